Source: an optimization exercise on an open RTL-to-GDS flow (aim: small area). Production flows keep margins and buffers that such runs may drop. RTL that was checked went through simulation tests only; none was proved equivalent to the original. Runs are listed by start time; runs that overlapped did not see each other's results, and the first one shown may already differ from the original design. Some runs may be left out. An edit can pass the tests and still lose a function that they never use. No functional check of the RTL was part of runs 3, 9 to 11, 15, 16, 18 and 20. Power and IR drop assume default switching activity.

`config.mk`:
```
export PLATFORM = sky130hd
export DESIGN_NAME = xn_decoder
export DESIGN_NICKNAME = xn_decoder
export VERILOG_FILES = /design/flow/design.v
export SDC_FILE = /design/flow/constraint.sdc
export NUM_CORES = 4
export LEC_CHECK = 0
export CAP_MARGIN = 20
export CORE_MARGIN = 2
export CORE_UTILIZATION = 40
export SLEW_MARGIN = 20
```
`constraint.sdc`:
```
create_clock -name core_clock -period 12.0 [get_ports {clk}]
set_input_delay 2.4000 -clock core_clock [delete_from_list [all_inputs] [get_ports {clk}]]
set_output_delay 2.4000 -clock core_clock [all_outputs]
set_load 0.01 [all_outputs]
```
`design.v`:
```
module xn_catalog (
    output wire [32*48-1:0] words
);
    assign words[ 0*48 +: 48] = {2'd2, 1'b1, 1'b0, 1'b0, 8'h00, 1'b0, 4'd0, 1'b0, 8'h00, 1'b0, 3'd0, 8'd0, 8'd255, 1'b0};  
    assign words[ 1*48 +: 48] = {2'd3, 1'b0, 1'b1, 1'b1, 8'h40, 1'b1, 4'd0, 1'b0, 8'h00, 1'b0, 3'd0, 8'd0, 8'd255, 1'b1};  
    assign words[ 2*48 +: 48] = {2'd3, 1'b1, 1'b0, 1'b1, 8'h63, 1'b0, 4'd2, 1'b1, 8'h21, 1'b0, 3'd0, 8'd0, 8'd255, 1'b1};  
    assign words[ 3*48 +: 48] = {2'd3, 1'b1, 1'b0, 1'b1, 8'h62, 1'b0, 4'd1, 1'b1, 8'h22, 1'b0, 3'd0, 8'd30, 8'd255, 1'b1};  
    assign words[ 4*48 +: 48] = {2'd3, 1'b1, 1'b0, 1'b1, 8'h62, 1'b0, 4'd1, 1'b1, 8'h23, 1'b0, 3'd0, 8'd0, 8'd29, 1'b1};  
    assign words[ 5*48 +: 48] = {2'd3, 1'b1, 1'b0, 1'b1, 8'hE4, 1'b0, 4'd2, 1'b1, 8'h10, 1'b1, 3'd4, 8'd30, 8'd255, 1'b1};  
    assign words[ 6*48 +: 48] = {2'd3, 1'b1, 1'b0, 1'b1, 8'h52, 1'b0, 4'd1, 1'b0, 8'h00, 1'b0, 3'd0, 8'd0, 8'd29, 1'b1};  
    assign words[ 7*48 +: 48] = {2'd3, 1'b1, 1'b0, 1'b1, 8'h52, 1'b0, 4'd2, 1'b0, 8'h00, 1'b0, 3'd0, 8'd30, 8'd255, 1'b1};  
    assign words[ 8*48 +: 48] = {2'd3, 1'b1, 1'b0, 1'b1, 8'h21, 1'b0, 4'd0, 1'b1, 8'h80, 1'b0, 3'd0, 8'd30, 8'd255, 1'b1};  
    assign words[ 9*48 +: 48] = {2'd3, 1'b1, 1'b0, 1'b1, 8'h21, 1'b0, 4'd1, 1'b0, 8'h00, 1'b0, 3'd0, 8'd0, 8'd29, 1'b1};  
    assign words[10*48 +: 48] = {2'd0, 1'b1, 1'b0, 1'b0, 8'h00, 1'b0, 4'd0, 1'b0, 8'h00, 1'b0, 3'd0, 8'd0, 8'd255, 1'b0};  
    assign words[11*48 +: 48] = {2'd3, 1'b1, 1'b0, 1'b1, 8'hF6, 1'b0, 4'd15, 1'b1, 8'h00, 1'b0, 3'd0, 8'd0, 8'd255, 1'b1};  
    assign words[12*48 +: 48] = {2'd3, 1'b0, 1'b1, 1'b1, 8'h61, 1'b0, 4'd0, 1'b1, 8'h01, 1'b0, 3'd0, 8'd0, 8'd255, 1'b1};  
    assign words[13*48 +: 48] = {2'd3, 1'b0, 1'b1, 1'b1, 8'h61, 1'b0, 4'd0, 1'b1, 8'h00, 1'b0, 3'd0, 8'd0, 8'd255, 1'b1};  
    assign words[14*48 +: 48] = {2'd3, 1'b0, 1'b1, 1'b1, 8'h81, 1'b0, 4'd0, 1'b1, 8'h00, 1'b0, 3'd0, 8'd0, 8'd255, 1'b1};  
    assign words[15*48 +: 48] = {2'd3, 1'b1, 1'b0, 1'b1, 8'h42, 1'b0, 4'd2, 1'b0, 8'h00, 1'b0, 3'd0, 8'd0, 8'd255, 1'b1};  
    assign words[16*48 +: 48] = {2'd3, 1'b1, 1'b0, 1'b1, 8'hE4, 1'b0, 4'd4, 1'b1, 8'h00, 1'b1, 3'd4, 8'd0, 8'd255, 1'b1};  
    assign words[17*48 +: 48] = {2'd3, 1'b1, 1'b0, 1'b1, 8'hE4, 1'b0, 4'd5, 1'b1, 8'h20, 1'b1, 3'd3, 8'd36, 8'd255, 1'b1};  
    assign words[18*48 +: 48] = {2'd3, 1'b1, 1'b0, 1'b1, 8'h70, 1'b1, 4'd0, 1'b0, 8'h00, 1'b0, 3'd0, 8'd0, 8'd255, 1'b1};  
    assign words[19*48 +: 48] = {2'd3, 1'b1, 1'b0, 1'b1, 8'hA0, 1'b1, 4'd0, 1'b1, 8'h55, 1'b0, 3'd0, 8'd0, 8'd255, 1'b1};  
    assign words[20*48 +: 48] = {2'd3, 1'b1, 1'b0, 1'b1, 8'h93, 1'b0, 4'd1, 1'b0, 8'h00, 1'b0, 3'd0, 8'd0, 8'd255, 1'b1};  
    assign words[21*48 +: 48] = {2'd3, 1'b1, 1'b0, 1'b1, 8'h93, 1'b0, 4'd3, 1'b0, 8'h00, 1'b0, 3'd0, 8'd20, 8'd40, 1'b1};  
    assign words[22*48 +: 48] = {2'd3, 1'b1, 1'b0, 1'b1, 8'h94, 1'b0, 4'd2, 1'b1, 8'h01, 1'b0, 3'd0, 8'd0, 8'd40, 1'b1};  
    assign words[23*48 +: 48] = {2'd3, 1'b1, 1'b0, 1'b1, 8'h94, 1'b0, 4'd2, 1'b1, 8'h01, 1'b1, 3'd7, 8'd35, 8'd255, 1'b1};  
    assign words[24*48 +: 48] = {2'd3, 1'b1, 1'b0, 1'b1, 8'h95, 1'b0, 4'd1, 1'b1, 8'h33, 1'b0, 3'd0, 8'd0, 8'd255, 1'b1};  
    assign words[25*48 +: 48] = {2'd3, 1'b1, 1'b0, 1'b1, 8'h95, 1'b0, 4'd2, 1'b0, 8'h00, 1'b0, 3'd0, 8'd0, 8'd255, 1'b1};  
    assign words[26*48 +: 48] = {2'd3, 1'b1, 1'b0, 1'b1, 8'hF5, 1'b0, 4'd15, 1'b0, 8'h00, 1'b0, 3'd0, 8'd0, 8'd255, 1'b1};  
    assign words[27*48 +: 48] = {2'd3, 1'b1, 1'b0, 1'b1, 8'h61, 1'b0, 4'd0, 1'b1, 8'h02, 1'b0, 3'd0, 8'd0, 8'd255, 1'b1};  
    assign words[28*48 +: 48] = {2'd3, 1'b1, 1'b0, 1'b1, 8'h61, 1'b0, 4'd0, 1'b1, 8'h80, 1'b1, 3'd1, 8'd0, 8'd255, 1'b1};  
    assign words[29*48 +: 48] = {2'd3, 1'b1, 1'b0, 1'b1, 8'h63, 1'b0, 4'd2, 1'b1, 8'h10, 1'b1, 3'd4, 8'd20, 8'd255, 1'b1};  
    assign words[30*48 +: 48] = {2'd3, 1'b1, 1'b0, 1'b1, 8'h40, 1'b1, 4'd0, 1'b0, 8'h00, 1'b0, 3'd0, 8'd0, 8'd29, 1'b1};  
    assign words[31*48 +: 48] = {2'd3, 1'b1, 1'b0, 1'b1, 8'h40, 1'b1, 4'd0, 1'b1, 8'hC0, 1'b1, 3'd2, 8'd30, 8'd255, 1'b1};  
endmodule
module xn_decoder #(
    parameter integer TSW      = 16,
    parameter [7:0]   VER_INIT = 8'd30
) (
    input  wire             clk,
    input  wire             rst,
    input  wire             in_valid,
    input  wire [7:0]       in_byte,
    input  wire [TSW-1:0]   in_ts,
    input  wire             ver_wr,
    input  wire [7:0]       ver_wdata,
    input  wire             discard,
    output reg              out_valid,
    output reg              out_ok,
    output reg  [2:0]       out_reason,
    output reg  [7:0]       out_call_raw,
    output reg  [TSW-1:0]   out_call_ts,
    output reg              out_cf_valid,
    output reg  [2:0]       out_kind,
    output reg  [4:0]       out_addr,
    output reg              out_bcast,
    output reg              out_def_valid,
    output reg  [4:0]       out_def,
    output reg              out_hdr_valid,
    output reg  [7:0]       out_hdr,
    output reg              out_id_valid,
    output reg  [7:0]       out_id,
    output reg  [3:0]       out_payload_len,
    output reg  [15*8-1:0]  out_payload,
    output reg              out_checksum_valid,
    output reg  [4:0]       out_raw_len,
    output reg  [18*8-1:0]  out_raw,
    output reg              diag_ambiguous,
    output reg  [2:0]       st,
    output reg  [2:0]       fr
);
    localparam integer NDEF   = 32;
    localparam integer BUFCAP = 18;
    localparam [2:0] S_WAIT_CALL = 3'd0, S_WAIT_HDR = 3'd1, S_WAIT_ID = 3'd2,
                     S_WAIT_DATA = 3'd3, S_EMIT = 3'd5, S_FAIL = 3'd6;
    localparam [2:0] K_SEND = 3'd0, K_RESEND = 3'd1, K_FRAMED = 3'd2,
                     K_BPOLL = 3'd3, K_UNKNOWN = 3'd4;
    localparam [2:0] R_NONE = 3'd0, R_PARITY = 3'd1, R_UNCLASS = 3'd2,
                     R_NOMATCH = 3'd3, R_AMBIG = 3'd4, R_CHECKSUM = 3'd5;
    wire [NDEF*48-1:0] cat;
    xn_catalog u_cat (.words(cat));
    wire [1:0] c_type  [0:NDEF-1];
    wire       c_preq  [0:NDEF-1];
    wire       c_bcast [0:NDEF-1];
    wire       c_hv    [0:NDEF-1];
    wire [7:0] c_hval  [0:NDEF-1];
    wire       c_var   [0:NDEF-1];
    wire [3:0] c_n     [0:NDEF-1];
    wire       c_idv   [0:NDEF-1];
    wire [7:0] c_idval [0:NDEF-1];
    wire [7:0] c_idmsk [0:NDEF-1];
    wire [7:0] c_vmin  [0:NDEF-1];
    wire [7:0] c_vmax  [0:NDEF-1];
    wire       c_ck    [0:NDEF-1];
    genvar g;
    generate
        for (g = 0; g < NDEF; g = g + 1) begin : g_cat
            wire [47:0] w = cat[g*48 +: 48];
            assign c_type[g]  = w[47:46];
            assign c_preq[g]  = w[45];
            assign c_bcast[g] = w[44];
            assign c_hv[g]    = w[43];
            assign c_hval[g]  = w[42:35];
            assign c_var[g]   = w[34];
            assign c_n[g]     = w[33:30];
            assign c_idv[g]   = w[29];
            assign c_idval[g] = w[28:21];
            assign c_idmsk[g] = w[20] ? (8'hFF << (4'd8 - {1'b0, w[19:17]})) : 8'hFF;
            assign c_vmin[g]  = w[16:9];
            assign c_vmax[g]  = w[8:1];
            assign c_ck[g]    = w[0];
        end
    endgenerate
    reg             cf_valid;
    reg  [2:0]      cf_kind;
    reg  [7:0]      cf_raw;
    reg  [TSW-1:0]  cf_ts;
    reg  [NDEF-1:0] cand;
    reg  [BUFCAP*8-1:0] buf_q;    
    reg  [4:0]      len;
    reg  [4:0]      need;
    reg  [7:0]      ver;
    reg             n_cf_valid;
    reg  [2:0]      n_cf_kind;
    reg  [7:0]      n_cf_raw;
    reg  [TSW-1:0]  n_cf_ts;
    reg  [NDEF-1:0] n_cand;
    reg  [BUFCAP*8-1:0] n_buf;
    reg  [4:0]      n_len;
    reg  [4:0]      n_need;
    reg  [7:0]      n_ver;
    reg  [2:0]      n_st;
    reg  [2:0]      n_fr;
    reg             r_valid;
    reg             r_ok;
    reg  [2:0]      r_reason;
    reg  [7:0]      r_call_raw;
    reg  [TSW-1:0]  r_call_ts;
    reg             r_cf_valid;
    reg  [2:0]      r_kind;
    reg             r_def_valid;
    reg  [4:0]      r_def;
    reg             r_hdr_valid;
    reg  [7:0]      r_hdr;
    reg             r_id_valid;
    reg  [7:0]      r_id;
    reg  [3:0]      r_payload_len;
    reg  [15*8-1:0] r_payload;
    reg  [4:0]      r_raw_len;
    reg  [18*8-1:0] r_raw;
    reg  [2:0]      kind;
    reg             pv, bc, class_ok;
    reg  [2:0]      class_fail;
    reg  [NDEF-1:0] c1, c2;
    reg             any_id;
    reg             do_enter, do_process, fail_now;
    reg  [2:0]      fail_reason;
    reg             agree;
    reg             have_f;
    reg  [4:0]      f_common, f_i;
    reg  [5:0]      count;
    reg  [4:0]      sel;
    reg  [7:0]      xsum;
    reg  [3:0]      dl;
    integer         base;
    integer         i, k;
    wire [3:0] hdr_nib = (st == S_WAIT_HDR && !discard) ? in_byte[3:0] : buf_q[3:0];
    wire [4:0] c_flen [0:NDEF-1];
    generate
        for (g = 0; g < NDEF; g = g + 1) begin : g_flen
            assign c_flen[g] = 5'd1 + {4'd0, c_idv[g]}
                             + {1'b0, (c_var[g] ? hdr_nib : c_n[g])}
                             + {4'd0, c_ck[g]};
        end
    endgenerate
    always @(*) begin
        n_cf_valid = cf_valid;
        n_cf_kind  = cf_kind;
        n_cf_raw   = cf_raw;
        n_cf_ts    = cf_ts;
        n_cand     = cand;
        n_buf      = buf_q;
        n_len      = len;
        n_need     = need;
        n_ver      = ver;
        n_st       = st;
        n_fr       = fr;
        r_valid       = 1'b0;
        r_ok          = 1'b0;
        r_reason      = R_NONE;
        r_call_raw    = 8'd0;
        r_call_ts     = {TSW{1'b0}};
        r_cf_valid    = 1'b0;
        r_kind        = 3'd0;
        r_def_valid   = 1'b0;
        r_def         = 5'd0;
        r_hdr_valid   = 1'b0;
        r_hdr         = 8'd0;
        r_id_valid    = 1'b0;
        r_id          = 8'd0;
        r_payload_len = 4'd0;
        r_payload     = {15*8{1'b0}};
        r_raw_len     = 5'd0;
        r_raw         = {18*8{1'b0}};
        kind = K_SEND; pv = 1'b0; bc = 1'b0; class_ok = 1'b0;
        class_fail = R_NONE;
        c1 = {NDEF{1'b0}}; c2 = {NDEF{1'b0}};
        any_id = 1'b0; do_enter = 1'b0; do_process = 1'b0; fail_now = 1'b0;
        fail_reason = R_NONE; agree = 1'b1; have_f = 1'b0;
        f_common = 5'd0; f_i = 5'd0; count = 6'd0; sel = 5'd0; xsum = 8'd0;
        dl = 4'd0; base = 0;
        if (ver_wr)
            n_ver = ver_wdata;
        if (discard) begin
            n_cf_valid = 1'b0;
            n_cand     = {NDEF{1'b0}};
            n_len      = 5'd0;
            n_need     = 5'd0;
            n_fr       = R_NONE;
            n_st       = S_WAIT_CALL;
        end
        if (in_valid) begin
            case (n_st)
                S_WAIT_HDR: begin
                    n_buf[7:0] = in_byte;
                    n_len    = 5'd1;
                    for (i = 0; i < NDEF; i = i + 1)
                        c1[i] = n_cand[i] &
                                (!c_hv[i] ||
                                 ( c_var[i] && (c_hval[i][7:4] == in_byte[7:4])) ||
                                 (!c_var[i] && (c_hval[i] == in_byte)));
                    n_cand = c1;
                    for (i = 0; i < NDEF; i = i + 1)
                        if (c1[i] && c_idv[i]) any_id = 1'b1;
                    if (c1 == {NDEF{1'b0}}) begin
                        fail_now = 1'b1; fail_reason = R_NOMATCH;
                    end else if (any_id) begin
                        n_st = S_WAIT_ID;
                    end else begin
                        do_enter = 1'b1;
                    end
                end
                S_WAIT_ID: begin
                    n_buf[15:8] = in_byte;
                    n_len    = 5'd2;
                    for (i = 0; i < NDEF; i = i + 1)
                        c1[i] = n_cand[i] &
                                (!c_idv[i] || ((in_byte & c_idmsk[i]) == (c_idval[i] & c_idmsk[i])));
                    n_cand = c1;
                    if (c1 == {NDEF{1'b0}}) begin
                        fail_now = 1'b1; fail_reason = R_NOMATCH;
                    end else begin
                        do_enter = 1'b1;
                    end
                end
                S_WAIT_DATA: begin
                    n_buf[n_len*8 +: 8] = in_byte;
                    n_len  = n_len + 5'd1;
                    n_need = n_need - 5'd1;
                    if (n_need == 5'd0)
                        do_process = 1'b1;
                end
                default: begin
                    n_cf_valid = 1'b0;
                    n_cand     = {NDEF{1'b0}};
                    n_len      = 5'd0;
                    n_need     = 5'd0;
                    n_fr       = R_NONE;
                    pv = ^in_byte[6:0];
                    bc = (in_byte[4:0] == 5'd0);
                    class_ok = 1'b1;
                    if      (in_byte[6:5] == 2'b10 && pv)        kind = K_SEND;
                    else if (in_byte[6:5] == 2'b00 && pv && !bc) kind = K_RESEND;
                    else if (in_byte[6:5] == 2'b01 && pv && bc)  kind = K_BPOLL;
                    else if (in_byte[6:5] == 2'b11 && bc)        kind = K_FRAMED;
                    else if (in_byte[6:5] == 2'b11 && pv)        kind = K_FRAMED;
                    else if (in_byte[6:5] == 2'b01 && pv)        kind = K_UNKNOWN;
                    else if (!pv) begin class_ok = 1'b0; class_fail = R_PARITY;  end
                    else          begin class_ok = 1'b0; class_fail = R_UNCLASS; end
                    r_call_raw = in_byte;
                    r_call_ts  = in_ts;
                    if (!class_ok) begin
                        r_valid  = 1'b1;
                        r_reason = class_fail;
                        n_fr     = class_fail;
                        n_st     = S_FAIL;
                    end else begin
                        for (i = 0; i < NDEF; i = i + 1)
                            c1[i] = (c_type[i] == in_byte[6:5]) && (c_bcast[i] == bc) &&
                                    (!c_preq[i] || pv);
                        if (kind == K_FRAMED) begin
                            n_cf_valid = 1'b1;
                            n_cf_kind  = kind;
                            n_cf_raw   = in_byte;
                            n_cf_ts    = in_ts;
                            n_cand     = c1;
                            n_st       = S_WAIT_HDR;
                        end else begin
                            r_valid            = 1'b1;
                            r_ok               = 1'b1;
                            r_cf_valid         = 1'b1;
                            r_kind             = kind;
                            n_st               = S_EMIT;
                        end
                    end
                end
            endcase
            if (do_enter) begin
                c2 = n_cand;
                agree = 1'b1; have_f = 1'b0; f_common = 5'd0;
                for (i = 0; i < NDEF; i = i + 1) begin
                    if (c2[i]) begin
                        f_i = c_flen[i];
                        if (have_f && f_i != f_common) agree = 1'b0;
                        if (!have_f) f_common = f_i;
                        have_f = 1'b1;
                    end
                end
                if (!agree) begin
                    for (i = 0; i < NDEF; i = i + 1)
                        c2[i] = c2[i] && (c_vmin[i] <= n_ver) && (n_ver <= c_vmax[i]);
                    n_cand = c2;
                    agree = 1'b1; have_f = 1'b0; f_common = 5'd0;
                    for (i = 0; i < NDEF; i = i + 1) begin
                        if (c2[i]) begin
                            f_i = c_flen[i];
                            if (have_f && f_i != f_common) agree = 1'b0;
                            if (!have_f) f_common = f_i;
                            have_f = 1'b1;
                        end
                    end
                    if (c2 == {NDEF{1'b0}}) begin
                        fail_now = 1'b1; fail_reason = R_NOMATCH;
                    end else if (!agree) begin
                        fail_now = 1'b1; fail_reason = R_AMBIG;
                    end
                end
                if (!fail_now) begin
                    if (f_common < n_len) begin
                        fail_now = 1'b1; fail_reason = R_NOMATCH;
                    end else if (f_common == n_len) begin
                        do_process = 1'b1;
                    end else begin
                        n_need = f_common - n_len;
                        n_st   = S_WAIT_DATA;
                    end
                end
            end
            if (do_process) begin
                c2 = n_cand;
                for (i = 0; i < NDEF; i = i + 1)
                    c2[i] = c2[i] && (c_vmin[i] <= n_ver) && (n_ver <= c_vmax[i]);
                count = 6'd0; sel = 5'd0;
                for (i = 0; i < NDEF; i = i + 1) begin
                    count = count + {5'd0, c2[i]};
                    if (c2[i]) sel = sel | i[4:0];
                end
                if (count == 6'd0) begin
                    fail_now = 1'b1; fail_reason = R_NOMATCH;
                end else if (count > 6'd1) begin
                    fail_now = 1'b1; fail_reason = R_AMBIG;
                end else begin
                    r_def_valid = 1'b1;
                    r_def       = sel;
                    r_hdr_valid = c_hv[sel];
                    r_hdr       = c_hv[sel] ? n_buf[7:0] : 8'd0;
                    r_id_valid  = c_idv[sel];
                    r_id        = c_idv[sel] ? n_buf[15:8] : 8'd0;
                    dl          = c_var[sel] ? n_buf[3:0] : c_n[sel];
                    base        = c_idv[sel] ? 2 : 1;
                    r_payload_len = dl;
                    for (k = 0; k < 15; k = k + 1)
                        if (k < {28'd0, dl} && base + k < BUFCAP)
                            r_payload[k*8 +: 8] = n_buf[(base + k)*8 +: 8];
                    xsum = 8'd0;
                    for (k = 0; k < BUFCAP; k = k + 1)
                        if (k < {27'd0, n_len}) xsum = xsum ^ n_buf[k*8 +: 8];
                    if (c_ck[sel] && xsum != 8'd0) begin
                        fail_now = 1'b1; fail_reason = R_CHECKSUM;
                    end else begin
                        r_valid    = 1'b1;
                        r_ok       = 1'b1;
                        r_cf_valid = 1'b1;
                        r_kind     = n_cf_kind;
                        r_call_raw = n_cf_raw;
                        r_call_ts  = n_cf_ts;
                        r_raw_len  = n_len;
                        r_raw      = n_buf;
                        n_st = S_EMIT;
                        n_fr = R_NONE;
                    end
                end
            end
            if (fail_now) begin
                r_valid    = 1'b1;
                r_ok       = 1'b0;
                r_reason   = fail_reason;
                r_cf_valid = 1'b1;
                r_kind     = n_cf_kind;
                r_call_raw = n_cf_raw;
                r_call_ts  = n_cf_ts;
                r_raw_len  = n_len;
                r_raw      = n_buf;
                if (fail_reason != R_CHECKSUM) begin
                    r_def_valid   = 1'b0;
                    r_hdr_valid   = 1'b0;
                    r_id_valid    = 1'b0;
                    r_payload_len = 4'd0;
                end
                n_st = S_FAIL;
                n_fr = fail_reason;
            end
            if (r_valid) begin
                n_cf_valid = 1'b0;
                n_cand     = {NDEF{1'b0}};
                n_len      = 5'd0;
                n_need     = 5'd0;
            end
        end
    end
    always @(posedge clk) begin
        if (rst) begin
            st        <= S_WAIT_CALL;
            fr        <= R_NONE;
            cf_valid  <= 1'b0;
            cand      <= {NDEF{1'b0}};
            len       <= 5'd0;
            need      <= 5'd0;
            ver       <= VER_INIT;
            out_valid <= 1'b0;
        end else begin
            st        <= n_st;
            fr        <= n_fr;
            cf_valid  <= n_cf_valid;
            cand      <= n_cand;
            len       <= n_len;
            need      <= n_need;
            ver       <= n_ver;
            out_valid <= r_valid;
        end
    end
    always @(posedge clk) begin
        cf_kind <= n_cf_kind;
        cf_raw  <= n_cf_raw;
        cf_ts   <= n_cf_ts;
        buf_q   <= n_buf;
        if (r_valid) begin
            out_ok             <= r_ok;
            out_reason         <= r_reason;
            out_call_raw       <= r_call_raw;
            out_call_ts        <= r_call_ts;
            out_cf_valid       <= r_cf_valid;
            out_kind           <= r_kind;
            out_addr           <= r_call_raw[4:0];
            out_bcast          <= (r_call_raw[4:0] == 5'd0);
            out_def_valid      <= r_def_valid;
            out_def            <= r_def;
            out_hdr_valid      <= r_hdr_valid;
            out_hdr            <= r_hdr;
            out_id_valid       <= r_id_valid;
            out_id             <= r_id;
            out_payload_len    <= r_payload_len;
            out_payload        <= r_payload;
            out_checksum_valid <= r_ok;
            out_raw_len        <= r_raw_len;
            out_raw            <= r_raw;
            diag_ambiguous     <= (r_reason == R_AMBIG);
        end
    end
endmodule
```
`run.sh`:
```
#!/bin/bash
# synth_recipe.tcl (not shown) runs the flow's synth.tcl, then flattens the netlist and writes it again
# the make line also repeats each setting of config.mk as NAME=value (left out here)
make -C /OpenROAD-flow-scripts/flow DESIGN_CONFIG=/design/flow/config.mk WORK_HOME=/design/flow/orfs CLKGATE_MAP_FILE= SYNTH_SCRIPT=/design/flow/synth_recipe.tcl finish
```
==> impl_metrics.csv, run 1 <==
group,metric,value,unit
clock_tree,cts_setup_buffers,0,
logic_synthesis,synth_top_cell_area_share,45.7,%
route,drc,0,
route,first_pass_iters,6,
logic_synthesis,ys_ff_latch,559,
floorplanning,die_x,291,µm
setup_path,slowest_stage,"clkdlybuf4s50_1",
layout,area_growth,26.7,%
global_routing,grt_use_met2,53.7,%
global_routing,grt_first_pass_wirelength,208000,µm
clock_tree,cts_buffers,60,
timing,slew_violations,0,
place,dp_hpwl,111000,µm
logic_synthesis,syn-num-nets,3407,
layout,post-route-util,51.1,%
setup_path,cp_slowest_stage_delay,0.76,ns
pwr,finalPower,7.87,mW
global_routing,grt.met3_usage,6.04,%
logic_synthesis,synthArstFlopShare,0,%
route,wl_per_cell,29.7,µm
place,dp.cells,4798,
logic_synthesis,yosysSeqAreaShare,49.2,%
timing,final-setup-viol-count,0,
setup_path,critPathRequiredTime,12.43,ns
layout,final-seq-area,0.0162,mm²
setup_path,cp_max_fo,12,
route,initialDrtViolationCount,3960,
layout,final_cells,4912,
logic_synthesis,synth_ff_type,"edfxtp_1",
clock_tree,cts_resized,0,
clock_tree,clock_sink_count,559,
place,post_dp_cell_area,0.0396,mm²
clock_tree,clk_pin_slew,0.06,ns
route,vias_per_cell,6.15,
layout,fin_nets,3884,
timing,period_share,91.0,%
timing,hold_violations,0,
route,final_antenna_net_count,0,
setup_path,crit_path_start_kind,"primary input",
global_routing,grtUsageMet1,44.0,%
global_routing,gr-total-overflow,0,
logic_synthesis,syn_area,0.0330,mm²
clock_tree,cts_tree,"done",
floorplanning,die_area,0.0848,mm²
clock_tree,ctsRootBufferMaster,"clkbuf_16",
logic_synthesis,synthCells,3314,
setup_path,critPathKind,"primary input to flip-flop",
global_routing,antenna_found_initial,2,
worst_hold_path,hold_end,"st[0]$_SDFF_PP0_",
setup_path,end_kind,"flip-flop",
floorplanning,initial_utilization,40.3,%
place,dpl_worst_slack,0.574,ns
layout,drive_gt1_share,12.8,%
setup_path,r2r_end,"out_payload[116]$_SDFFCE_PP0P_",
status,outcome,"complete, no violations",
timing,fin_ws,1.08,ns
clock_tree,cts_hold_buffers,0,
floorplanning,io_pins,381,
setup_path,reg2reg_depth,28,
setup_path,r2r_setup_slack,2.92,ns
floorplanning,fp.dieH,291,µm
worst_hold_path,min_path_cells,2,
floorplanning,design.core.area,0.0818,mm²
worst_hold_path,hold_path.class,"flip-flop to flip-flop",
flow_run,cap_violations,0,
timing,grt_setup_unrepaired,"false",
place,io_buffers,380,
pwr,power.leakage,15.7,nW
logic_synthesis,synth_warnings,1,
timing,relSlewSlack,14.2,%
setup_path,reg2reg_from,"st[2]$_SDFF_PP0_",
clock_tree,clock_path_buffers,3,
floorplanning,rows,105,
layout,fillers,7488,
timing,worstMarginPinSlew,1.29,ns
global_routing,busiest_layer,"met2",
route,num_vias,30200,
global_routing,grt.total_usage,33.4,%
layout,multi_input_area,0.0155,mm²
pwr,power_density,188,mW/mm²
setup_path,cp.arrival,11.35,ns
logic_synthesis,avgSynthCellArea,9.95,µm²
logic_synthesis,synth_edf_count,502,
route,wl,146000,µm
timing,fmax,91.6,MHz
pwr,ir_drop,0.286,mV
timing,period_minus_slack,10.92,ns
place,gp_congestion,1.06,
clock_tree,clkLatencyLatePin,0.66,ns
logic_synthesis,ys_top_cells_by_area,"edfxtp_1, nor2_1, mux2i_1, dfxtp_1, xnor2_1",
layout,finalInstanceArea,0.0418,mm²
clock_tree,htreeDepth,2,
logic_synthesis,synth_top_area_cell,"edfxtp_1",
worst_hold_path,hold_path.startpoint,"st[0]$_SDFF_PP0_",
timing,finClkSkew,0.0357,ns
global_routing,grt_pass1_vias,29100,
logic_synthesis,synth_cell_types,111,
setup_path,crit_top_cell,"or4_1",
global_routing,grt_max_degree,241,
where the power goes:
group	total (mW)	switching (mW)	internal (mW)	leakage, nW
registers	2.49	0.0985	2.39	5.36
logic	3.33	2.14	1.19	9.25
clock network	2.05	0.850	1.20	1.04
metal layers:
layer	routed length, µm	vias to the layer above
met2	67300	1795
li1	-	13200
met3	13100	374
met5	13	-
met4	7390	2
met1	58300	14800
synth_stat cells (18+ instances only):
cell,count
a22o_1,25
o21ai_0,133
a31oi_1,35
and2_1,18
a32oi_1,24
o211ai_1,26
nor4_1,29
nor3_1,76
xor2_1,29
dfxtp_1,57
ha_1,31
clkbuf_1,154
inv_1,211
a211oi_1,98
edfxtp_1,502
mux2_2,32
nand4_1,19
nand2_1,175
buf_2,22
nor2_1,570
a22oi_1,20
o31ai_1,24
fa_1,25
and3_1,31
nand3_1,73
xnor2_1,122
a21oi_1,175
o22ai_1,34
a21o_1,24
nand2b_1,25
mux2i_1,136
a211oi_2,23
registers in the layout (all words and copies together) (netlist names), 8 cells and up:
register,flops
out_payload,120
cf_raw,8
out_call_ts,16
out_call_raw,8
ver,8
buf_q,144
cand,32
out_raw,144
out_id,8
out_hdr,8
cf_ts,16
layout make-up:
type	instances	share of cell area, %
tap	1070	3.20
timing repair buffer	607	13.8
inverter	216	1.94
sequential	559	38.8
antenna	1	0.00599
clock buffer	65	3.64
multi-input combinational	2347	37.1
clock inverter	47	1.52
kinds of logic after synthesis:
family	Yosys count	synth area share, %
buffers and inverters	408	4.88
muxes	169	5.26
DFF	559	49.2
adders and majority gates	56	2.69
and+or+nand+nor	1149	16.3
AOI/OAI and AO/OA	822	17.7
xor gates and xnor gates	151	4.01
critical path: cells and delay by family:
family,cells,cell delay (ns)
simple gates,13,4.51
buf+inv,3,1.20
fa+ha+maj,1,0.29
compound gates,12,2.92
how the worst max path moves through the flow:
stage | slack [ns] | startpoint | end
6_report | 1.08 | discard | out_payload[116]$_SDFFCE_PP0P_
3_5_place_dp | 0.57 | discard | out_payload[116]$_SDFFCE_PP0P_
3_3_place_gp | 0.50 | discard | out_payload[115]$_SDFFCE_PP0P_
2_1_floorplan | -1.96 | discard | diag_ambiguous$_DFFE_PP_
5_1_grt | 0.72 | discard | out_payload[116]$_SDFFCE_PP0P_
4_1_cts | 1.18 | discard | out_payload[116]$_SDFFCE_PP0P_
stage by stage:
step / hold slack [ns] / setup TNS (ns)
finish: 0.456 / 0
global route: 0.478 / 0
CTS: 0.461 / 0
detailed placement: 0.449 / 0
global placement: 0.439 / 0
floorplan: 0.465 / -647.63
cell usage in the layout, fill, tap and decap left out, types with 26 or more instances in the layout:
master           count
a31oi_1             33
clkdlybuf4s50_1    377
o22ai_1             32
and3_1              30
nor2_1             568
nand2_1            173
clkbuf_16           60
xor2_1              28
o211ai_1            26
mux2i_1            136
a21oi_1            169
ha_1                28
o21ai_0            130
nand3_1             72
edfxtp_1           502
dfxtp_1             57
inv_1              206
buf_4              205
nor3_1              75
mux2_2              30
nor4_1              28
a211oi_1            97
xnor2_1            120
==> inputs of run 2 (changes only) <==
==> design.v (replaced) <==
module xn_catalog (
    output wire [32*48-1:0] words
);
    assign words[ 0*48 +: 48] = {2'd2, 1'b1, 1'b0, 1'b0, 8'h00, 1'b0, 4'd0, 1'b0, 8'h00, 1'b0, 3'd0, 8'd0, 8'd255, 1'b0};  
    assign words[ 1*48 +: 48] = {2'd3, 1'b0, 1'b1, 1'b1, 8'h40, 1'b1, 4'd0, 1'b0, 8'h00, 1'b0, 3'd0, 8'd0, 8'd255, 1'b1};  
    assign words[ 2*48 +: 48] = {2'd3, 1'b1, 1'b0, 1'b1, 8'h63, 1'b0, 4'd2, 1'b1, 8'h21, 1'b0, 3'd0, 8'd0, 8'd255, 1'b1};  
    assign words[ 3*48 +: 48] = {2'd3, 1'b1, 1'b0, 1'b1, 8'h62, 1'b0, 4'd1, 1'b1, 8'h22, 1'b0, 3'd0, 8'd30, 8'd255, 1'b1};  
    assign words[ 4*48 +: 48] = {2'd3, 1'b1, 1'b0, 1'b1, 8'h62, 1'b0, 4'd1, 1'b1, 8'h23, 1'b0, 3'd0, 8'd0, 8'd29, 1'b1};  
    assign words[ 5*48 +: 48] = {2'd3, 1'b1, 1'b0, 1'b1, 8'hE4, 1'b0, 4'd2, 1'b1, 8'h10, 1'b1, 3'd4, 8'd30, 8'd255, 1'b1};  
    assign words[ 6*48 +: 48] = {2'd3, 1'b1, 1'b0, 1'b1, 8'h52, 1'b0, 4'd1, 1'b0, 8'h00, 1'b0, 3'd0, 8'd0, 8'd29, 1'b1};  
    assign words[ 7*48 +: 48] = {2'd3, 1'b1, 1'b0, 1'b1, 8'h52, 1'b0, 4'd2, 1'b0, 8'h00, 1'b0, 3'd0, 8'd30, 8'd255, 1'b1};  
    assign words[ 8*48 +: 48] = {2'd3, 1'b1, 1'b0, 1'b1, 8'h21, 1'b0, 4'd0, 1'b1, 8'h80, 1'b0, 3'd0, 8'd30, 8'd255, 1'b1};  
    assign words[ 9*48 +: 48] = {2'd3, 1'b1, 1'b0, 1'b1, 8'h21, 1'b0, 4'd1, 1'b0, 8'h00, 1'b0, 3'd0, 8'd0, 8'd29, 1'b1};  
    assign words[10*48 +: 48] = {2'd0, 1'b1, 1'b0, 1'b0, 8'h00, 1'b0, 4'd0, 1'b0, 8'h00, 1'b0, 3'd0, 8'd0, 8'd255, 1'b0};  
    assign words[11*48 +: 48] = {2'd3, 1'b1, 1'b0, 1'b1, 8'hF6, 1'b0, 4'd15, 1'b1, 8'h00, 1'b0, 3'd0, 8'd0, 8'd255, 1'b1};  
    assign words[12*48 +: 48] = {2'd3, 1'b0, 1'b1, 1'b1, 8'h61, 1'b0, 4'd0, 1'b1, 8'h01, 1'b0, 3'd0, 8'd0, 8'd255, 1'b1};  
    assign words[13*48 +: 48] = {2'd3, 1'b0, 1'b1, 1'b1, 8'h61, 1'b0, 4'd0, 1'b1, 8'h00, 1'b0, 3'd0, 8'd0, 8'd255, 1'b1};  
    assign words[14*48 +: 48] = {2'd3, 1'b0, 1'b1, 1'b1, 8'h81, 1'b0, 4'd0, 1'b1, 8'h00, 1'b0, 3'd0, 8'd0, 8'd255, 1'b1};  
    assign words[15*48 +: 48] = {2'd3, 1'b1, 1'b0, 1'b1, 8'h42, 1'b0, 4'd2, 1'b0, 8'h00, 1'b0, 3'd0, 8'd0, 8'd255, 1'b1};  
    assign words[16*48 +: 48] = {2'd3, 1'b1, 1'b0, 1'b1, 8'hE4, 1'b0, 4'd4, 1'b1, 8'h00, 1'b1, 3'd4, 8'd0, 8'd255, 1'b1};  
    assign words[17*48 +: 48] = {2'd3, 1'b1, 1'b0, 1'b1, 8'hE4, 1'b0, 4'd5, 1'b1, 8'h20, 1'b1, 3'd3, 8'd36, 8'd255, 1'b1};  
    assign words[18*48 +: 48] = {2'd3, 1'b1, 1'b0, 1'b1, 8'h70, 1'b1, 4'd0, 1'b0, 8'h00, 1'b0, 3'd0, 8'd0, 8'd255, 1'b1};  
    assign words[19*48 +: 48] = {2'd3, 1'b1, 1'b0, 1'b1, 8'hA0, 1'b1, 4'd0, 1'b1, 8'h55, 1'b0, 3'd0, 8'd0, 8'd255, 1'b1};  
    assign words[20*48 +: 48] = {2'd3, 1'b1, 1'b0, 1'b1, 8'h93, 1'b0, 4'd1, 1'b0, 8'h00, 1'b0, 3'd0, 8'd0, 8'd255, 1'b1};  
    assign words[21*48 +: 48] = {2'd3, 1'b1, 1'b0, 1'b1, 8'h93, 1'b0, 4'd3, 1'b0, 8'h00, 1'b0, 3'd0, 8'd20, 8'd40, 1'b1};  
    assign words[22*48 +: 48] = {2'd3, 1'b1, 1'b0, 1'b1, 8'h94, 1'b0, 4'd2, 1'b1, 8'h01, 1'b0, 3'd0, 8'd0, 8'd40, 1'b1};  
    assign words[23*48 +: 48] = {2'd3, 1'b1, 1'b0, 1'b1, 8'h94, 1'b0, 4'd2, 1'b1, 8'h01, 1'b1, 3'd7, 8'd35, 8'd255, 1'b1};  
    assign words[24*48 +: 48] = {2'd3, 1'b1, 1'b0, 1'b1, 8'h95, 1'b0, 4'd1, 1'b1, 8'h33, 1'b0, 3'd0, 8'd0, 8'd255, 1'b1};  
    assign words[25*48 +: 48] = {2'd3, 1'b1, 1'b0, 1'b1, 8'h95, 1'b0, 4'd2, 1'b0, 8'h00, 1'b0, 3'd0, 8'd0, 8'd255, 1'b1};  
    assign words[26*48 +: 48] = {2'd3, 1'b1, 1'b0, 1'b1, 8'hF5, 1'b0, 4'd15, 1'b0, 8'h00, 1'b0, 3'd0, 8'd0, 8'd255, 1'b1};  
    assign words[27*48 +: 48] = {2'd3, 1'b1, 1'b0, 1'b1, 8'h61, 1'b0, 4'd0, 1'b1, 8'h02, 1'b0, 3'd0, 8'd0, 8'd255, 1'b1};  
    assign words[28*48 +: 48] = {2'd3, 1'b1, 1'b0, 1'b1, 8'h61, 1'b0, 4'd0, 1'b1, 8'h80, 1'b1, 3'd1, 8'd0, 8'd255, 1'b1};  
    assign words[29*48 +: 48] = {2'd3, 1'b1, 1'b0, 1'b1, 8'h63, 1'b0, 4'd2, 1'b1, 8'h10, 1'b1, 3'd4, 8'd20, 8'd255, 1'b1};  
    assign words[30*48 +: 48] = {2'd3, 1'b1, 1'b0, 1'b1, 8'h40, 1'b1, 4'd0, 1'b0, 8'h00, 1'b0, 3'd0, 8'd0, 8'd29, 1'b1};  
    assign words[31*48 +: 48] = {2'd3, 1'b1, 1'b0, 1'b1, 8'h40, 1'b1, 4'd0, 1'b1, 8'hC0, 1'b1, 3'd2, 8'd30, 8'd255, 1'b1};  
endmodule
module xn_decoder #(
    parameter integer TSW      = 16,
    parameter [7:0]   VER_INIT = 8'd30
) (
    input  wire             clk,
    input  wire             rst,
    input  wire             in_valid,
    input  wire [7:0]       in_byte,
    input  wire [TSW-1:0]   in_ts,
    input  wire             ver_wr,
    input  wire [7:0]       ver_wdata,
    input  wire             discard,
    output reg              out_valid,
    output wire             out_ok,
    output wire [2:0]       out_reason,
    output wire [7:0]       out_call_raw,
    output wire [TSW-1:0]   out_call_ts,
    output wire             out_cf_valid,
    output wire [2:0]       out_kind,
    output wire [4:0]       out_addr,
    output wire             out_bcast,
    output wire             out_def_valid,
    output wire [4:0]       out_def,
    output wire             out_hdr_valid,
    output wire [7:0]       out_hdr,
    output wire             out_id_valid,
    output wire [7:0]       out_id,
    output wire [3:0]       out_payload_len,
    output wire [15*8-1:0]  out_payload,
    output wire             out_checksum_valid,
    output wire [4:0]       out_raw_len,
    output wire [18*8-1:0]  out_raw,
    output wire             diag_ambiguous,
    output reg  [2:0]       st,
    output reg  [2:0]       fr
);
    localparam integer NDEF   = 32;
    localparam integer BUFCAP = 18;
    localparam [2:0] S_WAIT_CALL = 3'd0, S_WAIT_HDR = 3'd1, S_WAIT_ID = 3'd2,
                     S_WAIT_DATA = 3'd3, S_EMIT = 3'd5, S_FAIL = 3'd6;
    localparam [2:0] K_SEND = 3'd0, K_RESEND = 3'd1, K_FRAMED = 3'd2,
                     K_BPOLL = 3'd3, K_UNKNOWN = 3'd4;
    localparam [2:0] R_NONE = 3'd0, R_PARITY = 3'd1, R_UNCLASS = 3'd2,
                     R_NOMATCH = 3'd3, R_AMBIG = 3'd4, R_CHECKSUM = 3'd5;
    wire [NDEF*48-1:0] cat;
    xn_catalog u_cat (.words(cat));
    wire       c_var   [0:NDEF-1];
    wire [3:0] c_n     [0:NDEF-1];
    wire       c_idv   [0:NDEF-1];
    wire       c_ck    [0:NDEF-1];
    genvar g;
    generate
        for (g = 0; g < NDEF; g = g + 1) begin : g_cat
            assign c_var[g] = cat[g*48 + 34];
            assign c_n[g]   = cat[g*48 + 30 +: 4];
            assign c_idv[g] = cat[g*48 + 29];
            assign c_ck[g]  = cat[g*48 + 0];
        end
    endgenerate
    reg  [7:0]          ver;
    reg  [7:0]          cf_raw;    
    reg  [TSW-1:0]      cf_ts;     
    reg  [BUFCAP*8-1:0] buf_q;     
    reg  [4:0]          len;
    reg  [7:0]          xacc;      
    reg  [4:0]          sel;
    wire [7:0] ver_n  = ver_wr ? ver_wdata : ver;
    wire [2:0] st_e   = discard ? S_WAIT_CALL : st;
    wire       is_hdr = (st_e == S_WAIT_HDR);
    wire       is_id  = (st_e == S_WAIT_ID);
    wire       is_dat = (st_e == S_WAIT_DATA);
    wire       framed_byte = is_hdr | is_id | is_dat;
    wire [7:0] b      = in_byte;
    wire [3:0] nib    = buf_q[3:0];
    wire [4:0] len_s  = len + 5'd1;
    wire [7:0] xsum   = xacc ^ b;
    wire ge20 = (ver_n >= 8'd20);
    wire ge30 = (ver_n >= 8'd30);
    wire ge35 = (ver_n >= 8'd35);
    wire ge36 = (ver_n >= 8'd36);
    wire ge41 = (ver_n >= 8'd41);
    function [3:0] classify;    
        input [7:0] c;
        reg pv, bc;
        begin
            pv = ^c[6:0];
            bc = (c[4:0] == 5'd0);
            if      (c[6:5] == 2'b10 && pv)        classify = {1'b1, K_SEND};
            else if (c[6:5] == 2'b00 && pv && !bc) classify = {1'b1, K_RESEND};
            else if (c[6:5] == 2'b01 && pv && bc)  classify = {1'b1, K_BPOLL};
            else if (c[6:5] == 2'b11 && bc)        classify = {1'b1, K_FRAMED};
            else if (c[6:5] == 2'b11 && pv)        classify = {1'b1, K_FRAMED};
            else if (c[6:5] == 2'b01 && pv)        classify = {1'b1, K_UNKNOWN};
            else if (!pv)                          classify = {1'b0, R_PARITY};
            else                                   classify = {1'b0, R_UNCLASS};
        end
    endfunction
    wire [3:0] cls_in = classify(b);
    wire [3:0] cls_cf = classify(cf_raw);
    wire       cf_bc  = (cf_raw[4:0] == 5'd0);
    function [4:0] flen;
        input [4:0] s;
        input [3:0] nb;
        flen = 5'd1 + {4'd0, c_idv[s]} + {1'b0, (c_var[s] ? nb : c_n[s])} + {4'd0, c_ck[s]};
    endfunction
    reg       h_fail, h_amb, h_id;
    reg [4:0] h_sel;
    always @(*) begin
        h_fail = 1'b0; h_amb = 1'b0; h_id = 1'b1; h_sel = 5'd0;
        if (cf_bc) begin
            casez (b)
                8'h4?: begin h_sel = 5'd1;  h_id = 1'b0; end
                8'h61: h_sel = 5'd12;
                8'h81: h_sel = 5'd14;
                default: h_fail = 1'b1;
            endcase
        end else begin
            casez (b)
                8'h63: h_sel = 5'd2;
                8'h62: h_sel = 5'd3;
                8'hE4: h_sel = 5'd5;
                8'h52: begin h_sel = ge30 ? 5'd7 : 5'd6; h_id = 1'b0; end
                8'h21: h_sel = 5'd8;
                8'hF6: h_sel = 5'd11;
                8'h42: h_sel = 5'd15;
                8'h7?: begin h_sel = 5'd18; h_id = 1'b0; end
                8'hA?: h_sel = 5'd19;
                8'h93: begin h_sel = 5'd20; h_id = 1'b0;
                             if (ge20 && !ge41) begin h_fail = 1'b1; h_amb = 1'b1; end end
                8'h94: h_sel = 5'd22;
                8'h95: h_sel = 5'd24;
                8'hF5: begin h_sel = 5'd26; h_id = 1'b0; end
                8'h61: h_sel = 5'd27;
                8'h4?: h_sel = 5'd30;
                default: h_fail = 1'b1;
            endcase
        end
    end
    reg       i_fail, i_amb;
    reg [4:0] i_sel;
    always @(*) begin
        i_fail = 1'b0; i_amb = 1'b0; i_sel = sel;
        case (sel)
            5'd12: if (b == 8'h01) i_sel = 5'd12; else if (b == 8'h00) i_sel = 5'd13; else i_fail = 1'b1;
            5'd14: if (b != 8'h00) i_fail = 1'b1;
            5'd2:  if (b == 8'h21) i_sel = 5'd2; else if (b[7:4] == 4'h1) i_sel = 5'd29; else i_fail = 1'b1;
            5'd3:  if (b == 8'h22) i_sel = 5'd3; else if (b == 8'h23) i_sel = 5'd4; else i_fail = 1'b1;
            5'd5:  if (b[7:4] == 4'h1) i_sel = 5'd5; else if (b[7:4] == 4'h0) i_sel = 5'd16;
                   else if (b[7:5] == 3'd1) i_sel = 5'd17; else i_fail = 1'b1;
            5'd8:  if (b != 8'h80) i_sel = 5'd9;
            5'd11: if (b != 8'h00) i_fail = 1'b1;
            5'd15: if (b[7:6] == 2'b11 && ge30) begin i_fail = 1'b1; i_amb = 1'b1; end
            5'd19: if (b != 8'h55) i_fail = 1'b1;
            5'd22: if (b == 8'h00) i_sel = 5'd23; else if (b != 8'h01) i_fail = 1'b1;
            5'd24: if (b != 8'h33) i_sel = 5'd25;
            5'd27: if (b == 8'h02) i_sel = 5'd27; else if (b[7]) i_sel = 5'd28; else i_fail = 1'b1;
            default: if (b[7:6] == 2'b11 && ge30) i_sel = 5'd31;    
        endcase
    end
    wire [4:0] psel = is_dat ? sel : i_sel;
    reg        p_none, p_amb;
    reg [4:0]  p_d;
    always @(*) begin
        p_none = 1'b0; p_amb = 1'b0; p_d = psel;
        case (psel)
            5'd8:  p_d = ge30 ? 5'd8 : 5'd9;
            5'd15: p_amb = !ge30;
            5'd22: if (ge41) p_d = 5'd23; else if (ge35) p_amb = 1'b1;
            5'd24: p_amb = 1'b1;
            5'd3, 5'd5, 5'd7, 5'd31: p_none = !ge30;
            5'd4, 5'd6, 5'd9, 5'd30: p_none = ge30;
            5'd17: p_none = !ge36;
            5'd23: p_none = !ge35;
            5'd29: p_none = !ge20;
            default: p_none = 1'b0;
        endcase
    end
    reg [2:0] n_st, n_fr;
    reg       n_valid;
    reg       do_proc, fail;
    reg [2:0] fr_code;
    reg [4:0] n_sel;
    always @(*) begin
        n_st = st_e;
        n_fr = discard ? R_NONE : fr;
        n_valid = 1'b0;
        n_sel = sel;
        do_proc = 1'b0; fail = 1'b0; fr_code = R_NOMATCH;
        if (in_valid) begin
            if (!framed_byte) begin
                n_fr = R_NONE;
                if (!cls_in[3]) begin
                    n_valid = 1'b1;
                    n_fr = cls_in[2:0];
                    n_st = S_FAIL;
                end else if (cls_in[2:0] == K_FRAMED) begin
                    n_st = S_WAIT_HDR;
                end else begin
                    n_valid = 1'b1;
                    n_st = S_EMIT;
                end
            end else if (is_hdr) begin
                n_sel = h_sel;
                if (h_fail) begin
                    fail = 1'b1; fr_code = h_amb ? R_AMBIG : R_NOMATCH;
                end else if (h_id)
                    n_st = S_WAIT_ID;
                else
                    n_st = S_WAIT_DATA;     
            end else if (is_id) begin
                n_sel = i_sel;
                if (i_fail) begin
                    fail = 1'b1; fr_code = i_amb ? R_AMBIG : R_NOMATCH;
                end else if (flen(i_sel, nib) == 5'd2)
                    do_proc = 1'b1;
                else
                    n_st = S_WAIT_DATA;
            end else begin
                do_proc = (len_s == flen(sel, nib));
            end
            if (do_proc) begin
                n_sel = p_d;
                if (p_none) begin
                    fail = 1'b1; fr_code = R_NOMATCH;
                end else if (p_amb) begin
                    fail = 1'b1; fr_code = R_AMBIG;
                end else if (c_ck[p_d] && xsum != 8'd0) begin
                    fail = 1'b1; fr_code = R_CHECKSUM;
                end else begin
                    n_valid = 1'b1;
                    n_st = S_EMIT;
                    n_fr = R_NONE;
                end
            end
            if (fail) begin
                n_valid = 1'b1;
                n_st = S_FAIL;
                n_fr = fr_code;
            end
        end
    end
    always @(posedge clk) begin
        if (rst) begin
            st        <= S_WAIT_CALL;
            fr        <= R_NONE;
            ver       <= VER_INIT;
            out_valid <= 1'b0;
        end else begin
            st        <= n_st;
            fr        <= n_fr;
            ver       <= ver_n;
            out_valid <= n_valid;
        end
    end
    integer k;
    always @(posedge clk) begin
        if (in_valid && !framed_byte) begin
            cf_raw <= b;
            cf_ts  <= in_ts;
        end
        if (in_valid) begin
            len  <= framed_byte ? len_s : 5'd0;
            xacc <= framed_byte ? xsum : 8'd0;
            sel  <= n_sel;
        end
        for (k = 0; k < BUFCAP; k = k + 1)
            if (in_valid && framed_byte && len == k)
                buf_q[k*8 +: 8] <= b;
    end
    wire cf_framed = cls_cf[3] && (cls_cf[2:0] == K_FRAMED);
    wire idv_o = c_idv[sel];
    assign out_ok             = (st == S_EMIT);
    assign out_checksum_valid = out_ok;
    assign out_reason         = fr;
    assign diag_ambiguous     = (fr == R_AMBIG);
    assign out_call_raw       = cf_raw;
    assign out_call_ts        = cf_ts;
    assign out_cf_valid       = cls_cf[3];
    assign out_kind           = cls_cf[3] ? cls_cf[2:0] : 3'd0;
    assign out_addr           = cf_raw[4:0];
    assign out_bcast          = cf_bc;
    assign out_def_valid      = (out_ok && cf_framed) || (fr == R_CHECKSUM);
    assign out_def            = sel;
    assign out_hdr_valid      = out_def_valid;
    assign out_hdr            = buf_q[7:0];
    assign out_id_valid       = out_def_valid && idv_o;
    assign out_id             = buf_q[15:8];
    assign out_payload_len    = out_def_valid ? (c_var[sel] ? nib : c_n[sel]) : 4'd0;
    assign out_payload        = idv_o ? buf_q[16 +: 120] : buf_q[8 +: 120];
    assign out_raw_len        = len;
    assign out_raw            = buf_q;
endmodule
==> run 2 against run 1 <==
Against the previous run:
- still clean on timing, DRC and antenna
- clock power is 68% lower
- sequential cell count decreased by 358
- clock-buffer cell count decreased by 41
- design area decreased by 61%
- critical path type unchanged
==> impl_metrics.csv, run 2 <==
group,metric,value,unit
setup_path,reg2reg_depth,19,
floorplanning,rows,61,
logic_synthesis,synth_cell_types,92,
global_routing,grt_first_pass_wirelength,61500,µm
layout,reg_top3,"buf_q (144), cf_ts (16)",
clock_tree,cts_hold_buffers,0,
global_routing,grt.total_usage,26.9,%
logic_synthesis,syn-num-nets,1065,
clock_tree,clkLatencyLatePin,0.50,ns
floorplanning,die_area,0.0300,mm²
logic_synthesis,syn_area,0.0115,mm²
timing,hold_violations,0,
logic_synthesis,yosysMostFrequentCell,"edfxtp_1",
route,wl_per_cell,24.2,µm
clock_tree,clock_path_buffers,3,
pwr,power.leakage,5.64,nW
global_routing,grt_max_degree,76,
timing,period_minus_slack,8.06,ns
flow_run,cap_violations,0,
pwr,intPower,1.35,mW
logic_synthesis,synth_commonest_cells,"edfxtp_1, mux2_2, nor2_1",
setup_path,cp_slowest_stage_delay,0.70,ns
setup_path,slowest_stage,"a211oi_1",
logic_synthesis,synthCells,1002,
pwr,p_sw,0.486,mW
setup_path,crit_path_start_kind,"primary input",
floorplanning,fp.dieH,173,µm
timing,relSlewSlack,36.3,%
setup_path,cp.arrival,8.29,ns
global_routing,grt_pass1_vias,9162,
logic_synthesis,ys_top_cells_by_area,"edfxtp_1, mux2_2, nor2_1, dfxtp_1, ha_1",
route,first_pass_iters,7,
floorplanning,die_x,173,µm
timing,finClkSkew,0.0109,ns
logic_synthesis,synth_warnings,1,
place,gp_congestion,0.912,
logic_synthesis,ys_ff_latch,201,
setup_path,cp-startpoint,"in_byte[5]",
layout,final_cell_mix,"clkdlybuf4s50_1, edfxtp_1, mux2_2",
layout,post-route-util,57.7,%
timing,slew_violations,0,
timing,grt_setup_unrepaired,"false",
layout,final_common_cell,"clkdlybuf4s50_1",
layout,fin_nets,1408,
clock_tree,ctsRootBufferMaster,"clkbuf_16",
setup_path,cp.depth,21,
pwr,swShare,26.5,%
logic_synthesis,synth_top_area_cell,"edfxtp_1",
route,initialDrtViolationCount,709,
clock_tree,htreeDepth,1,
layout,area_growth,40.8,%
layout,largest_register_ffs,144,
status,outcome,"complete, no violations",
place,dpl_worst_slack,3.45,ns
timing,fmax,124,MHz
pwr,ir_drop,0.115,mV
place,io_buffers,380,
route,drc,0,
worst_hold_path,min_path_cells,2,
route,vias_per_cell,5.54,
setup_path,r2r_end,"sel[0]$_DFFE_PP_",
logic_synthesis,synthArstFlopShare,0,%
setup_path,reg2reg_from,"sel[0]$_DFFE_PP_",
timing,period_share,67.2,%
clock_tree,clk_pin_slew,0.06,ns
timing,final-setup-viol-count,0,
global_routing,antenna_found_initial,1,
logic_synthesis,synth_ff_type,"edfxtp_1",
logic_synthesis,synth_top_cell_area_share,48.7,%
pwr,pwr-share-seq,43.4,%
timing,worstMarginPinSlew,0.953,ns
timing,fin_ws,3.94,ns
logic_synthesis,avgSynthCellArea,11.4,µm²
setup_path,critPathKind,"primary input to flip-flop",
route,num_vias,9627,
logic_synthesis,synth_edf_count,186,
floorplanning,initial_utilization,41.0,%
floorplanning,design.core.area,0.0280,mm²
setup_path,path_cells,"clkdlybuf4s50_1, buf_4, ha_1, and4bb_2, nand2_1, a211oi_1, a2111o_1, nor2_1, a2111o_1, a211oi_1, ha_1, inv_1, ha_1, inv_1, fa_1, a211oi_1, nand4_1, mux2i_2, a31oi_4, nor4_2, a21oi_1",
timing,setup_tns,0,ns
clock_tree,cts_resized,0,
layout,diodes,0,
clock_tree,cts_buffers,21,
route,final_antenna_net_count,0,
clock_tree,cts_setup_buffers,0,
global_routing,gr-total-overflow,0,
pwr,power_density,114,mW/mm²
place,dp_hpwl,32100,µm
setup_path,r2r_setup_slack,6.38,ns
logic_synthesis,yosysSeqAreaShare,51.3,%
pwr,p_comb_share,20.9,%
setup_path,critPathRequiredTime,12.23,ns
setup_path,path_buf_inv,4,
route,wl,42100,µm
setup_path,worstSetupEndpoint,"sel[0]$_DFFE_PP_",
clock_tree,clock_sink_count,201,
setup_path,end_kind,"flip-flop",
setup_path,cp_max_fo,28,
clock_tree,cts_tree,"done",
floorplanning,io_pins,381,
pwr,p_clk_share,35.6,%
layout,regMostFlops,"buf_q",
worst_hold_path,hold_path.class,"flip-flop to flip-flop",
setup_path,critPathTopFamily,"compound AO/OA/AOI/OAI gates",
layout,drive_gt1_share,13.9,%
## run 2: worst reg2reg max path, delay by kind of cell, from the launching register on
family	cells	cell delay (ns)
AOI/OAI and AO/OA	9	2.43
and+or+nand+nor	3	1.00
adders and majority gates	3	0.81
buffers and inverters	3	0.43
muxes	1	0.36
DFF	1	0.32
## run 2: final cells by class
| class | count | area, µm² |
|---|---|---|
| Fill cell | 2437 | 11900 |
| Sequential cell | 201 | 5890 |
| Multi-Input combinational cell | 688 | 5040 |
| Timing Repair Buffer | 398 | 3930 |
| Clock buffer | 24 | 537 |
| Tap cell | 378 | 473 |
| Clock inverter | 14 | 153 |
| Inverter | 35 | 131 |
## run 2: stage by stage
step                hold WS, ns  cell area [µm²]  instances  total power, mW
finish                    0.506            16200       1738             1.83
global route              0.543            16200       1738             1.91
CTS                       0.513            16200       1738             1.85
detailed placement        0.503            15500       1700             1.19
global placement          0.486            15500       1700             1.19
floorplan                 0.466            11500       1002             1.04
## run 2: worst min path at each step
stage | from | endpoint | slack (ns)
3_3_place_gp | ver[3]$_SDFF_PP1_ | ver[3]$_SDFF_PP1_ | 0.49
2_1_floorplan | ver[3]$_SDFF_PP1_ | ver[3]$_SDFF_PP1_ | 0.47
4_1_cts | ver[3]$_SDFF_PP1_ | ver[3]$_SDFF_PP1_ | 0.51
6_report | ver[3]$_SDFF_PP1_ | ver[3]$_SDFF_PP1_ | 0.51
5_1_grt | ver[3]$_SDFF_PP1_ | ver[3]$_SDFF_PP1_ | 0.54
3_5_place_dp | ver[3]$_SDFF_PP1_ | ver[3]$_SDFF_PP1_ | 0.50
## run 2: routing by layer
layer | share of wire, % | GRT usage [%] | wire (µm) | vias to the layer above
met5 | 0 | 0 | 0 | -
met4 | 2.6 | 7.31 | 1110 | 0
met3 | 6.0 | 4.56 | 2540 | 64
met2 | 50 | 47.1 | 21000 | 366
met1 | 41 | 34.3 | 17500 | 4743
li1 | - | - | - | 4454
## run 2: logic make-up (layout without fill, tap and decap cells)
kind of cell / count (synthesis) / in the layout / synth area share [%]
mux: 130 / 130 / 12.7
fa+ha+maj: 28 / 28 / 3.14
xor+xnor: 27 / 27 / 2.06
simple gates: 306 / 306 / 13.4
compound gates: 197 / 197 / 12.4
flops: 201 / 201 / 51.3
buf+inv: 113 / 471 / 4.92
## run 2: power by group through the flow
stage	sequential, mW	combinational, mW	clock (mW)
after global placement	0.812	0.380	0
final	0.797	0.384	0.653
after global routing	0.799	0.414	0.695
after floorplan	0.814	0.222	0
after CTS	0.797	0.384	0.668
after detailed placement	0.812	0.382	0
==> inputs of run 3 (changes only) <==
--- a/design.v
+++ b/design.v
@@ -93,14 +93,19 @@
             assign c_ck[g]  = cat[g*48 + 0];
         end
     endgenerate
-    reg  [7:0]          ver;
+    reg  [2:0]          vcl;       
     reg  [7:0]          cf_raw;    
     reg  [TSW-1:0]      cf_ts;     
     reg  [BUFCAP*8-1:0] buf_q;     
     reg  [4:0]          len;
     reg  [7:0]          xacc;      
     reg  [4:0]          sel;
-    wire [7:0] ver_n  = ver_wr ? ver_wdata : ver;
+    function [2:0] vclass;
+        input [7:0] v;
+        vclass = (v >= 8'd41) ? 3'd5 : (v >= 8'd36) ? 3'd4 : (v >= 8'd35) ? 3'd3 :
+                 (v >= 8'd30) ? 3'd2 : (v >= 8'd20) ? 3'd1 : 3'd0;
+    endfunction
+    wire [2:0] vcl_n  = ver_wr ? vclass(ver_wdata) : vcl;
     wire [2:0] st_e   = discard ? S_WAIT_CALL : st;
     wire       is_hdr = (st_e == S_WAIT_HDR);
     wire       is_id  = (st_e == S_WAIT_ID);
@@ -110,11 +115,11 @@
     wire [3:0] nib    = buf_q[3:0];
     wire [4:0] len_s  = len + 5'd1;
     wire [7:0] xsum   = xacc ^ b;
-    wire ge20 = (ver_n >= 8'd20);
-    wire ge30 = (ver_n >= 8'd30);
-    wire ge35 = (ver_n >= 8'd35);
-    wire ge36 = (ver_n >= 8'd36);
-    wire ge41 = (ver_n >= 8'd41);
+    wire ge20 = (vcl_n >= 3'd1);
+    wire ge30 = (vcl_n >= 3'd2);
+    wire ge35 = (vcl_n >= 3'd3);
+    wire ge36 = (vcl_n >= 3'd4);
+    wire ge41 = (vcl_n == 3'd5);
     function [3:0] classify;    
         input [7:0] c;
         reg pv, bc;
@@ -279,12 +284,12 @@
         if (rst) begin
             st        <= S_WAIT_CALL;
             fr        <= R_NONE;
-            ver       <= VER_INIT;
+            vcl       <= vclass(VER_INIT);
             out_valid <= 1'b0;
         end else begin
             st        <= n_st;
             fr        <= n_fr;
-            ver       <= ver_n;
+            vcl       <= vcl_n;
             out_valid <= n_valid;
         end
     end
==> flow/run.sh (new file) <==
#!/bin/bash
# The standard ORFS layout (standard.sh), with the port buffers that
# global placement inserts made of the smallest buffer cell instead of the
# resizer's default choice. Every input and output port still gets its own
# buffer. ORFS writes each step's log under orfs/logs; make's output goes to
# standard.log.
set -euo pipefail
export BUFFER_PORTS_ARGS="-buffer_cell sky130_fd_sc_hd__buf_1"
bash standard.sh > standard.log 2>&1
==> standard.sh (new file) <==
#!/bin/bash
# synth_recipe.tcl (not shown) runs the flow's synth.tcl, then flattens the netlist and writes it again
# the make line also repeats each setting of config.mk as NAME=value (left out here)
make -C /OpenROAD-flow-scripts/flow DESIGN_CONFIG=/design/flow/config.mk WORK_HOME=/design/flow/orfs CLKGATE_MAP_FILE= SYNTH_SCRIPT=/design/flow/synth_recipe.tcl "${@:-finish}"
removed: run.sh
==> run 3 against run 2 <==
Against the previous run:
- setup slack worse by 0.26 ns
- non-clock buffer count up 2
- wire length down 6.3%
- still clean on timing, DRC and antenna
- area after synthesis barely moved
- core utilization decreased by 8.6 points
- critical path depth is 4 higher
- register-to-register slack got worse by 0.95 ns
- fmax down 3.2%
- largest power group unchanged
- via count increased by 0.27%
- combinational power is 17% lower
- critical endpoint is now fr[0]$_SDFF_PP0_
==> impl_metrics.csv, run 3 <==
group,metric,value,unit
status,outcome,"complete, no violations",
clock_tree,cts_hold_buffers,0,
timing,fmax,120,MHz
pwr,p_sw,0.533,mW
pwr,p_comb_share,18.6,%
clock_tree,cts_resized,0,
logic_synthesis,yosysSeqAreaShare,50.5,%
timing,finClkSkew,0.0141,ns
floorplanning,design.core.area,0.0280,mm²
logic_synthesis,syn_area,0.0115,mm²
pwr,p_clk_share,36.2,%
setup_path,slowest_stage,"o22ai_1",
logic_synthesis,synth_top_cell_area_share,48.7,%
global_routing,gr-total-overflow,0,
global_routing,grt_first_pass_wirelength,57800,µm
clock_tree,htreeDepth,4,
clock_tree,clkLatencyLatePin,0.45,ns
worst_hold_path,hold_path.class,"flip-flop to flip-flop",
setup_path,critPathRequiredTime,12.36,ns
route,wl_met2,19800,µm
logic_synthesis,avgSynthCellArea,11.6,µm²
setup_path,cp_slowest_stage_delay,0.83,ns
timing,period_share,69.4,%
route,met1_length,16400,µm
place,dp_hpwl,29700,µm
floorplanning,rows,61,
clock_tree,ctsRootBufferMaster,"clkbuf_16",
layout,area_growth,20.0,%
logic_synthesis,synthCells,985,
timing,grt_setup_unrepaired,"false",
route,final_antenna_net_count,0,
clock_tree,clock_sink_count,196,
logic_synthesis,synth_warnings,1,
pwr,ir_drop,0.0840,mV
floorplanning,fp.dieH,173,µm
logic_synthesis,synth_top_area_cell,"edfxtp_1",
floorplanning,die_area,0.0300,mm²
route,drc,0,
logic_synthesis,ys_ff_latch,196,
layout,final_cell_mix,"buf_1, edfxtp_1, mux2_2",
clock_tree,clock_path_buffers,2,
logic_synthesis,synth_ff_type,"edfxtp_1",
floorplanning,io_pins,381,
timing,whs,0.551,ns
global_routing,antenna_found_initial,1,
pwr,power_density,125,mW/mm²
clock_tree,cts_setup_buffers,0,
setup_path,critPathKind,"primary input to flip-flop",
flow_run,cap_violations,0,
route,vias_per_cell,5.62,
global_routing,grt_pass1_vias,8825,
setup_path,crit_path_start_kind,"primary input",
route,top_layer_used,"met4",
layout,drive_gt1_share,16.9,%
timing,relSlewSlack,27.9,%
clock_tree,clk_pin_slew,0.08,ns
global_routing,grt_max_degree,72,
pwr,pwr-share-seq,45.2,%
timing,slew_violations,0,
pwr,intPower,1.19,mW
timing,setup_tns,0,ns
logic_synthesis,synthArstFlopShare,0,%
timing,period_minus_slack,8.33,ns
logic_synthesis,syn-num-nets,1047,
route,first_pass_iters,5,
place,io_buffers,380,
layout,fin_nets,1389,
clock_tree,cts_buffers,17,
layout,regMostFlops,"buf_q",
floorplanning,die_x,173,µm
logic_synthesis,synth_edf_count,186,
timing,final-setup-viol-count,0,
route,wl,39500,µm
setup_path,cp_max_fo,21,
logic_synthesis,synth_commonest_cells,"edfxtp_1, mux2_2, nor2_1",
pwr,power.leakage,4.61,nW
floorplanning,initial_utilization,40.9,%
setup_path,cp.arrival,8.69,ns
route,num_vias,9653,
layout,post-route-util,49.1,%
layout,final_common_cell,"buf_1",
logic_synthesis,yosysMostFrequentCell,"edfxtp_1",
setup_path,end_kind,"flip-flop",
route,wl_per_cell,23.0,µm
logic_synthesis,ys_top_cells_by_area,"edfxtp_1, mux2_2, ha_1, nor2_1, buf_4",
timing,hold_violations,0,
route,initialDrtViolationCount,872,
global_routing,grt.total_usage,25.3,%
clock_tree,cts_tree,"done",
layout,reg_top3,"buf_q (144), cf_ts (16)",
pwr,swShare,31.0,%
layout,largest_register_ffs,144,
logic_synthesis,synth_cell_types,104,
layout,fillers,2611,
timing,worstMarginPinSlew,1.08,ns
place,gp_congestion,0.931,
route,wl_met3,2420,µm
setup_path,crit_top_cell,"inv_1",
## run 3: cell count changes in the layout (fill, tap and decap cells not counted), sizes merged, moves of 6 or more
cell           change
buf              +379
clkdlybuf4s50    -379
nand2             -22
inv               +13
nor2               -8
and2               +7
mux2i              -7
and3               +6
nand2b             -6
nand3              +6
## run 3: per-stage QoR
| step | setup slack, ns | cells | cell area, µm² | power (mW) |
|---|---|---|---|---|
| after floorplan | 4.92 | 985 | 11500 | 1.02 |
| after global placement | 3.37 | 1686 | 13100 | 1.11 |
| after detailed placement | 3.29 | 1686 | 13100 | 1.11 |
| after CTS | 3.76 | 1718 | 13800 | 1.73 |
| after global routing | 3.16 | 1718 | 13800 | 1.79 |
| final | 3.67 | 1719 | 13800 | 1.72 |
## run 3: layout make-up
type                    count  area (µm²)  area share (%)
clock buffers              17         425            3.09
repair buffers            400        1580            11.5
flip-flops and latches    196        5790            42.1
multi-input cells         674        5110            37.2
inverters                  38         143            1.04
well taps                 378         473            3.44
diodes                      1        2.50          0.0182
clock inverters            15         233            1.69
## run 3: worst max-delay path, delay by kind of cell
family	cells	cell delay (ns)
AOI/OAI and AO/OA	10	3.60
adders and majority gates	4	1.22
buffers and inverters	7	0.69
and+or+nand+nor	4	0.77
## run 3: power by group through the flow
| stage | registers, mW | clock network, mW | logic, mW |
|---|---|---|---|
| floorplan | 0.793 | 0 | 0.223 |
| global placement | 0.793 | 0 | 0.315 |
| detailed placement | 0.793 | 0 | 0.316 |
| CTS | 0.778 | 0.635 | 0.318 |
| global route | 0.780 | 0.662 | 0.349 |
| finish | 0.777 | 0.623 | 0.319 |
## run 3: per-layer routing
metal	track usage (%)	vias to the layer above
met5	0	-
met4	7.27	0
li1	-	4421
met1	33.0	4748
met2	43.5	442
met3	4.10	42
## run 3: final timing paths
path                          from  cells past startpoint  slack (ns)                to
setup reg to reg  sel[4]$_DFFE_PP_                     22        5.43  fr[0]$_SDFF_PP0_
hold / removal    fr[2]$_SDFF_PP0_                      2        0.55  fr[2]$_SDFF_PP0_
setup / recovery        in_byte[3]                     25        3.67  fr[0]$_SDFF_PP0_
hold reg to reg   fr[2]$_SDFF_PP0_                      2        0.55  fr[2]$_SDFF_PP0_
## run 3: logic make-up after synthesis
family,count (synthesis),synth area share (%)
compound gates,206,13.3
xor+xnor,24,1.83
fa+ha+maj,25,2.86
buf+inv,115,5.12
flops,196,50.5
mux,123,12.1
simple gates,296,14.3
==> inputs of run 4 (changes only) <==
--- a/design.v
+++ b/design.v
@@ -147,63 +147,59 @@
     reg       h_fail, h_amb, h_id;
     reg [4:0] h_sel;
     always @(*) begin
-        h_fail = 1'b0; h_amb = 1'b0; h_id = 1'b1; h_sel = 5'd0;
+        h_fail = 1'b0; h_amb = 1'b0; h_id = 1'b0; h_sel = 5'd0;
         if (cf_bc) begin
             casez (b)
-                8'h4?: begin h_sel = 5'd1;  h_id = 1'b0; end
-                8'h61: h_sel = 5'd12;
-                8'h81: h_sel = 5'd14;
+                8'h4?: h_sel = 5'd1;
+                8'h61, 8'h81: h_id = 1'b1;
                 default: h_fail = 1'b1;
             endcase
         end else begin
             casez (b)
-                8'h63: h_sel = 5'd2;
-                8'h62: h_sel = 5'd3;
-                8'hE4: h_sel = 5'd5;
-                8'h52: begin h_sel = ge30 ? 5'd7 : 5'd6; h_id = 1'b0; end
-                8'h21: h_sel = 5'd8;
-                8'hF6: h_sel = 5'd11;
-                8'h42: h_sel = 5'd15;
-                8'h7?: begin h_sel = 5'd18; h_id = 1'b0; end
-                8'hA?: h_sel = 5'd19;
-                8'h93: begin h_sel = 5'd20; h_id = 1'b0;
+                8'h63, 8'h62, 8'hE4, 8'h21, 8'hF6, 8'h42, 8'hA?, 8'h94, 8'h95, 8'h61, 8'h4?:
+                       h_id = 1'b1;
+                8'h52: h_sel = ge30 ? 5'd7 : 5'd6;
+                8'h7?: h_sel = 5'd18;
+                8'h93: begin h_sel = 5'd20;
                              if (ge20 && !ge41) begin h_fail = 1'b1; h_amb = 1'b1; end end
-                8'h94: h_sel = 5'd22;
-                8'h95: h_sel = 5'd24;
-                8'hF5: begin h_sel = 5'd26; h_id = 1'b0; end
-                8'h61: h_sel = 5'd27;
-                8'h4?: h_sel = 5'd30;
+                8'hF5: h_sel = 5'd26;
                 default: h_fail = 1'b1;
             endcase
         end
     end
+    wire [7:0] h0 = buf_q[7:0];
     reg       i_fail, i_amb;
     reg [4:0] i_sel;
     always @(*) begin
-        i_fail = 1'b0; i_amb = 1'b0; i_sel = sel;
-        case (sel)
-            5'd12: if (b == 8'h01) i_sel = 5'd12; else if (b == 8'h00) i_sel = 5'd13; else i_fail = 1'b1;
-            5'd14: if (b != 8'h00) i_fail = 1'b1;
-            5'd2:  if (b == 8'h21) i_sel = 5'd2; else if (b[7:4] == 4'h1) i_sel = 5'd29; else i_fail = 1'b1;
-            5'd3:  if (b == 8'h22) i_sel = 5'd3; else if (b == 8'h23) i_sel = 5'd4; else i_fail = 1'b1;
-            5'd5:  if (b[7:4] == 4'h1) i_sel = 5'd5; else if (b[7:4] == 4'h0) i_sel = 5'd16;
-                   else if (b[7:5] == 3'd1) i_sel = 5'd17; else i_fail = 1'b1;
-            5'd8:  if (b != 8'h80) i_sel = 5'd9;
-            5'd11: if (b != 8'h00) i_fail = 1'b1;
-            5'd15: if (b[7:6] == 2'b11 && ge30) begin i_fail = 1'b1; i_amb = 1'b1; end
-            5'd19: if (b != 8'h55) i_fail = 1'b1;
-            5'd22: if (b == 8'h00) i_sel = 5'd23; else if (b != 8'h01) i_fail = 1'b1;
-            5'd24: if (b != 8'h33) i_sel = 5'd25;
-            5'd27: if (b == 8'h02) i_sel = 5'd27; else if (b[7]) i_sel = 5'd28; else i_fail = 1'b1;
-            default: if (b[7:6] == 2'b11 && ge30) i_sel = 5'd31;    
-        endcase
+        i_fail = 1'b0; i_amb = 1'b0; i_sel = 5'd0;
+        if (cf_bc) begin
+            if (h0 == 8'h61) begin
+                if (b == 8'h01) i_sel = 5'd12; else if (b == 8'h00) i_sel = 5'd13; else i_fail = 1'b1;
+            end else begin    
+                i_sel = 5'd14; if (b != 8'h00) i_fail = 1'b1;
+            end
+        end else begin
+            casez (h0)
+                8'h63: if (b == 8'h21) i_sel = 5'd2; else if (b[7:4] == 4'h1) i_sel = 5'd29; else i_fail = 1'b1;
+                8'h62: if (b == 8'h22) i_sel = 5'd3; else if (b == 8'h23) i_sel = 5'd4; else i_fail = 1'b1;
+                8'hE4: if (b[7:4] == 4'h1) i_sel = 5'd5; else if (b[7:4] == 4'h0) i_sel = 5'd16;
+                       else if (b[7:5] == 3'd1) i_sel = 5'd17; else i_fail = 1'b1;
+                8'h21: i_sel = (b == 8'h80) ? 5'd8 : 5'd9;
+                8'hF6: begin i_sel = 5'd11; if (b != 8'h00) i_fail = 1'b1; end
+                8'h42: begin i_sel = 5'd15; if (b[7:6] == 2'b11 && ge30) begin i_fail = 1'b1; i_amb = 1'b1; end end
+                8'hA?: begin i_sel = 5'd19; if (b != 8'h55) i_fail = 1'b1; end
+                8'h94: if (b == 8'h00) i_sel = 5'd23; else if (b == 8'h01) i_sel = 5'd22; else i_fail = 1'b1;
+                8'h95: i_sel = (b == 8'h33) ? 5'd24 : 5'd25;
+                8'h61: if (b == 8'h02) i_sel = 5'd27; else if (b[7]) i_sel = 5'd28; else i_fail = 1'b1;
+                default: i_sel = (b[7:6] == 2'b11 && ge30) ? 5'd31 : 5'd30;    
+            endcase
+        end
     end
-    wire [4:0] psel = is_dat ? sel : i_sel;
     reg        p_none, p_amb;
     reg [4:0]  p_d;
     always @(*) begin
-        p_none = 1'b0; p_amb = 1'b0; p_d = psel;
-        case (psel)
+        p_none = 1'b0; p_amb = 1'b0; p_d = sel;
+        case (sel)
             5'd8:  p_d = ge30 ? 5'd8 : 5'd9;
             5'd15: p_amb = !ge30;
             5'd22: if (ge41) p_d = 5'd23; else if (ge35) p_amb = 1'b1;
@@ -216,6 +212,8 @@
             default: p_none = 1'b0;
         endcase
     end
+    wire [3:0] dl_sel  = c_var[sel] ? nib : c_n[sel];
+    wire       idv_sel = c_idv[sel];
     reg [2:0] n_st, n_fr;
     reg       n_valid;
     reg       do_proc, fail;
@@ -252,20 +250,20 @@
                 n_sel = i_sel;
                 if (i_fail) begin
                     fail = 1'b1; fr_code = i_amb ? R_AMBIG : R_NOMATCH;
-                end else if (flen(i_sel, nib) == 5'd2)
-                    do_proc = 1'b1;
+                end else if (i_sel == 5'd30 && nib == 4'd0)
+                    do_proc = 1'b1;           
                 else
                     n_st = S_WAIT_DATA;
             end else begin
-                do_proc = (len_s == flen(sel, nib));
+                do_proc = (len_s == {1'b0, dl_sel} + {4'd0, idv_sel} + 5'd2);
             end
             if (do_proc) begin
-                n_sel = p_d;
-                if (p_none) begin
+                if (is_dat) n_sel = p_d;
+                if (is_dat ? p_none : ge30) begin
                     fail = 1'b1; fr_code = R_NOMATCH;
-                end else if (p_amb) begin
+                end else if (is_dat && p_amb) begin
                     fail = 1'b1; fr_code = R_AMBIG;
-                end else if (c_ck[p_d] && xsum != 8'd0) begin
+                end else if (xsum != 8'd0) begin    
                     fail = 1'b1; fr_code = R_CHECKSUM;
                 end else begin
                     n_valid = 1'b1;
@@ -309,7 +307,7 @@
                 buf_q[k*8 +: 8] <= b;
     end
     wire cf_framed = cls_cf[3] && (cls_cf[2:0] == K_FRAMED);
-    wire idv_o = c_idv[sel];
+    wire idv_o = idv_sel;
     assign out_ok             = (st == S_EMIT);
     assign out_checksum_valid = out_ok;
     assign out_reason         = fr;
@@ -326,7 +324,7 @@
     assign out_hdr            = buf_q[7:0];
     assign out_id_valid       = out_def_valid && idv_o;
     assign out_id             = buf_q[15:8];
-    assign out_payload_len    = out_def_valid ? (c_var[sel] ? nib : c_n[sel]) : 4'd0;
+    assign out_payload_len    = out_def_valid ? dl_sel : 4'd0;
     assign out_payload        = idv_o ? buf_q[16 +: 120] : buf_q[8 +: 120];
     assign out_raw_len        = len;
     assign out_raw            = buf_q;
==> flow/run.sh (replaced) <==
#!/bin/bash
# Standard ORFS layout (standard.sh) with: port buffers made of the
# smallest buffer cell (every port still gets one), and a clock tree built
# without dummy load cells. ORFS writes each step's log under orfs/logs;
# make's output goes to standard.log.
set -euo pipefail
export BUFFER_PORTS_ARGS="-buffer_cell sky130_fd_sc_hd__buf_1"
export CTS_ARGS="-sink_clustering_enable -repair_clock_nets -dont_use_dummy_load -buf_list {sky130_fd_sc_hd__clkbuf_8} -sink_clustering_size 20"
bash standard.sh > standard.log 2>&1
--- a/config.mk
+++ b/config.mk
@@ -7,5 +7,5 @@
 export LEC_CHECK = 0
 export CAP_MARGIN = 20
 export CORE_MARGIN = 2
-export CORE_UTILIZATION = 40
+export CORE_UTILIZATION = 70
 export SLEW_MARGIN = 20
==> run 4 against run 3 <==
Against the previous run:
- die area fell by 46%
- sequential cell count did not move
- register-to-register slack improved by 2.3 ns
- largest power group unchanged
- area after synthesis fell by 7.9%
- hold slack barely moved
- design area fell by 11%
- core utilization rose by 34 points
- wire length fell by 13%
==> impl_metrics.csv, run 4 <==
group,metric,value,unit
clock_tree,ctsRootBufferMaster,"clkbuf_8",
logic_synthesis,avgSynthCellArea,12.5,µm²
global_routing,grt_pass1_vias,8190,
pwr,power.leakage,4.06,nW
clock_tree,clk_pin_slew,0.07,ns
logic_synthesis,syn_area,0.0106,mm²
route,final_antenna_net_count,0,
place,io_buffers,380,
clock_tree,cts_tree,"done",
pwr,power_density,129,mW/mm²
floorplanning,die_area,0.0161,mm²
logic_synthesis,synth_commonest_cells,"edfxtp_1, mux2_2, nor2_1",
timing,slew_violations,0,
setup_path,critPathTopFamily,"buffers and inverters",
worst_hold_path,hold_path.class,"flip-flop to flip-flop",
timing,finClkSkew,0.0289,ns
logic_synthesis,yosysSeqAreaShare,54.8,%
place,gp_congestion,0.980,
global_routing,grt_first_pass_wirelength,49700,µm
route,drc,0,
floorplanning,fp.dieH,127,µm
logic_synthesis,yosysMostFrequentCell,"edfxtp_1",
logic_synthesis,synthCells,843,
pwr,ir_drop,0.101,mV
layout,reg_top3,"buf_q (144), cf_ts (16)",
timing,fmax,157,MHz
route,wl,34300,µm
setup_path,path_cells,"and2_1, nand2_1, a21oi_1, a211oi_1, o21ai_4, buf_4, buf_4, mux2_2, buf_1",
route,first_pass_iters,6,
timing,final-setup-viol-count,0,
floorplanning,design.core.area,0.0146,mm²
global_routing,antenna_found_initial,0,
clock_tree,clock_sink_count,196,
setup_path,path_buf_inv,3,
pwr,finalPower,1.58,mW
logic_synthesis,ys_top_cells_by_area,"edfxtp_1, mux2_2, ha_1, nor2_1, dfxtp_1",
setup_path,cp_slowest_stage_delay,0.85,ns
logic_synthesis,synthArstFlopShare,0,%
clock_tree,clock_path_buffers,2,
setup_path,cp.arrival,3.97,ns
clock_tree,cts_setup_buffers,0,
clock_tree,clkLatencyLatePin,0.47,ns
flow_run,cap_violations,0,
route,wl_per_cell,25.1,µm
layout,drive_gt1_share,15.0,%
floorplanning,rows,44,
setup_path,cp_max_fo,85,
logic_synthesis,syn-num-nets,899,
route,num_vias,9116,
logic_synthesis,synth_top_cell_area_share,52.9,%
timing,setup_tns,0,ns
layout,post-route-util,83.3,%
timing,relSlewSlack,25.7,%
floorplanning,die_x,127,µm
layout,final_cells,1370,
timing,grt_setup_unrepaired,"false",
clock_tree,cts_hold_buffers,0,
global_routing,grt_max_degree,86,
setup_path,critPathKind,"flip-flop to primary output",
timing,period_share,53.1,%
layout,fin_nets,1244,
setup_path,crit_top_cell,"buf_4",
status,outcome,"complete, no violations",
timing,hold_violations,0,
global_routing,grt.total_usage,41.6,%
logic_synthesis,synth_top_area_cell,"edfxtp_1",
setup_path,end_kind,"primary output",
floorplanning,initial_utilization,72.1,%
timing,whs,0.552,ns
route,initialDrtViolationCount,1004,
layout,regMostFlops,"buf_q",
setup_path,crit_path_start_kind,"flip-flop",
setup_path,slowest_stage,"buf_4",
logic_synthesis,synth_warnings,1,
floorplanning,io_pins,381,
place,dp.cells,1353,
clock_tree,htreeDepth,4,
logic_synthesis,ys_ff_latch,196,
route,vias_per_cell,6.65,
global_routing,gr-total-overflow,0,
logic_synthesis,synth_ff_type,"edfxtp_1",
layout,largest_register_ffs,144,
layout,diodes,0,
layout,area_growth,15.6,%
logic_synthesis,synth_cell_types,85,
clock_tree,cts_resized,0,
timing,period_minus_slack,6.37,ns
layout,final_common_cell,"buf_1",
layout,final_cell_mix,"buf_1, edfxtp_1, mux2_2",
timing,worstMarginPinSlew,1.11,ns
setup_path,critPathRequiredTime,9.60,ns
clock_tree,cts_buffers,17,
place,dp_hpwl,25200,µm
logic_synthesis,synth_edf_count,186,
## run 4: final cells by class
cell class                      instances  area, µm²
Sequential cell                       196       5790
Multi-Input combinational cell        555       4330
Fill cell                             823       2440
Timing Repair Buffer                  395       1540
Clock buffer                           17        234
Tap cell                              184        230
Inverter                               23       86.3
## run 4: power breakdown
| group | switching (mW) | internal [mW] |
|---|---|---|
| Clock | 0.203 | 0.126 |
| Sequential | 0.0283 | 0.768 |
| Combinational | 0.262 | 0.193 |
| Total | 0.493 | 1.09 |
## run 4: worst reg2reg max path, delay by kind of cell, from the launching register on
family / cells / cell delay [ns]
AO/OA/AOI/OAI: 6 / 1.51
XOR/XNOR: 1 / 0.30
adder cells (fa/ha/maj): 1 / 0.35
buffers and inverters: 1 / 0.33
flip-flops: 1 / 0.69
AND/OR/NAND/NOR: 5 / 0.99
## run 4: stage by stage
stage          worst slack, ns  instance area, µm²
3_5_place_dp              6.21               12000
3_3_place_gp              6.24               12000
4_1_cts                   5.73               12200
6_report                  5.63               12200
5_1_grt                   5.44               12200
2_1_floorplan             7.13               10600
## run 4: metal layers
metal	vias up	wire length [µm]	track usage, %
met5	-	0	0
met1	4305	11900	52.5
li1	3896	-	-
met4	0	1780	19.4
met3	138	4640	13.0
met2	777	16000	66.3
## run 4: cell families (layout without fill, tap and decap cells)
group	Yosys count	in the layout	share of synthesized area [%]
AOI/OAI and AO/OA	134	134	9.58
xor gates and xnor gates	23	23	2.04
adders and majority gates	19	19	2.25
buffers and inverters	92	435	4.36
DFF	196	196	54.8
muxes	122	122	13.0
and+or+nand+nor	257	257	14.0
## run 4: path summary, 6_finish.rpt
path / start / end / slack (ns) / cells past startpoint
worst min-delay path: st[2]$_SDFF_PP0_ / st[2]$_SDFF_PP0_ / 0.55 / 1
worst max register to register: sel[3]$_DFFE_PP_ / fr[2]$_SDFF_PP0_ / 7.72 / 14
worst min register to register: st[2]$_SDFF_PP0_ / st[2]$_SDFF_PP0_ / 0.55 / 1
worst max-delay path: sel[3]$_DFFE_PP_ / out_payload[26] / 5.63 / 9
==> inputs of run 5 (changes only) <==
--- a/flow/run.sh
+++ b/flow/run.sh
@@ -5,5 +5,5 @@
 # make's output goes to standard.log.
 set -euo pipefail
 export BUFFER_PORTS_ARGS="-buffer_cell sky130_fd_sc_hd__buf_1"
-export CTS_ARGS="-sink_clustering_enable -repair_clock_nets -dont_use_dummy_load -buf_list {sky130_fd_sc_hd__clkbuf_8} -sink_clustering_size 20"
+export CTS_ARGS="-sink_clustering_enable -repair_clock_nets -dont_use_dummy_load -buf_list {sky130_fd_sc_hd__clkbuf_4 sky130_fd_sc_hd__clkbuf_8} -sink_clustering_size 12"
 bash standard.sh > standard.log 2>&1
==> run 5 against run 4 <==
Against the previous run:
- still clean on timing, DRC and antenna
- non-clock buffer count unchanged
- final cell count unchanged
- setup slack is the same
- critical path depth stayed put
- sequential power hardly changed
- sequential cell count unchanged
- fmax unchanged
- first-iteration DRC count unchanged
- sequential share of layout area did not move
- highest routed layer unchanged
==> impl_metrics.csv, run 5 <==
group,metric,value,unit
timing,worstMarginPinSlew,1.11,ns
pwr,power_density,129,mW/mm²
layout,diodes,0,
setup_path,r2r_end,"fr[2]$_SDFF_PP0_",
timing,grt_setup_unrepaired,"false",
layout,reg_top3,"buf_q (144), cf_ts (16)",
route,wl,34300,µm
worst_hold_path,min_path_cells,1,
logic_synthesis,ys_top_cells_by_area,"edfxtp_1, mux2_2, ha_1, nor2_1, dfxtp_1",
setup_path,crit_path_start_kind,"flip-flop",
setup_path,cp.arrival,3.97,ns
logic_synthesis,synth_cell_types,85,
setup_path,end_kind,"primary output",
setup_path,path_cells,"and2_1, nand2_1, a21oi_1, a211oi_1, o21ai_4, buf_4, buf_4, mux2_2, buf_1",
route,final_antenna_net_count,0,
setup_path,r2r_setup_slack,7.72,ns
worst_hold_path,hold_path.startpoint,"st[2]$_SDFF_PP0_",
place,dp_hpwl,25200,µm
setup_path,critPathRequiredTime,9.60,ns
clock_tree,clock_sink_count,196,
logic_synthesis,synth_warnings,1,
timing,whs,0.552,ns
clock_tree,clock_path_buffers,2,
timing,final-setup-viol-count,0,
worst_hold_path,hold_path.class,"flip-flop to flip-flop",
logic_synthesis,yosysMostFrequentCell,"edfxtp_1",
status,outcome,"complete, no violations",
layout,multi_input_area,0.00433,mm²
place,post_dp_cell_area,0.0120,mm²
layout,regMostFlops,"buf_q",
clock_tree,cts_setup_buffers,0,
worst_hold_path,hold_end,"st[2]$_SDFF_PP0_",
timing,relSlewSlack,25.7,%
setup_path,slowest_stage,"buf_4",
layout,finalInstanceArea,0.0122,mm²
layout,largest_register_ffs,144,
clock_tree,clk_pin_slew,0.07,ns
logic_synthesis,ys_ff_latch,196,
logic_synthesis,avgSynthCellArea,12.5,µm²
layout,final-seq-area,0.00579,mm²
layout,fillers,823,
logic_synthesis,synth_edf_count,186,
route,vias_per_cell,6.65,
logic_synthesis,synthArstFlopShare,0,%
logic_synthesis,synth_top_area_cell,"edfxtp_1",
global_routing,grt_first_pass_wirelength,49700,µm
floorplanning,rows,44,
logic_synthesis,syn-num-nets,899,
clock_tree,clkLatencyLatePin,0.47,ns
layout,final_cell_mix,"buf_1, edfxtp_1, mux2_2",
route,initialDrtViolationCount,1004,
logic_synthesis,syn_area,0.0106,mm²
floorplanning,design.core.area,0.0146,mm²
layout,drive_gt1_share,15.0,%
clock_tree,cts_resized,0,
layout,area_growth,15.6,%
pwr,power.leakage,4.06,nW
global_routing,grt_max_degree,86,
global_routing,grt.total_usage,41.6,%
pwr,ir_drop,0.101,mV
route,wl_per_cell,25.1,µm
setup_path,cp_max_fo,85,
clock_tree,cts_tree,"done",
timing,slew_violations,0,
floorplanning,die_x,127,µm
logic_synthesis,yosysSeqAreaShare,54.8,%
global_routing,grt_pass1_vias,8190,
setup_path,reg2reg_depth,14,
logic_synthesis,synthCells,843,
setup_path,critPathKind,"flip-flop to primary output",
layout,fin_nets,1244,
place,gp_congestion,0.980,
clock_tree,htreeDepth,4,
timing,period_minus_slack,6.37,ns
layout,final_common_cell,"buf_1",
logic_synthesis,synth_top_cell_area_share,52.9,%
floorplanning,die_area,0.0161,mm²
setup_path,crit_top_cell,"buf_4",
logic_synthesis,synth_ff_type,"edfxtp_1",
route,drc,0,
timing,period_share,53.1,%
layout,post-route-util,83.3,%
clock_tree,ctsRootBufferMaster,"clkbuf_8",
timing,finClkSkew,0.0289,ns
timing,fmax,157,MHz
route,first_pass_iters,6,
route,num_vias,9116,
timing,setup_tns,0,ns
floorplanning,initial_utilization,72.1,%
global_routing,gr-total-overflow,0,
clock_tree,cts_buffers,17,
place,io_buffers,380,
setup_path,reg2reg_from,"sel[3]$_DFFE_PP_",
floorplanning,fp.dieH,127,µm
flow_run,cap_violations,0,
global_routing,antenna_found_initial,0,
logic_synthesis,synth_commonest_cells,"edfxtp_1, mux2_2, nor2_1",
clock_tree,cts_hold_buffers,0,
setup_path,cp_slowest_stage_delay,0.85,ns
floorplanning,io_pins,381,
timing,hold_violations,0,
-- run 5: cell counts in the layout (fill, tap and decap cells not counted) --
No cell type changed its count.
-- run 5: how the worst max path moves through the flow --
| stage | start | endpoint | cells past startpoint |
|---|---|---|---|
| floorplan | in_byte[4] | fr[2]$_SDFF_PP0_ | 11 |
| global placement | sel[3]$_DFFE_PP_ | out_payload[26] | 9 |
| detailed placement | sel[3]$_DFFE_PP_ | out_payload[26] | 9 |
| CTS | sel[3]$_DFFE_PP_ | out_payload[43] | 9 |
| global route | sel[3]$_DFFE_PP_ | out_payload[43] | 8 |
| finish | sel[3]$_DFFE_PP_ | out_payload[26] | 9 |
-- run 5: critical path, delay by kind of cell (launching register included) --
family	cells	cell delay (ns)
multiplexers	1	0.41
flip-flops	1	0.81
AND/OR/NAND/NOR	2	0.30
buffers and inverters	3	1.52
AO/OA/AOI/OAI	3	0.36
-- run 5: cell families after synthesis --
logic type,after synthesis,synth area share [%]
AOI/OAI and AO/OA,134,9.58
xor gates and xnor gates,23,2.04
adders and majority gates,19,2.25
buffers and inverters,92,4.36
DFF,196,54.8
muxes,122,13.0
and+or+nand+nor,257,14.0
-- run 5: power by group --
part	switching, mW	internal, mW	leakage [nW]
clock network	0.203	0.126	0.122
registers	0.0283	0.768	1.79
logic	0.262	0.193	2.14
-- run 5: area by class of cell --
class | count | share of cell area, %
multi-input cells | 555 | 35.5
clock buffers | 17 | 1.92
well taps | 184 | 1.89
repair buffers | 395 | 12.6
inverters | 23 | 0.707
flip-flops and latches | 196 | 47.4
-- run 5: metal layers --
metal / share of wire [%] / global-route usage (%) / wire length [µm] / vias to the layer above
met1: 35 / 52.5 / 11900 / 4305
li1: - / - / - / 3896
met2: 47 / 66.3 / 16000 / 777
met4: 5.2 / 19.4 / 1780 / 0
met5: 0 / 0 / 0 / -
met3: 14 / 13.0 / 4640 / 138
-- run 5: stage by stage --
stage / instances / total power [mW] / setup slack [ns]
floorplan: 843 / 1.12 / 7.13
CTS: 1370 / 1.56 / 5.73
finish: 1370 / 1.58 / 5.63
global route: 1370 / 1.62 / 5.44
global placement: 1353 / 1.24 / 6.24
detailed placement: 1353 / 1.25 / 6.21
==> inputs of run 6 (changes only) <==
--- a/design.v
+++ b/design.v
@@ -93,19 +93,18 @@
             assign c_ck[g]  = cat[g*48 + 0];
         end
     endgenerate
-    reg  [2:0]          vcl;       
+    reg  [4:0]          vcl;       
     reg  [7:0]          cf_raw;    
     reg  [TSW-1:0]      cf_ts;     
     reg  [BUFCAP*8-1:0] buf_q;     
     reg  [4:0]          len;
-    reg  [7:0]          xacc;      
+    wire [7:0]          xacc = buf_q[(BUFCAP-1)*8 +: 8];
     reg  [4:0]          sel;
-    function [2:0] vclass;
+    function [4:0] vclass;
         input [7:0] v;
-        vclass = (v >= 8'd41) ? 3'd5 : (v >= 8'd36) ? 3'd4 : (v >= 8'd35) ? 3'd3 :
-                 (v >= 8'd30) ? 3'd2 : (v >= 8'd20) ? 3'd1 : 3'd0;
+        vclass = {v >= 8'd41, v >= 8'd36, v >= 8'd35, v >= 8'd30, v >= 8'd20};
     endfunction
-    wire [2:0] vcl_n  = ver_wr ? vclass(ver_wdata) : vcl;
+    wire [4:0] vcl_n  = ver_wr ? vclass(ver_wdata) : vcl;
     wire [2:0] st_e   = discard ? S_WAIT_CALL : st;
     wire       is_hdr = (st_e == S_WAIT_HDR);
     wire       is_id  = (st_e == S_WAIT_ID);
@@ -115,16 +114,16 @@
     wire [3:0] nib    = buf_q[3:0];
     wire [4:0] len_s  = len + 5'd1;
     wire [7:0] xsum   = xacc ^ b;
-    wire ge20 = (vcl_n >= 3'd1);
-    wire ge30 = (vcl_n >= 3'd2);
-    wire ge35 = (vcl_n >= 3'd3);
-    wire ge36 = (vcl_n >= 3'd4);
-    wire ge41 = (vcl_n == 3'd5);
+    wire ge20 = vcl_n[0];
+    wire ge30 = vcl_n[1];
+    wire ge35 = vcl_n[2];
+    wire ge36 = vcl_n[3];
+    wire ge41 = vcl_n[4];
     function [3:0] classify;    
         input [7:0] c;
         reg pv, bc;
         begin
-            pv = ^c[6:0];
+            pv = ((c[0] ^ c[3]) ^ (c[1] ^ c[4])) ^ ((c[2] ^ c[5]) ^ c[6]);
             bc = (c[4:0] == 5'd0);
             if      (c[6:5] == 2'b10 && pv)        classify = {1'b1, K_SEND};
             else if (c[6:5] == 2'b00 && pv && !bc) classify = {1'b1, K_RESEND};
@@ -255,7 +254,7 @@
                 else
                     n_st = S_WAIT_DATA;
             end else begin
-                do_proc = (len_s == {1'b0, dl_sel} + {4'd0, idv_sel} + 5'd2);
+                do_proc = (len == {1'b0, dl_sel} + {4'd0, idv_sel} + 5'd1);
             end
             if (do_proc) begin
                 if (is_dat) n_sel = p_d;
@@ -299,12 +298,13 @@
         end
         if (in_valid) begin
             len  <= framed_byte ? len_s : 5'd0;
-            xacc <= framed_byte ? xsum : 8'd0;
             sel  <= n_sel;
         end
-        for (k = 0; k < BUFCAP; k = k + 1)
+        for (k = 0; k < BUFCAP - 1; k = k + 1)
             if (in_valid && framed_byte && len == k)
                 buf_q[k*8 +: 8] <= b;
+        if (in_valid && framed_byte)
+            buf_q[(BUFCAP-1)*8 +: 8] <= (is_hdr || len == BUFCAP - 1) ? b : xsum;
     end
     wire cf_framed = cls_cf[3] && (cls_cf[2:0] == K_FRAMED);
     wire idv_o = idv_sel;
==> run 6 against run 5 <==
Against the previous run:
- fmax down 5.4%
- die area fell by 3.6%
- setup slack worse by 0.36 ns
- sequential power down 3.4%
- clock-buffer cell count stayed put
- register-to-register slack got worse by 0.06 ns
- non-clock buffer count decreased by 7
- sequential cell count down 6
- synthesized cell count down 0.36%
- final cell count down 1.1%
- critical path type unchanged
==> impl_metrics.csv, run 6 <==
group,metric,value,unit
status,outcome,"complete, no violations",
route,num_vias,8776,
global_routing,grt_pass1_vias,7946,
clock_tree,cts_setup_buffers,0,
floorplanning,io_pins,381,
layout,drive_gt1_share,15.2,%
floorplanning,fp.dieH,124,µm
layout,fin_nets,1217,
setup_path,crit_path_start_kind,"flip-flop",
timing,worstMarginPinSlew,1.06,ns
route,vias_per_cell,6.48,
layout,reg_top3,"buf_q (144), cf_ts (16), cf_raw (8)",
clock_tree,clkLatencyLatePin,0.47,ns
setup_path,slowest_stage,"buf_4",
timing,hold_violations,0,
place,io_buffers,380,
setup_path,crit_top_cell,"buf_4",
floorplanning,initial_utilization,70.7,%
logic_synthesis,synth_top_cell_area_share,52.6,%
logic_synthesis,avgSynthCellArea,12.1,µm²
clock_tree,cts_tree,"done",
setup_path,cp.arrival,4.34,ns
route,wl_per_cell,23.6,µm
clock_tree,clk_pin_slew,0.07,ns
route,drc,0,
logic_synthesis,synth_ff_type,"edfxtp_1",
floorplanning,rows,44,
timing,grt_setup_unrepaired,"false",
logic_synthesis,synth_edf_count,178,
setup_path,critPathRequiredTime,9.60,ns
logic_synthesis,synth_top_area_cell,"edfxtp_1",
setup_path,path_cells,"nor2b_1, nand2_1, and3_1, o22ai_4, buf_4, buf_4, mux2_2, buf_1",
global_routing,grt.total_usage,40.0,%
pwr,finalPower,1.45,mW
timing,slew_violations,0,
layout,final_cell_mix,"buf_1, edfxtp_1, mux2_2",
global_routing,grt_max_degree,88,
clock_tree,htreeDepth,4,
route,top_layer_used,"met4",
setup_path,cp_slowest_stage_delay,0.82,ns
logic_synthesis,synthCells,840,
route,wl,31900,µm
logic_synthesis,synth_warnings,1,
pwr,ir_drop,0.0933,mV
route,wl_met3,3030,µm
logic_synthesis,synth_commonest_cells,"edfxtp_1, mux2_2, nor2_1",
pwr,power.leakage,3.82,nW
place,gp_congestion,0.950,
pwr,power_density,123,mW/mm²
clock_tree,clock_sink_count,190,
floorplanning,die_area,0.0155,mm²
worst_hold_path,hold_path.class,"flip-flop to flip-flop",
route,first_pass_iters,8,
timing,period_minus_slack,6.74,ns
route,wl_met2,15700,µm
layout,final_common_cell,"buf_1",
timing,setup_tns,0,ns
place,dp_hpwl,22600,µm
route,met1_length,11700,µm
route,initialDrtViolationCount,1109,
logic_synthesis,yosysSeqAreaShare,55.0,%
timing,fmax,148,MHz
layout,area_growth,15.8,%
flow_run,cap_violations,0,
clock_tree,cts_resized,0,
logic_synthesis,synth_cell_types,74,
clock_tree,cts_buffers,17,
floorplanning,die_x,124,µm
global_routing,antenna_found_initial,0,
layout,largest_register_ffs,144,
global_routing,grt_first_pass_wirelength,47500,µm
clock_tree,cts_hold_buffers,0,
setup_path,end_kind,"primary output",
timing,period_share,56.2,%
logic_synthesis,ys_top_cells_by_area,"edfxtp_1, mux2_2, dfxtp_1, nor2_1, nand2_1",
setup_path,cp_max_fo,87,
setup_path,critPathKind,"flip-flop to primary output",
logic_synthesis,syn-num-nets,884,
timing,final-setup-viol-count,0,
clock_tree,ctsRootBufferMaster,"clkbuf_8",
global_routing,gr-total-overflow,0,
layout,diodes,0,
layout,fillers,822,
logic_synthesis,syn_area,0.0102,mm²
floorplanning,design.core.area,0.0144,mm²
logic_synthesis,synthArstFlopShare,0,%
layout,regMostFlops,"buf_q",
timing,relSlewSlack,29.2,%
logic_synthesis,ys_ff_latch,190,
clock_tree,clock_path_buffers,2,
timing,finClkSkew,0.0270,ns
route,final_antenna_net_count,0,
logic_synthesis,yosysMostFrequentCell,"edfxtp_1",
## run 6: cell types whose count changed in the layout (fill, tap and decap cells not counted), sizes merged, moves of 6 or more
cell,before,now
xor2,6,12
or2,10,2
o211ai,6,0
buf,393,380
nor2b,12,19
nand2b,19,13
clkbuf,19,25
nand2,40,56
edfxtp,186,178
xnor2,16,24
nand3,13,24
inv,23,16
ha,19,7
## run 6: kinds of logic after synthesis
family                     Yosys count  share of synthesized area (%)
buffers and inverters               91                           4.48
muxes                              126                           13.9
AOI/OAI and AO/OA                  115                           8.11
DFF                                190                           55.0
xor gates and xnor gates            36                           3.10
and+or+nand+nor                    275                           14.6
adders and majority gates            7                          0.862
## run 6: worst paths after layout
kind | from | end | slack (ns) | cells past startpoint
hold reg to reg | fr[1]$_SDFF_PP0_ | fr[1]$_SDFF_PP0_ | 0.55 | 2
setup reg to reg | sel[2]$_DFFE_PP_ | sel[2]$_DFFE_PP_ | 7.66 | 12
hold / removal | fr[1]$_SDFF_PP0_ | fr[1]$_SDFF_PP0_ | 0.55 | 2
setup / recovery | sel[2]$_DFFE_PP_ | out_payload[100] | 5.26 | 8
## run 6: area by class of cell
class	count	area, µm²	area share, %
sequential	190	5590	47.5
multi-input combinational	559	4160	35.3
timing repair buffer	388	1500	12.7
clock buffer	17	234	1.99
tap	184	230	1.96
inverter	17	63.8	0.542
## run 6: critical path: cells and delay by family, from the launching register on
kind | cells | cell delay [ns]
muxes | 1 | 0.46
and+or+nand+nor | 3 | 0.62
buffers and inverters | 3 | 1.34
AOI/OAI and AO/OA | 1 | 0.57
DFF | 1 | 0.79
## run 6: metal layers
layer	global-route usage, %	vias to the layer above
met1	52.4	4191
met4	17.0	0
li1	-	3798
met2	66.1	686
met5	0	-
met3	7.52	101
## run 6: where the power goes
group	switching, mW	internal [mW]
Sequential	0.0267	0.742
Combinational	0.208	0.153
Clock	0.193	0.126
## run 6: stage by stage
stage / setup slack (ns) / utilization [%] / hold slack [ns] / instance area (µm²) / cells
2_1_floorplan: 6.95 / - / 0.518 / 10200 / 840
4_1_cts: 5.38 / 81.8 / 0.556 / 11700 / 1355
3_3_place_gp: 6.00 / 80.1 / 0.519 / 11500 / 1338
5_1_grt: 5.09 / 81.9 / 0.587 / 11800 / 1355
6_report: 5.26 / 81.9 / 0.549 / 11800 / 1355
3_5_place_dp: 5.85 / 80.1 / 0.540 / 11500 / 1338
==> inputs of run 7 (changes only) <==
--- a/config.mk
+++ b/config.mk
@@ -5,7 +5,7 @@
 export SDC_FILE = /design/flow/constraint.sdc
 export NUM_CORES = 4
 export LEC_CHECK = 0
-export CAP_MARGIN = 20
+export CAP_MARGIN = 0
 export CORE_MARGIN = 2
 export CORE_UTILIZATION = 70
-export SLEW_MARGIN = 20
+export SLEW_MARGIN = 0
==> run 7 against run 6 <==
Against the previous run:
- combinational power barely moved
- non-clock buffer count stayed put
- fmax is essentially flat
- final cell count is the same
- largest power group unchanged
- highest routed layer unchanged
==> impl_metrics.csv, run 7 <==
group,metric,value,unit
layout,drive_gt1_share,14.9,%
logic_synthesis,synthArstFlopShare,0,%
place,io_buffers,380,
flow_run,cap_violations,0,
global_routing,grt_first_pass_wirelength,47500,µm
layout,multi_input_area,0.00414,mm²
logic_synthesis,ys_top_cells_by_area,"edfxtp_1, mux2_2, dfxtp_1, nor2_1, nand2_1",
setup_path,critPathKind,"flip-flop to primary output",
clock_tree,cts_hold_buffers,0,
route,wl,31900,µm
layout,final-seq-area,0.00559,mm²
layout,largest_register_ffs,144,
clock_tree,htreeDepth,4,
floorplanning,rows,44,
logic_synthesis,yosys.area_share.adder,0.862,%
layout,final_common_cell,"buf_1",
setup_path,end_kind,"primary output",
place,dp.cells,1338,
timing,grt_setup_unrepaired,"false",
floorplanning,io_pins,381,
clock_tree,cts_resized,0,
global_routing,grt_max_degree,88,
logic_synthesis,synth_ff_type,"edfxtp_1",
place,dp_hpwl,22600,µm
logic_synthesis,synth_comb_area_leader,"simple AND/OR/NAND/NOR gates",
worst_hold_path,hold_path.class,"flip-flop to flip-flop",
place,gp_congestion,0.950,
logic_synthesis,synth_warnings,1,
floorplanning,die_area,0.0155,mm²
clock_tree,clock_path_buffers,2,
layout,fillers,822,
layout,final_cells,1355,
route,final_antenna_net_count,0,
logic_synthesis,syn_area,0.0102,mm²
route,first_pass_iters,6,
pwr,power_density,123,mW/mm²
layout,final_cell_mix,"buf_1, edfxtp_1, mux2_2",
route,initialDrtViolationCount,1086,
logic_synthesis,synthCells,840,
logic_synthesis,syn-num-nets,884,
layout,diodes,0,
global_routing,gr-total-overflow,0,
logic_synthesis,synth_top_area_cell,"edfxtp_1",
logic_synthesis,synth_commonest_cells,"edfxtp_1, mux2_2, nor2_1",
layout,reg_top3,"buf_q (144), cf_ts (16), cf_raw (8)",
timing,relSlewSlack,22.9,%
layout,area_growth,15.6,%
clock_tree,ctsRootBufferMaster,"clkbuf_8",
pwr,ir_drop,0.0938,mV
logic_synthesis,synth-simple-area-share,14.6,%
floorplanning,initial_utilization,70.7,%
logic_synthesis,yosysSeqAreaShare,55.0,%
clock_tree,clkLatencyLatePin,0.46,ns
global_routing,antenna_found_initial,0,
logic_synthesis,avgSynthCellArea,12.1,µm²
logic_synthesis,synth_xor_xnor_area_share,3.10,%
pwr,power.leakage,3.81,nW
setup_path,cp.arrival,4.33,ns
logic_synthesis,synth_compound_area_share,8.11,%
timing,period_minus_slack,6.73,ns
timing,slew_violations,0,
timing,setup_tns,0,ns
clock_tree,cts_setup_buffers,0,
route,num_vias,8868,
logic_synthesis,synthMuxAreaShare,13.9,%
status,outcome,"complete, no violations",
setup_path,cp_max_fo,87,
floorplanning,die_x,124,µm
timing,fmax,149,MHz
logic_synthesis,yosysMostFrequentCell,"edfxtp_1",
global_routing,grt_pass1_vias,7946,
clock_tree,clk_pin_slew,0.07,ns
route,drc,0,
timing,period_share,56.1,%
logic_synthesis,synth_cell_types,74,
logic_synthesis,synth_top_cell_area_share,52.6,%
layout,regMostFlops,"buf_q",
setup_path,critPathRequiredTime,9.60,ns
clock_tree,cts_tree,"done",
timing,worstMarginPinSlew,1.15,ns
timing,hold_violations,0,
clock_tree,clock_sink_count,190,
route,wl_per_cell,23.5,µm
route,vias_per_cell,6.54,
logic_synthesis,synth_edf_count,178,
layout,fin_nets,1217,
timing,final-setup-viol-count,0,
setup_path,crit_path_start_kind,"flip-flop",
floorplanning,design.core.area,0.0144,mm²
timing,finClkSkew,0.0238,ns
floorplanning,fp.dieH,124,µm
logic_synthesis,ys_ff_latch,190,
clock_tree,cts_buffers,17,
global_routing,grt.total_usage,40.0,%
run 7: worst max-delay path: stages (launching register included):
cell,delay (ns)
edfxtp_1,0.79
nor2b_1,0.32
nand2_1,0.08
and3_1,0.22
o22ai_4,0.58
buf_4,0.38
buf_4,0.82
mux2_2,0.46
buf_1,0.14
run 7: power breakdown:
| part | switching [mW] | total (mW) | internal (mW) | leakage, nW |
|---|---|---|---|---|
| clock | 0.193 | 0.319 | 0.126 | 0.122 |
| combinational | 0.208 | 0.361 | 0.153 | 1.96 |
| sequential | 0.0261 | 0.768 | 0.742 | 1.73 |
run 7: cell type report:
type	count	area share, %
Tap cell	184	1.96
Sequential cell	190	47.5
Clock buffer	17	1.99
Timing Repair Buffer	388	12.7
Inverter	17	0.543
Multi-Input combinational cell	559	35.2
run 7: per-layer routing:
metal,track usage [%],wire length [µm],vias up,part of all wire [%]
li1,-,-,3802,-
met1,52.4,11800,4284,37
met4,17.0,1480,0,4.6
met3,7.52,2970,110,9.3
met5,0,0,-,0
met2,66.1,15700,672,49
run 7: cell families after synthesis:
kind of cell | count (synthesis)
and+or+nand+nor | 275
buffers and inverters | 91
AOI/OAI and AO/OA | 115
adders and majority gates | 7
DFF | 190
xor gates and xnor gates | 36
muxes | 126
run 7: per-stage QoR:
step	util, %	power, mW	cell area [µm²]	setup slack [ns]	hold WS (ns)
3_5_place_dp	80.1	1.14	11500	5.85	0.540
3_3_place_gp	80.1	1.12	11500	6.00	0.519
2_1_floorplan	-	1.03	10200	6.95	0.518
5_1_grt	81.8	1.49	11700	5.09	0.587
6_report	81.8	1.45	11700	5.27	0.549
4_1_cts	81.8	1.44	11700	5.38	0.556
run 7: final timing paths:
path | from | to | slack, ns | cells after the start
worst min-delay path | fr[1]$_SDFF_PP0_ | fr[1]$_SDFF_PP0_ | 0.55 | 2
worst min register to register | fr[1]$_SDFF_PP0_ | fr[1]$_SDFF_PP0_ | 0.55 | 2
worst max-delay path | sel[2]$_DFFE_PP_ | out_payload[100] | 5.27 | 8
worst max register to register | sel[2]$_DFFE_PP_ | sel[2]$_DFFE_PP_ | 7.66 | 12
==> inputs of run 8 (changes only) <==
==> flow/run.sh (replaced) <==
#!/bin/bash
# Standard ORFS layout (standard.sh) with: port buffers made of the
# smallest buffer cell (every port still gets one), and a clock tree built
# without dummy load cells. ORFS writes each step's log under orfs/logs;
# make's output goes to standard.log.
set -euo pipefail
export BUFFER_PORTS_ARGS="-buffer_cell sky130_fd_sc_hd__buf_1"
export CTS_ARGS="-sink_clustering_enable -repair_clock_nets -dont_use_dummy_load -buf_list {sky130_fd_sc_hd__clkbuf_16} -sink_clustering_size 30 -sink_clustering_max_diameter 60"
bash standard.sh > standard.log 2>&1
--- a/config.mk
+++ b/config.mk
@@ -5,7 +5,7 @@
 export SDC_FILE = /design/flow/constraint.sdc
 export NUM_CORES = 4
 export LEC_CHECK = 0
-export CAP_MARGIN = 0
+export CAP_MARGIN = 20
 export CORE_MARGIN = 2
 export CORE_UTILIZATION = 70
-export SLEW_MARGIN = 0
+export SLEW_MARGIN = 20
==> run 8 against run 7 <==
Against the previous run:
- still clean on timing, DRC and antenna
- sequential power is essentially flat
- combinational power is essentially flat
- clock skew shrank 0.0076 ns
- global-route usage grew 0.84 points
- register-to-register slack is essentially flat
- clock-buffer cell count is the same
- design area grew 1.8%
- via count grew 0.56%
- non-clock buffer count is the same
- first-iteration DRC count grew 8.2%
- clock power grew 43%
- area after synthesis is the same
- critical path type unchanged
- critical endpoint unchanged
- largest power group unchanged
- highest routed layer unchanged
==> impl_metrics.csv, run 8 <==
group,metric,value,unit
setup_path,end_kind,"primary output",
clock_tree,ctsRootBufferMaster,"clkbuf_16",
layout,regMostFlops,"buf_q",
timing,worstMarginPinSlew,1.10,ns
logic_synthesis,avgSynthCellArea,12.1,µm²
floorplanning,die_area,0.0155,mm²
pwr,p_sw,0.448,mW
timing,slew_violations,0,
layout,fin_nets,1217,
logic_synthesis,synth_top_cell_area_share,52.6,%
setup_path,crit_top_cell,"buf_4",
logic_synthesis,synth_cell_types,74,
setup_path,cp_slowest_stage_delay,0.83,ns
pwr,swShare,28.1,%
timing,period_share,55.9,%
place,dp_hpwl,22600,µm
clock_tree,htreeDepth,4,
timing,relSlewSlack,26.0,%
setup_path,path_buf_inv,3,
clock_tree,clock_path_buffers,2,
timing,final-setup-viol-count,0,
global_routing,gr-total-overflow,0,
setup_path,critPathTopFamily,"buffers and inverters",
timing,grt_setup_unrepaired,"false",
route,final_antenna_net_count,0,
pwr,ir_drop,0.0929,mV
pwr,power_density,133,mW/mm²
layout,finalInstanceArea,0.0120,mm²
layout,final_cell_mix,"buf_1, edfxtp_1, mux2_2",
logic_synthesis,yosysSeqAreaShare,55.0,%
setup_path,critPathRequiredTime,9.60,ns
clock_tree,clk_pin_slew,0.06,ns
setup_path,path_cells,"nor2b_1, nand2_1, and3_1, o22ai_4, buf_4, buf_4, mux2_2, buf_1",
place,dp.cells,1338,
layout,fillers,783,
logic_synthesis,yosysMostFrequentCell,"edfxtp_1",
layout,reg_top3,"buf_q (144), cf_ts (16), cf_raw (8)",
route,wl,32400,µm
status,outcome,"complete, no violations",
global_routing,grt.total_usage,40.9,%
clock_tree,clkLatencyLatePin,0.44,ns
clock_tree,cts_hold_buffers,0,
route,drc,0,
setup_path,crit_path_start_kind,"flip-flop",
setup_path,critPathKind,"flip-flop to primary output",
logic_synthesis,ys_top_cells_by_area,"edfxtp_1, mux2_2, dfxtp_1, nor2_1, nand2_1",
timing,setup_tns,0,ns
logic_synthesis,synth_top_area_cell,"edfxtp_1",
setup_path,r2r_setup_slack,7.65,ns
pwr,p_clk_share,28.7,%
place,post_dp_cell_area,0.0115,mm²
logic_synthesis,ys_ff_latch,190,
global_routing,grt_first_pass_wirelength,48300,µm
worst_hold_path,hold_path.startpoint,"fr[1]$_SDFF_PP0_",
route,num_vias,8918,
route,vias_per_cell,6.58,
setup_path,reg2reg_from,"sel[2]$_DFFE_PP_",
pwr,power.leakage,3.90,nW
layout,final_cells,1355,
logic_synthesis,synth_ff_type,"edfxtp_1",
place,io_buffers,380,
timing,hold_violations,0,
timing,fmax,149,MHz
layout,final_common_cell,"buf_1",
logic_synthesis,synthCells,840,
setup_path,cp.arrival,4.31,ns
logic_synthesis,syn_area,0.0102,mm²
logic_synthesis,synth_warnings,1,
global_routing,grt_pass1_vias,8101,
worst_hold_path,min_path_cells,2,
floorplanning,initial_utilization,70.7,%
route,initialDrtViolationCount,1175,
timing,period_minus_slack,6.71,ns
clock_tree,cts_setup_buffers,0,
setup_path,cp_max_fo,87,
worst_hold_path,hold_path.class,"flip-flop to flip-flop",
logic_synthesis,synth_edf_count,178,
pwr,p_comb_share,22.9,%
layout,largest_register_ffs,144,
floorplanning,rows,44,
clock_tree,clock_sink_count,190,
route,first_pass_iters,6,
timing,finClkSkew,0.0162,ns
global_routing,grt_max_degree,88,
layout,drive_gt1_share,15.1,%
floorplanning,fp.dieH,124,µm
logic_synthesis,synth_commonest_cells,"edfxtp_1, mux2_2, nor2_1",
clock_tree,cts_resized,0,
pwr,pwr-share-seq,48.4,%
logic_synthesis,synthArstFlopShare,0,%
flow_run,cap_violations,0,
place,gp_congestion,0.950,
setup_path,reg2reg_depth,12,
clock_tree,cts_tree,"done",
route,wl_per_cell,23.9,µm
layout,area_growth,17.6,%
setup_path,r2r_end,"sel[2]$_DFFE_PP_",
clock_tree,cts_buffers,17,
logic_synthesis,syn-num-nets,884,
floorplanning,die_x,124,µm
floorplanning,io_pins,381,
floorplanning,design.core.area,0.0144,mm²
global_routing,antenna_found_initial,0,
setup_path,slowest_stage,"buf_4",
pwr,intPower,1.14,mW
worst_hold_path,hold_end,"fr[1]$_SDFF_PP0_",
layout,diodes,0,
-- run 8: cell counts after synthesis --
Identical to the previous run, type by type.
-- run 8: cells by family after synthesis --
family / synth area share, %
AOI/OAI and AO/OA: 8.11
xor gates and xnor gates: 3.10
and+or+nand+nor: 14.6
adders and majority gates: 0.862
DFF: 55.0
muxes: 13.9
buffers and inverters: 4.48
-- run 8: power by group through the flow --
stage          clock network [mW]  registers [mW]  logic, mW
3_5_place_dp                    0           0.782      0.353
2_1_floorplan                   0           0.774      0.255
4_1_cts                     0.453           0.769      0.357
6_report                    0.457           0.770      0.363
5_1_grt                     0.481           0.772      0.384
3_3_place_gp                    0           0.781      0.342
-- run 8: area by class of cell --
class	count	area (µm²)	area share (%)
Tap cell	184	230	1.93
Clock buffer	17	425	3.56
Multi-Input combinational cell	559	4150	34.7
Sequential cell	190	5590	46.7
Timing Repair Buffer	388	1500	12.5
Inverter	17	63.8	0.534
-- run 8: routing by layer --
metal	GRT usage, %	vias up	part of all wire, %
met1	52.5	4285	37
li1	-	3804	-
met3	8.93	125	9.3
met4	20.0	0	5.2
met2	66.4	704	48
met5	0	-	0
-- run 8: worst max path at each step --
stage                           startpoint               end  slack (ns)  depth (start not counted)
after global placement    sel[2]$_DFFE_PP_  out_payload[100]        6.00                          8
after global routing      sel[2]$_DFFE_PP_  out_payload[100]        5.12                          8
after detailed placement  sel[2]$_DFFE_PP_  out_payload[100]        5.85                          8
final                     sel[2]$_DFFE_PP_  out_payload[100]        5.29                          8
after CTS                 sel[2]$_DFFE_PP_  out_payload[100]        5.38                          8
after floorplan           sel[4]$_DFFE_PP_  out_payload[100]        6.95                          9
-- run 8: metrics by stage --
step                worst slack [ns]  power (mW)  hold slack (ns)  util [%]
global route                    5.12        1.64            0.584      83.2
global placement                6.00        1.12            0.519      80.1
finish                          5.29        1.59            0.546      83.2
floorplan                       6.95        1.03            0.518         -
CTS                             5.38        1.58            0.554      83.1
detailed placement              5.85        1.14            0.540      80.1
-- run 8: tightest hold or removal path: cells and delay by family (launching register included) --
kind | cells | cell delay (ns)
AOI/OAI and AO/OA | 1 | 0.07
buffers and inverters | 1 | 0.09
DFF | 1 | 0.33
==> inputs of run 9 (changes only) <==
--- a/design.v
+++ b/design.v
@@ -292,7 +292,7 @@
     end
     integer k;
     always @(posedge clk) begin
-        if (in_valid && !framed_byte) begin
+        if (!framed_byte) begin
             cf_raw <= b;
             cf_ts  <= in_ts;
         end
@@ -301,7 +301,7 @@
             sel  <= n_sel;
         end
         for (k = 0; k < BUFCAP - 1; k = k + 1)
-            if (in_valid && framed_byte && len == k)
+            if (len == k)
                 buf_q[k*8 +: 8] <= b;
         if (in_valid && framed_byte)
             buf_q[(BUFCAP-1)*8 +: 8] <= (is_hdr || len == BUFCAP - 1) ? b : xsum;
==> flow/run.sh (replaced) <==
#!/bin/bash
# Standard ORFS layout (standard.sh) with: port buffers made of the
# smallest buffer cell (every port still gets one), and a clock tree built
# without dummy load cells. ORFS writes each step's log under orfs/logs;
# make's output goes to standard.log.
set -euo pipefail
export BUFFER_PORTS_ARGS="-buffer_cell sky130_fd_sc_hd__buf_1"
export CTS_ARGS="-sink_clustering_enable -repair_clock_nets -dont_use_dummy_load -buf_list {sky130_fd_sc_hd__clkbuf_4 sky130_fd_sc_hd__clkbuf_8} -sink_clustering_size 12"
bash standard.sh > standard.log 2>&1
--- a/config.mk
+++ b/config.mk
@@ -5,7 +5,7 @@
 export SDC_FILE = /design/flow/constraint.sdc
 export NUM_CORES = 4
 export LEC_CHECK = 0
-export CAP_MARGIN = 20
+export CAP_MARGIN = 0
 export CORE_MARGIN = 2
 export CORE_UTILIZATION = 70
-export SLEW_MARGIN = 20
+export SLEW_MARGIN = 0
==> run 9 against run 8 <==
Against the previous run:
- sequential power rose by 4.2%
- synthesized cell count grew 0.48%
- still clean on timing, DRC and antenna
- clock skew is 0.0098 ns higher
- critical path depth down 1
- area after synthesis grew 1.4%
- clock-buffer cell count stayed put
- largest power group unchanged
==> impl_metrics.csv, run 9 <==
group,metric,value,unit
status,outcome,"complete, no violations",
floorplanning,rows,44,
layout,final_cells,1358,
setup_path,reg2reg_depth,16,
logic_synthesis,synth_ff_type,"edfxtp_1",
floorplanning,design.core.area,0.0145,mm²
clock_tree,cts_setup_buffers,0,
setup_path,critPathRequiredTime,9.60,ns
setup_path,worstSetupEndpoint,"out_payload[35]",
layout,final_common_cell,"buf_1",
global_routing,grt_first_pass_wirelength,52400,µm
timing,period_minus_slack,6.81,ns
pwr,power_density,139,mW/mm²
logic_synthesis,syn-num-nets,888,
timing,period_share,56.8,%
logic_synthesis,synth_edf_count,178,
global_routing,grt_max_degree,91,
logic_synthesis,synth_top_cell_area_share,51.9,%
timing,hold_violations,0,
setup_path,end_kind,"primary output",
floorplanning,die_x,125,µm
timing,final-setup-viol-count,0,
timing,fmax,147,MHz
clock_tree,cts_buffers,17,
floorplanning,fp.dieH,125,µm
logic_synthesis,syn_area,0.0103,mm²
timing,grt_setup_unrepaired,"false",
logic_synthesis,synthMuxAreaShare,14.3,%
logic_synthesis,synth_comb_area_leader,"simple AND/OR/NAND/NOR gates",
place,dp.cells,1341,
clock_tree,cts_resized,0,
setup_path,cp_max_fo,90,
logic_synthesis,synthArstFlopShare,0,%
logic_synthesis,synth_compound_area_share,8.70,%
layout,fin_nets,1220,
timing,setup_tns,0,ns
route,first_pass_iters,6,
logic_synthesis,yosysMostFrequentCell,"edfxtp_1",
route,num_vias,9222,
setup_path,path_cells,"nand2b_1, nor2_1, a21oi_1, o221ai_4, buf_4, mux2_2, buf_1",
global_routing,grt.total_usage,44.4,%
timing,finClkSkew,0.0260,ns
layout,regMostFlops,"buf_q",
setup_path,critPathKind,"flip-flop to primary output",
logic_synthesis,ys_top_cells_by_area,"edfxtp_1, mux2_2, xnor2_1, dfxtp_1, nor2_1",
logic_synthesis,synth_cell_types,85,
clock_tree,cts_hold_buffers,0,
place,gp_congestion,0.992,
clock_tree,ctsRootBufferMaster,"clkbuf_8",
clock_tree,clk_pin_slew,0.07,ns
setup_path,cp.arrival,4.41,ns
logic_synthesis,synth_top_area_cell,"edfxtp_1",
logic_synthesis,synth_xor_xnor_area_share,3.06,%
route,wl_per_cell,26.4,µm
layout,reg_top3,"buf_q (144), cf_ts (16), cf_raw (8)",
pwr,ir_drop,0.0991,mV
layout,final_cell_mix,"buf_1, edfxtp_1, mux2_2",
logic_synthesis,synth-simple-area-share,14.5,%
place,dpl_worst_slack,5.84,ns
layout,area_growth,15.2,%
layout,largest_register_ffs,144,
flow_run,cap_violations,0,
logic_synthesis,yosysSeqAreaShare,54.2,%
setup_path,reg2reg_from,"sel[4]$_DFFE_PP_",
clock_tree,cts_tree,"done",
setup_path,r2r_setup_slack,6.38,ns
timing,slew_violations,0,
pwr,power.leakage,3.89,nW
setup_path,slowest_stage,"buf_4",
place,io_buffers,380,
floorplanning,die_area,0.0157,mm²
clock_tree,clkLatencyLatePin,0.47,ns
floorplanning,io_pins,381,
layout,drive_gt1_share,15.2,%
global_routing,gr-total-overflow,0,
logic_synthesis,avgSynthCellArea,12.2,µm²
global_routing,antenna_found_initial,0,
setup_path,cp-startpoint,"sel[4]$_DFFE_PP_",
logic_synthesis,synth_warnings,1,
layout,final-seq-area,0.00559,mm²
route,wl,35800,µm
layout,multi_input_area,0.00429,mm²
route,drc,0,
setup_path,crit_path_start_kind,"flip-flop",
clock_tree,htreeDepth,4,
setup_path,cp_slowest_stage_delay,0.98,ns
clock_tree,clock_sink_count,190,
place,dp_hpwl,25200,µm
timing,fin_ws,5.19,ns
logic_synthesis,ys_ff_latch,190,
clock_tree,clock_path_buffers,2,
route,vias_per_cell,6.79,
floorplanning,initial_utilization,71.2,%
logic_synthesis,synthCells,844,
logic_synthesis,synth_commonest_cells,"edfxtp_1, mux2_2, nor2_1",
logic_synthesis,yosys.area_share.adder,0.850,%
route,initialDrtViolationCount,1461,
route,final_antenna_net_count,0,
worst_hold_path,hold_path.class,"flip-flop to flip-flop",
global_routing,grt_pass1_vias,8334,
timing,relSlewSlack,5.27,%
layout,fillers,846,
layout,diodes,0,
timing,worstMarginPinSlew,1.41,ns
setup_path,r2r_end,"fr[0]$_SDFF_PP0_",
[run 9: cell count changes after synthesis, moves of 7 or more]
cell,previous run,this run
xnor2_1,24,31
nand3_1,23,15
nor2b_1,19,10
xor2_1,12,5
o21ai_0,19,29
nand2_1,56,48
buf_2,1,8
[run 9: worst max-delay path: cells and delay by family (launching register included)]
kind,cells,cell delay [ns]
buffers and inverters,2,1.12
DFF,1,0.72
AOI/OAI and AO/OA,2,1.00
and+or+nand+nor,2,0.55
muxes,1,0.47
[run 9: per-stage QoR]
step	power [mW]	utilization [%]	hold WS [ns]	instance area, µm²
after global placement	1.31	80.4	0.516	11600
after global routing	1.71	82.0	0.583	11900
after CTS	1.64	82.0	0.548	11900
final	1.65	82.0	0.565	11900
after detailed placement	1.33	80.4	0.534	11600
after floorplan	1.17	-	0.482	10300
[run 9: where the power goes]
group / leakage [nW] / total, mW / internal (mW) / switching, mW
Sequential: 1.75 / 0.802 / 0.759 / 0.0435
Clock: 0.122 / 0.325 / 0.126 / 0.199
Combinational: 2.01 / 0.527 / 0.220 / 0.307
[run 9: how the worst min path moves through the flow]
stage | endpoint | slack [ns] | cells after the start | start
after floorplan | vcl[3]$_SDFF_PP0_ | 0.48 | 2 | vcl[3]$_SDFF_PP0_
after global placement | vcl[3]$_SDFF_PP0_ | 0.52 | 2 | vcl[3]$_SDFF_PP0_
after detailed placement | vcl[3]$_SDFF_PP0_ | 0.53 | 2 | vcl[3]$_SDFF_PP0_
after CTS | vcl[3]$_SDFF_PP0_ | 0.55 | 2 | vcl[3]$_SDFF_PP0_
after global routing | st[2]$_SDFF_PP0_ | 0.58 | 1 | st[2]$_SDFF_PP0_
final | st[2]$_SDFF_PP0_ | 0.56 | 1 | st[2]$_SDFF_PP0_
[run 9: final cells by class]
type                    instances  share of cell area (%)
clock buffers                  17                    1.97
inverters                      13                   0.411
multi-input cells             567                    36.1
flip-flops and latches        190                    47.0
well taps                     184                    1.94
repair buffers                387                    12.5
[run 9: cells by family after synthesis]
family	after synthesis
DFF	190
adders and majority gates	7
xor gates and xnor gates	36
muxes	132
AOI/OAI and AO/OA	127
buffers and inverters	87
and+or+nand+nor	265
[run 9: metal layers]
layer  GRT usage (%)  routed length (µm)  up-vias
met5            3.41                  71        -
met4            17.3                1850        2
met3            13.7                5070      164
met2            71.8               16800      874
met1            56.3               12000     4350
li1                -                   -     3832
==> inputs of run 10 (changes only) <==
--- a/design.v
+++ b/design.v
@@ -100,6 +100,7 @@
     reg  [4:0]          len;
     wire [7:0]          xacc = buf_q[(BUFCAP-1)*8 +: 8];
     reg  [4:0]          sel;
+    reg                 pay2, pay1;   
     function [4:0] vclass;
         input [7:0] v;
         vclass = {v >= 8'd41, v >= 8'd36, v >= 8'd35, v >= 8'd30, v >= 8'd20};
@@ -290,9 +291,14 @@
             out_valid <= n_valid;
         end
     end
+    wire pay2_n = is_dat && c_idv[sel] && !(sel == 5'd8 && !ge30);
+    always @(posedge clk) begin
+        pay2 <= pay2_n;
+        pay1 <= !pay2_n;
+    end
     integer k;
     always @(posedge clk) begin
-        if (!framed_byte) begin
+        if (in_valid && !framed_byte) begin
             cf_raw <= b;
             cf_ts  <= in_ts;
         end
@@ -301,7 +307,7 @@
             sel  <= n_sel;
         end
         for (k = 0; k < BUFCAP - 1; k = k + 1)
-            if (len == k)
+            if (in_valid && framed_byte && len == k)
                 buf_q[k*8 +: 8] <= b;
         if (in_valid && framed_byte)
             buf_q[(BUFCAP-1)*8 +: 8] <= (is_hdr || len == BUFCAP - 1) ? b : xsum;
@@ -322,10 +328,10 @@
     assign out_def            = sel;
     assign out_hdr_valid      = out_def_valid;
     assign out_hdr            = buf_q[7:0];
-    assign out_id_valid       = out_def_valid && idv_o;
+    assign out_id_valid       = out_def_valid && pay2;
     assign out_id             = buf_q[15:8];
     assign out_payload_len    = out_def_valid ? dl_sel : 4'd0;
-    assign out_payload        = idv_o ? buf_q[16 +: 120] : buf_q[8 +: 120];
+    assign out_payload        = (buf_q[8 +: 120] | {120{pay2}}) & (buf_q[16 +: 120] | {120{pay1}});
     assign out_raw_len        = len;
     assign out_raw            = buf_q;
 endmodule
==> run 10 against run 9 <==
Against the previous run:
- still clean
- wire length down 2.4%
- sequential cell count up 2
- synthesized cell count up 4.6%
- clock-buffer cell count unchanged
- final cell count up 1.5%
- setup slack better by 1.4 ns
- global-route usage down 0.76 points
- critical path depth unchanged
- non-clock buffer count unchanged
- register-to-register slack better by 0.83 ns
- first-iteration DRC count up 7.3%
- combinational power down 65%
- largest power group unchanged
- highest routed layer is now met4
==> impl_metrics.csv, run 10 <==
group,metric,value,unit
route,met1_length,12300,µm
logic_synthesis,synth_top_area_cell,"edfxtp_1",
setup_path,end_kind,"primary output",
timing,setup_tns,0,ns
pwr,ir_drop,0.0804,mV
global_routing,grt_max_degree,108,
timing,fmax,186,MHz
setup_path,cp.arrival,2.97,ns
layout,post-route-util,81.3,%
route,first_pass_iters,6,
setup_path,critPathRequiredTime,9.60,ns
route,num_vias,9759,
place,io_buffers,380,
route,wl_met3,4340,µm
setup_path,cp_max_fo,7,
layout,largest_register_ffs,144,
floorplanning,die_area,0.0156,mm²
logic_synthesis,synthMuxAreaShare,0.525,%
global_routing,gr-total-overflow,0,
clock_tree,clkLatencyLatePin,0.47,ns
layout,fin_nets,1241,
logic_synthesis,yosys.area_share.adder,0.854,%
clock_tree,cts_hold_buffers,0,
worst_hold_path,min_path_cells,2,
place,dp_hpwl,25000,µm
route,wl,34900,µm
route,wl_per_cell,25.3,µm
timing,finClkSkew,0.0383,ns
place,dpl_worst_slack,6.52,ns
logic_synthesis,synth_xor_xnor_area_share,2.90,%
global_routing,grt_first_pass_wirelength,52100,µm
setup_path,reg2reg_depth,14,
layout,diodes,0,
logic_synthesis,synth_comb_area_leader,"compound AO/OA/AOI/OAI gates",
logic_synthesis,syn-num-nets,927,
clock_tree,cts_resized,0,
timing,fin_ws,6.63,ns
status,outcome,"complete, no violations",
logic_synthesis,yosysSeqAreaShare,54.9,%
clock_tree,cts_buffers,17,
clock_tree,htreeDepth,4,
timing,worstMarginPinSlew,1.23,ns
setup_path,critPathKind,"flip-flop to primary output",
route,vias_per_cell,7.08,
logic_synthesis,synthArstFlopShare,0,%
clock_tree,ctsRootBufferMaster,"clkbuf_8",
route,top_layer_used,"met4",
timing,slew_violations,0,
timing,period_share,44.8,%
floorplanning,fp.dieH,125,µm
floorplanning,die_x,125,µm
timing,relSlewSlack,18.2,%
worst_hold_path,hold_path.class,"flip-flop to flip-flop",
logic_synthesis,yosysMostFrequentCell,"edfxtp_1",
route,final_antenna_net_count,0,
global_routing,grt_pass1_vias,8710,
clock_tree,clock_sink_count,192,
pwr,power_density,109,mW/mm²
route,drc,0,
logic_synthesis,avgSynthCellArea,11.6,µm²
setup_path,crit_path_start_kind,"flip-flop",
layout,fillers,881,
layout,reg_top3,"buf_q (144), cf_ts (16), cf_raw (8)",
logic_synthesis,synth_cell_types,87,
logic_synthesis,ys_ff_latch,192,
clock_tree,clock_path_buffers,2,
logic_synthesis,synth_top_cell_area_share,52.1,%
layout,final_cell_mix,"buf_1, edfxtp_1, o22a_1",
floorplanning,io_pins,381,
logic_synthesis,ys_top_cells_by_area,"edfxtp_1, o22a_1, dfxtp_1, xnor2_1, nor2_1",
layout,area_growth,14.5,%
floorplanning,rows,44,
route,initialDrtViolationCount,1567,
logic_synthesis,synth-simple-area-share,15.4,%
floorplanning,initial_utilization,71.1,%
logic_synthesis,synth_warnings,1,
logic_synthesis,synthCells,883,
flow_run,cap_violations,0,
place,gp_congestion,1.00,
layout,regMostFlops,"buf_q",
place,dp.cells,1362,
timing,period_minus_slack,5.37,ns
logic_synthesis,synth_commonest_cells,"edfxtp_1, o22a_1, nor2_1",
logic_synthesis,synth_edf_count,178,
logic_synthesis,syn_area,0.0103,mm²
pwr,finalPower,1.28,mW
timing,grt_setup_unrepaired,"false",
timing,hold_violations,0,
floorplanning,design.core.area,0.0144,mm²
layout,drive_gt1_share,4.52,%
logic_synthesis,synth_ff_type,"edfxtp_1",
global_routing,grt.total_usage,43.6,%
route,wl_met2,16600,µm
clock_tree,cts_tree,"done",
layout,final_cells,1379,
logic_synthesis,synth_compound_area_share,19.9,%
pwr,power.leakage,3.67,nW
clock_tree,clk_pin_slew,0.09,ns
layout,final_common_cell,"buf_1",
timing,final-setup-viol-count,0,
global_routing,antenna_found_initial,0,
clock_tree,cts_setup_buffers,0,
[run 10: kinds of logic (layout without fill, tap and decap cells)]
| family | count (synthesis) | count (layout) |
|---|---|---|
| adder cells (fa/ha/maj) | 7 | 7 |
| AO/OA/AOI/OAI | 255 | 255 |
| flip-flops | 192 | 192 |
| multiplexers | 5 | 5 |
| AND/OR/NAND/NOR | 276 | 276 |
| XOR/XNOR | 34 | 34 |
| buffers and inverters | 114 | 426 |
[run 10: path summary, 6_finish.rpt]
check             slack, ns                 end                 from
setup reg to reg       7.21    sel[3]$_DFFE_PP_     sel[1]$_DFFE_PP_
setup / recovery       6.63  out_payload_len[0]  cf_raw[5]$_DFFE_PP_
hold reg to reg        0.55   vcl[3]$_SDFF_PP0_    vcl[3]$_SDFF_PP0_
hold / removal         0.55   vcl[3]$_SDFF_PP0_    vcl[3]$_SDFF_PP0_
[run 10: area by class of cell]
cell class	count	area (µm²)	area share, %
multi-input cells	577	4070	34.7
well taps	184	230	1.96
clock buffers	17	234	1.99
repair buffers	387	1490	12.7
inverters	22	82.6	0.704
flip-flops and latches	192	5630	48.0
[run 10: worst max-delay path, cell delays in order (launching register included)]
cell and delay (ns):
edfxtp_1 0.57, xor2_1 0.31, xnor2_1 0.14, xnor2_1 0.43, a21oi_1 0.19, a31oi_1 0.58, nor2_1 0.14, buf_1 0.17
[run 10: power breakdown]
part / internal, mW / total, mW / switching [mW]
sequential: 0.748 / 0.777 / 0.0287
clock: 0.126 / 0.319 / 0.194
combinational: 0.0664 / 0.186 / 0.120
[run 10: metal layers]
layer  up-vias  global-route usage (%)
met2       918                    68.1
met1      4618                    59.2
li1       4061                       -
met4         0                    20.3
met3       162                    9.63
met5         -                       0
[run 10: stage by stage]
stage / cell area, µm² / hold WS (ns)
3_5_place_dp: 11500 / 0.523
6_report: 11700 / 0.545
2_1_floorplan: 10300 / 0.466
4_1_cts: 11700 / 0.543
3_3_place_gp: 11500 / 0.522
5_1_grt: 11700 / 0.561
==> inputs of run 11 (changes only) <==
--- a/design.v
+++ b/design.v
@@ -100,7 +100,6 @@
     reg  [4:0]          len;
     wire [7:0]          xacc = buf_q[(BUFCAP-1)*8 +: 8];
     reg  [4:0]          sel;
-    reg                 pay2, pay1;   
     function [4:0] vclass;
         input [7:0] v;
         vclass = {v >= 8'd41, v >= 8'd36, v >= 8'd35, v >= 8'd30, v >= 8'd20};
@@ -173,25 +172,30 @@
     always @(*) begin
         i_fail = 1'b0; i_amb = 1'b0; i_sel = 5'd0;
         if (cf_bc) begin
-            if (h0 == 8'h61) begin
+            if (!h0[7]) begin    
                 if (b == 8'h01) i_sel = 5'd12; else if (b == 8'h00) i_sel = 5'd13; else i_fail = 1'b1;
-            end else begin    
+            end else begin       
                 i_sel = 5'd14; if (b != 8'h00) i_fail = 1'b1;
             end
         end else begin
-            casez (h0)
-                8'h63: if (b == 8'h21) i_sel = 5'd2; else if (b[7:4] == 4'h1) i_sel = 5'd29; else i_fail = 1'b1;
-                8'h62: if (b == 8'h22) i_sel = 5'd3; else if (b == 8'h23) i_sel = 5'd4; else i_fail = 1'b1;
-                8'hE4: if (b[7:4] == 4'h1) i_sel = 5'd5; else if (b[7:4] == 4'h0) i_sel = 5'd16;
-                       else if (b[7:5] == 3'd1) i_sel = 5'd17; else i_fail = 1'b1;
-                8'h21: i_sel = (b == 8'h80) ? 5'd8 : 5'd9;
-                8'hF6: begin i_sel = 5'd11; if (b != 8'h00) i_fail = 1'b1; end
-                8'h42: begin i_sel = 5'd15; if (b[7:6] == 2'b11 && ge30) begin i_fail = 1'b1; i_amb = 1'b1; end end
-                8'hA?: begin i_sel = 5'd19; if (b != 8'h55) i_fail = 1'b1; end
-                8'h94: if (b == 8'h00) i_sel = 5'd23; else if (b == 8'h01) i_sel = 5'd22; else i_fail = 1'b1;
-                8'h95: i_sel = (b == 8'h33) ? 5'd24 : 5'd25;
-                8'h61: if (b == 8'h02) i_sel = 5'd27; else if (b[7]) i_sel = 5'd28; else i_fail = 1'b1;
-                default: i_sel = (b[7:6] == 2'b11 && ge30) ? 5'd31 : 5'd30;    
+            case (h0[7:4])
+                4'h6: case (h0[1:0])
+                          2'd3:    if (b == 8'h21) i_sel = 5'd2; else if (b[7:4] == 4'h1) i_sel = 5'd29; else i_fail = 1'b1;
+                          2'd2:    if (b == 8'h22) i_sel = 5'd3; else if (b == 8'h23) i_sel = 5'd4; else i_fail = 1'b1;
+                          default: if (b == 8'h02) i_sel = 5'd27; else if (b[7]) i_sel = 5'd28; else i_fail = 1'b1;
+                      endcase
+                4'hE: if (b[7:4] == 4'h1) i_sel = 5'd5; else if (b[7:4] == 4'h0) i_sel = 5'd16;
+                      else if (b[7:5] == 3'd1) i_sel = 5'd17; else i_fail = 1'b1;
+                4'h2: i_sel = (b == 8'h80) ? 5'd8 : 5'd9;
+                4'hF: begin i_sel = 5'd11; if (b != 8'h00) i_fail = 1'b1; end
+                4'hA: begin i_sel = 5'd19; if (b != 8'h55) i_fail = 1'b1; end
+                4'h9: if (h0[0]) i_sel = (b == 8'h33) ? 5'd24 : 5'd25;
+                      else if (b == 8'h00) i_sel = 5'd23; else if (b == 8'h01) i_sel = 5'd22; else i_fail = 1'b1;
+                default:  
+                      if (h0[3:0] == 4'h2) begin
+                          i_sel = 5'd15; if (b[7:6] == 2'b11 && ge30) begin i_fail = 1'b1; i_amb = 1'b1; end
+                      end else
+                          i_sel = (b[7:6] == 2'b11 && ge30) ? 5'd31 : 5'd30;
             endcase
         end
     end
@@ -291,11 +295,6 @@
             out_valid <= n_valid;
         end
     end
-    wire pay2_n = is_dat && c_idv[sel] && !(sel == 5'd8 && !ge30);
-    always @(posedge clk) begin
-        pay2 <= pay2_n;
-        pay1 <= !pay2_n;
-    end
     integer k;
     always @(posedge clk) begin
         if (in_valid && !framed_byte) begin
@@ -328,10 +327,10 @@
     assign out_def            = sel;
     assign out_hdr_valid      = out_def_valid;
     assign out_hdr            = buf_q[7:0];
-    assign out_id_valid       = out_def_valid && pay2;
+    assign out_id_valid       = out_def_valid && idv_o;
     assign out_id             = buf_q[15:8];
     assign out_payload_len    = out_def_valid ? dl_sel : 4'd0;
-    assign out_payload        = (buf_q[8 +: 120] | {120{pay2}}) & (buf_q[16 +: 120] | {120{pay1}});
+    assign out_payload        = idv_o ? buf_q[16 +: 120] : buf_q[8 +: 120];
     assign out_raw_len        = len;
     assign out_raw            = buf_q;
 endmodule
==> run 11 against run 10 <==
Against the previous run:
- area after synthesis decreased by 0.71%
- die area down 0.69%
- global-route usage is 6.2 points lower
- sequential share of layout area decreased by 0.28 points
- total power grew 12%
- highest routed layer unchanged
- clock skew shrank 0.013 ns
- first-iteration DRC count down 22%
- design area is 0.27% lower
- register-to-register slack improved by 0.28 ns
- clock power about the same
- synthesized cell count shrank 5.8%
- largest cell class unchanged
==> impl_metrics.csv, run 11 <==
group,metric,value,unit
status,outcome,"complete, no violations",
logic_synthesis,avgSynthCellArea,12.2,µm²
logic_synthesis,yosysMostFrequentCell,"edfxtp_1",
place,gp_congestion,1.02,
floorplanning,initial_utilization,70.8,%
timing,grt_setup_unrepaired,"false",
timing,hold_violations,0,
place,post_dp_cell_area,0.0115,mm²
floorplanning,die_area,0.0155,mm²
layout,drive_gt1_share,14.8,%
setup_path,crit_path_start_kind,"flip-flop",
setup_path,cp_max_fo,71,
floorplanning,rows,44,
route,drc,0,
timing,worstMarginPinSlew,1.22,ns
route,wl_per_cell,22.2,µm
layout,finalInstanceArea,0.0117,mm²
place,io_buffers,380,
floorplanning,fp.dieH,125,µm
logic_synthesis,ys_ff_latch,190,
pwr,power_density,122,mW/mm²
layout,final_cells,1342,
route,initialDrtViolationCount,1224,
timing,finClkSkew,0.0258,ns
clock_tree,ctsRootBufferMaster,"clkbuf_8",
global_routing,grt_max_degree,72,
clock_tree,cts_setup_buffers,0,
logic_synthesis,yosysSeqAreaShare,54.9,%
layout,area_growth,15.0,%
layout,diodes,0,
setup_path,end_kind,"primary output",
logic_synthesis,synth_cell_types,85,
route,vias_per_cell,6.35,
logic_synthesis,synthCells,832,
logic_synthesis,syn-num-nets,876,
setup_path,critPathRequiredTime,9.60,ns
logic_synthesis,synth_edf_count,178,
timing,fmax,153,MHz
floorplanning,die_x,125,µm
layout,fin_nets,1204,
clock_tree,cts_resized,0,
global_routing,grt_pass1_vias,7686,
clock_tree,clock_sink_count,190,
logic_synthesis,ys_top_cells_by_area,"edfxtp_1, mux2_2, dfxtp_1, nor2_1, nand2_1",
logic_synthesis,synth_top_cell_area_share,52.5,%
pwr,intPower,1.02,mW
pwr,finalPower,1.43,mW
timing,setup_tns,0,ns
clock_tree,cts_buffers,17,
layout,regMostFlops,"buf_q",
floorplanning,io_pins,381,
clock_tree,clkLatencyLatePin,0.47,ns
logic_synthesis,synth_warnings,1,
timing,final-setup-viol-count,0,
logic_synthesis,syn_area,0.0102,mm²
layout,final_cell_mix,"buf_1, edfxtp_1, mux2_2",
floorplanning,design.core.area,0.0144,mm²
place,dpl_worst_slack,6.06,ns
route,first_pass_iters,6,
global_routing,gr-total-overflow,0,
setup_path,cp.arrival,4.13,ns
route,wl,29800,µm
logic_synthesis,synth_ff_type,"edfxtp_1",
flow_run,cap_violations,0,
global_routing,grt.total_usage,37.5,%
pwr,ir_drop,0.0927,mV
clock_tree,clk_pin_slew,0.07,ns
place,dp.cells,1325,
timing,period_share,54.4,%
timing,fin_ws,5.47,ns
place,dp_hpwl,21700,µm
pwr,swShare,29.0,%
timing,relSlewSlack,18.0,%
timing,slew_violations,0,
clock_tree,htreeDepth,4,
worst_hold_path,hold_path.class,"flip-flop to flip-flop",
timing,period_minus_slack,6.53,ns
setup_path,critPathKind,"flip-flop to primary output",
logic_synthesis,synth_commonest_cells,"edfxtp_1, mux2_2, nor2_1",
route,final_antenna_net_count,0,
layout,final_common_cell,"buf_1",
pwr,pwr-share-seq,53.4,%
layout,reg_top3,"buf_q (144), cf_ts (16), cf_raw (8)",
clock_tree,cts_tree,"done",
pwr,p_sw,0.415,mW
logic_synthesis,synthArstFlopShare,0,%
clock_tree,clock_path_buffers,2,
pwr,p_comb_share,24.6,%
layout,largest_register_ffs,144,
global_routing,grt_first_pass_wirelength,44500,µm
logic_synthesis,synth_top_area_cell,"edfxtp_1",
route,num_vias,8519,
global_routing,antenna_found_initial,0,
pwr,power.leakage,3.79,nW
pwr,p_clk_share,22.1,%
clock_tree,cts_hold_buffers,0,
==> run 11: changes by cell type after synthesis, moves of 6 or more <==
cell      delta
a21oi_1      +7
nor4b_1      -9
mux2_2     +119
inv_1        -8
clkbuf_1    -14
nand2_1     +14
nand3_1      -6
nor4_1       -7
o22a_1     -120
==> run 11: routing by layer <==
layer	vias to the layer above	wire length, µm	track usage (%)
met2	601	14600	60.9
met5	-	0	0
met1	4078	11100	49.5
li1	3756	-	-
met3	84	2930	7.65
met4	0	1280	15.8
==> run 11: cell type report <==
cell class / count / area (µm²)
inverter: 15 / 61.3
tap: 184 / 230
clock buffer: 17 / 234
multi-input combinational: 552 / 4120
timing repair buffer: 384 / 1470
sequential: 190 / 5590
fill: 908 / 2670
==> run 11: cells by family (layout without fill, tap and decap cells) <==
| group | count (synthesis) | in the layout | share of synthesized area [%] |
|---|---|---|---|
| adder cells (fa/ha/maj) | 7 | 7 | 0.860 |
| AND/OR/NAND/NOR | 250 | 250 | 13.2 |
| flip-flops | 190 | 190 | 54.9 |
| multiplexers | 130 | 130 | 14.3 |
| buffers and inverters | 90 | 416 | 4.72 |
| XOR/XNOR | 37 | 37 | 3.32 |
| AO/OA/AOI/OAI | 128 | 128 | 8.72 |
==> run 11: worst max-delay path, stage by stage, from the launching register on <==
cell,delay (ns)
edfxtp_1,0.79
nand2_1,0.25
nor2_1,0.19
a21oi_1,0.06
mux2_2,0.32
o21ai_4,0.06
buf_4,0.54
buf_4,0.77
mux2_2,0.46
buf_1,0.14
==> run 11: power groups by stage <==
stage          logic [mW]  clock network, mW  registers [mW]
2_1_floorplan       0.255                  0           0.771
3_3_place_gp        0.340                  0           0.777
3_5_place_dp        0.347                  0           0.778
4_1_cts             0.349              0.316           0.763
5_1_grt             0.376              0.341           0.766
6_report            0.352              0.316           0.764
==> run 11: worst paths after layout <==
path	endpoint	cells past startpoint	slack, ns	start
setup / recovery	out_payload[111]	9	5.47	sel[2]$_DFFE_PP_
hold / removal	st[2]$_SDFF_PP0_	2	0.50	st[2]$_SDFF_PP0_
setup reg to reg	sel[2]$_DFFE_PP_	15	7.49	sel[2]$_DFFE_PP_
hold reg to reg	st[2]$_SDFF_PP0_	2	0.50	st[2]$_SDFF_PP0_
==> run 11: metrics by stage <==
step | hold WS (ns) | util, %
floorplan | 0.466 | -
global placement | 0.481 | 79.8
detailed placement | 0.484 | 79.8
CTS | 0.495 | 81.4
global route | 0.541 | 81.4
finish | 0.496 | 81.4
==> inputs of run 12 (changes only) <==
--- a/design.v
+++ b/design.v
@@ -100,6 +100,7 @@
     reg  [4:0]          len;
     wire [7:0]          xacc = buf_q[(BUFCAP-1)*8 +: 8];
     reg  [4:0]          sel;
+    reg                 pay2, pay1;   
     function [4:0] vclass;
         input [7:0] v;
         vclass = {v >= 8'd41, v >= 8'd36, v >= 8'd35, v >= 8'd30, v >= 8'd20};
@@ -295,6 +296,11 @@
             out_valid <= n_valid;
         end
     end
+    wire pay2_n = is_dat && c_idv[sel] && !(sel == 5'd8 && !ge30);
+    always @(posedge clk) begin
+        pay2 <= pay2_n;
+        pay1 <= !pay2_n;
+    end
     integer k;
     always @(posedge clk) begin
         if (in_valid && !framed_byte) begin
@@ -312,7 +318,6 @@
             buf_q[(BUFCAP-1)*8 +: 8] <= (is_hdr || len == BUFCAP - 1) ? b : xsum;
     end
     wire cf_framed = cls_cf[3] && (cls_cf[2:0] == K_FRAMED);
-    wire idv_o = idv_sel;
     assign out_ok             = (st == S_EMIT);
     assign out_checksum_valid = out_ok;
     assign out_reason         = fr;
@@ -327,10 +332,10 @@
     assign out_def            = sel;
     assign out_hdr_valid      = out_def_valid;
     assign out_hdr            = buf_q[7:0];
-    assign out_id_valid       = out_def_valid && idv_o;
+    assign out_id_valid       = out_def_valid && pay2;
     assign out_id             = buf_q[15:8];
     assign out_payload_len    = out_def_valid ? dl_sel : 4'd0;
-    assign out_payload        = idv_o ? buf_q[16 +: 120] : buf_q[8 +: 120];
+    assign out_payload        = (buf_q[8 +: 120] | {120{pay2}}) & (buf_q[16 +: 120] | {120{pay1}});
     assign out_raw_len        = len;
     assign out_raw            = buf_q;
 endmodule
==> run 12 against run 11 <==
Against the previous run:
- combinational power shrank 47%
- first-iteration DRC count grew 28%
- final cell count grew 0.52%
- clock-buffer cell count is the same
- total power shrank 10%
- sequential share of layout area grew 1.1 points
- global-route usage grew 8.2 points
- register-to-register slack gained 0.39 ns
- via count grew 10%
- setup slack gained 1.0 ns
- critical endpoint is now sel[0]$_DFFE_PP_
==> impl_metrics.csv, run 12 <==
group,metric,value,unit
setup_path,r2r_end,"sel[0]$_DFFE_PP_",
route,num_vias,9412,
logic_synthesis,synth_cell_types,88,
timing,period_minus_slack,5.53,ns
logic_synthesis,synth_top_area_cell,"edfxtp_1",
pwr,power.leakage,3.62,nW
timing,hold_violations,0,
pwr,p_comb_share,14.4,%
logic_synthesis,synth_top_cell_area_share,53.1,%
logic_synthesis,synthCells,856,
pwr,pwr-share-seq,60.2,%
logic_synthesis,avgSynthCellArea,11.8,µm²
setup_path,cp.arrival,5.73,ns
logic_synthesis,ys_top_cells_by_area,"edfxtp_1, o22a_1, dfxtp_1, buf_4, xnor2_1",
setup_path,cp.depth,10,
route,drc,0,
pwr,swShare,27.0,%
global_routing,gr-total-overflow,0,
setup_path,crit_path_start_kind,"primary input",
global_routing,antenna_found_initial,0,
clock_tree,htreeDepth,4,
global_routing,grt_first_pass_wirelength,50300,µm
place,dp_hpwl,24600,µm
clock_tree,cts_tree,"done",
clock_tree,cts_setup_buffers,0,
timing,slew_violations,0,
logic_synthesis,synth_edf_count,178,
place,gp_congestion,1.02,
route,wl,35600,µm
layout,final_cell_mix,"buf_1, edfxtp_1, o22a_1",
timing,final-setup-viol-count,0,
global_routing,grt.total_usage,45.6,%
setup_path,cp_max_fo,41,
floorplanning,io_pins,381,
timing,fmax,181,MHz
layout,regMostFlops,"buf_q",
place,io_buffers,380,
route,vias_per_cell,6.98,
pwr,p_clk_share,25.4,%
layout,area_growth,14.7,%
logic_synthesis,synth_ff_type,"edfxtp_1",
status,outcome,"complete, no violations",
layout,reg_top3,"buf_q (144), cf_ts (16), cf_raw (8)",
layout,drive_gt1_share,5.82,%
flow_run,cap_violations,0,
clock_tree,clock_sink_count,192,
layout,diodes,0,
clock_tree,clkLatencyLatePin,0.48,ns
setup_path,reg2reg_depth,14,
worst_hold_path,hold_path.class,"flip-flop to flip-flop",
logic_synthesis,syn-num-nets,900,
worst_hold_path,hold_end,"fr[1]$_SDFF_PP0_",
pwr,ir_drop,0.0923,mV
clock_tree,cts_resized,0,
setup_path,reg2reg_from,"sel[3]$_DFFE_PP_",
timing,worstMarginPinSlew,1.13,ns
floorplanning,fp.dieH,124,µm
layout,fillers,750,
layout,finalInstanceArea,0.0115,mm²
logic_synthesis,yosysSeqAreaShare,55.9,%
logic_synthesis,ys_ff_latch,192,
layout,largest_register_ffs,144,
route,wl_per_cell,26.4,µm
floorplanning,die_x,124,µm
floorplanning,initial_utilization,72.2,%
setup_path,r2r_setup_slack,7.88,ns
floorplanning,design.core.area,0.0139,mm²
global_routing,grt_max_degree,108,
pwr,finalPower,1.29,mW
logic_synthesis,yosysMostFrequentCell,"edfxtp_1",
global_routing,grt_pass1_vias,8247,
pwr,p_sw,0.348,mW
timing,relSlewSlack,24.3,%
setup_path,critPathTopFamily,"simple AND/OR/NAND/NOR gates",
layout,final_common_cell,"buf_1",
layout,post-route-util,82.8,%
route,final_antenna_net_count,0,
timing,finClkSkew,0.0386,ns
setup_path,end_kind,"flip-flop",
timing,setup_tns,0,ns
setup_path,cp_slowest_stage_delay,0.60,ns
floorplanning,die_area,0.0153,mm²
logic_synthesis,synth_commonest_cells,"edfxtp_1, o22a_1, nor2_1",
setup_path,critPathRequiredTime,12.21,ns
setup_path,path_buf_inv,2,
clock_tree,cts_buffers,17,
place,post_dp_cell_area,0.0113,mm²
timing,grt_setup_unrepaired,"false",
floorplanning,rows,43,
setup_path,critPathKind,"primary input to flip-flop",
worst_hold_path,min_path_cells,2,
pwr,intPower,0.939,mW
pwr,power_density,112,mW/mm²
logic_synthesis,syn_area,0.0101,mm²
setup_path,path_cells,"clkbuf_2, nor4_2, nand3b_1, a2111oi_1, nand4_1, a21oi_2, inv_2, o32ai_2, nand3_2, mux2_2",
setup_path,slowest_stage,"nor4_2",
clock_tree,ctsRootBufferMaster,"clkbuf_8",
clock_tree,clock_path_buffers,2,
timing,period_share,46.1,%
clock_tree,clk_pin_slew,0.08,ns
logic_synthesis,synth_warnings,1,
worst_hold_path,hold_path.startpoint,"fr[1]$_SDFF_PP0_",
logic_synthesis,synthArstFlopShare,0,%
layout,fin_nets,1215,
route,initialDrtViolationCount,1571,
route,first_pass_iters,6,
clock_tree,cts_hold_buffers,0,
[run 12: cell count changes in the layout (fill, tap and decap cells not counted), moves of 5 or more]
cell / change
a2111oi_0: -5
and3_1: -5
inv_1: +5
mux2_2: -118
nand2_1: -10
nand3_1: +6
nand4_1: +7
nor2_1: -9
o211ai_1: +8
o21ai_0: +5
o22a_1: +119
[run 12: logic make-up (layout without fill, tap and decap cells)]
kind of cell / count (synthesis) / after routing / share of synthesized area (%)
AO/OA/AOI/OAI: 252 / 252 / 19.7
AND/OR/NAND/NOR: 249 / 249 / 14.1
flip-flops: 192 / 192 / 55.9
buffers and inverters: 113 / 426 / 5.57
XOR/XNOR: 36 / 36 / 3.13
adder cells (fa/ha/maj): 7 / 7 / 0.871
multiplexers: 7 / 7 / 0.746
[run 12: worst reg2reg max path: stages, from the launching register on]
cell	delay (ns)
edfxtp_1	0.91
nand2b_1	0.25
a21oi_1	0.18
a21oi_1	0.06
o311ai_0	0.13
o21ai_0	0.21
ha_1	0.29
inv_1	0.06
ha_1	0.20
nor3_1	0.09
o21a_1	0.20
o31a_1	0.35
o32ai_2	0.36
nand3_2	0.24
mux2_2	0.34
[run 12: layout make-up]
type / count / area (µm²) / share of cell area [%]
flip-flops and latches: 192 / 5630 / 48.8
clock buffers: 17 / 234 / 2.03
inverters: 22 / 82.6 / 0.716
repair buffers: 387 / 1490 / 12.9
multi-input cells: 551 / 3870 / 33.6
well taps: 180 / 225 / 1.95
[run 12: power by group through the flow]
stage	Sequential (mW)	Clock [mW]	Combinational [mW]
2_1_floorplan	0.781	0	0.124
3_3_place_gp	0.787	0	0.175
3_5_place_dp	0.788	0	0.180
4_1_cts	0.773	0.320	0.182
5_1_grt	0.777	0.344	0.200
6_report	0.775	0.327	0.186
[run 12: routing by layer]
metal  part of all wire, %  GRT usage, %  vias up
li1                      -             -     3931
met1                    33          55.8     4411
met2                    46          68.6      917
met3                    16          22.8      153
met4                   4.6          19.2        0
met5                     0          3.47        -
[run 12: how the worst max path moves through the flow]
| stage | from | to | slack (ns) |
|---|---|---|---|
| after floorplan | in_byte[6] | sel[0]$_DFFE_PP_ | 7.15 |
| after global placement | in_byte[7] | sel[0]$_DFFE_PP_ | 6.21 |
| after detailed placement | in_byte[5] | sel[0]$_DFFE_PP_ | 6.15 |
| after CTS | in_byte[5] | sel[0]$_DFFE_PP_ | 6.61 |
| after global routing | in_byte[5] | sel[0]$_DFFE_PP_ | 6.22 |
| final | in_byte[5] | sel[0]$_DFFE_PP_ | 6.47 |
[run 12: stage by stage]
step	hold WS (ns)	setup WS [ns]	cells
floorplan	0.469	7.15	856
detailed placement	0.515	6.15	1332
global route	0.548	6.22	1349
global placement	0.495	6.21	1332
CTS	0.527	6.61	1349
finish	0.528	6.47	1349
==> inputs of run 13 (changes only) <==
--- a/design.v
+++ b/design.v
@@ -201,13 +201,12 @@
         end
     end
     reg        p_none, p_amb;
-    reg [4:0]  p_d;
     always @(*) begin
-        p_none = 1'b0; p_amb = 1'b0; p_d = sel;
+        p_none = 1'b0; p_amb = 1'b0;
         case (sel)
-            5'd8:  p_d = ge30 ? 5'd8 : 5'd9;
+            5'd8:  p_none = 1'b0;                   
             5'd15: p_amb = !ge30;
-            5'd22: if (ge41) p_d = 5'd23; else if (ge35) p_amb = 1'b1;
+            5'd22: p_amb = ge35 && !ge41;           
             5'd24: p_amb = 1'b1;
             5'd3, 5'd5, 5'd7, 5'd31: p_none = !ge30;
             5'd4, 5'd6, 5'd9, 5'd30: p_none = ge30;
@@ -263,7 +262,6 @@
                 do_proc = (len == {1'b0, dl_sel} + {4'd0, idv_sel} + 5'd1);
             end
             if (do_proc) begin
-                if (is_dat) n_sel = p_d;
                 if (is_dat ? p_none : ge30) begin
                     fail = 1'b1; fr_code = R_NOMATCH;
                 end else if (is_dat && p_amb) begin
@@ -329,12 +327,14 @@
     assign out_addr           = cf_raw[4:0];
     assign out_bcast          = cf_bc;
     assign out_def_valid      = (out_ok && cf_framed) || (fr == R_CHECKSUM);
-    assign out_def            = sel;
+    wire pair89 = (sel == 5'd8)  && !vcl[1];    
+    wire pair23 = (sel == 5'd22) &&  vcl[4];    
+    assign out_def            = pair89 ? 5'd9 : pair23 ? 5'd23 : sel;
     assign out_hdr_valid      = out_def_valid;
     assign out_hdr            = buf_q[7:0];
     assign out_id_valid       = out_def_valid && pay2;
     assign out_id             = buf_q[15:8];
-    assign out_payload_len    = out_def_valid ? dl_sel : 4'd0;
+    assign out_payload_len    = out_def_valid ? (pair89 ? 4'd1 : dl_sel) : 4'd0;
     assign out_payload        = (buf_q[8 +: 120] | {120{pay2}}) & (buf_q[16 +: 120] | {120{pay1}});
     assign out_raw_len        = len;
     assign out_raw            = buf_q;
==> run 13 against run 12 <==
Against the previous run:
- clock power shrank 3%
- area after synthesis shrank 0.78%
- via count decreased by 3.5%
- sequential share of layout area grew 0.36 points
- total power is 5.5% lower
- setup slack lost 0.56 ns
- non-clock buffer count shrank 3
- final cell count decreased by 0.82%
- combinational power shrank 27%
- clock-buffer cell count stayed put
- critical endpoint is now out_payload_len[1]
==> impl_metrics.csv, run 13 <==
group,metric,value,unit
status,outcome,"complete, no violations",
layout,area_growth,14.7,%
clock_tree,ctsRootBufferMaster,"clkbuf_8",
clock_tree,clk_pin_slew,0.08,ns
floorplanning,io_pins,381,
global_routing,grt_first_pass_wirelength,44100,µm
clock_tree,clkLatencyLatePin,0.48,ns
global_routing,gr-total-overflow,0,
clock_tree,clock_path_buffers,2,
place,dp_hpwl,21800,µm
logic_synthesis,synthArstFlopShare,0,%
floorplanning,die_area,0.0152,mm²
logic_synthesis,synth_edf_count,178,
clock_tree,cts_setup_buffers,0,
logic_synthesis,syn-num-nets,893,
logic_synthesis,synth_top_area_cell,"edfxtp_1",
route,num_vias,9080,
floorplanning,design.core.area,0.0139,mm²
setup_path,critPathRequiredTime,9.60,ns
layout,diodes,0,
timing,slew_violations,0,
timing,finClkSkew,0.0263,ns
logic_synthesis,avgSynthCellArea,11.8,µm²
floorplanning,fp.dieH,123,µm
setup_path,end_kind,"primary output",
layout,final_cell_mix,"buf_1, edfxtp_1, o22a_1",
global_routing,grt_max_degree,116,
route,initialDrtViolationCount,1290,
setup_path,reg2reg_depth,15,
pwr,ir_drop,0.0831,mV
worst_hold_path,min_path_cells,2,
layout,reg_top3,"buf_q (144), cf_ts (16), cf_raw (8)",
clock_tree,cts_hold_buffers,0,
logic_synthesis,synthCells,849,
route,first_pass_iters,6,
worst_hold_path,hold_path.class,"flip-flop to flip-flop",
layout,largest_register_ffs,144,
place,gp_congestion,1.00,
layout,regMostFlops,"buf_q",
route,final_antenna_net_count,0,
global_routing,grt.total_usage,39.4,%
timing,final-setup-viol-count,0,
pwr,finalPower,1.22,mW
clock_tree,htreeDepth,4,
layout,fillers,841,
floorplanning,initial_utilization,71.9,%
place,io_buffers,380,
global_routing,grt_pass1_vias,7551,
pwr,power_density,106,mW/mm²
logic_synthesis,synth_ff_type,"edfxtp_1",
logic_synthesis,ys_top_cells_by_area,"edfxtp_1, o22a_1, dfxtp_1, nor2_1, xnor2_1",
setup_path,cp.arrival,3.69,ns
setup_path,cp_max_fo,15,
timing,fmax,164,MHz
clock_tree,cts_tree,"done",
logic_synthesis,synth_warnings,1,
logic_synthesis,ys_ff_latch,192,
timing,worstMarginPinSlew,1.30,ns
clock_tree,clock_sink_count,192,
setup_path,crit_path_start_kind,"flip-flop",
clock_tree,cts_resized,0,
timing,relSlewSlack,13.0,%
layout,final_common_cell,"buf_1",
route,wl_per_cell,23.5,µm
logic_synthesis,yosysMostFrequentCell,"edfxtp_1",
logic_synthesis,syn_area,0.00998,mm²
timing,hold_violations,0,
route,drc,0,
setup_path,critPathKind,"flip-flop to primary output",
timing,period_share,50.7,%
timing,period_minus_slack,6.09,ns
layout,fin_nets,1204,
floorplanning,rows,43,
logic_synthesis,synth_cell_types,80,
layout,drive_gt1_share,4.06,%
timing,setup_tns,0,ns
route,vias_per_cell,6.79,
pwr,power.leakage,3.58,nW
logic_synthesis,yosysSeqAreaShare,56.4,%
logic_synthesis,synth_top_cell_area_share,53.6,%
timing,grt_setup_unrepaired,"false",
logic_synthesis,synth_commonest_cells,"edfxtp_1, o22a_1, nor2_1",
clock_tree,cts_buffers,17,
floorplanning,die_x,123,µm
global_routing,antenna_found_initial,0,
route,wl,31400,µm
flow_run,cap_violations,0,
run 13: cell types whose count changed in the layout (fill, tap and decap cells not counted), moves of 5 or more:
cell / change
nand4_1: -11
o21ai_0: -8
and2_1: +7
o211ai_1: -7
nand3_1: -6
nor2_1: +6
a21oi_1: +5
o32ai_1: +5
run 13: cell families (layout without fill, tap and decap cells):
| logic type | count (synthesis) | count (layout) | synth area share [%] |
|---|---|---|---|
| xor gates and xnor gates | 37 | 37 | 3.39 |
| buffers and inverters | 113 | 422 | 5.42 |
| and+or+nand+nor | 248 | 248 | 13.9 |
| adders and majority gates | 7 | 7 | 0.878 |
| DFF | 192 | 192 | 56.4 |
| AOI/OAI and AO/OA | 249 | 249 | 19.8 |
| muxes | 3 | 3 | 0.301 |
run 13: report_power, final:
group          leakage (nW)  internal (mW)  switching, mW
combinational          1.72         0.0456         0.0893
sequential             1.74          0.746         0.0169
clock                 0.122          0.125          0.193
total                  3.58          0.917          0.299
run 13: metrics by stage:
stage	util, %	worst slack (ns)	hold slack (ns)	instance area [µm²]	instances
after CTS	82.5	5.98	0.527	11500	1338
after global routing	82.5	5.67	0.545	11500	1338
after detailed placement	80.8	6.28	0.511	11200	1321
final	82.5	5.91	0.528	11500	1338
after global placement	80.8	6.36	0.491	11200	1321
after floorplan	-	7.20	0.482	9980	849
run 13: layout make-up:
cell class,instances,area [µm²],share of cell area (%)
repair buffers,384,1470,12.8
multi-input cells,544,3810,33.3
well taps,180,225,1.97
flip-flops and latches,192,5630,49.2
clock buffers,17,234,2.04
inverters,21,78.8,0.688
run 13: worst paths after layout:
path | start | end | slack (ns)
max reg2reg | sel[4]$_DFFE_PP_ | fr[0]$_SDFF_PP0_ | 8.24
max | cf_raw[3]$_DFFE_PP_ | out_payload_len[1] | 5.91
min | vcl[3]$_SDFF_PP0_ | vcl[3]$_SDFF_PP0_ | 0.53
min reg2reg | vcl[3]$_SDFF_PP0_ | vcl[3]$_SDFF_PP0_ | 0.53
run 13: worst max-delay path, cell delays in order (launching register included):
cell	delay [ns]
edfxtp_1	0.46
nor4_1	0.47
nand2b_1	0.47
inv_1	0.53
nor2_1	0.17
o32ai_1	0.42
o41ai_1	0.30
a21oi_1	0.21
buf_1	0.17
run 13: metal layers:
layer | part of all wire [%] | wire [µm] | GRT usage [%] | vias up
met3 | 11 | 3410 | 9.18 | 106
met5 | 0 | 0 | 0 | -
li1 | - | - | - | 3896
met2 | 49 | 15300 | 63.4 | 763
met1 | 36 | 11400 | 51.4 | 4315
met4 | 4.3 | 1340 | 17.7 | 0
==> inputs of run 14 (changes only) <==
--- a/config.mk
+++ b/config.mk
@@ -7,5 +7,5 @@
 export LEC_CHECK = 0
 export CAP_MARGIN = 0
 export CORE_MARGIN = 2
-export CORE_UTILIZATION = 70
+export CORE_UTILIZATION = 75
 export SLEW_MARGIN = 0
==> run 14 against run 13 <==
Against the previous run:
- critical endpoint is now out_payload_len[2]
- register-to-register slack worse by 0.04 ns
- final cell count down 0.22%
- area after synthesis unchanged
==> impl_metrics.csv, run 14 <==
group,metric,value,unit
pwr,ir_drop,0.113,mV
clock_tree,cts_hold_buffers,0,
layout,final_cells,1335,
global_routing,gr-total-overflow,0,
layout,fin_nets,1205,
setup_path,cp-startpoint,"cf_raw[3]$_DFFE_PP_",
timing,fmax,158,MHz
timing,period_share,52.9,%
setup_path,cp.arrival,3.95,ns
logic_synthesis,synth_warnings,1,
clock_tree,clk_pin_slew,0.09,ns
layout,diodes,0,
setup_path,critPathRequiredTime,9.60,ns
layout,regMostFlops,"buf_q",
global_routing,grt_max_degree,116,
logic_synthesis,synth_top_area_cell,"edfxtp_1",
clock_tree,ctsRootBufferMaster,"clkbuf_8",
global_routing,antenna_found_initial,0,
place,dpl_worst_slack,6.30,ns
layout,reg_top3,"buf_q (144), cf_ts (16), cf_raw (8)",
clock_tree,cts_tree,"done",
timing,setup_tns,0,ns
setup_path,r2r_end,"fr[0]$_SDFF_PP0_",
timing,grt_setup_unrepaired,"false",
logic_synthesis,synth-simple-area-share,13.9,%
status,outcome,"complete, no violations",
setup_path,cp_max_fo,15,
place,gp_congestion,1.04,
clock_tree,clkLatencyLatePin,0.48,ns
setup_path,r2r_setup_slack,8.20,ns
layout,multi_input_area,0.00381,mm²
layout,final_common_cell,"buf_1",
global_routing,grt_first_pass_wirelength,49900,µm
logic_synthesis,synth_compound_area_share,19.8,%
logic_synthesis,syn_area,0.00998,mm²
pwr,power.leakage,3.58,nW
clock_tree,cts_setup_buffers,0,
timing,period_minus_slack,6.35,ns
logic_synthesis,synthCells,849,
route,first_pass_iters,6,
layout,largest_register_ffs,144,
clock_tree,cts_resized,0,
setup_path,reg2reg_from,"sel[4]$_DFFE_PP_",
clock_tree,clock_sink_count,192,
setup_path,critPathKind,"flip-flop to primary output",
logic_synthesis,synth_commonest_cells,"edfxtp_1, o22a_1, nor2_1",
pwr,power_density,107,mW/mm²
timing,relSlewSlack,15.9,%
logic_synthesis,synth_cell_types,80,
place,io_buffers,380,
place,dp_hpwl,23400,µm
layout,drive_gt1_share,4.06,%
logic_synthesis,synth_xor_xnor_area_share,3.39,%
floorplanning,fp.dieH,119,µm
timing,hold_violations,0,
flow_run,cap_violations,0,
clock_tree,htreeDepth,4,
route,wl,34100,µm
floorplanning,die_area,0.0142,mm²
setup_path,worstSetupEndpoint,"out_payload_len[2]",
logic_synthesis,yosys.area_share.adder,0.878,%
logic_synthesis,synth_top_cell_area_share,53.6,%
route,vias_per_cell,7.13,
floorplanning,rows,42,
place,post_dp_cell_area,0.0112,mm²
pwr,finalPower,1.23,mW
layout,fillers,682,
floorplanning,die_x,119,µm
clock_tree,cts_buffers,17,
place,dp.cells,1318,
route,initialDrtViolationCount,1741,
timing,finClkSkew,0.0259,ns
logic_synthesis,ys_ff_latch,192,
route,wl_per_cell,25.5,µm
global_routing,grt.total_usage,46.7,%
route,num_vias,9522,
logic_synthesis,synthMuxAreaShare,0.301,%
layout,finalInstanceArea,0.0115,mm²
logic_synthesis,synthArstFlopShare,0,%
floorplanning,io_pins,381,
timing,slew_violations,0,
worst_hold_path,hold_path.class,"flip-flop to flip-flop",
route,drc,0,
logic_synthesis,yosysMostFrequentCell,"edfxtp_1",
timing,fin_ws,5.65,ns
setup_path,end_kind,"primary output",
logic_synthesis,synth_comb_area_leader,"compound AO/OA/AOI/OAI gates",
logic_synthesis,ys_top_cells_by_area,"edfxtp_1, o22a_1, dfxtp_1, nor2_1, xnor2_1",
timing,worstMarginPinSlew,1.25,ns
route,final_antenna_net_count,0,
clock_tree,clock_path_buffers,2,
floorplanning,initial_utilization,76.0,%
layout,final-seq-area,0.00563,mm²
setup_path,crit_path_start_kind,"flip-flop",
logic_synthesis,synth_ff_type,"edfxtp_1",
floorplanning,design.core.area,0.0131,mm²
logic_synthesis,synth_edf_count,178,
setup_path,reg2reg_depth,15,
layout,area_growth,14.8,%
timing,final-setup-viol-count,0,
logic_synthesis,yosysSeqAreaShare,56.4,%
logic_synthesis,syn-num-nets,893,
logic_synthesis,avgSynthCellArea,11.8,µm²
global_routing,grt_pass1_vias,8500,
layout,final_cell_mix,"buf_1, edfxtp_1, o22a_1",
[run 14: changes by cell type in the layout (fill, tap and decap cells not counted)]
cell and delta:
buf_4 +1, buf_1 +1, clkbuf_2 -1
[run 14: critical path, cell delays in order (launching register included)]
cell and delay, ns:
edfxtp_1 0.48, nor4_1 0.56, nand2b_1 0.49, inv_1 0.54, nor2_1 0.16, o32ai_1 0.49
o41ai_1 0.35, nor2_1 0.23, buf_1 0.17
[run 14: how the worst min path moves through the flow]
stage                     slack [ns]                end  cells past startpoint               from
after floorplan                 0.48  vcl[3]$_SDFF_PP0_                      2  vcl[3]$_SDFF_PP0_
after global placement          0.49   fr[1]$_SDFF_PP0_                      2   fr[1]$_SDFF_PP0_
after detailed placement        0.50   fr[1]$_SDFF_PP0_                      2   fr[1]$_SDFF_PP0_
after CTS                       0.51   fr[1]$_SDFF_PP0_                      2   fr[1]$_SDFF_PP0_
after global routing            0.53   fr[1]$_SDFF_PP0_                      2   fr[1]$_SDFF_PP0_
final                           0.53   fr[1]$_SDFF_PP0_                      2   fr[1]$_SDFF_PP0_
[run 14: kinds of logic (layout without fill, tap and decap cells)]
kind of cell	Yosys count	after routing
AOI/OAI and AO/OA	249	249
xor gates and xnor gates	37	37
adders and majority gates	7	7
buffers and inverters	113	423
DFF	192	192
muxes	3	3
and+or+nand+nor	248	248
[run 14: through the flow]
step	hold WS [ns]	utilization [%]
3_5_place_dp	0.501	85.4
5_1_grt	0.528	87.2
4_1_cts	0.513	87.2
6_report	0.529	87.2
3_3_place_gp	0.492	85.4
2_1_floorplan	0.482	-
[run 14: area by class of cell]
type                            instances  area share (%)
Timing Repair Buffer                  385            12.9
Clock buffer                           17            2.04
Inverter                               21           0.688
Multi-Input combinational cell        544            33.3
Tap cell                              176            1.92
Sequential cell                       192            49.2
[run 14: report_power, final]
part / switching [mW] / internal (mW)
combinational: 0.0972 / 0.0459
sequential: 0.0176 / 0.746
clock: 0.194 / 0.125
[run 14: routing by layer]
metal | global-route usage, % | up-vias | part of all wire (%)
li1 | - | 3875 | -
met3 | 11.3 | 196 | 13
met4 | 27.9 | 0 | 6.6
met1 | 58.1 | 4441 | 33
met5 | 0 | - | 0
met2 | 74.9 | 1010 | 47
==> inputs of run 15 (changes only) <==
--- a/design.v
+++ b/design.v
@@ -67,8 +67,8 @@
     output wire [4:0]       out_raw_len,
     output wire [18*8-1:0]  out_raw,
     output wire             diag_ambiguous,
-    output reg  [2:0]       st,
-    output reg  [2:0]       fr
+    output wire [2:0]       st,
+    output wire [2:0]       fr
 );
     localparam integer NDEF   = 32;
     localparam integer BUFCAP = 18;
@@ -100,6 +100,9 @@
     reg  [4:0]          len;
     wire [7:0]          xacc = buf_q[(BUFCAP-1)*8 +: 8];
     reg  [4:0]          sel;
+    reg  [3:0]          stq;
+    assign st = stq[3] ? S_FAIL : stq[2:0];
+    assign fr = stq[3] ? stq[2:0] : R_NONE;
     reg                 pay2, pay1;   
     function [4:0] vclass;
         input [7:0] v;
@@ -283,13 +286,11 @@
     end
     always @(posedge clk) begin
         if (rst) begin
-            st        <= S_WAIT_CALL;
-            fr        <= R_NONE;
+            stq       <= {1'b0, S_WAIT_CALL};
             vcl       <= vclass(VER_INIT);
             out_valid <= 1'b0;
         end else begin
-            st        <= n_st;
-            fr        <= n_fr;
+            stq       <= (n_st == S_FAIL) ? {1'b1, n_fr} : {1'b0, n_st};
             vcl       <= vcl_n;
             out_valid <= n_valid;
         end
@@ -310,7 +311,7 @@
             sel  <= n_sel;
         end
         for (k = 0; k < BUFCAP - 1; k = k + 1)
-            if (in_valid && framed_byte && len == k)
+            if (len == k)
                 buf_q[k*8 +: 8] <= b;
         if (in_valid && framed_byte)
             buf_q[(BUFCAP-1)*8 +: 8] <= (is_hdr || len == BUFCAP - 1) ? b : xsum;
--- a/config.mk
+++ b/config.mk
@@ -7,5 +7,5 @@
 export LEC_CHECK = 0
 export CAP_MARGIN = 0
 export CORE_MARGIN = 2
-export CORE_UTILIZATION = 75
+export CORE_UTILIZATION = 70
 export SLEW_MARGIN = 0
==> run 15 against run 14 <==
Against the previous run:
- still clean on timing, DRC and antenna
- sequential cell count fell by 2
- global-route usage down 2.5 points
- synthesized cell count increased by 2.5%
- critical path type is now primary input to flip-flop
- largest cell class unchanged
- largest power group unchanged
==> impl_metrics.csv, run 15 <==
group,metric,value,unit
logic_synthesis,syn-num-nets,914,
logic_synthesis,ys_ff_latch,190,
logic_synthesis,synth_top_area_cell,"edfxtp_1",
place,dp.cells,1340,
route,final_antenna_net_count,0,
setup_path,crit_path_start_kind,"primary input",
timing,slew_violations,0,
place,gp_congestion,0.977,
floorplanning,die_x,124,µm
setup_path,cp_slowest_stage_delay,0.67,ns
logic_synthesis,synth_ff_type,"edfxtp_1",
timing,relSlewSlack,15.2,%
clock_tree,clock_path_buffers,2,
place,post_dp_cell_area,0.0113,mm²
route,initialDrtViolationCount,1611,
clock_tree,htreeDepth,4,
pwr,ir_drop,0.0793,mV
global_routing,grt.total_usage,44.3,%
floorplanning,io_pins,381,
timing,finClkSkew,0.0316,ns
setup_path,cp.arrival,6.11,ns
clock_tree,clkLatencyLatePin,0.46,ns
pwr,finalPower,1.32,mW
floorplanning,fp.dieH,124,µm
clock_tree,clk_pin_slew,0.08,ns
worst_hold_path,hold_path.startpoint,"stq[2]$_SDFF_PP0_",
pwr,power_density,114,mW/mm²
worst_hold_path,hold_path.class,"flip-flop to flip-flop",
logic_synthesis,yosysSeqAreaShare,55.4,%
timing,fmax,172,MHz
clock_tree,cts_setup_buffers,0,
logic_synthesis,syn_area,0.0101,mm²
worst_hold_path,min_path_cells,2,
global_routing,gr-total-overflow,0,
setup_path,slowest_stage,"clkbuf_2",
floorplanning,rows,43,
layout,drive_gt1_share,4.84,%
setup_path,end_kind,"flip-flop",
timing,grt_setup_unrepaired,"false",
setup_path,cp_max_fo,38,
global_routing,antenna_found_initial,0,
timing,hold_violations,0,
global_routing,grt_pass1_vias,8119,
setup_path,reg2reg_from,"sel[3]$_DFFE_PP_",
layout,final_cells,1357,
flow_run,cap_violations,0,
layout,finalInstanceArea,0.0116,mm²
logic_synthesis,synth_warnings,1,
timing,final-setup-viol-count,0,
timing,period_share,48.4,%
route,drc,0,
clock_tree,cts_hold_buffers,0,
clock_tree,clock_sink_count,190,
setup_path,path_buf_inv,2,
setup_path,critPathKind,"primary input to flip-flop",
route,wl,35000,µm
pwr,power.leakage,3.60,nW
floorplanning,die_area,0.0154,mm²
route,vias_per_cell,6.97,
worst_hold_path,hold_end,"stq[2]$_SDFF_PP0_",
clock_tree,cts_buffers,17,
layout,area_growth,14.7,%
logic_synthesis,avgSynthCellArea,11.6,µm²
layout,largest_register_ffs,144,
route,wl_per_cell,25.8,µm
clock_tree,cts_tree,"done",
layout,fin_nets,1223,
logic_synthesis,synth_commonest_cells,"edfxtp_1, o22a_1, nor2_1",
logic_synthesis,synth_top_cell_area_share,53.1,%
place,dp_hpwl,24000,µm
setup_path,path_cells,"clkbuf_2, inv_1, a2111oi_0, nand4b_1, a31oi_1, or3_4, nor4b_4, or2_2, nor3b_1, a211o_1, nor3_1",
setup_path,critPathTopFamily,"compound AO/OA/AOI/OAI gates",
logic_synthesis,synthArstFlopShare,0,%
floorplanning,design.core.area,0.0140,mm²
place,dpl_worst_slack,5.99,ns
timing,period_minus_slack,5.81,ns
status,outcome,"complete, no violations",
floorplanning,initial_utilization,72.0,%
logic_synthesis,ys_top_cells_by_area,"edfxtp_1, o22a_1, xnor2_1, dfxtp_1, nor2_1",
logic_synthesis,synth_cell_types,82,
logic_synthesis,synth_edf_count,178,
setup_path,reg2reg_depth,14,
timing,fin_ws,6.19,ns
timing,worstMarginPinSlew,1.27,ns
timing,setup_tns,0,ns
setup_path,critPathRequiredTime,12.30,ns
global_routing,grt_max_degree,122,
layout,final_common_cell,"buf_1",
layout,regMostFlops,"buf_q",
place,io_buffers,380,
layout,diodes,0,
logic_synthesis,synthCells,870,
layout,final_cell_mix,"buf_1, edfxtp_1, o22a_1",
global_routing,grt_first_pass_wirelength,49400,µm
layout,reg_top3,"buf_q (144), cf_ts (16), cf_raw (8)",
route,num_vias,9463,
route,first_pass_iters,6,
setup_path,r2r_end,"stq[3]$_SDFF_PP0_",
clock_tree,ctsRootBufferMaster,"clkbuf_8",
setup_path,r2r_setup_slack,7.66,ns
clock_tree,cts_resized,0,
logic_synthesis,yosysMostFrequentCell,"edfxtp_1",
[run 15: cell types whose count changed after synthesis, moves of 7 or more]
cell,delta
xor2_1,-7
nand4_1,+12
nand2_1,-12
xnor2_1,+7
o211ai_1,+7
[run 15: worst reg2reg max path, stage by stage, from the launching register on]
cell	delay [ns]
edfxtp_1	0.94
o21ai_0	0.22
o2bb2ai_1	0.16
and2_1	0.21
nor3_1	0.20
ha_1	0.25
inv_1	0.06
ha_1	0.23
and4b_1	0.22
nor4_1	0.63
nor4b_4	0.12
or2_2	0.35
nor3b_1	0.35
a211o_1	0.21
nor3_1	0.05
[run 15: worst max-delay path by stage]
stage,startpoint,end,slack (ns),depth (start not counted)
6_report,in_byte[6],stq[3]$_SDFF_PP0_,6.19,11
3_3_place_gp,in_byte[6],stq[1]$_SDFF_PP0_,6.03,11
5_1_grt,in_byte[6],stq[1]$_SDFF_PP0_,5.94,11
4_1_cts,in_byte[6],stq[3]$_SDFF_PP0_,6.44,11
2_1_floorplan,in_byte[7],stq[1]$_SDFF_PP0_,6.87,11
3_5_place_dp,in_byte[6],stq[1]$_SDFF_PP0_,5.99,11
[run 15: layout make-up]
type	count	area, µm²
Clock buffer	17	234
Tap cell	180	225
Fill cell	813	2440
Inverter	17	63.8
Sequential cell	190	5590
Timing Repair Buffer	388	1490
Multi-Input combinational cell	565	3940
[run 15: routing by layer]
layer	part of all wire, %	track usage, %	vias up
li1	-	-	3971
met1	35	57.6	4430
met2	47	69.2	901
met3	13	11.9	161
met4	6.1	22.0	0
met5	0	0.694	-
[run 15: power breakdown]
group / total (mW) / internal [mW] / switching [mW] / leakage (nW)
clock: 0.322 / 0.126 / 0.196 / 0.122
sequential: 0.788 / 0.753 / 0.0354 / 1.73
combinational: 0.209 / 0.0736 / 0.135 / 1.74
[run 15: logic make-up after synthesis]
| kind of cell | synth area share [%] |
|---|---|
| xor gates and xnor gates | 3.13 |
| and+or+nand+nor | 14.8 |
| buffers and inverters | 5.43 |
| adders and majority gates | 0.869 |
| DFF | 55.4 |
| muxes | 0.311 |
| AOI/OAI and AO/OA | 20.0 |
[run 15: per-stage QoR]
step | util (%) | hold WS (ns)
2_1_floorplan | - | 0.489
3_3_place_gp | 80.9 | 0.559
3_5_place_dp | 80.9 | 0.550
4_1_cts | 82.6 | 0.558
5_1_grt | 82.6 | 0.613
6_report | 82.6 | 0.576
==> inputs of run 16 (changes only) <==
--- a/design.v
+++ b/design.v
@@ -311,7 +311,7 @@
             sel  <= n_sel;
         end
         for (k = 0; k < BUFCAP - 1; k = k + 1)
-            if (len == k)
+            if (in_valid && framed_byte && len == k)
                 buf_q[k*8 +: 8] <= b;
         if (in_valid && framed_byte)
             buf_q[(BUFCAP-1)*8 +: 8] <= (is_hdr || len == BUFCAP - 1) ? b : xsum;
@@ -335,7 +335,8 @@
     assign out_hdr            = buf_q[7:0];
     assign out_id_valid       = out_def_valid && pay2;
     assign out_id             = buf_q[15:8];
-    assign out_payload_len    = out_def_valid ? (pair89 ? 4'd1 : dl_sel) : 4'd0;
+    wire [4:0] dl_rec = len - 5'd2 - {4'd0, pay2};
+    assign out_payload_len    = out_def_valid ? dl_rec[3:0] : 4'd0;
     assign out_payload        = (buf_q[8 +: 120] | {120{pay2}}) & (buf_q[16 +: 120] | {120{pay1}});
     assign out_raw_len        = len;
     assign out_raw            = buf_q;
==> run 16 against run 15 <==
Against the previous run:
- sequential power shrank 3.3%
- non-clock buffer count shrank 1
- area after synthesis shrank 0.96%
- combinational power shrank 15%
- sequential share of layout area grew 0.27 points
- final cell count shrank 0.81%
- via count shrank 4.1%
- largest cell class unchanged
- highest routed layer unchanged
==> impl_metrics.csv, run 16 <==
group,metric,value,unit
status,outcome,"complete, no violations",
logic_synthesis,avgSynthCellArea,11.7,µm²
global_routing,grt_max_degree,106,
route,first_pass_iters,8,
clock_tree,clock_path_buffers,2,
route,num_vias,9076,
clock_tree,htreeDepth,4,
timing,slew_violations,0,
timing,setup_tns,0,ns
layout,drive_gt1_share,5.40,%
logic_synthesis,synthCells,853,
route,initialDrtViolationCount,1341,
setup_path,reg2reg_depth,15,
place,gp_congestion,0.919,
place,dpl_worst_slack,5.94,ns
timing,period_share,47.6,%
logic_synthesis,synth_ff_type,"edfxtp_1",
global_routing,grt_pass1_vias,7888,
setup_path,cp_max_fo,38,
timing,relSlewSlack,20.6,%
clock_tree,clock_sink_count,190,
pwr,ir_drop,0.0954,mV
route,final_antenna_net_count,0,
global_routing,grt.total_usage,41.7,%
logic_synthesis,syn-num-nets,900,
timing,grt_setup_unrepaired,"false",
timing,whs,0.531,ns
clock_tree,ctsRootBufferMaster,"clkbuf_8",
route,wl,32600,µm
logic_synthesis,synthArstFlopShare,0,%
global_routing,gr-total-overflow,0,
layout,reg_top3,"buf_q (144), cf_ts (16), cf_raw (8)",
timing,finClkSkew,0.0309,ns
pwr,power.leakage,3.69,nW
clock_tree,cts_buffers,17,
floorplanning,fp.dieH,123,µm
layout,diodes,0,
clock_tree,cts_hold_buffers,0,
logic_synthesis,synth_commonest_cells,"edfxtp_1, o22a_1, nor2_1",
layout,finalInstanceArea,0.0115,mm²
route,drc,0,
logic_synthesis,synth_top_cell_area_share,53.6,%
logic_synthesis,yosysMostFrequentCell,"edfxtp_1",
global_routing,grt_first_pass_wirelength,46600,µm
logic_synthesis,yosysSeqAreaShare,56.0,%
logic_synthesis,ys_ff_latch,190,
setup_path,r2r_setup_slack,7.86,ns
layout,final_common_cell,"buf_1",
logic_synthesis,synth_top_area_cell,"edfxtp_1",
logic_synthesis,synth_warnings,1,
clock_tree,cts_setup_buffers,0,
clock_tree,cts_tree,"done",
worst_hold_path,hold_path.class,"flip-flop to flip-flop",
logic_synthesis,synth_edf_count,178,
worst_hold_path,hold_path.startpoint,"vcl[3]$_SDFF_PP0_",
setup_path,end_kind,"flip-flop",
pwr,power_density,109,mW/mm²
setup_path,cp.arrival,6.04,ns
setup_path,reg2reg_from,"sel[1]$_DFFE_PP_",
setup_path,crit_path_start_kind,"primary input",
logic_synthesis,syn_area,0.00998,mm²
floorplanning,initial_utilization,71.9,%
clock_tree,clkLatencyLatePin,0.47,ns
timing,period_minus_slack,5.71,ns
floorplanning,die_area,0.0152,mm²
clock_tree,cts_resized,0,
clock_tree,clk_pin_slew,0.07,ns
layout,final_cell_mix,"buf_1, edfxtp_1, o22a_1",
timing,fin_ws,6.29,ns
place,post_dp_cell_area,0.0113,mm²
timing,final-setup-viol-count,0,
route,wl_per_cell,24.3,µm
floorplanning,die_x,123,µm
setup_path,critPathRequiredTime,12.33,ns
layout,regMostFlops,"buf_q",
flow_run,cap_violations,0,
layout,fin_nets,1215,
floorplanning,design.core.area,0.0139,mm²
setup_path,critPathKind,"primary input to flip-flop",
layout,fillers,821,
route,vias_per_cell,6.74,
worst_hold_path,min_path_cells,2,
logic_synthesis,ys_top_cells_by_area,"edfxtp_1, o22a_1, dfxtp_1, nor2_1, xnor2_1",
setup_path,cp-startpoint,"in_byte[5]",
logic_synthesis,synth_cell_types,79,
place,dp_hpwl,23400,µm
timing,fmax,175,MHz
place,io_buffers,380,
timing,hold_violations,0,
global_routing,antenna_found_initial,0,
setup_path,r2r_end,"stq[2]$_SDFF_PP0_",
layout,post-route-util,82.8,%
layout,area_growth,15.1,%
floorplanning,io_pins,381,
timing,worstMarginPinSlew,1.19,ns
worst_hold_path,hold_end,"vcl[3]$_SDFF_PP0_",
layout,largest_register_ffs,144,
floorplanning,rows,43,
-- run 16: changes by cell type in the layout (fill, tap and decap cells not counted), sizes merged, moves of 7 or more --
cell / before / now
nand2: 33 / 41
o211ai: 12 / 3
inv: 17 / 31
xnor2: 30 / 23
o22ai: 1 / 8
nand2b: 17 / 9
xor2: 6 / 13
-- run 16: stage by stage --
step	power, mW	std cells
after floorplan	0.886	853
after global placement	0.943	1329
after detailed placement	0.948	1329
after CTS	1.25	1346
after global routing	1.29	1346
final	1.25	1346
-- run 16: worst max-delay path by stage --
stage                         to  slack (ns)
2_1_floorplan  stq[2]$_SDFF_PP0_        6.79
3_3_place_gp   stq[2]$_SDFF_PP0_        5.99
3_5_place_dp   stq[2]$_SDFF_PP0_        5.94
4_1_cts        stq[2]$_SDFF_PP0_        6.41
5_1_grt        stq[2]$_SDFF_PP0_        6.02
6_report       stq[2]$_SDFF_PP0_        6.29
-- run 16: layout make-up --
cell class / count / area [µm²] / share of cell area (%)
Tap cell: 180 / 225 / 1.96
Sequential cell: 190 / 5590 / 48.7
Inverter: 31 / 116 / 1.01
Multi-Input combinational cell: 541 / 3830 / 33.3
Clock buffer: 17 / 234 / 2.04
Timing Repair Buffer: 387 / 1490 / 13.0
-- run 16: metal layers --
metal | GRT usage [%] | part of all wire, %
met1 | 55.4 | 35
met2 | 63.2 | 47
met3 | 14.3 | 14
met4 | 17.5 | 4.4
met5 | 0 | 0
-- run 16: cell families after synthesis --
| kind of cell | after synthesis | synth area share, % |
|---|---|---|
| flip-flops | 190 | 56.0 |
| AO/OA/AOI/OAI | 249 | 19.7 |
| buffers and inverters | 122 | 5.72 |
| XOR/XNOR | 37 | 3.39 |
| AND/OR/NAND/NOR | 241 | 13.5 |
| multiplexers | 4 | 0.439 |
| adder cells (fa/ha/maj) | 10 | 1.25 |
-- run 16: worst max-delay path: stages --
cell and delay, ns:
clkbuf_2 0.52, nor4_4 0.66, nand2_1 0.23, nor3_1 0.24
a2111oi_0 0.11, o31a_1 0.17, or4_4 0.58, a2111oi_4 0.54
a21oi_1 0.18, a221oi_2 0.28, a211oi_2 0.10
-- run 16: where the power goes --
group          switching (mW)  internal [mW]  leakage (nW)
logic                   0.116         0.0608          1.85
registers              0.0191          0.743          1.72
clock network           0.190          0.125         0.122
==> inputs of run 17 (changes only) <==
--- a/design.v
+++ b/design.v
@@ -335,8 +335,7 @@
     assign out_hdr            = buf_q[7:0];
     assign out_id_valid       = out_def_valid && pay2;
     assign out_id             = buf_q[15:8];
-    wire [4:0] dl_rec = len - 5'd2 - {4'd0, pay2};
-    assign out_payload_len    = out_def_valid ? dl_rec[3:0] : 4'd0;
+    assign out_payload_len    = out_def_valid ? (pair89 ? 4'd1 : dl_sel) : 4'd0;
     assign out_payload        = (buf_q[8 +: 120] | {120{pay2}}) & (buf_q[16 +: 120] | {120{pay1}});
     assign out_raw_len        = len;
     assign out_raw            = buf_q;
==> run 17 against run 16 <==
Against the previous run:
- non-clock buffer count up 1
- sequential power is essentially flat
- global-route usage down 2.4 points
- combinational power down 13%
- largest power group unchanged
- core utilization is 0.29 points lower
- via count is 0.15% lower
- highest routed layer unchanged
- still clean
- clock-buffer cell count stayed put
- setup slack improved by 0.020 ns
- clock power hardly changed
==> impl_metrics.csv, run 17 <==
group,metric,value,unit
status,outcome,"complete, no violations",
floorplanning,initial_utilization,71.7,%
route,initialDrtViolationCount,1338,
layout,area_growth,15.0,%
global_routing,grt_pass1_vias,7572,
clock_tree,ctsRootBufferMaster,"clkbuf_8",
place,dpl_worst_slack,6.34,ns
floorplanning,rows,43,
logic_synthesis,synth_edf_count,178,
layout,final_cell_mix,"buf_1, edfxtp_1, o22a_1",
floorplanning,die_x,123,µm
global_routing,antenna_found_initial,0,
logic_synthesis,synth_cell_types,80,
timing,setup_tns,0,ns
layout,regMostFlops,"buf_q",
layout,drive_gt1_share,4.91,%
logic_synthesis,synth_commonest_cells,"edfxtp_1, o22a_1, nor2_1",
floorplanning,io_pins,381,
timing,finClkSkew,0.0379,ns
route,num_vias,9062,
timing,period_minus_slack,5.69,ns
timing,relSlewSlack,20.8,%
logic_synthesis,ys_ff_latch,190,
layout,largest_register_ffs,144,
logic_synthesis,ys_top_cells_by_area,"edfxtp_1, o22a_1, xnor2_1, nor2_1, dfxtp_1",
logic_synthesis,avgSynthCellArea,11.7,µm²
place,dp_hpwl,21400,µm
pwr,ir_drop,0.110,mV
setup_path,end_kind,"primary output",
floorplanning,die_area,0.0152,mm²
logic_synthesis,synth_top_cell_area_share,53.7,%
layout,finalInstanceArea,0.0114,mm²
layout,diodes,0,
setup_path,cp_max_fo,6,
layout,post-route-util,82.5,%
route,vias_per_cell,6.76,
timing,period_share,47.4,%
route,wl_per_cell,22.9,µm
logic_synthesis,yosysMostFrequentCell,"edfxtp_1",
logic_synthesis,synth_warnings,1,
logic_synthesis,synthArstFlopShare,0,%
timing,fmax,176,MHz
clock_tree,cts_setup_buffers,0,
clock_tree,cts_hold_buffers,0,
logic_synthesis,yosysSeqAreaShare,56.1,%
timing,grt_setup_unrepaired,"false",
layout,final_common_cell,"buf_1",
global_routing,grt_first_pass_wirelength,44100,µm
route,final_antenna_net_count,0,
global_routing,grt_max_degree,101,
clock_tree,cts_tree,"done",
clock_tree,htreeDepth,4,
worst_hold_path,hold_path.class,"flip-flop to flip-flop",
setup_path,critPathKind,"flip-flop to primary output",
logic_synthesis,syn_area,0.00996,mm²
clock_tree,cts_resized,0,
flow_run,cap_violations,0,
place,post_dp_cell_area,0.0112,mm²
setup_path,critPathRequiredTime,9.60,ns
clock_tree,cts_buffers,17,
logic_synthesis,synth_ff_type,"edfxtp_1",
logic_synthesis,synthCells,853,
setup_path,cp.arrival,3.29,ns
timing,slew_violations,0,
place,gp_congestion,0.994,
clock_tree,clock_sink_count,190,
place,io_buffers,380,
timing,hold_violations,0,
clock_tree,clkLatencyLatePin,0.47,ns
layout,reg_top3,"buf_q (144), cf_ts (16), cf_raw (8)",
timing,worstMarginPinSlew,1.18,ns
layout,fillers,854,
route,first_pass_iters,9,
global_routing,gr-total-overflow,0,
timing,final-setup-viol-count,0,
logic_synthesis,synth_top_area_cell,"edfxtp_1",
route,wl,30700,µm
setup_path,crit_path_start_kind,"flip-flop",
timing,fin_ws,6.31,ns
floorplanning,design.core.area,0.0139,mm²
layout,final_cells,1341,
route,drc,0,
clock_tree,clk_pin_slew,0.08,ns
global_routing,grt.total_usage,39.4,%
logic_synthesis,syn-num-nets,897,
pwr,power_density,107,mW/mm²
clock_tree,clock_path_buffers,2,
floorplanning,fp.dieH,123,µm
layout,fin_nets,1207,
pwr,power.leakage,3.57,nW
place,dp.cells,1324,
==> run 17: cell count changes after synthesis, moves of 7 or more <==
cell and delta:
clkbuf_1 +8, inv_1 -13, nand2b_1 +7, nor2_1 +7
o21ai_0 -10, xnor2_1 +7, xor2_1 -8
==> run 17: area by class of cell <==
class                   count  area, µm²  area share [%]
clock buffers              17        234            2.04
inverters                  19       71.3           0.623
multi-input cells         547       3830            33.5
flip-flops and latches    190       5590            48.9
well taps                 180        225            1.97
repair buffers            388       1490            13.1
==> run 17: kinds of logic (layout without fill, tap and decap cells) <==
logic type,count (synthesis),after routing,synth area share [%]
buffers and inverters,116,424,5.45
AO/OA/AOI/OAI,239,239,19.3
multiplexers,6,6,0.616
adder cells (fa/ha/maj),7,7,0.880
AND/OR/NAND/NOR,260,260,14.6
flip-flops,190,190,56.1
XOR/XNOR,35,35,3.08
==> run 17: through the flow <==
stage / hold slack (ns) / total power [mW]
6_report: 0.560 / 1.23
4_1_cts: 0.544 / 1.22
3_3_place_gp: 0.516 / 0.920
5_1_grt: 0.582 / 1.26
3_5_place_dp: 0.526 / 0.925
2_1_floorplan: 0.491 / 0.872
==> run 17: worst paths after layout <==
kind | start | cells past startpoint | slack (ns) | to
worst min register to register | vcl[2]$_SDFF_PP0_ | 2 | 0.56 | vcl[2]$_SDFF_PP0_
worst max register to register | sel[3]$_DFFE_PP_ | 16 | 7.70 | stq[1]$_SDFF_PP0_
worst max-delay path | cf_raw[6]$_DFFE_PP_ | 9 | 6.31 | out_payload_len[1]
worst min-delay path | vcl[2]$_SDFF_PP0_ | 2 | 0.56 | vcl[2]$_SDFF_PP0_
==> run 17: critical path, cell delays in order (launching register included) <==
cell      delay (ns)
edfxtp_1        0.51
xor2_1          0.20
xnor2_1         0.20
xnor2_1         0.16
a21oi_1         0.31
nor2_1          0.07
nor4b_1         0.83
nand2_1         0.22
nor2_1          0.16
buf_1           0.18
==> run 17: routing by layer <==
metal | share of wire [%] | track usage [%]
met5 | 0 | 0
met2 | 48 | 60.4
met3 | 11 | 7.66
met4 | 4.8 | 20.6
met1 | 36 | 53.9
==> run 17: report_power, final <==
part	switching, mW	internal, mW	total (mW)	leakage, nW
clock	0.190	0.125	0.316	0.122
sequential	0.0194	0.741	0.760	1.72
combinational	0.0994	0.0548	0.154	1.72
total	0.309	0.921	1.23	3.57
==> inputs of run 18 (changes only) <==
--- a/design.v
+++ b/design.v
@@ -142,11 +142,6 @@
     wire [3:0] cls_in = classify(b);
     wire [3:0] cls_cf = classify(cf_raw);
     wire       cf_bc  = (cf_raw[4:0] == 5'd0);
-    function [4:0] flen;
-        input [4:0] s;
-        input [3:0] nb;
-        flen = 5'd1 + {4'd0, c_idv[s]} + {1'b0, (c_var[s] ? nb : c_n[s])} + {4'd0, c_ck[s]};
-    endfunction
     reg       h_fail, h_amb, h_id;
     reg [4:0] h_sel;
     always @(*) begin
@@ -257,7 +252,7 @@
                 n_sel = i_sel;
                 if (i_fail) begin
                     fail = 1'b1; fr_code = i_amb ? R_AMBIG : R_NOMATCH;
-                end else if (i_sel == 5'd30 && nib == 4'd0)
+                end else if (!cf_bc && h0 == 8'h40 && !(b[7:6] == 2'b11 && ge30))
                     do_proc = 1'b1;           
                 else
                     n_st = S_WAIT_DATA;
@@ -316,7 +311,6 @@
         if (in_valid && framed_byte)
             buf_q[(BUFCAP-1)*8 +: 8] <= (is_hdr || len == BUFCAP - 1) ? b : xsum;
     end
-    wire cf_framed = cls_cf[3] && (cls_cf[2:0] == K_FRAMED);
     assign out_ok             = (st == S_EMIT);
     assign out_checksum_valid = out_ok;
     assign out_reason         = fr;
@@ -327,7 +321,7 @@
     assign out_kind           = cls_cf[3] ? cls_cf[2:0] : 3'd0;
     assign out_addr           = cf_raw[4:0];
     assign out_bcast          = cf_bc;
-    assign out_def_valid      = (out_ok && cf_framed) || (fr == R_CHECKSUM);
+    assign out_def_valid      = (out_ok && len != 5'd0) || (fr == R_CHECKSUM);
     wire pair89 = (sel == 5'd8)  && !vcl[1];    
     wire pair23 = (sel == 5'd22) &&  vcl[4];    
     assign out_def            = pair89 ? 5'd9 : pair23 ? 5'd23 : sel;
==> run 18 against run 17 <==
Against the previous run:
- still clean on timing, DRC and antenna
- sequential power is essentially flat
- core utilization decreased by 2.0 points
- global-route usage is 0.43 points lower
- design area is 1.4% higher
- clock-buffer cell count unchanged
- area after synthesis is 3.0% higher
- critical endpoint is now stq[1]$_SDFF_PP0_
- largest cell class unchanged
==> impl_metrics.csv, run 18 <==
group,metric,value,unit
timing,grt_setup_unrepaired,"false",
clock_tree,cts_tree,"done",
timing,fmax,190,MHz
place,dp_hpwl,22400,µm
logic_synthesis,synth_top_area_cell,"edfxtp_1",
setup_path,reg2reg_depth,18,
logic_synthesis,synthCells,869,
timing,slew_violations,0,
flow_run,cap_violations,0,
layout,multi_input_area,0.00400,mm²
pwr,power_density,107,mW/mm²
layout,regMostFlops,"buf_q",
timing,relSlewSlack,22.3,%
layout,fin_nets,1216,
setup_path,cp.arrival,5.60,ns
pwr,ir_drop,0.0946,mV
place,gp_congestion,0.998,
clock_tree,clkLatencyLatePin,0.45,ns
layout,final_cells,1354,
timing,hold_violations,0,
clock_tree,clock_sink_count,190,
floorplanning,fp.dieH,125,µm
clock_tree,cts_hold_buffers,0,
logic_synthesis,synth_cell_types,97,
layout,post-route-util,80.4,%
timing,whs,0.641,ns
timing,final-setup-viol-count,0,
setup_path,cp-startpoint,"in_byte[1]",
global_routing,antenna_found_initial,0,
logic_synthesis,ys_top_cells_by_area,"edfxtp_1, o22a_1, dfxtp_1, nor2_1, buf_4",
global_routing,grt_first_pass_wirelength,47200,µm
logic_synthesis,synth_edf_count,178,
clock_tree,cts_setup_buffers,0,
floorplanning,design.core.area,0.0144,mm²
place,post_dp_cell_area,0.0114,mm²
global_routing,grt_pass1_vias,7940,
floorplanning,initial_utilization,71.1,%
global_routing,gr-total-overflow,0,
logic_synthesis,synthArstFlopShare,0,%
global_routing,grt_max_degree,95,
logic_synthesis,synth_warnings,1,
layout,final_cell_mix,"buf_1, edfxtp_1, o22a_1",
route,vias_per_cell,6.75,
layout,finalInstanceArea,0.0116,mm²
floorplanning,io_pins,381,
logic_synthesis,synth_ff_type,"edfxtp_1",
setup_path,r2r_end,"stq[2]$_SDFF_PP0_",
floorplanning,die_x,125,µm
layout,final-seq-area,0.00559,mm²
setup_path,reg2reg_from,"sel[2]$_DFFE_PP_",
timing,setup_tns,0,ns
setup_path,critPathRequiredTime,12.33,ns
clock_tree,cts_resized,0,
route,wl,31400,µm
floorplanning,die_area,0.0156,mm²
logic_synthesis,synth_commonest_cells,"edfxtp_1, o22a_1, nor2_1",
setup_path,r2r_setup_slack,7.51,ns
logic_synthesis,avgSynthCellArea,11.8,µm²
route,first_pass_iters,6,
route,num_vias,9144,
layout,reg_top3,"buf_q (144), cf_ts (16), cf_raw (8)",
setup_path,end_kind,"flip-flop",
clock_tree,clk_pin_slew,0.07,ns
worst_hold_path,min_path_cells,3,
clock_tree,cts_buffers,17,
logic_synthesis,syn-num-nets,913,
logic_synthesis,ys_ff_latch,190,
clock_tree,ctsRootBufferMaster,"clkbuf_8",
clock_tree,htreeDepth,4,
timing,worstMarginPinSlew,1.16,ns
status,outcome,"complete, no violations",
clock_tree,clock_path_buffers,2,
route,initialDrtViolationCount,1200,
global_routing,grt.total_usage,39.0,%
logic_synthesis,yosysMostFrequentCell,"edfxtp_1",
timing,finClkSkew,0.0227,ns
layout,area_growth,13.2,%
layout,fillers,917,
layout,diodes,0,
place,dp.cells,1337,
layout,largest_register_ffs,144,
pwr,power.leakage,3.63,nW
logic_synthesis,synth_top_cell_area_share,52.1,%
route,final_antenna_net_count,0,
logic_synthesis,yosysSeqAreaShare,54.5,%
route,drc,0,
setup_path,critPathKind,"primary input to flip-flop",
setup_path,cp_max_fo,33,
setup_path,worstSetupEndpoint,"stq[1]$_SDFF_PP0_",
timing,period_minus_slack,5.26,ns
worst_hold_path,hold_path.class,"flip-flop to flip-flop",
setup_path,crit_path_start_kind,"primary input",
place,io_buffers,380,
route,wl_per_cell,23.2,µm
logic_synthesis,syn_area,0.0103,mm²
timing,period_share,43.9,%
layout,drive_gt1_share,6.24,%
layout,final_common_cell,"buf_1",
floorplanning,rows,44,
[run 18: cell count changes after synthesis, sizes merged, moves of 5 or more]
cell    previous run  this run
xor2               5        12
nor2b              9         4
or4                1         7
a31oi             14         5
nor3              25        19
clkbuf            59        45
inv               19        24
nand3             11        22
xnor2             30        23
buf               38        53
a21oi             22        32
[run 18: critical path, stage by stage]
cell,delay [ns]
clkbuf_2,0.70
nor4b_2,0.68
a32oi_1,0.22
nand4_1,0.20
a2111oi_2,0.12
nor3_4,0.28
nor2_2,0.09
o41ai_4,0.45
a21oi_2,0.10
a2111oi_2,0.35
[run 18: kinds of logic (layout without fill, tap and decap cells)]
family,after synthesis,count (layout),share of synthesized area (%)
AO/OA/AOI/OAI,259,259,20.2
XOR/XNOR,35,35,3.06
adder cells (fa/ha/maj),8,8,0.952
buffers and inverters,122,423,6.48
flip-flops,190,190,54.5
multiplexers,2,2,0.232
AND/OR/NAND/NOR,253,253,14.6
[run 18: where the power goes]
part / leakage, nW / internal [mW] / switching, mW
clock network: 0.122 / 0.125 / 0.187
registers: 1.72 / 0.742 / 0.0210
logic: 1.78 / 0.0558 / 0.105
total: 3.63 / 0.923 / 0.313
[run 18: area by class of cell]
type                            instances  area share [%]
Tap cell                              184            1.98
Multi-Input combinational cell        557            34.5
Clock buffer                           17            2.02
Inverter                               24           0.776
Sequential cell                       190            48.2
Timing Repair Buffer                  382            12.5
[run 18: through the flow]
step	worst slack, ns	power, mW
final	6.74	1.24
after global routing	6.56	1.27
after CTS	6.84	1.23
after detailed placement	6.37	0.934
after global placement	6.50	0.930
after floorplan	7.30	0.885
[run 18: worst min-delay path by stage]
| stage | start | to | slack [ns] |
|---|---|---|---|
| 2_1_floorplan | vcl[4]$_SDFF_PP0_ | vcl[4]$_SDFF_PP0_ | 0.59 |
| 3_3_place_gp | vcl[3]$_SDFF_PP0_ | vcl[3]$_SDFF_PP0_ | 0.63 |
| 3_5_place_dp | vcl[3]$_SDFF_PP0_ | vcl[3]$_SDFF_PP0_ | 0.63 |
| 4_1_cts | vcl[3]$_SDFF_PP0_ | vcl[3]$_SDFF_PP0_ | 0.64 |
| 5_1_grt | vcl[3]$_SDFF_PP0_ | vcl[3]$_SDFF_PP0_ | 0.65 |
| 6_report | vcl[3]$_SDFF_PP0_ | vcl[3]$_SDFF_PP0_ | 0.64 |
[run 18: routing by layer]
layer / vias to the layer above / global-route usage, % / part of all wire (%)
met5: - / 0 / 0
met4: 0 / 18.6 / 5.1
met3: 122 / 6.85 / 9.6
met2: 706 / 61.5 / 48
met1: 4365 / 53.2 / 37
li1: 3951 / - / -
==> inputs of run 19 (changes only) <==
--- a/design.v
+++ b/design.v
@@ -252,7 +252,7 @@
                 n_sel = i_sel;
                 if (i_fail) begin
                     fail = 1'b1; fr_code = i_amb ? R_AMBIG : R_NOMATCH;
-                end else if (!cf_bc && h0 == 8'h40 && !(b[7:6] == 2'b11 && ge30))
+                end else if (i_sel == 5'd30 && nib == 4'd0)
                     do_proc = 1'b1;           
                 else
                     n_st = S_WAIT_DATA;
@@ -311,6 +311,7 @@
         if (in_valid && framed_byte)
             buf_q[(BUFCAP-1)*8 +: 8] <= (is_hdr || len == BUFCAP - 1) ? b : xsum;
     end
+    wire cf_framed = cls_cf[3] && (cls_cf[2:0] == K_FRAMED);
     assign out_ok             = (st == S_EMIT);
     assign out_checksum_valid = out_ok;
     assign out_reason         = fr;
@@ -321,7 +322,7 @@
     assign out_kind           = cls_cf[3] ? cls_cf[2:0] : 3'd0;
     assign out_addr           = cf_raw[4:0];
     assign out_bcast          = cf_bc;
-    assign out_def_valid      = (out_ok && len != 5'd0) || (fr == R_CHECKSUM);
+    assign out_def_valid      = (out_ok && cf_framed) || (fr == R_CHECKSUM);
     wire pair89 = (sel == 5'd8)  && !vcl[1];    
     wire pair23 = (sel == 5'd22) &&  vcl[4];    
     assign out_def            = pair89 ? 5'd9 : pair23 ? 5'd23 : sel;
==> run 19 against run 18 <==
Against the previous run:
- hold slack lost 0.081 ns
- final cell count decreased by 0.96%
- critical endpoint is now out_payload_len[1]
- core utilization is 2.0 points higher
- still clean on timing, DRC and antenna
- area after synthesis down 2.9%
- register-to-register slack improved by 0.19 ns
- highest routed layer unchanged
- first-iteration DRC count rose by 12%
==> impl_metrics.csv, run 19 <==
group,metric,value,unit
status,outcome,"complete, no violations",
logic_synthesis,avgSynthCellArea,11.7,µm²
layout,final-seq-area,0.00559,mm²
layout,reg_top3,"buf_q (144), cf_ts (16), cf_raw (8)",
logic_synthesis,yosysMostFrequentCell,"edfxtp_1",
layout,fin_nets,1207,
clock_tree,cts_hold_buffers,0,
place,post_dp_cell_area,0.0112,mm²
pwr,ir_drop,0.110,mV
floorplanning,initial_utilization,71.7,%
logic_synthesis,syn_area,0.00996,mm²
timing,finClkSkew,0.0379,ns
timing,hold_violations,0,
clock_tree,clock_sink_count,190,
timing,period_share,47.4,%
route,num_vias,9062,
setup_path,worstSetupEndpoint,"out_payload_len[1]",
logic_synthesis,synthArstFlopShare,0,%
setup_path,path_buf_inv,1,
logic_synthesis,syn-num-nets,897,
timing,setup_tns,0,ns
setup_path,critPathTopFamily,"simple AND/OR/NAND/NOR gates",
route,final_antenna_net_count,0,
setup_path,end_kind,"primary output",
logic_synthesis,synth_top_cell_area_share,53.7,%
setup_path,cp.depth,9,
setup_path,critPathKind,"flip-flop to primary output",
layout,final_cells,1341,
timing,period_minus_slack,5.69,ns
floorplanning,die_area,0.0152,mm²
clock_tree,clock_path_buffers,2,
setup_path,reg2reg_from,"sel[3]$_DFFE_PP_",
floorplanning,fp.dieH,123,µm
clock_tree,clk_pin_slew,0.08,ns
layout,finalInstanceArea,0.0114,mm²
logic_synthesis,synth_commonest_cells,"edfxtp_1, o22a_1, nor2_1",
layout,final_cell_mix,"buf_1, edfxtp_1, o22a_1",
route,wl_per_cell,22.9,µm
setup_path,r2r_end,"stq[1]$_SDFF_PP0_",
logic_synthesis,ys_top_cells_by_area,"edfxtp_1, o22a_1, xnor2_1, nor2_1, dfxtp_1",
timing,fmax,176,MHz
clock_tree,clkLatencyLatePin,0.47,ns
place,dp_hpwl,21400,µm
place,dp.cells,1324,
logic_synthesis,synth_cell_types,80,
timing,relSlewSlack,20.8,%
layout,largest_register_ffs,144,
clock_tree,htreeDepth,4,
logic_synthesis,synthCells,853,
clock_tree,cts_buffers,17,
global_routing,grt_pass1_vias,7572,
timing,grt_setup_unrepaired,"false",
logic_synthesis,synth_ff_type,"edfxtp_1",
floorplanning,die_x,123,µm
global_routing,grt_first_pass_wirelength,44100,µm
global_routing,grt_max_degree,101,
route,first_pass_iters,9,
logic_synthesis,synth_warnings,1,
setup_path,cp-startpoint,"cf_raw[6]$_DFFE_PP_",
floorplanning,io_pins,381,
clock_tree,cts_resized,0,
floorplanning,rows,43,
setup_path,cp.arrival,3.29,ns
logic_synthesis,yosysSeqAreaShare,56.1,%
setup_path,r2r_setup_slack,7.70,ns
global_routing,antenna_found_initial,0,
logic_synthesis,synth_top_area_cell,"edfxtp_1",
layout,regMostFlops,"buf_q",
place,io_buffers,380,
global_routing,gr-total-overflow,0,
logic_synthesis,synth_edf_count,178,
layout,multi_input_area,0.00383,mm²
route,initialDrtViolationCount,1338,
worst_hold_path,hold_path.class,"flip-flop to flip-flop",
setup_path,critPathRequiredTime,9.60,ns
clock_tree,cts_tree,"done",
flow_run,cap_violations,0,
layout,final_common_cell,"buf_1",
floorplanning,design.core.area,0.0139,mm²
layout,fillers,854,
setup_path,path_cells,"xor2_1, xnor2_1, xnor2_1, a21oi_1, nor2_1, nor4b_1, nand2_1, nor2_1, buf_1",
layout,drive_gt1_share,4.91,%
place,gp_congestion,0.994,
logic_synthesis,ys_ff_latch,190,
setup_path,crit_path_start_kind,"flip-flop",
clock_tree,ctsRootBufferMaster,"clkbuf_8",
layout,area_growth,15.0,%
setup_path,cp_slowest_stage_delay,0.83,ns
route,drc,0,
pwr,power_density,107,mW/mm²
setup_path,cp_max_fo,6,
timing,worstMarginPinSlew,1.18,ns
worst_hold_path,min_path_cells,2,
timing,slew_violations,0,
route,vias_per_cell,6.76,
global_routing,grt.total_usage,39.4,%
layout,diodes,0,
timing,final-setup-viol-count,0,
setup_path,slowest_stage,"nor4b_1",
clock_tree,cts_setup_buffers,0,
setup_path,reg2reg_depth,16,
pwr,power.leakage,3.57,nW
route,wl,30700,µm
## run 19: changes by cell type in the layout (fill, tap and decap cells not counted), sizes merged, moves of 5 or more
cell,previous run,this run
buf,374,382
a31oi,5,14
inv,24,19
xor2,12,5
xnor2,23,30
nand3,22,11
nor2b,4,9
nor3,19,25
or4,7,1
a21oi,32,22
## run 19: layout make-up
type	instances	share of cell area (%)
sequential	190	48.9
multi-input combinational	547	33.5
timing repair buffer	388	13.1
clock buffer	17	2.04
tap	180	1.97
inverter	19	0.623
## run 19: layer usage
| layer | vias to the layer above | part of all wire, % | global-route usage (%) |
|---|---|---|---|
| met3 | 113 | 11 | 7.66 |
| met5 | - | 0 | 0 |
| met1 | 4299 | 36 | 53.9 |
| met4 | 0 | 4.8 | 20.6 |
| li1 | 3887 | - | - |
| met2 | 763 | 48 | 60.4 |
## run 19: report_power, final
| group | switching, mW | internal, mW | leakage [nW] | total [mW] |
|---|---|---|---|---|
| clock network | 0.190 | 0.125 | 0.122 | 0.316 |
| logic | 0.0994 | 0.0548 | 1.72 | 0.154 |
| registers | 0.0194 | 0.741 | 1.72 | 0.760 |
| total | 0.309 | 0.921 | 3.57 | 1.23 |
## run 19: worst min-delay path by stage
stage,start,end,slack [ns]
final,vcl[2]$_SDFF_PP0_,vcl[2]$_SDFF_PP0_,0.56
after global routing,vcl[2]$_SDFF_PP0_,vcl[2]$_SDFF_PP0_,0.58
after CTS,vcl[2]$_SDFF_PP0_,vcl[2]$_SDFF_PP0_,0.54
after detailed placement,vcl[2]$_SDFF_PP0_,vcl[2]$_SDFF_PP0_,0.53
after global placement,vcl[2]$_SDFF_PP0_,vcl[2]$_SDFF_PP0_,0.52
after floorplan,vcl[2]$_SDFF_PP0_,vcl[2]$_SDFF_PP0_,0.49
## run 19: cells by family after synthesis
kind of cell	synth area share [%]
AND/OR/NAND/NOR	14.6
AO/OA/AOI/OAI	19.3
flip-flops	56.1
buffers and inverters	5.45
XOR/XNOR	3.08
adder cells (fa/ha/maj)	0.880
multiplexers	0.616
## run 19: worst reg2reg max path, delay by kind of cell, from the launching register on
family / cells / cell delay [ns]
compound gates: 7 / 1.33
xor+xnor: 1 / 0.17
fa+ha+maj: 2 / 0.53
buf+inv: 1 / 0.07
flops: 1 / 0.90
mux: 1 / 0.22
simple gates: 4 / 1.02
## run 19: metrics by stage
| stage | util [%] | total power [mW] | setup slack [ns] | hold WS, ns |
|---|---|---|---|---|
| 2_1_floorplan | - | 0.872 | 7.12 | 0.491 |
| 3_3_place_gp | 80.8 | 0.920 | 6.40 | 0.516 |
| 3_5_place_dp | 80.8 | 0.925 | 6.34 | 0.526 |
| 4_1_cts | 82.5 | 1.22 | 6.40 | 0.544 |
| 5_1_grt | 82.5 | 1.26 | 6.11 | 0.582 |
| 6_report | 82.5 | 1.23 | 6.31 | 0.560 |
==> inputs of run 20 (changes only) <==
--- a/design.v
+++ b/design.v
@@ -166,38 +166,45 @@
         end
     end
     wire [7:0] h0 = buf_q[7:0];
-    reg       i_fail, i_amb;
-    reg [4:0] i_sel;
-    always @(*) begin
-        i_fail = 1'b0; i_amb = 1'b0; i_sel = 5'd0;
-        if (cf_bc) begin
-            if (!h0[7]) begin    
-                if (b == 8'h01) i_sel = 5'd12; else if (b == 8'h00) i_sel = 5'd13; else i_fail = 1'b1;
-            end else begin       
-                i_sel = 5'd14; if (b != 8'h00) i_fail = 1'b1;
-            end
-        end else begin
-            case (h0[7:4])
-                4'h6: case (h0[1:0])
-                          2'd3:    if (b == 8'h21) i_sel = 5'd2; else if (b[7:4] == 4'h1) i_sel = 5'd29; else i_fail = 1'b1;
-                          2'd2:    if (b == 8'h22) i_sel = 5'd3; else if (b == 8'h23) i_sel = 5'd4; else i_fail = 1'b1;
-                          default: if (b == 8'h02) i_sel = 5'd27; else if (b[7]) i_sel = 5'd28; else i_fail = 1'b1;
-                      endcase
-                4'hE: if (b[7:4] == 4'h1) i_sel = 5'd5; else if (b[7:4] == 4'h0) i_sel = 5'd16;
-                      else if (b[7:5] == 3'd1) i_sel = 5'd17; else i_fail = 1'b1;
-                4'h2: i_sel = (b == 8'h80) ? 5'd8 : 5'd9;
-                4'hF: begin i_sel = 5'd11; if (b != 8'h00) i_fail = 1'b1; end
-                4'hA: begin i_sel = 5'd19; if (b != 8'h55) i_fail = 1'b1; end
-                4'h9: if (h0[0]) i_sel = (b == 8'h33) ? 5'd24 : 5'd25;
-                      else if (b == 8'h00) i_sel = 5'd23; else if (b == 8'h01) i_sel = 5'd22; else i_fail = 1'b1;
-                default:  
-                      if (h0[3:0] == 4'h2) begin
-                          i_sel = 5'd15; if (b[7:6] == 2'b11 && ge30) begin i_fail = 1'b1; i_amb = 1'b1; end
-                      end else
-                          i_sel = (b[7:6] == 2'b11 && ge30) ? 5'd31 : 5'd30;
-            endcase
-        end
-    end
+    wire g61b = cf_bc & ~h0[7];                                    
+    wire g81b = cf_bc &  h0[7];                                    
+    wire gn   = ~cf_bc;
+    wire g63  = gn & (h0[7:4] == 4'h6) & (h0[1:0] == 2'd3);
+    wire g62  = gn & (h0[7:4] == 4'h6) & (h0[1:0] == 2'd2);
+    wire g61  = gn & (h0[7:4] == 4'h6) & (h0[1:0] == 2'd1);
+    wire gE4  = gn & (h0[7:4] == 4'hE);
+    wire g21  = gn & (h0[7:4] == 4'h2);
+    wire gF6  = gn & (h0[7:4] == 4'hF);
+    wire gA   = gn & (h0[7:4] == 4'hA);
+    wire g95  = gn & (h0[7:4] == 4'h9) &  h0[0];
+    wire g94  = gn & (h0[7:4] == 4'h9) & ~h0[0];
+    wire g42  = gn & (h0[7:4] == 4'h4) &  (h0[3:0] == 4'h2);
+    wire g4x  = gn & (h0[7:4] == 4'h4) & ~(h0[3:0] == 4'h2);
+    wire b00 = (b == 8'h00), b01 = (b == 8'h01), b02 = (b == 8'h02), b21 = (b == 8'h21),
+         b22 = (b == 8'h22), b23 = (b == 8'h23), b33 = (b == 8'h33), b55 = (b == 8'h55),
+         b80 = (b == 8'h80), b1x = (b[7:4] == 4'h1), b0x = (b[7:4] == 4'h0),
+         b2x = (b[7:5] == 3'd1), b11 = (b[7:6] == 2'b11) & ge30;
+    wire s12 = g61b & b01, s13 = g61b & b00, s14 = g81b & b00;
+    wire s2  = g63 & b21,  s29 = g63 & b1x;
+    wire s3  = g62 & b22,  s4  = g62 & b23;
+    wire s27 = g61 & b02,  s28 = g61 & b[7];
+    wire s5  = gE4 & b1x,  s16 = gE4 & b0x, s17 = gE4 & b2x;
+    wire s8  = g21 & b80,  s9  = g21 & ~b80;
+    wire s11 = gF6 & b00,  s19 = gA & b55;
+    wire s24 = g95 & b33,  s25 = g95 & ~b33;
+    wire s22 = g94 & b01,  s23 = g94 & b00;
+    wire s15 = g42 & ~b11;
+    wire s31 = g4x & b11,  s30 = g4x & ~b11;
+    wire i_amb  = g42 & b11;
+    wire i_fail = ~(s12 | s13 | s14 | s2 | s29 | s3 | s4 | s27 | s28 | s5 | s16 | s17 |
+                    g21 | s11 | s19 | g95 | s22 | s23 | s15 | g4x);
+    wire [4:0] i_sel =
+        ({5{s12}} & 5'd12) | ({5{s13}} & 5'd13) | ({5{s14}} & 5'd14) | ({5{s2}}  & 5'd2)  |
+        ({5{s29}} & 5'd29) | ({5{s3}}  & 5'd3)  | ({5{s4}}  & 5'd4)  | ({5{s27}} & 5'd27) |
+        ({5{s28}} & 5'd28) | ({5{s5}}  & 5'd5)  | ({5{s16}} & 5'd16) | ({5{s17}} & 5'd17) |
+        ({5{s8}}  & 5'd8)  | ({5{s9}}  & 5'd9)  | ({5{s11}} & 5'd11) | ({5{s19}} & 5'd19) |
+        ({5{s24}} & 5'd24) | ({5{s25}} & 5'd25) | ({5{s22}} & 5'd22) | ({5{s23}} & 5'd23) |
+        ({5{s15}} & 5'd15) | ({5{s31}} & 5'd31) | ({5{s30}} & 5'd30);
     reg        p_none, p_amb;
     always @(*) begin
         p_none = 1'b0; p_amb = 1'b0;
==> run 20 against run 19 <==
Against the previous run:
- still clean
- wire length up 11%
- die area down 0.26%
- design area about the same
- combinational power up 12%
- critical path type unchanged
- largest power group unchanged
- highest routed layer unchanged
==> impl_metrics.csv, run 20 <==
group,metric,value,unit
status,outcome,"complete, no violations",
layout,drive_gt1_share,4.64,%
global_routing,grt_first_pass_wirelength,48000,µm
pwr,power_density,110,mW/mm²
pwr,p_sw,0.327,mW
worst_hold_path,hold_path.class,"flip-flop to flip-flop",
clock_tree,clk_pin_slew,0.08,ns
setup_path,end_kind,"primary output",
pwr,power.leakage,3.60,nW
setup_path,critPathTopFamily,"simple AND/OR/NAND/NOR gates",
timing,final-setup-viol-count,0,
timing,worstMarginPinSlew,1.19,ns
route,wl,34100,µm
global_routing,grt_max_degree,106,
global_routing,gr-total-overflow,0,
logic_synthesis,synth_cell_types,79,
layout,final_common_cell,"buf_1",
layout,reg_top3,"buf_q (144), cf_ts (16), cf_raw (8)",
setup_path,cp.arrival,2.99,ns
floorplanning,initial_utilization,71.5,%
setup_path,path_cells,"or4_4, or2_4, a21oi_1, nor2_1, and4bb_2, a21boi_0, buf_1",
setup_path,path_buf_inv,1,
clock_tree,ctsRootBufferMaster,"clkbuf_8",
floorplanning,io_pins,381,
logic_synthesis,synth_top_cell_area_share,53.8,%
layout,largest_register_ffs,144,
layout,diodes,0,
route,vias_per_cell,7.00,
logic_synthesis,synthCells,851,
logic_synthesis,yosys.area_share.adder,0.882,%
floorplanning,die_area,0.0152,mm²
setup_path,cp_max_fo,11,
logic_synthesis,synth_ff_type,"edfxtp_1",
logic_synthesis,yosysMostFrequentCell,"edfxtp_1",
route,drc,0,
timing,fin_ws,6.61,ns
route,num_vias,9409,
place,dp_hpwl,23900,µm
route,initialDrtViolationCount,1573,
setup_path,critPathRequiredTime,9.60,ns
logic_synthesis,yosysSeqAreaShare,56.3,%
logic_synthesis,synth_top_area_cell,"edfxtp_1",
clock_tree,htreeDepth,4,
global_routing,grt_pass1_vias,8067,
logic_synthesis,synth-simple-area-share,14.4,%
pwr,pwr-share-seq,61.0,%
floorplanning,die_x,123,µm
logic_synthesis,synth_compound_area_share,19.7,%
layout,regMostFlops,"buf_q",
logic_synthesis,avgSynthCellArea,11.7,µm²
timing,period_share,44.9,%
clock_tree,clock_path_buffers,2,
timing,fmax,186,MHz
clock_tree,clkLatencyLatePin,0.47,ns
logic_synthesis,ys_ff_latch,190,
logic_synthesis,ys_top_cells_by_area,"edfxtp_1, o22a_1, dfxtp_1, nor2_1, buf_4",
timing,period_minus_slack,5.39,ns
route,final_antenna_net_count,0,
pwr,finalPower,1.25,mW
layout,fillers,836,
logic_synthesis,synthArstFlopShare,0,%
clock_tree,cts_tree,"done",
logic_synthesis,synth_comb_area_leader,"compound AO/OA/AOI/OAI gates",
timing,finClkSkew,0.0308,ns
timing,slew_violations,0,
layout,fin_nets,1211,
timing,hold_violations,0,
pwr,ir_drop,0.0878,mV
global_routing,antenna_found_initial,0,
layout,final_cell_mix,"buf_1, edfxtp_1, o22a_1",
layout,area_growth,15.2,%
flow_run,cap_violations,0,
pwr,p_clk_share,25.2,%
pwr,p_comb_share,13.8,%
setup_path,slowest_stage,"or4_4",
setup_path,critPathKind,"flip-flop to primary output",
place,dpl_worst_slack,6.68,ns
clock_tree,clock_sink_count,190,
logic_synthesis,synth_edf_count,178,
logic_synthesis,syn_area,0.00993,mm²
pwr,intPower,0.926,mW
clock_tree,cts_buffers,17,
logic_synthesis,synth_warnings,1,
floorplanning,design.core.area,0.0139,mm²
clock_tree,cts_setup_buffers,0,
logic_synthesis,synthMuxAreaShare,0.315,%
timing,relSlewSlack,20.8,%
clock_tree,cts_hold_buffers,0,
route,wl_per_cell,25.4,µm
route,first_pass_iters,6,
logic_synthesis,synth_commonest_cells,"edfxtp_1, o22a_1, nor2_1",
floorplanning,fp.dieH,123,µm
place,io_buffers,380,
timing,setup_tns,0,ns
clock_tree,cts_resized,0,
timing,grt_setup_unrepaired,"false",
global_routing,grt.total_usage,43.7,%
setup_path,cp_slowest_stage_delay,0.60,ns
place,gp_congestion,1.00,
setup_path,crit_path_start_kind,"flip-flop",
logic_synthesis,syn-num-nets,895,
layout,post-route-util,82.4,%
floorplanning,rows,43,
logic_synthesis,synth_xor_xnor_area_share,3.09,%
pwr,swShare,26.1,%
run 20: cell types whose count changed after synthesis, moves of 5 or more:
cell / before / now
nor2_1: 67 / 62
o21ai_0: 16 / 24
nand2_1: 46 / 41
xor2_1: 5 / 14
xnor2_1: 30 / 21
clkbuf_1: 59 / 48
o2111ai_1: 1 / 8
run 20: cell type report:
| cell class | instances | area [µm²] | share of cell area, % |
|---|---|---|---|
| clock buffers | 17 | 234 | 2.05 |
| well taps | 180 | 225 | 1.97 |
| flip-flops and latches | 190 | 5590 | 48.9 |
| repair buffers | 387 | 1490 | 13.0 |
| multi-input cells | 548 | 3810 | 33.3 |
| inverters | 23 | 91.3 | 0.798 |
run 20: worst paths after layout:
kind | from | to | slack, ns | depth (start not counted)
worst max register to register | sel[3]$_DFFE_PP_ | stq[2]$_SDFF_PP0_ | 8.01 | 14
worst min register to register | vcl[2]$_SDFF_PP0_ | vcl[2]$_SDFF_PP0_ | 0.58 | 2
worst min-delay path | vcl[2]$_SDFF_PP0_ | vcl[2]$_SDFF_PP0_ | 0.58 | 2
worst max-delay path | cf_raw[4]$_DFFE_PP_ | out_payload_len[0] | 6.61 | 7
run 20: logic make-up (layout without fill, tap and decap cells):
logic type,Yosys count,in the layout
adder cells (fa/ha/maj),7,7
multiplexers,3,3
flip-flops,190,190
XOR/XNOR,35,35
buffers and inverters,113,427
AO/OA/AOI/OAI,249,249
AND/OR/NAND/NOR,254,254
run 20: metrics by stage:
stage	cells	area (µm²)	hold WS, ns
2_1_floorplan	851	9930	0.524
3_3_place_gp	1328	11200	0.553
3_5_place_dp	1328	11200	0.561
4_1_cts	1345	11400	0.578
5_1_grt	1345	11400	0.620
6_report	1345	11400	0.575
run 20: per-layer routing:
layer | GRT usage, % | part of all wire, % | up-vias
met2 | 66.8 | 46 | 945
met5 | 0 | 0 | -
met1 | 57.0 | 34 | 4369
li1 | - | - | 3908
met3 | 10.6 | 13 | 187
met4 | 26.3 | 7.1 | 0
run 20: power groups by stage:
stage                     Sequential (mW)  Combinational (mW)  Clock, mW
after CTS                           0.764               0.168      0.316
after global routing                0.767               0.186      0.337
after global placement              0.777               0.162          0
after floorplan                     0.773               0.112          0
after detailed placement            0.779               0.167          0
final                               0.765               0.173      0.316
run 20: worst min-delay path, stage by stage, from the launching register on:
cell      delay [ns]
dfxtp_1         0.31
o21bai_1        0.09
nor3_1          0.12

static timing again, ports no longer ideal:
No port has a modelled driver above. Below, the same layouts with a new extraction and two added sets of constraints.
Step 1 sets driving cells, clkbuf_16 on the clock port and buf_2 on the other inputs (assumed; they add their load-dependent delay and slew).
Step 2 times the ports against the registers' clock, not the clock port: input delays grow and output delays shrink by t, the midpoint of the rising clock arrivals with the driver on.
a / b / c = ideal / step 1 / step 2; a / b = the first two.
run	t, ns	slack for setup (ns)	worst setup path after step 2
run 1	0.714	1.081 / 1.121 / 0.407	input to register
run 2	0.544	3.936 / 3.951 / 3.406	input to register
run 3	0.493	3.671 / 3.704 / 3.211	input to register
run 4	0.506	5.626 / 5.584 / 6.089	register to output
run 5	0.506	5.626 / 5.584 / 6.089	register to output
run 6	0.494	5.262 / 5.220 / 5.714	register to output
run 7	0.492	5.266 / 5.225 / 5.717	register to output
run 8	0.473	5.295 / 5.251 / 5.724	register to output
run 9	0.493	5.188 / 5.155 / 5.648	register to output
run 10	0.485	6.627 / 6.588 / 6.279	input to register
run 11	0.494	5.470 / 5.432 / 5.926	register to output
run 12	0.500	6.471 / 6.486 / 5.986	input to register
run 13	0.503	5.912 / 5.873 / 6.119	input to register
run 14	0.504	5.654 / 5.614 / 6.068	input to register
run 15	0.476	6.191 / 6.203 / 5.727	input to register
run 16	0.494	6.289 / 6.303 / 5.808	input to register
run 17	0.490	6.309 / 6.274 / 6.193	input to register
run 18	0.480	6.735 / 6.742 / 6.262	input to register
run 19	0.490	6.309 / 6.274 / 6.193	input to register
run 20	0.492	6.613 / 6.572 / 6.568	input to register
After both steps setup and hold are still met in every run listed. The setup slack of run 1, which loses most, moves by +0.040 ns with the drivers and by -0.674 ns with both steps.
